This is an optimization exercise on Yosys and OpenROAD, whose aim is small area, a short achievable clock period and few clock cycles, not a production implementation. At most, simulation tests tie the RTL to the original design; equivalence was not proved. Order is by start time. A run may have started before the one above it ended, and the first run may already hold edits. Some runs may be left out. An edit can pass the tests and still lose a function that they never use. Only the layout flow was run in run 1; the RTL was not checked for function there. Power and IR drop assume default switching activity.

==> flow/design.v <==
module bkc #(
    parameter N_IN   = 64,
    parameter N_OUT  = 128,
    parameter N_BITS = 16
) (
    input  wire        clk,
    input  wire        rst,
    input  wire        bus_valid,
    input  wire        bus_write,
    input  wire [17:0] bus_addr,
    input  wire [31:0] bus_wdata,
    output reg         bus_ack,
    output reg         bus_err,
    output reg  [31:0] bus_rdata
);
    localparam IW = $clog2(N_IN);       
    localparam OW = $clog2(N_OUT);      
    localparam BW = $clog2(N_BITS);     
    localparam F_POS = 4'd1, F_RANGE = 4'd2, F_CAP = 4'd3, F_ILL = 4'd4;
    localparam E_FMT = 3'd1, E_LEN = 3'd2;
    localparam S_IDLE   = 4'd0,
               S_DECODE = 4'd1,
               S_NYB    = 4'd2,
               S_DEN    = 4'd3,
               S_PSCAN  = 4'd4,
               S_PARSE  = 4'd5,
               S_RENDB  = 4'd6,
               S_RLEN   = 4'd7,
               S_REMIT  = 4'd8;
    reg [31:0] cmd;
    reg        busy, done, none, faulted, hazard;
    reg [2:0]  err;
    reg [3:0]  fcode;
    reg [7:0]  data;
    reg [15:0] result;
    reg [15:0] ilen;
    reg [15:0] olen;
    reg [7:0]  blen;
    reg [7:0]  ibuf [0:N_IN-1];
    reg [7:0]  obuf [0:N_OUT-1];
    reg        bseq [0:N_BITS-1];
    wire [31:0] status = {18'd0, hazard, faulted, fcode, none, err, 2'b00, done, busy};
    wire        aligned  = (bus_addr[1:0] == 2'b00);
    wire        is_reg   = aligned && (bus_addr[17:6] == 12'd0) && (bus_addr[5:2] <= 4'd10);
    wire [3:0]  reg_idx  = bus_addr[5:2];
    wire        is_bseq  = aligned && (bus_addr[17:8] == 10'h001) && (bus_addr[7:2] < N_BITS);
    wire        is_ibuf  = aligned && (bus_addr[17:16] == 2'd1) && (bus_addr[15:2] < N_IN);
    wire        is_obuf  = aligned && (bus_addr[17:16] == 2'd2) && (bus_addr[15:2] < N_OUT);
    wire [BW-1:0] bseq_a = bus_addr[BW+1:2];
    wire [IW-1:0] ibuf_a = bus_addr[IW+1:2];
    wire [OW-1:0] obuf_a = bus_addr[OW+1:2];
    wire reg_writable = (reg_idx == 4'd0) || (reg_idx == 4'd2) || (reg_idx == 4'd4) ||
                        (reg_idx == 4'd6) || (reg_idx == 4'd7);
    wire legal = bus_write ? ((is_reg && reg_writable) || is_bseq || is_ibuf)
                           : (is_reg || is_bseq || is_ibuf || is_obuf);
    wire wr_ok    = bus_valid && bus_write && legal;
    wire wr_ctrl  = wr_ok && is_reg && (reg_idx == 4'd7);
    wire srst     = wr_ctrl && bus_wdata[0];
    wire wr_other = wr_ok && !wr_ctrl;            
    wire wr_take  = wr_other && !busy;
    wire wr_cmd   = wr_take && is_reg && (reg_idx == 4'd0);
    wire accept   = wr_cmd && !faulted;
    reg [31:0] rd_val;
    always @(*) begin
        rd_val = 32'd0;
        if (is_reg) begin
            case (reg_idx)
                4'd0:  rd_val = cmd;
                4'd1:  rd_val = status;
                4'd2:  rd_val = {24'd0, data};
                4'd3:  rd_val = {16'd0, result};
                4'd4:  rd_val = {16'd0, ilen};
                4'd5:  rd_val = {16'd0, olen};
                4'd6:  rd_val = {24'd0, blen};
                4'd8:  rd_val = N_IN;
                4'd9:  rd_val = N_OUT;
                4'd10: rd_val = N_BITS;
                default: rd_val = 32'd0;
            endcase
        end else if (is_bseq) begin
            rd_val = {31'd0, bseq[bseq_a]};
        end else if (is_ibuf) begin
            rd_val = {24'd0, ibuf[ibuf_a]};
        end else if (is_obuf) begin
            rd_val = {24'd0, obuf[obuf_a]};
        end
    end
    always @(posedge clk) begin
        if (rst) begin
            bus_ack   <= 1'b0;
            bus_err   <= 1'b0;
            bus_rdata <= 32'd0;
        end else begin
            bus_ack   <= bus_valid;
            bus_err   <= bus_valid && !legal;
            bus_rdata <= (bus_valid && !bus_write && legal) ? rd_val : 32'd0;
        end
    end
    wire [4:0] op    = cmd[4:0];
    wire [3:0] f1    = cmd[11:8];
    wire [3:0] f2    = cmd[15:12];
    wire [7:0] imm_a = cmd[23:16];
    wire [7:0] imm_b = cmd[31:24];
    wire       ord   = cmd[8];
    wire       lc    = cmd[12];
    wire       sep   = cmd[13];
    wire [3:0] mindig = (f1 == 4'd0) ? 4'd2 : f1;
    reg legal_cmd;
    always @(*) begin
        case (op)
            5'h01, 5'h02, 5'h03: legal_cmd = (cmd[31:12] == 20'd0) && (cmd[7:5] == 3'd0);
            5'h04:               legal_cmd = (cmd[31:16] == 16'd0) && (cmd[7:5] == 3'd0);
            5'h05:               legal_cmd = (cmd[31:24] == 8'd0)  && (cmd[7:5] == 3'd0);
            5'h06, 5'h07, 5'h08, 5'h09, 5'h0A, 5'h10:
                                 legal_cmd = (cmd[31:5] == 27'd0);
            5'h0B:               legal_cmd = (cmd[15:5] == 11'd0);
            5'h0C, 5'h0D:        legal_cmd = (cmd[31:9] == 23'd0) && (cmd[7:5] == 3'd0);
            5'h11:               legal_cmd = (cmd[31:13] == 19'd0) && (cmd[7:5] == 3'd0);
            5'h12:               legal_cmd = (cmd[31:14] == 18'd0) && (cmd[7:5] == 3'd0);
            default:             legal_cmd = 1'b0;
        endcase
    end
    wire [7:0] onehot_f1 = 8'd1 << f1[2:0];
    wire [3:0] extr_room = 4'd8 - {1'b0, f1[2:0]};
    wire [3:0] extr_eff  = (f2 < extr_room) ? f2 : extr_room;
    wire [7:0] extr_mask = (8'd1 << extr_eff) - 8'd1;    
    wire [7:0] extr_val  = (data >> f1[2:0]) & ((extr_eff == 4'd8) ? 8'hFF : extr_mask);
    reg [3:0] repl_w;
    always @(*) begin
        if      (imm_a[7]) repl_w = 4'd8;
        else if (imm_a[6]) repl_w = 4'd7;
        else if (imm_a[5]) repl_w = 4'd6;
        else if (imm_a[4]) repl_w = 4'd5;
        else if (imm_a[3]) repl_w = 4'd4;
        else if (imm_a[2]) repl_w = 4'd3;
        else if (imm_a[1]) repl_w = 4'd2;
        else               repl_w = 4'd1;
    end
    wire [3:0]  repl_span = {1'b0, f2[2:0]} - {1'b0, f1[2:0]} + 4'd1;
    wire [3:0]  repl_k    = (repl_w < repl_span) ? repl_w : repl_span;
    wire [15:0] repl_m16  = ((16'd1 << repl_k) - 16'd1) << f1[2:0];
    wire [15:0] repl_v16  = {8'd0, imm_a} << f1[2:0];
    wire [7:0]  repl_val  = (data & ~repl_m16[7:0]) | (repl_v16[7:0] & repl_m16[7:0]);
    reg [7:0] frombits_val;
    integer fb;
    always @(*) begin
        frombits_val = 8'd0;
        for (fb = 0; fb < 8; fb = fb + 1)
            if (fb < blen) frombits_val[fb] = bseq[fb];
    end
    reg  [3:0]    state;
    reg  [IW:0]   idx;         
    reg  [OW:0]   oidx;        
    reg           sub;         
    reg  [7:0]    hold;        
    reg           wsmode;      
    reg  [1:0]    toklen;      
    reg  [3:0]    tok_h0, tok_h1;
    reg           tok_ok0, tok_ok1;
    reg  [3:0]    dig;         
    reg           sep_ph;      
    reg  [10:0]   total;       
    wire [7:0] ib = ibuf[idx[IW-1:0]];
    wire       last_in = (idx == ilen[IW:0] - 1'b1);
    wire ib_ws = (ib == 8'h20) || (ib >= 8'h09 && ib <= 8'h0D);
    wire ib_dec = (ib >= 8'h30 && ib <= 8'h39);
    wire ib_uc  = (ib >= 8'h41 && ib <= 8'h46);
    wire ib_lcx = (ib >= 8'h61 && ib <= 8'h66);
    wire ib_hex = ib_dec || ib_uc || ib_lcx;
    wire [3:0] ib_val = ib_dec ? ib[3:0] : (ib[3:0] + 4'd9);
    wire       in_tok  = !(wsmode && ib_ws);
    wire [1:0] n_len   = (toklen == 2'd3) ? 2'd3 : toklen + 2'd1;
    wire [1:0] t_len   = in_tok ? n_len : toklen;
    wire [3:0] t_h0    = (in_tok && toklen == 2'd0) ? ib_val : tok_h0;
    wire       t_ok0   = (in_tok && toklen == 2'd0) ? ib_hex : tok_ok0;
    wire [3:0] t_h1    = (in_tok && toklen == 2'd1) ? ib_val : tok_h1;
    wire       t_ok1   = (in_tok && toklen == 2'd1) ? ib_hex : tok_ok1;
    wire       tok_end = in_tok ? ((!wsmode && toklen == 2'd1) || last_in)
                                : (toklen != 2'd0);
    wire [7:0] alpha = lc ? 8'h61 : 8'h41;
    wire [7:0] rb      = (state == S_RENDB) ? data : ib;
    wire       rb_two  = (rb >= 8'd16);
    wire [3:0] rb_sig  = rb_two ? 4'd2 : 4'd1;
    wire [3:0] rb_len  = (mindig > rb_sig) ? mindig : rb_sig;
    wire [3:0] rb_pad  = rb_len - rb_sig;
    wire [3:0] rb_nyb  = (rb_two && dig == rb_len - 4'd2) ? rb[7:4] : rb[3:0];
    wire [7:0] rb_char = (dig < rb_pad) ? 8'h30 :
                         (rb_nyb < 4'd10) ? (8'h30 + {4'd0, rb_nyb}) : (alpha + {4'd0, rb_nyb} - 8'd10);
    wire       rb_lastdig = (dig == rb_len - 4'd1);
    reg          ob_we;
    reg [OW-1:0] ob_wa;
    reg [7:0]    ob_wd;
    integer i;
    always @(posedge clk) begin
        if (ob_we) obuf[ob_wa] <= ob_wd;
        if (wr_take && is_ibuf) ibuf[ibuf_a] <= bus_wdata[7:0];
        if (wr_take && is_bseq) bseq[bseq_a] <= bus_wdata[0];
        if (state == S_DECODE && legal_cmd && op == 5'h06)
            for (i = 0; i < 8; i = i + 1) bseq[i] <= data[i];
    end
    always @(*) begin
        ob_we = 1'b0;
        ob_wa = oidx[OW-1:0];
        ob_wd = 8'd0;
        case (state)
            S_NYB: begin
                ob_we = 1'b1;
                ob_wd = {4'd0, (sub ^ ord) ? ib[7:4] : ib[3:0]};
            end
            S_DEN: begin
                ob_we = sub;
                ob_wd = ord ? {hold[3:0], ib[3:0]} : {ib[3:0], hold[3:0]};
            end
            S_PARSE: begin
                ob_we = tok_end && (t_len == 2'd2) && t_ok0 && t_ok1;
                ob_wd = {t_h0, t_h1};
            end
            S_RENDB: begin
                ob_we = 1'b1;
                ob_wd = rb_char;
            end
            S_REMIT: begin
                ob_we = 1'b1;
                ob_wd = sep_ph ? 8'h20 : rb_char;
            end
            default: ;
        endcase
    end
    always @(posedge clk) begin
        if (rst || srst) begin
            cmd     <= 32'd0;
            busy    <= 1'b0;
            done    <= 1'b0;
            none    <= 1'b0;
            faulted <= 1'b0;
            hazard  <= 1'b0;
            err     <= 3'd0;
            fcode   <= 4'd0;
            data    <= 8'd0;
            result  <= 16'd0;
            ilen    <= 16'd0;
            olen    <= 16'd0;
            blen    <= 8'd0;
            state   <= S_IDLE;
            idx     <= 0;
            oidx    <= 0;
            sub     <= 1'b0;
            hold    <= 8'd0;
            wsmode  <= 1'b0;
            toklen  <= 2'd0;
            tok_h0  <= 4'd0;
            tok_h1  <= 4'd0;
            tok_ok0 <= 1'b0;
            tok_ok1 <= 1'b0;
            dig     <= 4'd0;
            sep_ph  <= 1'b0;
            total   <= 11'd0;
        end else begin
            if (wr_other && busy) hazard <= 1'b1;
            if (wr_take && is_reg) begin
                case (reg_idx)
                    4'd2: data <= bus_wdata[7:0];
                    4'd4: ilen <= bus_wdata[15:0];
                    4'd6: blen <= bus_wdata[7:0];
                    default: ;
                endcase
            end
            if (accept) begin
                cmd   <= bus_wdata;
                busy  <= 1'b1;
                done  <= 1'b0;
                err   <= 3'd0;
                none  <= 1'b0;
                state <= S_DECODE;
            end
            case (state)
                S_DECODE: begin
                    idx    <= 0;
                    oidx   <= 0;
                    sub    <= 1'b0;
                    toklen <= 2'd0;
                    wsmode <= 1'b0;
                    dig    <= 4'd0;
                    sep_ph <= 1'b0;
                    total  <= 11'd0;
                    if (!legal_cmd) begin
                        begin faulted <= 1'b1; fcode <= F_ILL; begin busy <= 1'b0; done <= 1'b1; state <= S_IDLE; end end
                    end else begin
                        case (op)
                            5'h01, 5'h02, 5'h03: begin
                                if (f1[3]) begin faulted <= 1'b1; fcode <= F_POS; begin busy <= 1'b0; done <= 1'b1; state <= S_IDLE; end end
                                else begin
                                    if (op == 5'h01) result <= {15'd0, data[f1[2:0]]};
                                    if (op == 5'h02) data <= data | onehot_f1;
                                    if (op == 5'h03) data <= data & ~onehot_f1;
                                    begin busy <= 1'b0; done <= 1'b1; state <= S_IDLE; end
                                end
                            end
                            5'h04: begin
                                if (f1[3]) begin faulted <= 1'b1; fcode <= F_POS; begin busy <= 1'b0; done <= 1'b1; state <= S_IDLE; end end
                                else begin
                                    result <= {8'd0, extr_val};
                                    begin busy <= 1'b0; done <= 1'b1; state <= S_IDLE; end
                                end
                            end
                            5'h05: begin
                                if (f1[3] || f2[3]) begin faulted <= 1'b1; fcode <= F_POS; begin busy <= 1'b0; done <= 1'b1; state <= S_IDLE; end end
                                else if (f1 > f2) begin faulted <= 1'b1; fcode <= F_RANGE; begin busy <= 1'b0; done <= 1'b1; state <= S_IDLE; end end
                                else begin
                                    data <= repl_val;
                                    begin busy <= 1'b0; done <= 1'b1; state <= S_IDLE; end
                                end
                            end
                            5'h06: begin
                                blen <= 8'd8;
                                begin busy <= 1'b0; done <= 1'b1; state <= S_IDLE; end
                            end
                            5'h07: begin
                                if (blen > N_BITS) begin faulted <= 1'b1; fcode <= F_CAP; begin busy <= 1'b0; done <= 1'b1; state <= S_IDLE; end end
                                else begin
                                    result <= {8'd0, frombits_val};
                                    begin busy <= 1'b0; done <= 1'b1; state <= S_IDLE; end
                                end
                            end
                            5'h08: begin result <= {12'd0, data[7:4]}; begin busy <= 1'b0; done <= 1'b1; state <= S_IDLE; end end
                            5'h09: begin result <= {12'd0, data[3:0]}; begin busy <= 1'b0; done <= 1'b1; state <= S_IDLE; end end
                            5'h0A: begin result <= {4'd0, data[7:4], 4'd0, data[3:0]}; begin busy <= 1'b0; done <= 1'b1; state <= S_IDLE; end end
                            5'h0B: begin result <= {8'd0, imm_a[3:0], imm_b[3:0]}; begin busy <= 1'b0; done <= 1'b1; state <= S_IDLE; end end
                            5'h0C: begin
                                if (ilen > N_IN) begin faulted <= 1'b1; fcode <= F_CAP; begin busy <= 1'b0; done <= 1'b1; state <= S_IDLE; end end
                                else if (ilen == 16'd0) begin olen <= 16'd0; begin busy <= 1'b0; done <= 1'b1; state <= S_IDLE; end end
                                else state <= S_NYB;
                            end
                            5'h0D: begin
                                if (ilen > N_IN) begin faulted <= 1'b1; fcode <= F_CAP; begin busy <= 1'b0; done <= 1'b1; state <= S_IDLE; end end
                                else if (ilen[0]) begin olen <= 16'd0; none <= 1'b1; begin busy <= 1'b0; done <= 1'b1; state <= S_IDLE; end end
                                else if (ilen == 16'd0) begin olen <= 16'd0; begin busy <= 1'b0; done <= 1'b1; state <= S_IDLE; end end
                                else state <= S_DEN;
                            end
                            5'h10: begin
                                if (ilen > N_IN) begin faulted <= 1'b1; fcode <= F_CAP; begin busy <= 1'b0; done <= 1'b1; state <= S_IDLE; end end
                                else if (ilen == 16'd0) begin olen <= 16'd0; begin busy <= 1'b0; done <= 1'b1; state <= S_IDLE; end end
                                else state <= S_PSCAN;
                            end
                            5'h11: state <= S_RENDB;
                            5'h12: begin
                                if (ilen > N_IN) begin faulted <= 1'b1; fcode <= F_CAP; begin busy <= 1'b0; done <= 1'b1; state <= S_IDLE; end end
                                else if (ilen == 16'd0) begin olen <= 16'd0; begin busy <= 1'b0; done <= 1'b1; state <= S_IDLE; end end
                                else state <= S_RLEN;
                            end
                            default: begin faulted <= 1'b1; fcode <= F_ILL; begin busy <= 1'b0; done <= 1'b1; state <= S_IDLE; end end
                        endcase
                    end
                end
                S_NYB: begin
                    sub  <= !sub;
                    oidx <= oidx + 1'b1;
                    if (sub) begin
                        idx <= idx + 1'b1;
                        if (last_in) begin
                            olen <= {ilen[14:0], 1'b0};
                            begin busy <= 1'b0; done <= 1'b1; state <= S_IDLE; end
                        end
                    end
                end
                S_DEN: begin
                    sub <= !sub;
                    idx <= idx + 1'b1;
                    if (!sub) hold <= ib;
                    else begin
                        oidx <= oidx + 1'b1;
                        if (last_in) begin
                            olen <= {1'b0, ilen[15:1]};
                            begin busy <= 1'b0; done <= 1'b1; state <= S_IDLE; end
                        end
                    end
                end
                S_PSCAN: begin
                    idx <= idx + 1'b1;
                    if (ib_ws) wsmode <= 1'b1;
                    if (last_in) begin
                        idx   <= 0;
                        state <= S_PARSE;
                    end
                end
                S_PARSE: begin
                    idx     <= idx + 1'b1;
                    toklen  <= (in_tok && !tok_end) ? n_len : 2'd0;
                    tok_h0  <= t_h0;
                    tok_h1  <= t_h1;
                    tok_ok0 <= t_ok0;
                    tok_ok1 <= t_ok1;
                    if (tok_end && t_len != 2'd2) begin
                        err  <= E_LEN;
                        olen <= 16'd0;
                        begin busy <= 1'b0; done <= 1'b1; state <= S_IDLE; end
                    end else if (tok_end && !(t_ok0 && t_ok1)) begin
                        err  <= E_FMT;
                        olen <= 16'd0;
                        begin busy <= 1'b0; done <= 1'b1; state <= S_IDLE; end
                    end else begin
                        if (tok_end) oidx <= oidx + 1'b1;
                        if (last_in) begin
                            olen <= oidx + (tok_end ? 1'b1 : 1'b0);
                            begin busy <= 1'b0; done <= 1'b1; state <= S_IDLE; end
                        end
                    end
                end
                S_RENDB: begin
                    dig  <= dig + 4'd1;
                    oidx <= oidx + 1'b1;
                    if (rb_lastdig) begin
                        olen <= {12'd0, rb_len};
                        begin busy <= 1'b0; done <= 1'b1; state <= S_IDLE; end
                    end
                end
                S_RLEN: begin
                    idx   <= idx + 1'b1;
                    total <= total + rb_len + ((sep && idx != 0) ? 11'd1 : 11'd0);
                    if (last_in) begin
                        idx <= 0;
                        if (total + rb_len + ((sep && idx != 0) ? 11'd1 : 11'd0) > N_OUT)
                            begin faulted <= 1'b1; fcode <= F_CAP; begin busy <= 1'b0; done <= 1'b1; state <= S_IDLE; end end
                        else
                            state <= S_REMIT;
                    end
                end
                S_REMIT: begin
                    oidx <= oidx + 1'b1;
                    if (sep_ph) begin
                        sep_ph <= 1'b0;
                    end else if (rb_lastdig) begin
                        dig <= 4'd0;
                        if (last_in) begin
                            olen <= oidx + 1'b1;
                            begin busy <= 1'b0; done <= 1'b1; state <= S_IDLE; end
                        end else begin
                            idx    <= idx + 1'b1;
                            sep_ph <= sep;
                        end
                    end else begin
                        dig <= dig + 4'd1;
                    end
                end
                default: ;
            endcase
        end
    end
endmodule
==> flow/run.sh <==
#!/bin/bash
# synth_recipe.tcl (not shown) runs the flow's synth.tcl, then flattens the netlist and writes it again
# the make line also repeats each setting of config.mk as NAME=value (left out here)
make -C /OpenROAD-flow-scripts/flow DESIGN_CONFIG=/design/flow/config.mk WORK_HOME=/design/flow/orfs CLKGATE_MAP_FILE= SYNTH_SCRIPT=/design/flow/synth_recipe.tcl finish
==> flow/config.mk <==
export PLATFORM = sky130hd
export DESIGN_NAME = bkc
export DESIGN_NICKNAME = bkc
export VERILOG_FILES = /design/flow/design.v
export SDC_FILE = /design/flow/constraint.sdc
export NUM_CORES = 4
export LEC_CHECK = 0
export CAP_MARGIN = 20
export CORE_MARGIN = 2
export CORE_UTILIZATION = 40
export PLACE_DENSITY = 0.6
export SLEW_MARGIN = 20
==> flow/constraint.sdc <==
create_clock -name core_clock -period 8.0 [get_ports {clk}]
set_input_delay 1.6000 -clock core_clock [delete_from_list [all_inputs] [get_ports {clk}]]
set_output_delay 1.6000 -clock core_clock [all_outputs]
set_load 0.01 [all_outputs]
==> results of run 1 <==
-- synth_stat cells (all sizes together) (7+ instances only) --
cell type | n | area share
a211oi | 30 | 0.0031
a21o | 14 | 0.0013
a21oi | 197 | 0.013
a221oi | 17 | 0.0019
a22oi | 74 | 0.0071
a311oi | 8 | 0.00089
a31oi | 34 | 0.0027
and2 | 38 | 0.0030
and3 | 11 | 0.00088
buf | 109 | 0.0066
clkbuf | 202 | 0.0097
dfxtp | 196 | 0.050
edfxtp | 1552 | 0.60
ha | 50 | 0.0080
inv | 65 | 0.0031
mux2 | 25 | 0.0036
mux2i | 145 | 0.019
mux4 | 612 | 0.18
nand2 | 321 | 0.015
nand2b | 23 | 0.0018
nand3 | 87 | 0.0056
nand3b | 8 | 0.00086
nand4 | 23 | 0.0019
nand4b | 8 | 0.0013
nor2 | 422 | 0.020
nor2b | 46 | 0.0037
nor3 | 62 | 0.0040
nor3b | 10 | 0.00096
nor4 | 19 | 0.0016
o211a | 8 | 0.0010
o211ai | 28 | 0.0027
o21a | 9 | 0.00086
o21ai | 114 | 0.0073
o221ai | 7 | 0.00078
o22ai | 20 | 0.0016
o2bb2ai | 10 | 0.0011
o311ai | 9 | 0.0010
o31ai | 15 | 0.0019
or2 | 11 | 0.00088
or3 | 23 | 0.0018
xnor2 | 23 | 0.0026
xor2 | 19 | 0.0021
-- area by class of cell --
class	instances	area, um^2
fill	16700	105000
sequential	1748	50500
multi-input combinational	2672	26400
clock buffer	230	4700
tap	2624	3280
timing repair buffer	381	3250
clock inverter	93	947
inverter	68	255
-- metrics by stage --
step                      setup WS (ns)  power (mW)
after floorplan                   -1.49        10.4
after global placement            0.169        10.7
after detailed placement          0.188        10.7
after CTS                         0.155        18.8
after global routing             0.0664        19.1
final                             0.374        18.7
-- routing by layer --
metal | GRT usage | up-vias | part of all wire
met5 | 0 | - | 0.00037
met4 | 0.0725 | 14 | 0.033
met3 | 0.0417 | 434 | 0.087
met2 | 0.358 | 2289 | 0.46
met1 | 0.328 | 24600 | 0.42
li1 | - | 19900 | -
-- placed cells by master, fill, tap and decap left out, types with 23 or more instances in the layout --
master and instances:
sky130_fd_sc_hd__edfxtp_1 1552, sky130_fd_sc_hd__clkbuf_1 48, sky130_fd_sc_hd__buf_4 279, sky130_fd_sc_hd__nand3_1 86, sky130_fd_sc_hd__mux2_2 25, sky130_fd_sc_hd__and2_1 38
sky130_fd_sc_hd__dfxtp_1 190, sky130_fd_sc_hd__nor3_1 59, sky130_fd_sc_hd__o21ai_0 106, sky130_fd_sc_hd__mux4_2 612, sky130_fd_sc_hd__clkinv_1 36, sky130_fd_sc_hd__nand2b_1 23
sky130_fd_sc_hd__xnor2_1 23, sky130_fd_sc_hd__a31oi_1 33, sky130_fd_sc_hd__nand2_1 319, sky130_fd_sc_hd__a21oi_1 193, sky130_fd_sc_hd__nor2_1 413, sky130_fd_sc_hd__a22oi_1 74
sky130_fd_sc_hd__mux2i_1 144, sky130_fd_sc_hd__clkdlybuf4s50_1 73, sky130_fd_sc_hd__nor2b_1 46, sky130_fd_sc_hd__clkinv_2 26, sky130_fd_sc_hd__inv_1 62, sky130_fd_sc_hd__clkbuf_16 180
sky130_fd_sc_hd__ha_1 49, sky130_fd_sc_hd__a211oi_1 28, sky130_fd_sc_hd__o211ai_1 27
-- report_power, final --
part | internal, mW | switching [mW]
Clock | 4.59 | 3.57
Combinational | 0.276 | 0.393
Sequential | 9.83 | 0.000145
-- logic make-up (layout without fill, tap and decap cells) --
logic type	count (synthesis)	after routing	share of synthesized area
buf+inv	379	772	0.0195
flops	1748	1748	0.645
xor+xnor	42	42	0.00470
simple gates	1121	1121	0.0650
compound gates	670	670	0.0576
mux	782	782	0.198
fa+ha+maj	57	57	0.00965
-- worst min-delay path, stage by stage, from the launching register on --
cell and delay [ns]:
sky130_fd_sc_hd__dfxtp_1 0.31, sky130_fd_sc_hd__nand2_1 0.05, sky130_fd_sc_hd__a21oi_1 0.05
-- timing repair --
action                     in CTS  in global routing
setup endpoints to repair       0                662
setup buffers                   0                  1
gates resized for setup         0                  1
-- path summary, 6_finish.rpt --
| kind | end | slack, ns | startpoint | cells after the start |
|---|---|---|---|---|
| worst min-delay path | tok_h1[2] | 0.46 | tok_h1[2] | 2 |
| worst max-delay path | obuf[60][3] | 0.37 | register | 29 |
| worst min register to register | tok_h1[2] | 0.46 | tok_h1[2] | 2 |
| worst max register to register | obuf[60][3] | 0.37 | register | 29 |
==> summary.txt, run 1 <==
Status:
- The run finished with no timing, DRC or antenna violations.

Timing:
- In this run the tightest slew margin relative to its limit is 0.223.
- The final max-slew violation count is 0.
- The largest clock skew in the final design is 0.0418 ns.
- The number of hold-slack violations in the final timing report is 0.
- Setup repair after global routing left no endpoint under its margin.
- The shortest period the worst path allows is 7.63 ns.
- Dividing the final minimum period by the clock period gives 0.953.
- The post-route setup TNS is 0 ns.
- At the pin with the least slew margin, the transition time is 1.16 ns.
- The final hold slack is 0.457 ns.
- The setup-violating endpoint count in the final report is 0.
- The maximum clock frequency is 131 MHz.

Detailed routing:
- Using the TritonRoute via totals, the vias-per-cell ratio works out to 6.04.
- The first detailed-routing pass took 6 iterations.
- The detail route stage leaves a number of antenna-violating nets equal to 0.
- The number of vias after detailed routing is 47,200.
- The wire length per cell after detailed routing is 29.5 um.
- After detailed routing, the number of remaining DRC violations is 0.
- The final routed wirelength across all metal layers is 230,000 um.
- The number of DRC markers after the initial detailed-route iteration is 5,826.

Worst setup path:
- Data arrives at the worst endpoint at 8.09 ns.
- The kind of cell with the highest combined delay along the critical path is compound AO/OA/AOI/OAI gates.
- The element type at the critical path start is a register.
- The highest cell delay on the worst timing path is 0.62 ns.
- The worst setup path is captured at a register.
- The library cell contributing the largest single delay on the critical path is sky130_fd_sc_hd__dfxtp_4.
- STA puts the critical path data required time at 8.46 ns.
- The category of the critical setup timing path is reg -> reg.
- Along the worst path, the maximum fanout reaches 128.
- The total buffers and inverters traversed by the critical path is 5.

Floorplanning:
- The total die area is 199,000 um^2.
- Measured along the x axis, the die boundary spans 446 um.
- The total number of placement rows is 162.
- The die is 446 um tall.
- The number of top-level design ports is 88.
- The starting utilization of the core area is 0.402.
- The placeable core region is 195,000 um^2.

Power and ir drop:
- The leakage component of the power is 26.6 nW.
- In this run the power density over the cells is 209 nW/um^2.
- The peak supply drop is 0.178 mV.

Cells and area:
- The count of inserted antenna diode cells is 0.
- The final standard cell area without fillers is 89,400 um^2.
- The number of nets in the finished design is 5,158.
- The final cell count without fillers is 7,816.
- The core occupancy in the finished layout is 0.459.
- The largest registers in the layout are obuf (1024), ibuf (512).
- The register with the highest flop count is obuf.
- Compared with the post-synthesis result, the final layout area differs by 14.2%.
- The flip-flop count of the largest register, all copies and words added is 1,024.
- The fraction of layout instances using a drive strength above 1 is 0.243.

Clock tree:
- The H-tree generated during clock tree synthesis spans 4 levels.
- The library cell used as clock root buffer is sky130_fd_sc_hd__clkbuf_16.
- The number of sinks handled by clock tree synthesis is 1,748.
- TritonCTS built the clock tree.
- The number of hold buffers added after CTS was 0.
- The clock network latency to the later pin of the worst-skew pair is 0.85 ns.
- The number of buffers between clock root and the deepest sink is 3.
- After clock tree synthesis, the clock-pin slew on the worst setup and hold paths is 0.06 ns.
- The total clock buffers created by CTS is 177.

Global routing:
- The number of antenna violations at the first check in global routing is 18.
- The number of global-route vias before repair came to 46,300.
- The maximum number of pins on one net before global-route repair is 129.
- The wire length of the first global-routing pass is 333,000 um.
- The remaining global-route overflow is 0.
- In the global route stage, overall resource usage came out at 0.230.

Synth:
- The prevailing post-synth register cell is sky130_fd_sc_hd__edfxtp_1.
- The number of warning messages in the yosys log is 1.
- The post-synthesis instance total is 4,799.
- The fraction of registers with async set or reset after synthesis is 0.
- Synthesis instantiated 95 different standard cells from the library.
- Summing every instance area after synthesis gives 78,300 um^2.
- The average size of a mapped cell is 16.3 um^2.
- In this run, synthesis produced a sequential element count of 1,748.
- The share of synthesized area occupied by flip-flops and latches is 0.645.
- The number of enable-type register cells in the synthesized netlist is 1,552.

Placement:
- The global placer's final weighted congestion is 0.947.
- The HPWL after detailed placement is 152,000 um.
- The post-placement cell area is 83,700 um^2.
- The total of buffers placed on input and output ports is 87.
- The count of placed standard cells including taps is 7,491.

Hold path:
- The worst hold path belongs to the class reg -> reg.

Job:
- The max-capacitance violation count is 0.
==> inputs of run 2 (changes only) <==
==> flow/design.v (replaced) <==
module bkc #(
    parameter N_IN   = 64,
    parameter N_OUT  = 128,
    parameter N_BITS = 16
) (
    input  wire        clk,
    input  wire        rst,
    input  wire        bus_valid,
    input  wire        bus_write,
    input  wire [17:0] bus_addr,
    input  wire [31:0] bus_wdata,
    output reg         bus_ack,
    output reg         bus_err,
    output reg  [31:0] bus_rdata
);
    localparam F_POS = 3'd1, F_RANGE = 3'd2, F_CAP = 3'd3, F_ILL = 3'd4;
    localparam E_FMT = 2'd1, E_LEN = 2'd2;
    localparam M_NYB = 2'd0, M_DEN = 2'd1, M_PARSE = 2'd2, M_REND = 2'd3;
    reg [31:0] cmd;
    reg        pend;           
    reg        done, none, faulted;
    reg [1:0]  err;
    reg [2:0]  fcode;
    reg [7:0]  data;
    reg [15:0] result;
    reg [15:0] ilen;
    reg [7:0]  olen;
    reg [7:0]  blen;
    reg [511:0] ibuf;          
    reg [15:0] bseq;
    reg [511:0] snap;
    reg [63:0] sflag;          
    reg [63:8] gp;             
    reg [1:0]  mmode;
    reg        mord, mlc, msep, museF;
    reg [3:0]  mm;             
    reg [4:0]  mbase;          
    wire [31:0] status = {19'd0, faulted, 1'b0, fcode, none, 1'b0, err, 2'b00, done, 1'b0};
    wire        aligned  = (bus_addr[1:0] == 2'b00);
    wire        is_reg   = aligned && (bus_addr[17:6] == 12'd0) && (bus_addr[5:2] <= 4'd10);
    wire [3:0]  reg_idx  = bus_addr[5:2];
    wire        is_bseq  = aligned && (bus_addr[17:6] == 12'h004);
    wire        is_ibuf  = aligned && (bus_addr[17:8] == 10'h100);
    wire        is_obuf  = aligned && (bus_addr[17:9] == 9'h100);
    wire [3:0]  bseq_a   = bus_addr[5:2];
    wire [5:0]  ibuf_a   = bus_addr[7:2];
    wire reg_writable = (reg_idx == 4'd0) || (reg_idx == 4'd2) || (reg_idx == 4'd4) ||
                        (reg_idx == 4'd6) || (reg_idx == 4'd7);
    wire legal = bus_write ? ((is_reg && reg_writable) || is_bseq || is_ibuf)
                           : (is_reg || is_bseq || is_ibuf || is_obuf);
    wire wr_ok    = bus_valid && bus_write && legal;
    wire wr_reg   = wr_ok && is_reg;
    wire srst     = wr_reg && (reg_idx == 4'd7) && bus_wdata[0];
    wire wr_cmd   = wr_reg && (reg_idx == 4'd0);
    wire rd_ok    = bus_valid && !bus_write && legal;
    reg        r_reg, r_bseq, r_ibuf, r_obuf;
    reg [6:0]  r_idx;
    always @(posedge clk) begin
        if (rst) begin
            bus_ack <= 1'b0;
            bus_err <= 1'b0;
        end else begin
            bus_ack <= bus_valid;
            bus_err <= bus_valid && !legal;
        end
        r_reg  <= rd_ok && is_reg;
        r_bseq <= rd_ok && is_bseq;
        r_ibuf <= rd_ok && is_ibuf;
        r_obuf <= rd_ok && is_obuf;
        r_idx  <= bus_addr[8:2];
    end
    wire [4:0] op    = cmd[4:0];
    wire [3:0] f1    = cmd[11:8];
    wire [3:0] f2    = cmd[15:12];
    wire [7:0] imm_a = cmd[23:16];
    wire [7:0] imm_b = cmd[31:24];
    wire       ord   = cmd[8];
    wire       lc    = cmd[12];
    wire       sep   = cmd[13];
    wire [3:0] mindig = (f1 == 4'd0) ? 4'd2 : f1;
    reg legal_cmd;
    always @(*) begin
        case (op)
            5'h01, 5'h02, 5'h03: legal_cmd = (cmd[31:12] == 20'd0) && (cmd[7:5] == 3'd0);
            5'h04:               legal_cmd = (cmd[31:16] == 16'd0) && (cmd[7:5] == 3'd0);
            5'h05:               legal_cmd = (cmd[31:24] == 8'd0)  && (cmd[7:5] == 3'd0);
            5'h06, 5'h07, 5'h08, 5'h09, 5'h0A, 5'h10:
                                 legal_cmd = (cmd[31:5] == 27'd0);
            5'h0B:               legal_cmd = (cmd[15:5] == 11'd0);
            5'h0C, 5'h0D:        legal_cmd = (cmd[31:9] == 23'd0) && (cmd[7:5] == 3'd0);
            5'h11:               legal_cmd = (cmd[31:13] == 19'd0) && (cmd[7:5] == 3'd0);
            5'h12:               legal_cmd = (cmd[31:14] == 18'd0) && (cmd[7:5] == 3'd0);
            default:             legal_cmd = 1'b0;
        endcase
    end
    wire op_bit   = (op == 5'h01) || (op == 5'h02) || (op == 5'h03) || (op == 5'h04);
    wire op_repl  = (op == 5'h05);
    wire op_nyb   = (op == 5'h0C);
    wire op_den   = (op == 5'h0D);
    wire op_parse = (op == 5'h10);
    wire op_rendb = (op == 5'h11);
    wire op_rends = (op == 5'h12);
    wire op_ilen  = op_nyb || op_den || op_parse || op_rends;
    wire [7:0] onehot_f1 = 8'd1 << f1[2:0];
    wire [3:0] extr_room = 4'd8 - {1'b0, f1[2:0]};
    wire [3:0] extr_eff  = (f2 < extr_room) ? f2 : extr_room;
    wire [7:0] extr_mask = (8'd1 << extr_eff) - 8'd1;
    wire [7:0] extr_val  = (data >> f1[2:0]) & ((extr_eff == 4'd8) ? 8'hFF : extr_mask);
    reg [3:0] repl_w;
    always @(*) begin
        if      (imm_a[7]) repl_w = 4'd8;
        else if (imm_a[6]) repl_w = 4'd7;
        else if (imm_a[5]) repl_w = 4'd6;
        else if (imm_a[4]) repl_w = 4'd5;
        else if (imm_a[3]) repl_w = 4'd4;
        else if (imm_a[2]) repl_w = 4'd3;
        else if (imm_a[1]) repl_w = 4'd2;
        else               repl_w = 4'd1;
    end
    wire [3:0]  repl_span = {1'b0, f2[2:0]} - {1'b0, f1[2:0]} + 4'd1;
    wire [3:0]  repl_k    = (repl_w < repl_span) ? repl_w : repl_span;
    wire [15:0] repl_m16  = ((16'd1 << repl_k) - 16'd1) << f1[2:0];
    wire [15:0] repl_v16  = {8'd0, imm_a} << f1[2:0];
    wire [7:0]  repl_val  = (data & ~repl_m16[7:0]) | (repl_v16[7:0] & repl_m16[7:0]);
    reg [7:0] frombits_val;
    integer fb, k;
    always @(*) begin
        frombits_val = 8'd0;
        for (fb = 0; fb < 8; fb = fb + 1)
            if (fb < blen) frombits_val[fb] = bseq[fb];
    end
    function is_ws_f(input [7:0] c);
        is_ws_f = (c == 8'h20) || (c >= 8'h09 && c <= 8'h0D);
    endfunction
    function is_hex_f(input [7:0] c);
        is_hex_f = (c >= 8'h30 && c <= 8'h39) || (c >= 8'h41 && c <= 8'h46) || (c >= 8'h61 && c <= 8'h66);
    endfunction
    wire [6:0] n_el = op_rendb ? 7'd1 : ilen[6:0];    
    wire [511:0] src;
    wire [65:0] inr;           
    wire [65:0] wsp;           
    wire [65:0] nws;           
    wire [63:0] hexc;
    wire [63:0] longe;
    genvar p;
    generate
        for (p = 0; p < 64; p = p + 1) begin : g_cls
            wire [7:0] c = ibuf[8*p +: 8];
            if (p == 0) begin : g0
                assign src[7:0] = op_rendb ? data : c;
            end else begin : gn
                assign src[8*p +: 8] = c;
            end
            assign inr[p]   = (p < n_el);
            assign wsp[p]   = inr[p] && is_ws_f(c);
            assign nws[p]   = inr[p] && !is_ws_f(c);
            assign hexc[p]  = is_hex_f(c);
            assign longe[p] = |src[8*p+4 +: 4];
        end
    endgenerate
    assign inr[65:64] = 2'b00;
    assign wsp[65:64] = 2'b00;
    assign nws[65:64] = 2'b00;
    wire wsmode = |wsp[63:0];
    wire [63:0] tstart, bad_len, bad_fmt;
    generate
        for (p = 0; p < 64; p = p + 1) begin : g_tok
            wire st_ws  = nws[p] && ((p == 0) ? 1'b1 : wsp[p-1]);
            wire st_ch  = inr[p] && (p % 2 == 0);
            wire gl_ws  = nws[p+1] && !nws[p+2];
            wire gl_ch  = inr[p+1];
            wire hx     = hexc[p] && ((p == 63) ? 1'b0 : hexc[(p+1) % 64]);
            assign tstart[p]  = wsmode ? st_ws : st_ch;
            wire   glen       = wsmode ? gl_ws : gl_ch;
            assign bad_len[p] = tstart[p] && !glen;
            assign bad_fmt[p] = tstart[p] && glen && !hx;
        end
    endgenerate
    wire [127:0] t_any, t_len;
    generate
        for (p = 0; p < 64; p = p + 1) begin : g_leaf
            assign t_any[64 + p] = bad_len[p] || bad_fmt[p];
            assign t_len[64 + p] = bad_len[p];
        end
        for (p = 63; p >= 1; p = p - 1) begin : g_node
            assign t_any[p] = t_any[2*p] || t_any[2*p+1];
            assign t_len[p] = t_any[2*p] ? t_len[2*p] : t_len[2*p+1];
        end
    endgenerate
    wire parse_bad = t_any[1];
    wire parse_len = t_len[1];
    wire       useF  = op_parse || (mindig == 4'd1);
    wire [4:0] base  = op_parse ? 5'd0 : ((mindig == 4'd1) ? 5'd1 : {1'b0, mindig}) + {4'd0, sep};
    wire [63:0] flg  = op_parse ? tstart : longe;
    wire [63:0] wflg = flg & inr[63:0] & {64{useF}};
    wire [63:0] gsum;
    generate
        for (p = 0; p < 8; p = p + 1) begin : g_gsum
            wire [6:0] lo  = 7'd8 * p;
            wire [3:0] cnt = (n_el <= lo) ? 4'd0 :
                             ((n_el - lo) >= 7'd8) ? 4'd8 : (n_el[3:0] - lo[3:0]);
            wire [7:0] c8  = cnt;
            assign gsum[8*p +: 8] = c8 * base +
                             wflg[8*p+0] + wflg[8*p+1] + wflg[8*p+2] + wflg[8*p+3] +
                             wflg[8*p+4] + wflg[8*p+5] + wflg[8*p+6] + wflg[8*p+7];
        end
    endgenerate
    wire [98:0] gpre;          
    assign gpre[10:0] = 11'd0;
    generate
        for (p = 0; p < 8; p = p + 1) begin : g_gpre
            assign gpre[11*(p+1) +: 11] = gpre[11*p +: 11] + {3'd0, gsum[8*p +: 8]};
        end
    endgenerate
    wire [10:0] wtotal = gpre[88 +: 11];
    wire [10:0] rtotal = wtotal - {10'd0, sep && (n_el != 7'd0)};    
    wire ilen_big = (ilen > 16'd64);
    reg  [2:0] fault_code;
    always @(*) begin
        fault_code = 3'd0;
        if (!legal_cmd)                                            fault_code = F_ILL;
        else if ((op_bit && f1[3]) || (op_repl && (f1[3] || f2[3]))) fault_code = F_POS;
        else if (op_repl && (f1 > f2))                             fault_code = F_RANGE;
        else if ((op == 5'h07) && (blen > 8'd16))                  fault_code = F_CAP;
        else if (op_ilen && ilen_big)                              fault_code = F_CAP;
        else if (op_rends && (rtotal > 11'd128))                   fault_code = F_CAP;
    end
    wire fault_now   = (fault_code != 3'd0);
    wire faulted_eff = faulted || (pend && fault_now);
    wire perf        = pend && !fault_now;           
    wire obuf_wr = perf && (op_nyb || op_den || op_parse || op_rendb || op_rends);
    always @(posedge clk) begin
        if (obuf_wr) begin
            snap  <= src;
            sflag <= flg;
            for (k = 1; k < 8; k = k + 1) gp[8*k +: 8] <= gpre[11*k +: 8];
            mmode <= op_nyb ? M_NYB : op_den ? M_DEN : op_parse ? M_PARSE : M_REND;
            mord  <= ord;
            mlc   <= lc;
            msep  <= sep;
            mm    <= mindig;
            mbase <= base;
            museF <= useF;
        end
        for (k = 0; k < 64; k = k + 1)
            if (wr_ok && is_ibuf && ibuf_a == k) ibuf[8*k +: 8] <= bus_wdata[7:0];
    end
    always @(posedge clk) begin
        if (perf && (op == 5'h06))
            bseq[7:0] <= data;
        for (k = 0; k < 16; k = k + 1)
            if (wr_ok && is_bseq && bseq_a == k) bseq[k] <= bus_wdata[0];
    end
    always @(posedge clk) begin
        if (rst || srst) begin
            cmd     <= 32'd0;
            pend    <= 1'b0;
            done    <= 1'b0;
            none    <= 1'b0;
            faulted <= 1'b0;
            err     <= 2'd0;
            fcode   <= 3'd0;
            data    <= 8'd0;
            result  <= 16'd0;
            ilen    <= 16'd0;
            olen    <= 8'd0;
            blen    <= 8'd0;
        end else begin
            if (pend) begin
                done <= 1'b1;
                err  <= 2'd0;
                none <= 1'b0;
                if (fault_now) begin
                    faulted <= 1'b1;
                    fcode   <= fault_code;
                end else begin
                    case (op)
                        5'h01: result <= {15'd0, data[f1[2:0]]};
                        5'h02: data <= data | onehot_f1;
                        5'h03: data <= data & ~onehot_f1;
                        5'h04: result <= {8'd0, extr_val};
                        5'h05: data <= repl_val;
                        5'h06: blen <= 8'd8;
                        5'h07: result <= {8'd0, frombits_val};
                        5'h08: result <= {12'd0, data[7:4]};
                        5'h09: result <= {12'd0, data[3:0]};
                        5'h0A: result <= {4'd0, data[7:4], 4'd0, data[3:0]};
                        5'h0B: result <= {8'd0, imm_a[3:0], imm_b[3:0]};
                        5'h0C: olen <= {ilen[6:0], 1'b0};
                        5'h0D: begin
                            if (ilen[0]) begin olen <= 8'd0; none <= 1'b1; end
                            else olen <= {2'b00, ilen[6:1]};
                        end
                        5'h10: begin
                            if (parse_bad) begin
                                err  <= parse_len ? E_LEN : E_FMT;
                                olen <= 8'd0;
                            end else olen <= wtotal[7:0];
                        end
                        5'h11, 5'h12: olen <= rtotal[7:0];
                        default: ;
                    endcase
                end
            end
            if (wr_reg) begin
                case (reg_idx)
                    4'd2: data <= bus_wdata[7:0];
                    4'd4: ilen <= bus_wdata[15:0];
                    4'd6: blen <= bus_wdata[7:0];
                    default: ;
                endcase
            end
            pend <= wr_cmd && !faulted_eff;
            if (wr_cmd && !faulted_eff) cmd <= bus_wdata;
        end
    end
    wire [6:0] j = r_idx;
    wire [63:0] gpv = {gp, 8'd0};
    wire [7:1] gt;
    generate
        for (p = 1; p < 8; p = p + 1) begin : g_gt
            assign gt[p]  = (gp[8*p +: 8] <= {1'b0, j});
        end
    endgenerate
    wire [2:0] g = gt[1] + gt[2] + gt[3] + gt[4] + gt[5] + gt[6] + gt[7];
    wire [7:0] rr = {1'b0, j} - gpv[8*g +: 8];
    wire [7:0] lfl = sflag[8*g +: 8] & {8{museF}};
    wire [63:0] q;             
    assign q[7:0] = 8'd0;
    generate
        for (p = 1; p < 8; p = p + 1) begin : g_q
            assign q[8*p +: 8] = q[8*(p-1) +: 8] + {3'd0, mbase} + {7'd0, lfl[p-1]};
        end
    endgenerate
    wire [7:1] lt;
    generate
        for (p = 1; p < 8; p = p + 1) begin : g_lt
            assign lt[p] = (q[8*p +: 8] <= rr);
        end
    endgenerate
    wire [2:0] li = lt[1] + lt[2] + lt[3] + lt[4] + lt[5] + lt[6] + lt[7];
    wire [7:0] dd = rr - q[8*li +: 8];
    reg  [5:0] e;
    always @(*) begin
        case (mmode)
            M_NYB:   e = j[6:1];
            M_DEN:   e = {j[4:0], 1'b0};
            default: e = {g, li};
        endcase
    end
    wire [5:0] e1 = e + 6'd1;
    wire [7:0] ea = snap[8*e +: 8];
    wire [7:0] eb = snap[8*e1 +: 8];
    function [3:0] hexval_f(input [7:0] c);
        hexval_f = c[6] ? (c[3:0] + 4'd9) : c[3:0];
    endfunction
    function [7:0] hexchr_f(input [3:0] v, input l);
        hexchr_f = (v < 4'd10) ? (8'h30 + {4'd0, v}) : ((l ? 8'h57 : 8'h37) + {4'd0, v});
    endfunction
    wire [3:0] rl = (mm == 4'd1) ? (|ea[7:4] ? 4'd2 : 4'd1) : mm;    
    reg  [7:0] rch;
    always @(*) begin
        if (dd[3:0] == rl)               rch = 8'h20;
        else if ({1'b0, dd[3:0]} + 5'd2 < {1'b0, rl})  rch = 8'h30;
        else if ({1'b0, dd[3:0]} + 5'd2 == {1'b0, rl}) rch = hexchr_f(ea[7:4], mlc);
        else                             rch = hexchr_f(ea[3:0], mlc);
    end
    reg [7:0] ob;
    always @(*) begin
        case (mmode)
            M_NYB:   ob = {4'd0, (j[0] ^ mord) ? ea[7:4] : ea[3:0]};
            M_DEN:   ob = mord ? {ea[3:0], eb[3:0]} : {eb[3:0], ea[3:0]};
            M_PARSE: ob = {hexval_f(ea), hexval_f(eb)};
            default: ob = rch;
        endcase
    end
    always @(*) begin
        bus_rdata = 32'd0;
        if (r_reg) begin
            case (r_idx[3:0])
                4'd0:  bus_rdata = cmd;
                4'd1:  bus_rdata = status;
                4'd2:  bus_rdata = {24'd0, data};
                4'd3:  bus_rdata = {16'd0, result};
                4'd4:  bus_rdata = {16'd0, ilen};
                4'd5:  bus_rdata = {24'd0, olen};
                4'd6:  bus_rdata = {24'd0, blen};
                4'd8:  bus_rdata = N_IN;
                4'd9:  bus_rdata = N_OUT;
                4'd10: bus_rdata = N_BITS;
                default: bus_rdata = 32'd0;
            endcase
        end else if (r_bseq) begin
            bus_rdata = {31'd0, bseq[r_idx[3:0]]};
        end else if (r_ibuf) begin
            bus_rdata = {24'd0, ibuf[8*r_idx[5:0] +: 8]};
        end else if (r_obuf) begin
            bus_rdata = {24'd0, ob};
        end
    end
endmodule
==> run 2 against run 1 <==
Compared with the run above:
- the layout now fails its checks (setup timing)
- sequential power decreased by 27%
- fmax decreased by 57%
- combinational power increased to 3.4 times the previous value
- area after synthesis increased by 7.3%
- non-clock buffer count increased by 2085
- critical path depth increased by 36
- flip-flop and latch count decreased by 476
- synthesized cell count increased by 65%
- clock power decreased by 14%
- power decreased by 12%
- largest cell class is now multi-input combinational cells
- highest routed layer unchanged
==> summary.txt, run 2 <==
Status:
- The run finished, with violations left.
- The layout checks failed on setup timing.

Floorplanning:
- The number of top-level design ports is 88 (unchanged).
- The height of the die was 462 um (+3.5%).
- The starting utilization of the core area is 0.402 (about the same).
- The total number of placement rows is 168 (+3.7%).
- The placeable core region is 209,000 um^2 (+7.4%).
- The total die area is 214,000 um^2 (+7.2%).
- The width of the die was 462 um (+3.5%).

Cells and area:
- In the final layout, the registers with the most flip-flops are ibuf (512), snap (512).
- Leaving out fill and tap cells, the most frequent cell in the layout is sky130_fd_sc_hd__buf_4.
- The fraction of layout instances using a drive strength above 1 is 0.337 (+0.0931).
- The number of nets in the finished design was 10,800 (+110%).
- The number of inserted filler cells in the final layout was 17,800 (+6.6%).
- From synthesis to final layout, the design area changed by 37.5%.
- The flip-flop and latch area is 37,200 um^2 (-26%).
- The area of the multi-input gates came to 46,400 um^2 (+76%).
- Leaving out fill and tap cells, the most frequent cells in the layout are sky130_fd_sc_hd__buf_4 (2,122), sky130_fd_sc_hd__edfxtp_1 (1,166), sky130_fd_sc_hd__nand2_1 (957).

Synth:
- The post-synthesis adder-cell area fraction is 0.0901 (+0.0804).
- The area share of the leading cell type in the synthesized netlist is 0.417 (-0.178).
- The cell type contributing the most total cell area after synthesis is sky130_fd_sc_hd__edfxtp_1.
- The post-synthesis instance total is 7,926 (+65%).
- The number of warning messages in the yosys log was 1 (unchanged).
- The average size of a mapped cell is 10.6 um^2 (-35%).
- The flip-flop and latch count after synthesis is 1,272 (-27%).
- By area the synthesized netlist is led by sky130_fd_sc_hd__edfxtp_1 (42%), sky130_fd_sc_hd__mux4_2 (8.2%), sky130_fd_sc_hd__ha_1 (6.2%).
- The fraction of the mapped netlist area in compound gates is 0.140 (+0.0829).
- sky130_fd_sc_hd__edfxtp_1 is the most common cell in the netlist.
- The portion of netlist area occupied by mux cells is 0.0985 (-0.0996).
- The share of synthesized cell area in and, or, nand and nor gates was 0.172 (+0.107).
- The synthesized cell area is 84,000 um^2 (+7.3%).
- By area, the combinational part of the netlist is dominated by simple AND/OR/NAND/NOR gates.
- The number of enable-type register cells in the synthesized netlist is 1,166 (-25%).
- The post-synthesis share of cell area spent on xor and xnor gates is 0.0201 (+0.0154).
- For this run, the leading register cell type out of synthesis is sky130_fd_sc_hd__edfxtp_1.
- The share of synthesized area occupied by flip-flops and latches was 0.442 (-0.203).
- The fraction of registers with async set or reset after synthesis is 0 (unchanged).
- The unique cell type count in the Yosys netlist is 112 (+18%).
- In the synthesized netlist, the cells that appear most often are sky130_fd_sc_hd__edfxtp_1 (1,166), sky130_fd_sc_hd__nand2_1 (974), sky130_fd_sc_hd__nor2_1 (602), sky130_fd_sc_hd__a21oi_1 (522), sky130_fd_sc_hd__ha_1 (419).

Hold path:
- The type of the most critical hold path is reg -> reg.

Power and ir drop:
- The leakage component of the power was 45.5 nW (+71%).
- The power per cell area is 143 nW/um^2 (-32%).
- The peak supply drop is 0.188 mV (+5.2%).

Global routing:
- The remaining global-route overflow is 0 (unchanged).
- The maximum number of pins on one net before global-route repair is 86 (-33%).
- The number of antenna violations at the first check in global routing came to 54 (+36).
- The overall track demand over capacity in global routing is 0.369 (+0.140).
- The number of global-route vias before repair was 77,900 (+68%).
- The wire length of the first global-routing pass is 563,000 um (+69%).

Worst setup path:
- The category of the worst setup path capture point is an output port.
- The element type at the critical path start is a register.
- The required time of the critical path is 6.40 ns (-2.06 ns).
- Broken down by cell family, the worst path's largest delay share belongs to adder cells.
- The total buffers and inverters traversed by the critical path is 11 (+6).
- The largest fanout of any net on the critical path is 6 (-95%).
- The largest individual stage delay along the critical path comes from the cell sky130_fd_sc_hd__mux4_2.
- The critical path is of the reg -> out type.
- The data arrival time of the critical path is 16.10 ns (+8.01 ns).
- The most numerous cell type found on the critical path is sky130_fd_sc_hd__ha_4.
- The highest cell delay on the worst timing path is 0.70 ns (+0.08 ns).

Timing:
- The shortest period the worst path allows is 17.70 ns (+10.07 ns).
- The transition time at the pin with the least slew margin was 1.25 ns (+0.0899 ns).
- The final max-slew violation count is 0 (unchanged).
- The maximum clock frequency came to 56.5 MHz (-57%).
- Setup repair after global routing could not meet its margin everywhere.
- The setup slack after layout is -9.70 ns (-10.07 ns).
- The worst slew slack as a fraction of its limit was 0.160 (-0.0635).
- The final critical-path share of the clock period came to 2.21 (+1.26).
- The setup-violating endpoint count in the final report came to 729 (+729).
- The largest clock skew in the final design is 0.0685 ns (+0.0267 ns).
- The number of hold-slack violations in the final timing report is 0 (unchanged).
- The final hold slack is 0.447 ns (-0.0101 ns).
- The post-route setup TNS is -3463.19 ns (-3463.19 ns).

Detailed routing:
- The length of the first detailed-routing pass in iterations is 7 (+1).
- The number of DRC markers after the initial detailed-route iteration is 11,600 (+98%).
- The count of antenna-violating nets left after detailed routing came to 0 (unchanged).
- The number of vias after detailed routing was 81,800 (+73%).
- The wire length per cell after detailed routing was 31.2 um (+5.8%).
- The routed via count divided by cell count is 6.24 (+3.3%).
- The final routed wirelength across all metal layers is 409,000 um (+77%).
- The final routed DRC violation total came to 0 (unchanged).

Placement:
- The post-placement setup slack is -9.72 ns (-9.91 ns).
- The total of buffers placed on input and output ports is 87 (unchanged).
- The placed wire-length estimate after detailed placement is 309,000 um (+100%).
- The global placer's final weighted congestion is 1.10 (+16%).

Clock tree:
- The number of sinks handled by clock tree synthesis was 1,272 (-27%).
- The depth of the CTS H-tree is 4 (unchanged).
- The number of buffers between clock root and the deepest sink is 3 (unchanged).
- The total clock buffers created by CTS is 149 (-16%).
- TritonCTS built the clock tree.
- The clock-pin slew on the worst setup and hold paths is 0.06 ns (about the same).
- Clock tree synthesis selected as its root buffer the cell sky130_fd_sc_hd__clkbuf_16.
- The clock network latency to the later pin of the worst-skew pair is 0.88 ns (+0.03 ns).

Job:
- The max-capacitance violation count is 0 (unchanged).
run 2: changes by cell type after synthesis, moves of 182 or more:
cell                       change
sky130_fd_sc_hd__inv_1       +320
sky130_fd_sc_hd__nand2_1     +654
sky130_fd_sc_hd__nand3_1     +217
sky130_fd_sc_hd__mux4_2      -307
sky130_fd_sc_hd__edfxtp_1    -386
sky130_fd_sc_hd__nor2_1      +182
sky130_fd_sc_hd__ha_1        +369
sky130_fd_sc_hd__a21oi_1     +328
run 2: worst paths after layout:
| path | start | to | slack [ns] | depth (start not counted) |
|---|---|---|---|---|
| max | r_idx[1] | bus_rdata[1] | -9.70 | 65 |
| min | result[1] | result[1] | 0.45 | 2 |
| max reg2reg | cmd[4] | snap[280] | -4.97 | 57 |
| min reg2reg | result[1] | result[1] | 0.45 | 2 |
run 2: power by group:
group / internal (mW) / total, mW / switching [mW] / leakage [nW]
logic: 0.943 / 2.25 / 1.31 / 31.9
registers: 7.19 / 7.19 / 0.00214 / 11.2
clock network: 3.99 / 7.04 / 3.05 / 2.40
run 2: cells by family (layout without fill, tap and decap cells):
group | Yosys count | count (layout)
buffers and inverters | 774 | 3131
and+or+nand+nor | 2938 | 2938
AOI/OAI and AO/OA | 1774 | 1774
DFF | 1272 | 1272
other | 0 | 20
adders and majority gates | 535 | 535
xor gates and xnor gates | 191 | 191
muxes | 442 | 442
run 2: what timing repair did:
| action | CTS | global route |
|---|---|---|
| pin swaps | 138 | 163 |
| setup endpoints to repair | 739 | 733 |
| setup buffers | 97 | 76 |
| hold buffers | 0 | 0 |
| resized for setup | 331 | 315 |
| gates cloned | 34 | 41 |
run 2: cell type report:
class,count,area share
clock buffers,174,0.0335
inverters,392,0.0129
well taps,2805,0.0304
multi-input cells,5880,0.402
flip-flops and latches,1272,0.322
diodes,20,0.000433
repair buffers,2466,0.189
clock inverters,99,0.00959
run 2: per-stage QoR:
| stage | instances | utilization | cell area (um^2) | total power [mW] |
|---|---|---|---|---|
| 2_1_floorplan | 7926 | - | 84800 | 8.32 |
| 3_3_place_gp | 12600 | 0.500 | 104000 | 9.32 |
| 3_5_place_dp | 12600 | 0.500 | 105000 | 9.32 |
| 4_1_cts | 13000 | 0.539 | 113000 | 16.3 |
| 5_1_grt | 13100 | 0.552 | 115000 | 16.9 |
| 6_report | 13100 | 0.552 | 116000 | 16.5 |
run 2: worst register-to-register path: cells and delay by family, from the launching register on:
kind                     cells  cell delay [ns]
AO/OA/AOI/OAI               15             2.82
XOR/XNOR                     6             1.15
adder cells (fa/ha/maj)     12             4.00
buffers and inverters       10             1.67
flip-flops                   1             0.33
AND/OR/NAND/NOR             14             2.76
run 2: metal layers:
layer,vias to the layer above,GRT usage,share of wire
met3,1281,0.0972,0.12
met1,40300,0.477,0.37
met2,5448,0.554,0.42
met4,38,0.227,0.078
met5,-,0,0.00053
li1,34700,-,-
Testbench counts for the RTL of run 2, summed over its fixed seeds: cycles 6,400.
==> inputs of run 3 (changes only) <==
==> flow/design.v (replaced) <==
module bkc #(
    parameter N_IN   = 64,
    parameter N_OUT  = 128,
    parameter N_BITS = 16
) (
    input  wire        clk,
    input  wire        rst,
    input  wire        bus_valid,
    input  wire        bus_write,
    input  wire [17:0] bus_addr,
    input  wire [31:0] bus_wdata,
    output reg         bus_ack,
    output reg         bus_err,
    output reg  [31:0] bus_rdata
);
    localparam F_POS = 3'd1, F_RANGE = 3'd2, F_CAP = 3'd3, F_ILL = 3'd4;
    localparam M_NYB = 2'd0, M_DEN = 2'd1, M_PARSE = 2'd2, M_REND = 2'd3;
    genvar p;
    integer k;
    reg [31:0]  cmd;
    reg         pend;          
    reg         done, none, faulted;
    reg [1:0]   err;
    reg [2:0]   fcode;
    reg [7:0]   data;
    reg [15:0]  result;
    reg [15:0]  ilen;
    reg [7:0]   olen;
    reg [7:0]   blen;
    reg [511:0] ibuf;          
    reg [15:0]  bseq;
    reg [511:0] snap;          
    reg [63:0]  sflag;         
    reg [63:8]  gp;            
    reg [1:0]   mmode;
    reg         mord, mlc;
    reg [3:0]   mm;            
    reg [4:0]   mbase;
    wire        aligned  = (bus_addr[1:0] == 2'b00);
    wire        is_reg   = aligned && (bus_addr[17:6] == 12'd0) && (bus_addr[5:2] <= 4'd10);
    wire [3:0]  reg_idx  = bus_addr[5:2];
    wire        is_bseq  = aligned && (bus_addr[17:6] == 12'h004);
    wire        is_ibuf  = aligned && (bus_addr[17:8] == 10'h100);
    wire        is_obuf  = aligned && (bus_addr[17:9] == 9'h100);
    wire reg_writable = (reg_idx == 4'd0) || (reg_idx == 4'd2) || (reg_idx == 4'd4) ||
                        (reg_idx == 4'd6) || (reg_idx == 4'd7);
    wire legal = bus_write ? ((is_reg && reg_writable) || is_bseq || is_ibuf)
                           : (is_reg || is_bseq || is_ibuf || is_obuf);
    wire wr_ok    = bus_valid && bus_write && legal;
    wire wr_reg   = wr_ok && is_reg;
    wire srst     = wr_reg && (reg_idx == 4'd7) && bus_wdata[0];
    wire wr_cmd   = wr_reg && (reg_idx == 4'd0);
    wire [4:0] op    = cmd[4:0];
    wire [3:0] f1    = cmd[11:8];
    wire [3:0] f2    = cmd[15:12];
    wire [7:0] imm_a = cmd[23:16];
    wire [7:0] imm_b = cmd[31:24];
    wire       ord   = cmd[8];
    wire       lc    = cmd[12];
    wire       sep   = cmd[13];
    wire [3:0] mindig = (f1 == 4'd0) ? 4'd2 : f1;
    reg legal_cmd;
    always @(*) begin
        case (op)
            5'h01, 5'h02, 5'h03: legal_cmd = (cmd[31:12] == 20'd0) && (cmd[7:5] == 3'd0);
            5'h04:               legal_cmd = (cmd[31:16] == 16'd0) && (cmd[7:5] == 3'd0);
            5'h05:               legal_cmd = (cmd[31:24] == 8'd0)  && (cmd[7:5] == 3'd0);
            5'h06, 5'h07, 5'h08, 5'h09, 5'h0A, 5'h10:
                                 legal_cmd = (cmd[31:5] == 27'd0);
            5'h0B:               legal_cmd = (cmd[15:5] == 11'd0);
            5'h0C, 5'h0D:        legal_cmd = (cmd[31:9] == 23'd0) && (cmd[7:5] == 3'd0);
            5'h11:               legal_cmd = (cmd[31:13] == 19'd0) && (cmd[7:5] == 3'd0);
            5'h12:               legal_cmd = (cmd[31:14] == 18'd0) && (cmd[7:5] == 3'd0);
            default:             legal_cmd = 1'b0;
        endcase
    end
    wire op_bit   = (op == 5'h01) || (op == 5'h02) || (op == 5'h03) || (op == 5'h04);
    wire op_repl  = (op == 5'h05);
    wire op_nyb   = (op == 5'h0C);
    wire op_den   = (op == 5'h0D);
    wire op_parse = (op == 5'h10);
    wire op_rendb = (op == 5'h11);
    wire op_rends = (op == 5'h12);
    wire op_ilen  = op_nyb || op_den || op_parse || op_rends;
    wire [7:0] onehot_f1 = 8'd1 << f1[2:0];
    wire [3:0] extr_room = 4'd8 - {1'b0, f1[2:0]};
    wire [3:0] extr_eff  = (f2 < extr_room) ? f2 : extr_room;
    wire [7:0] extr_mask = (8'd1 << extr_eff) - 8'd1;
    wire [7:0] extr_val  = (data >> f1[2:0]) & ((extr_eff == 4'd8) ? 8'hFF : extr_mask);
    reg [3:0] repl_w;
    always @(*) begin
        if      (imm_a[7]) repl_w = 4'd8;
        else if (imm_a[6]) repl_w = 4'd7;
        else if (imm_a[5]) repl_w = 4'd6;
        else if (imm_a[4]) repl_w = 4'd5;
        else if (imm_a[3]) repl_w = 4'd4;
        else if (imm_a[2]) repl_w = 4'd3;
        else if (imm_a[1]) repl_w = 4'd2;
        else               repl_w = 4'd1;
    end
    wire [3:0]  repl_span = {1'b0, f2[2:0]} - {1'b0, f1[2:0]} + 4'd1;
    wire [3:0]  repl_k    = (repl_w < repl_span) ? repl_w : repl_span;
    wire [15:0] repl_m16  = ((16'd1 << repl_k) - 16'd1) << f1[2:0];
    wire [15:0] repl_v16  = {8'd0, imm_a} << f1[2:0];
    wire [7:0]  repl_val  = (data & ~repl_m16[7:0]) | (repl_v16[7:0] & repl_m16[7:0]);
    reg [7:0] frombits_val;
    always @(*) begin
        frombits_val = 8'd0;
        for (k = 0; k < 8; k = k + 1)
            if (k < blen) frombits_val[k] = bseq[k];
    end
    function is_ws_f(input [7:0] c);
        is_ws_f = (c == 8'h20) || (c >= 8'h09 && c <= 8'h0D);
    endfunction
    function is_hex_f(input [7:0] c);
        is_hex_f = (c >= 8'h30 && c <= 8'h39) || (c >= 8'h41 && c <= 8'h46) || (c >= 8'h61 && c <= 8'h66);
    endfunction
    wire [6:0] n_el = op_rendb ? 7'd1 : ilen[6:0];
    wire [7:0] n_hi_gt;
    generate
        for (p = 0; p < 8; p = p + 1) begin : g_ngt
            assign n_hi_gt[p] = (n_el[6:3] > p);
        end
    endgenerate
    wire [7:0] i_hi_gt, i_hi_eq, i_lo_gt;
    generate
        for (p = 0; p < 8; p = p + 1) begin : g_nth
            assign i_hi_gt[p] = (ilen[6:3] > p);
            assign i_hi_eq[p] = (ilen[6:3] == p);
            assign i_lo_gt[p] = (ilen[2:0] > p);
        end
    endgenerate
    wire [511:0] src;          
    wire [65:0]  inr;          
    wire [65:0]  wsp;          
    wire [65:0]  nws;          
    wire [63:0]  hexc;
    wire [63:0]  longe_i;      
    generate
        for (p = 0; p < 64; p = p + 1) begin : g_cls
            wire [7:0] c = ibuf[8*p +: 8];
            if (p == 0) begin : g0
                assign src[7:0] = op_rendb ? data : c;
            end else begin : gn
                assign src[8*p +: 8] = c;
            end
            assign inr[p]   = i_hi_gt[p/8] || (i_hi_eq[p/8] && i_lo_gt[p%8]);
            wire   ws       = is_ws_f(c);
            assign wsp[p]   = inr[p] && ws;
            assign nws[p]   = inr[p] && !ws;
            assign hexc[p]  = is_hex_f(c);
            assign longe_i[p] = |c[7:4];
        end
    endgenerate
    assign inr[65:64] = 2'b00;
    assign wsp[65:64] = 2'b00;
    assign nws[65:64] = 2'b00;
    wire wsmode = |wsp[63:0];
    wire [63:0] tstart, pairs, bad_len, bad_fmt;
    generate
        for (p = 0; p < 64; p = p + 1) begin : g_tok
            wire   pstart     = (p == 0) ? 1'b1 : ((p % 2 == 0) ? (!wsmode || wsp[p-1]) : wsp[p-1]);
            assign tstart[p]  = nws[p] && pstart;
            assign pairs[p]   = inr[p] && (p % 2 == 0);
            wire   glen       = nws[p+1] && (!wsmode || !nws[p+2]);
            wire   hx         = hexc[p] && ((p == 63) ? 1'b0 : hexc[(p+1) % 64]);
            assign bad_len[p] = tstart[p] && !glen;
            assign bad_fmt[p] = tstart[p] && glen && !hx;
        end
    endgenerate
    wire [127:0] t_any, t_len;
    generate
        for (p = 0; p < 64; p = p + 1) begin : g_leaf
            assign t_any[64 + p] = bad_len[p] || bad_fmt[p];
            assign t_len[64 + p] = bad_len[p];
        end
        for (p = 63; p >= 1; p = p - 1) begin : g_node
            assign t_any[p] = t_any[2*p] || t_any[2*p+1];
            assign t_len[p] = t_any[2*p] ? t_len[2*p] : t_len[2*p+1];
        end
    endgenerate
    wire parse_bad = t_any[1];
    wire parse_len = t_len[1];
    function [1:0] fa_f(input a, input b, input c);
        fa_f = {(a & b) | (a & c) | (b & c), a ^ b ^ c};
    endfunction
    function [3:0] pc8_f(input [7:0] t);      
        reg [1:0] x1, x2, x3, x4, x5, x6;
        begin
            x1 = fa_f(t[0], t[1], t[2]);
            x2 = fa_f(t[3], t[4], t[5]);
            x3 = {t[6] & t[7], t[6] ^ t[7]};
            x4 = fa_f(x1[0], x2[0], x3[0]);   
            x5 = fa_f(x1[1], x2[1], x3[1]);   
            x6 = {x5[0] & x4[1], x5[0] ^ x4[1]};
            pc8_f = {x5[1] & x6[1], x5[1] ^ x6[1], x6[0], x4[0]};
        end
    endfunction
    reg [31:0] a_tc;           
    reg [31:0] a_lc;           
    reg        a_pbad, a_plen;
    always @(posedge clk) begin
        for (k = 0; k < 8; k = k + 1) begin
            a_tc[4*k +: 4] <= pc8_f(tstart[8*k +: 8]);
            a_lc[4*k +: 4] <= pc8_f(longe_i[8*k +: 8] & inr[8*k +: 8]);
        end
        a_pbad <= parse_bad;
        a_plen <= parse_len;
    end
    function [55:0] pre8_f(input [31:0] c);
        reg [4:0] s01, s23, s45, s67;
        reg [5:0] s03, s47, s02, s46, s45b;
        reg [6:0] p5, p6, p7, p8;
        begin
            s01 = c[3:0] + c[7:4];
            s23 = c[11:8] + c[15:12];
            s45 = c[19:16] + c[23:20];
            s67 = c[27:24] + c[31:28];
            s02 = s01 + c[11:8];
            s03 = s01 + s23;
            s46 = s45 + c[27:24];
            s47 = s45 + s67;
            p5 = s03 + c[19:16];
            p6 = s03 + s45;
            p7 = s03 + s46;
            p8 = s03 + s47;
            pre8_f = {p8, p7, p6, p5, 1'b0, s03, 1'b0, s02, 2'b0, s01, 3'b0, c[3:0]};
        end
    endfunction
    wire [55:0] tpre = pre8_f(a_tc);    
    wire [55:0] lpre = pre8_f(a_lc);
    wire        m_one = (mindig == 4'd1);
    wire        rend  = op_rendb || op_rends;
    wire        long0 = |data[7:4];
    wire [4:0]  base  = (op_nyb) ? 5'd2 :
                        (op_den || op_parse) ? 5'd0 :
                        (m_one ? 5'd1 : {1'b0, mindig}) + {4'd0, sep};
    wire [63:0] flg   = op_den   ? pairs :
                        op_parse ? tstart :
                        (op_rends && m_one) ? (longe_i & inr[63:0]) :
                        (op_rendb && m_one) ? {63'd0, long0} : 64'd0;
    wire [7:0]  b1 = {3'd0, base};
    wire [7:0]  b2 = {2'd0, base, 1'b0};
    wire [7:0]  b3 = b1 + b2;
    wire [7:0]  b4 = {1'd0, base, 2'b0};
    wire [7:0]  b5 = b1 + b4;
    wire [7:0]  b6 = {b3[6:0], 1'b0};
    wire [7:0]  b7 = {base, 3'b0} - b1;
    wire [10:0] nb = n_el * base;                    
    wire [55:0] gb = {b7, b6, b5, b4, b3, b2, b1};   
    wire [63:8] gpn;
    generate
        for (p = 1; p < 8; p = p + 1) begin : g_gpn
            wire       full = n_hi_gt[p-1];          
            wire [7:0] a = full ? {gb[8*(p-1) +: 5], 3'b000} : nb[7:0];
            wire [6:0] f = op_parse ? tpre[7*(p-1) +: 7] :
                           op_den   ? (full ? 7'd4 * p : {1'b0, n_el[6:1]}) :
                           (op_rends && m_one) ? lpre[7*(p-1) +: 7] :
                           (op_rendb && m_one) ? {6'd0, long0} : 7'd0;
            assign gpn[8*p +: 8] = a + {1'b0, f};
        end
    endgenerate
    wire [6:0]  ltot   = op_rendb ? {6'd0, long0} : lpre[49 +: 7];
    wire [7:0]  rtotal = nb[7:0] + (m_one ? {1'b0, ltot} : 8'd0) - {7'd0, sep && (n_el != 7'd0)};
    reg [6:0] rthr;
    always @(*) begin
        case ({sep, mindig})
            5'h02: rthr = 7'd64;  5'h03: rthr = 7'd42;  5'h04: rthr = 7'd32;
            5'h05: rthr = 7'd25;  5'h06: rthr = 7'd21;  5'h07: rthr = 7'd18;
            5'h08: rthr = 7'd16;  5'h09: rthr = 7'd14;  5'h0A: rthr = 7'd12;
            5'h0B: rthr = 7'd11;  5'h0C: rthr = 7'd10;  5'h0D: rthr = 7'd9;
            5'h0E: rthr = 7'd9;   5'h0F: rthr = 7'd8;
            5'h12: rthr = 7'd43;  5'h13: rthr = 7'd32;  5'h14: rthr = 7'd25;
            5'h15: rthr = 7'd21;  5'h16: rthr = 7'd18;  5'h17: rthr = 7'd16;
            5'h18: rthr = 7'd14;  5'h19: rthr = 7'd12;  5'h1A: rthr = 7'd11;
            5'h1B: rthr = 7'd10;  5'h1C: rthr = 7'd9;   5'h1D: rthr = 7'd9;
            5'h1E: rthr = 7'd8;   5'h1F: rthr = 7'd8;
            default: rthr = 7'd127;
        endcase
    end
    wire [7:0] rl1  = {ilen[6:0], 1'b0} + {1'b0, lpre[49 +: 7]};
    wire rends_big  = m_one ? (sep && (rl1 > 8'd129)) : (ilen[6:0] > rthr);
    wire ilen_big = (ilen > 16'd64);
    reg  [2:0] fault_code;
    always @(*) begin
        fault_code = 3'd0;
        if (!legal_cmd)                                              fault_code = F_ILL;
        else if ((op_bit && f1[3]) || (op_repl && (f1[3] || f2[3]))) fault_code = F_POS;
        else if (op_repl && (f1 > f2))                               fault_code = F_RANGE;
        else if ((op == 5'h07) && (blen > 8'd16))                    fault_code = F_CAP;
        else if (op_ilen && ilen_big)                                fault_code = F_CAP;
        else if (op_rends && rends_big)                              fault_code = F_CAP;
    end
    wire fault_now = (fault_code != 3'd0);
    wire pfault    = pend && fault_now;
    wire perf      = pend && !fault_now;           
    wire       done_n    = pend || done;
    wire       none_n    = pend ? (perf && op_den && ilen[0]) : none;
    wire [1:0] err_n     = pend ? ((perf && op_parse && a_pbad) ? (a_plen ? 2'd2 : 2'd1) : 2'd0) : err;
    wire       faulted_n = faulted || pfault;
    wire [2:0] fcode_n   = pfault ? fault_code : fcode;
    wire [31:0] status_n = {19'd0, faulted_n, 1'b0, fcode_n, none_n, 1'b0, err_n, 2'b00, done_n, 1'b0};
    wire obuf_wr = perf && (op_nyb || op_den || op_parse || op_rendb || op_rends);
    always @(posedge clk) begin
        if (obuf_wr) begin
            snap  <= src;
            sflag <= flg;
            gp    <= gpn;
            mmode <= op_nyb ? M_NYB : op_den ? M_DEN : op_parse ? M_PARSE : M_REND;
            mord  <= ord;
            mlc   <= lc;
            mm    <= mindig;
            mbase <= base;
        end
        for (k = 0; k < 64; k = k + 1)
            if (wr_ok && is_ibuf && bus_addr[7:2] == k) ibuf[8*k +: 8] <= bus_wdata[7:0];
    end
    always @(posedge clk) begin
        if (perf && (op == 5'h06))
            bseq[7:0] <= data;
        for (k = 0; k < 16; k = k + 1)
            if (wr_ok && is_bseq && bus_addr[5:2] == k) bseq[k] <= bus_wdata[0];
    end
    always @(posedge clk) begin
        if (rst || srst) begin
            cmd     <= 32'd0;
            pend    <= 1'b0;
            done    <= 1'b0;
            none    <= 1'b0;
            faulted <= 1'b0;
            err     <= 2'd0;
            fcode   <= 3'd0;
            data    <= 8'd0;
            result  <= 16'd0;
            ilen    <= 16'd0;
            olen    <= 8'd0;
            blen    <= 8'd0;
        end else begin
            done    <= done_n;
            none    <= none_n;
            err     <= err_n;
            faulted <= faulted_n;
            fcode   <= fcode_n;
            if (perf) begin
                case (op)
                    5'h01: result <= {15'd0, data[f1[2:0]]};
                    5'h02: data <= data | onehot_f1;
                    5'h03: data <= data & ~onehot_f1;
                    5'h04: result <= {8'd0, extr_val};
                    5'h05: data <= repl_val;
                    5'h06: blen <= 8'd8;
                    5'h07: result <= {8'd0, frombits_val};
                    5'h08: result <= {12'd0, data[7:4]};
                    5'h09: result <= {12'd0, data[3:0]};
                    5'h0A: result <= {4'd0, data[7:4], 4'd0, data[3:0]};
                    5'h0B: result <= {8'd0, imm_a[3:0], imm_b[3:0]};
                    5'h0C: olen <= {ilen[6:0], 1'b0};
                    5'h0D: olen <= ilen[0] ? 8'd0 : {2'b00, ilen[6:1]};
                    5'h10: olen <= a_pbad ? 8'd0 : {1'b0, tpre[49 +: 7]};
                    5'h11, 5'h12: olen <= rtotal;
                    default: ;
                endcase
            end
            if (wr_reg) begin
                case (reg_idx)
                    4'd2: data <= bus_wdata[7:0];
                    4'd4: ilen <= bus_wdata[15:0];
                    4'd6: blen <= bus_wdata[7:0];
                    default: ;
                endcase
            end
            pend <= wr_cmd && !faulted_n;
            if (wr_cmd && !faulted_n) cmd <= bus_wdata;
        end
    end
    wire [6:0] j = bus_addr[8:2];
    wire [71:0] dg;            
    wire [8:0]  geg;           
    assign dg[8:0] = {2'b00, j};
    assign geg[0] = 1'b1;
    assign geg[8] = 1'b0;
    generate
        for (p = 1; p < 8; p = p + 1) begin : g_dg
            assign dg[9*p +: 9] = {2'b00, j} - {1'b0, gp[8*p +: 8]};
            assign geg[p] = !dg[9*p + 8];
        end
    endgenerate
    wire [7:0] ohg = geg[7:0] & ~geg[8:1];
    reg  [7:0]  rr;            
    reg  [7:0]  lf;            
    reg  [71:0] win;           
    always @(*) begin
        rr  = 8'd0;
        lf  = 8'd0;
        win = 72'd0;
        for (k = 0; k < 8; k = k + 1) begin
            rr  = rr  | ({8{ohg[k]}} & dg[9*k +: 8]);
            lf  = lf  | ({8{ohg[k]}} & sflag[8*k +: 8]);
            win = win | ({72{ohg[k]}} & ((k == 7) ? {8'd0, snap[448 +: 64]} : snap[64*k +: 72]));
        end
    end
    wire [7:0] mb1 = {3'd0, mbase};
    wire [7:0] mb3 = mb1 + {2'd0, mbase, 1'b0};
    wire [55:0] ib = {{mbase, 3'b0} - mb1, mb3[6:0], 1'b0, mb1 + {1'd0, mbase, 2'b0},
                      {1'd0, mbase, 2'b0}, mb3, {2'd0, mbase, 1'b0}, mb1};
    wire [20:0] pcg [0:7];
    generate
        for (p = 0; p < 8; p = p + 1) begin : g_pcg
            wire [7:0] f = sflag[8*p +: 8];
            wire [2:0] c1 = f[0];
            wire [2:0] c2 = f[0] + f[1];
            wire [2:0] c3 = c2 + f[2];
            wire [2:0] c4 = c2 + (f[2] + f[3]);
            wire [2:0] c5 = c4 + f[4];
            wire [2:0] c6 = c4 + (f[4] + f[5]);
            wire [2:0] c7 = c6 + f[6];
            assign pcg[p] = {c7, c6, c5, c4, c3, c2, c1};
        end
    endgenerate
    reg [20:0] pcs;
    always @(*) begin
        pcs = 21'd0;
        for (k = 0; k < 8; k = k + 1)
            pcs = pcs | ({21{ohg[k]}} & pcg[k]);
    end
    wire [71:0] ui;            
    wire [8:0]  gei;
    assign ui[8:0] = {1'b0, rr};
    assign gei[0] = 1'b1;
    assign gei[8] = 1'b0;
    generate
        for (p = 1; p < 8; p = p + 1) begin : g_ui
            wire [7:0] q = ib[8*(p-1) +: 8] + {5'd0, pcs[3*(p-1) +: 3]};
            assign ui[9*p +: 9] = {1'b0, rr} - {1'b0, q};
            assign gei[p] = !ui[9*p + 8];
        end
    endgenerate
    wire [7:0] ohi = gei[7:0] & ~gei[8:1];
    function [3:0] hexval_f(input [7:0] c);
        hexval_f = c[6] ? {1'b1, c[2:0] + 3'd1} : c[3:0];
    endfunction
    function [7:0] hexchr_f(input [3:0] v, input l);
        hexchr_f = (v[3] && (v[2] || v[1])) ? {2'b01, l, 2'b00, v[2:0] - 3'd1}
                                            : {4'h3, v};
    endfunction
    reg  [3:0] dd;
    reg  [7:0] ea, eb;
    reg        k_sp, k_zero, k_hi;
    always @(*) begin
        dd = 4'd0; ea = 8'd0; eb = 8'd0;
        k_sp = 1'b0; k_zero = 1'b0; k_hi = 1'b0;
        for (k = 0; k < 8; k = k + 1) begin : cand
            reg [3:0] d, rl;
            d  = ui[9*k +: 4];
            rl = (mm == 4'd1) ? (lf[k] ? 4'd2 : 4'd1) : mm;
            dd     = dd     | ({4{ohi[k]}} & d);
            ea     = ea     | ({8{ohi[k]}} & win[8*k +: 8]);
            eb     = eb     | ({8{ohi[k]}} & win[8*k + 8 +: 8]);
            k_sp   = k_sp   | (ohi[k] && (d == rl));
            k_zero = k_zero | (ohi[k] && ({1'b0, d} + 5'd2 < {1'b0, rl}));
            k_hi   = k_hi   | (ohi[k] && ({1'b0, d} + 5'd2 == {1'b0, rl}));
        end
    end
    wire [3:0] rnyb = k_hi ? ea[7:4] : ea[3:0];
    wire [7:0] rch  = k_sp ? 8'h20 : k_zero ? 8'h30 : hexchr_f(rnyb, mlc);
    reg [7:0] ob;
    always @(*) begin
        case (mmode)
            M_NYB:   ob = {4'd0, (dd[0] ^ mord) ? ea[7:4] : ea[3:0]};
            M_DEN:   ob = mord ? {ea[3:0], eb[3:0]} : {eb[3:0], ea[3:0]};
            M_PARSE: ob = {hexval_f(ea), hexval_f(eb)};
            default: ob = rch;
        endcase
    end
    reg [31:0] rd_val;
    always @(*) begin
        rd_val = 32'd0;
        if (is_reg) begin
            case (reg_idx)
                4'd0:  rd_val = cmd;
                4'd1:  rd_val = status_n;
                4'd2:  rd_val = {24'd0, data};
                4'd3:  rd_val = {16'd0, result};
                4'd4:  rd_val = {16'd0, ilen};
                4'd5:  rd_val = {24'd0, olen};
                4'd6:  rd_val = {24'd0, blen};
                4'd8:  rd_val = N_IN;
                4'd9:  rd_val = N_OUT;
                4'd10: rd_val = N_BITS;
                default: rd_val = 32'd0;
            endcase
        end else if (is_bseq) begin
            rd_val = {31'd0, bseq[bus_addr[5:2]]};
        end else if (is_ibuf) begin
            rd_val = {24'd0, ibuf[8*bus_addr[7:2] +: 8]};
        end else if (is_obuf) begin
            rd_val = {24'd0, ob};
        end
    end
    always @(posedge clk) begin
        if (rst) begin
            bus_ack <= 1'b0;
            bus_err <= 1'b0;
        end else begin
            bus_ack <= bus_valid;
            bus_err <= bus_valid && !legal;
        end
        bus_rdata <= rd_val;
    end
endmodule
--- a/flow/config.mk
+++ b/flow/config.mk
@@ -9,4 +9,5 @@
 export CORE_MARGIN = 2
 export CORE_UTILIZATION = 40
 export PLACE_DENSITY = 0.6
+export SETUP_SLACK_MARGIN = 1.5
 export SLEW_MARGIN = 20
==> run 3 against run 2 <==
Compared with the run above:
- clock skew grew 0.056 ns
- fmax is 140% higher
- flip-flop and latch count grew 94
- worst setup slack better by 10 ns
- critical endpoint is now bus_rdata[2]
- critical path depth shrank 31
- power rose by 7.4%
- register-to-register slack better by 5.5 ns
- sequential share of layout area grew 4.6 points
- critical path type is now in -> reg
- the run now finishes clean
- final cell count shrank 11%
- largest cell class unchanged
==> summary.txt, run 3 <==
Status:
- The run finished with no timing, DRC or antenna violations.

Timing:
- The maximum clock frequency was 133 MHz (+140%).
- The final critical-path share of the clock period was 0.939 (-1.27).
- The setup-violating endpoint count in the final report is 0 (-100%).
- The number of hold-slack violations in the final timing report is 0 (unchanged).
- Setup repair after global routing could not meet its margin everywhere.
- The final hold slack is 0.465 ns (+0.0172 ns).
- The transition time at the pin with the least slew margin is 1.34 ns (+0.0906 ns).
- The largest clock skew in the final design is 0.124 ns (+0.0557 ns).
- The final max-slew violation count is 0 (unchanged).
- The worst slew slack as a fraction of its limit is 0.103 (-0.0573).
- The shortest period the worst path allows came to 7.51 ns (-10.19 ns).

Synth:
- The largest total area in the synthesized netlist belongs to sky130_fd_sc_hd__edfxtp_1.
- The unique cell type count in the Yosys netlist is 111 (-0.89%).
- In the synthesized netlist the dominant register cell turns out to be sky130_fd_sc_hd__edfxtp_1.
- The average size of a mapped cell came to 11.0 um^2 (+4.0%).
- The fraction of registers with async set or reset after synthesis is 0 (unchanged).
- The most common cell in the netlist is sky130_fd_sc_hd__edfxtp_1.
- Yosys attributes the largest share of cell area to sky130_fd_sc_hd__edfxtp_1 (42%), sky130_fd_sc_hd__ha_1 (6.9%), sky130_fd_sc_hd__mux4_2 (4.7%).
- The number of enable-type register cells in the synthesized netlist is 1,173 (+0.60%).
- The synthesized cell area is 84,900 um^2 (+1.0%).
- By count the netlist is led by sky130_fd_sc_hd__edfxtp_1 (1,173), sky130_fd_sc_hd__inv_1 (561), sky130_fd_sc_hd__nor2_1 (561), sky130_fd_sc_hd__nand2_1 (545), sky130_fd_sc_hd__ha_1 (470).
- The number of warning messages in the yosys log is 1 (unchanged).
- The area share of the leading cell type in the synthesized netlist is 0.415 (-0.00175).
- The flip-flop and latch count after synthesis is 1,366 (+7.4%).
- The post-synthesis instance total is 7,702 (-2.8%).
- The share of synthesized area occupied by flip-flops and latches is 0.461 (+0.0185).

Worst setup path:
- The worst register-to-register path begins at sflag[25].
- The data arrival time of the critical path is 8.25 ns (-7.85 ns).
- Broken down by cell family, the worst path's largest delay share belongs to compound AO/OA/AOI/OAI gates.
- Counting stages on the worst path, the most repeated cell is sky130_fd_sc_hd__buf_4.
- The number of gates on the worst path with buffers counted was 34 (-48%).
- The launching instance or port of the critical path is bus_addr[2].
- The slowest stage of the critical path is the sky130_fd_sc_hd__fa_1 cell.
- The category of the worst setup path capture point is a register.
- The required time of the critical path came to 8.74 ns (+2.34 ns).
- The total buffers and inverters traversed by the critical path is 12 (+1).
- The depth of the most critical reg-to-reg path was 34 (-40%).
- The highest cell delay on the worst timing path is 0.54 ns (-0.16 ns).
- The largest fanout of any net on the critical path is 7 (+1).
- The element type at the critical path start is a primary input.
- The setup path with the least slack is of type in -> reg.

Detailed routing:
- The final routed wirelength across all metal layers is 491,000 um (+20%).
- The number of vias after detailed routing is 78,200 (-4.4%).
- The final routed DRC violation total came to 0 (unchanged).
- The count of antenna-violating nets left after detailed routing is 0 (unchanged).
- The wire length per cell after detailed routing is 42.3 um (+36%).
- The routed via count divided by cell count is 6.73 (+7.9%).
- The number of DRC markers after the initial detailed-route iteration was 13,900 (+20%).
- The length of the first detailed-routing pass in iterations is 10 (+3).

Floorplanning:
- The width of the die is 465 um (+0.51%).
- The number of top-level design ports is 88 (unchanged).
- The starting utilization of the core area is 0.401 (about the same).
- The total die area is 216,000 um^2 (+1.0%).
- The placeable core region is 211,000 um^2 (+1.1%).
- The height of the die came to 465 um (+0.51%).
- The total number of placement rows came to 169 (+0.60%).

Cells and area:
- The library cell used most frequently in the layout, excluding fill and tap cells, is sky130_fd_sc_hd__edfxtp_1.
- The largest registers in the layout are ibuf (512), snap (512), sflag (64).
- The flip-flop and latch area is 39,100 um^2 (+5.2%).
- The area of the multi-input gates is 44,300 um^2 (-4.6%).
- The fraction of layout instances using a drive strength above 1 is 0.219 (-0.118).
- The number of nets in the finished design is 9,338 (-13%).
- The number of inserted filler cells in the final layout is 18,900 (+6.4%).
- The synthesis-to-finish area growth is 25.3%.
- Leaving out fill and tap cells, the most frequent cells in the layout are sky130_fd_sc_hd__edfxtp_1 (1,173), sky130_fd_sc_hd__buf_4 (737), sky130_fd_sc_hd__inv_1 (538).

Power and ir drop:
- The leakage component of the power came to 39.7 nW (-13%).
- The peak supply drop is 0.241 mV (+28%).
- The switching power of the nets is 4.83 mW (+11%).
- The cell-internal power was 12.9 mW (+6.1%).
- The clock network fraction of total power is 0.424 (-0.003).
- The share of total power in combinational logic was 0.143 (+0.006).
- The fraction of power consumed by sequential logic came to 0.433 (-0.003).
- The overall power of the completed layout is 17.7 mW (+7.4%).
- The switching part of the total is 0.273 (+0.00851).
- The power per cell area was 166 nW/um^2 (+17%).

Global routing:
- The number of antenna violations at the first check in global routing is 90 (+67%).
- The number of global-route vias before repair was 71,800 (-7.8%).
- The maximum number of pins on one net before global-route repair is 73 (-15%).
- The remaining global-route overflow is 0 (unchanged).
- The wire length of the first global-routing pass is 647,000 um (+15%).
- The overall track demand over capacity in global routing is 0.443 (+0.0736).

Clock tree:
- The clock-pin slew on the worst setup and hold paths is 0.06 ns (about the same).
- The clock tree from TritonCTS is done.
- The total clock buffers created by CTS is 154 (+3.4%).
- The number of sinks handled by clock tree synthesis is 1,366 (+7.4%).
- The library cell used as clock root buffer is sky130_fd_sc_hd__clkbuf_16.
- The depth of the CTS H-tree came to 4 (unchanged).
- The number of buffers between clock root and the deepest sink came to 3 (unchanged).
- The clock network latency to the later pin of the worst-skew pair is 0.93 ns (+0.05 ns).

Hold path:
- The type of the most critical hold path is reg -> reg.
- The startpoint of the lowest-slack hold path is done.
- The worst hold path depth is 2 (unchanged).

Placement:
- The global placer's final weighted congestion is 1.12 (+1.8%).
- The placed wire-length estimate after detailed placement is 384,000 um (+24%).
- The total of buffers placed on input and output ports was 87 (unchanged).

Job:
- The max-capacitance violation count is 0 (unchanged).
[run 3: changes by cell type after synthesis, sizes merged, moves of 63 or more]
cell | before | now
dfxtp | 106 | 193
a22oi | 65 | 128
inv | 386 | 565
a222oi | 5 | 96
buf | 148 | 84
nor3 | 216 | 124
mux4 | 305 | 176
fa | 116 | 196
a21oi | 524 | 447
nand3 | 304 | 212
o21ai | 291 | 380
nand2 | 974 | 546
[run 3: logic make-up after synthesis]
group / Yosys count / synth area share
adders and majority gates: 669 / 0.116
muxes: 288 / 0.0603
and+or+nand+nor: 2256 / 0.137
other: 1 / 0.0000442
AOI/OAI and AO/OA: 2028 / 0.165
xor gates and xnor gates: 202 / 0.0208
buffers and inverters: 892 / 0.0406
DFF: 1366 / 0.461
[run 3: what timing repair did]
action	4_1_cts	5_1_grt
resized for setup	342	210
endpoints found under the setup margin	746	742
hold buffers	0	0
gates cloned	88	18
setup buffers	112	48
pin swaps	45	129
[run 3: through the flow]
stage | utilization | TNS, ns | setup slack, ns | std cells | cell area (um^2)
after floorplan | - | -2.94 | -0.519 | 7704 | 85600
after global placement | 0.447 | -3.28 | -0.509 | 11000 | 94400
after detailed placement | 0.447 | -3.61 | -0.567 | 11000 | 94500
after CTS | 0.494 | 0 | 0.503 | 11500 | 104000
after global routing | 0.502 | 0 | 0.259 | 11600 | 106000
final | 0.503 | 0 | 0.488 | 11600 | 106000
[run 3: area by class of cell]
class / count / area share
Sequential cell: 1366 / 0.368
Multi-Input combinational cell: 5448 / 0.417
Antenna cell: 37 / 0.000871
Clock inverter: 102 / 0.0125
Clock buffer: 184 / 0.0379
Tap cell: 2821 / 0.0332
Inverter: 569 / 0.0202
Timing Repair Buffer: 1079 / 0.111
[run 3: power groups by stage]
stage	registers (mW)	clock network, mW	logic (mW)
after global routing	7.66	7.78	2.61
after global placement	7.82	0	2.28
after detailed placement	7.82	0	2.27
after floorplan	7.82	0	1.11
final	7.66	7.51	2.53
after CTS	7.66	7.51	2.35
[run 3: final timing paths]
| check | endpoint | slack, ns |
|---|---|---|
| worst min-delay path | done | 0.46 |
| worst max-delay path | bus_rdata[2] | 0.49 |
| worst max register to register | bus_rdata[2] | 0.51 |
| worst min register to register | done | 0.46 |
[run 3: worst reg2reg max path, delay by kind of cell, from the launching register on]
kind	cells	cell delay [ns]
DFF	1	0.50
muxes	1	0.18
and+or+nand+nor	6	0.73
adders and majority gates	7	2.55
AOI/OAI and AO/OA	13	2.55
xor gates and xnor gates	2	0.30
buffers and inverters	5	0.62
[run 3: routing by layer]
metal / GRT usage / vias to the layer above / share of wire
li1: - / 31500 / -
met2: 0.611 / 5909 / 0.40
met5: 0 / - / 0.00091
met4: 0.281 / 68 / 0.080
met1: 0.589 / 39400 / 0.39
met3: 0.155 / 1321 / 0.13
Testbench counts for the RTL of run 3, summed over its fixed seeds: cycles 6,400.
==> inputs of run 4 (changes only) <==
--- a/flow/design.v
+++ b/flow/design.v
@@ -198,7 +198,7 @@
     endfunction
     reg [31:0] a_tc;           
     reg [31:0] a_lc;           
-    reg        a_pbad, a_plen;
+    reg        a_pbad, a_plen, a_m1big;
     always @(posedge clk) begin
         for (k = 0; k < 8; k = k + 1) begin
             a_tc[4*k +: 4] <= pc8_f(tstart[8*k +: 8]);
@@ -229,6 +229,13 @@
     endfunction
     wire [55:0] tpre = pre8_f(a_tc);    
     wire [55:0] lpre = pre8_f(a_lc);
+    reg  [31:0] lcnow;
+    always @(*)
+        for (k = 0; k < 8; k = k + 1)
+            lcnow[4*k +: 4] = pc8_f(longe_i[8*k +: 8] & inr[8*k +: 8]);
+    wire [55:0] lnow = pre8_f(lcnow);
+    always @(posedge clk)
+        a_m1big <= ({ilen[6:0], 1'b0} + {1'b0, lnow[49 +: 7]}) > 8'd129;
     wire        m_one = (mindig == 4'd1);
     wire        rend  = op_rendb || op_rends;
     wire        long0 = |data[7:4];
@@ -246,7 +253,14 @@
     wire [7:0]  b5 = b1 + b4;
     wire [7:0]  b6 = {b3[6:0], 1'b0};
     wire [7:0]  b7 = {base, 3'b0} - b1;
-    wire [10:0] nb = n_el * base;                    
+    wire [4:0]  w_op   = bus_wdata[4:0];
+    wire [3:0]  w_md   = (bus_wdata[11:8] == 4'd0) ? 4'd2 : bus_wdata[11:8];
+    wire [4:0]  w_base = (w_op == 5'h0C) ? 5'd2 :
+                         (w_op == 5'h0D || w_op == 5'h10) ? 5'd0 :
+                         ((w_md == 4'd1) ? 5'd1 : {1'b0, w_md}) + {4'd0, bus_wdata[13]};
+    wire [6:0]  w_n    = (w_op == 5'h11) ? 7'd1 : ilen[6:0];
+    reg  [10:0] nb;
+    always @(posedge clk) nb <= w_n * w_base;
     wire [55:0] gb = {b7, b6, b5, b4, b3, b2, b1};   
     wire [63:8] gpn;
     generate
@@ -278,8 +292,7 @@
             default: rthr = 7'd127;
         endcase
     end
-    wire [7:0] rl1  = {ilen[6:0], 1'b0} + {1'b0, lpre[49 +: 7]};
-    wire rends_big  = m_one ? (sep && (rl1 > 8'd129)) : (ilen[6:0] > rthr);
+    wire rends_big  = m_one ? (sep && a_m1big) : (ilen[6:0] > rthr);
     wire ilen_big = (ilen > 16'd64);
     reg  [2:0] fault_code;
     always @(*) begin
@@ -374,6 +387,25 @@
         end
     end
     wire [6:0] j = bus_addr[8:2];
+    function ge8_f(input [7:0] a, input [7:0] b);
+        reg [7:0] g, e;
+        reg [3:0] g2, e2;
+        reg [1:0] g4, e4;
+        integer t;
+        begin
+            g = a & ~b;
+            e = ~(a ^ b);
+            for (t = 0; t < 4; t = t + 1) begin
+                g2[t] = g[2*t+1] | (e[2*t+1] & g[2*t]);
+                e2[t] = e[2*t+1] & e[2*t];
+            end
+            for (t = 0; t < 2; t = t + 1) begin
+                g4[t] = g2[2*t+1] | (e2[2*t+1] & g2[2*t]);
+                e4[t] = e2[2*t+1] & e2[2*t];
+            end
+            ge8_f = g4[1] | (e4[1] & g4[0]) | (e4[1] & e4[0]);
+        end
+    endfunction
     wire [71:0] dg;            
     wire [8:0]  geg;           
     assign dg[8:0] = {2'b00, j};
@@ -382,7 +414,7 @@
     generate
         for (p = 1; p < 8; p = p + 1) begin : g_dg
             assign dg[9*p +: 9] = {2'b00, j} - {1'b0, gp[8*p +: 8]};
-            assign geg[p] = !dg[9*p + 8];
+            assign geg[p] = ge8_f({1'b0, j}, gp[8*p +: 8]);
         end
     endgenerate
     wire [7:0] ohg = geg[7:0] & ~geg[8:1];
@@ -436,6 +468,17 @@
         end
     endgenerate
     wire [7:0] ohi = gei[7:0] & ~gei[8:1];
+    reg [71:0] r_win;
+    reg [7:0]  r_ohi, r_lf;
+    reg [31:0] r_ui;
+    reg        r_obuf;
+    always @(posedge clk) begin
+        r_win  <= win;
+        r_ohi  <= ohi;
+        r_lf   <= lf;
+        for (k = 0; k < 8; k = k + 1) r_ui[4*k +: 4] <= ui[9*k +: 4];
+        r_obuf <= is_obuf;
+    end
     function [3:0] hexval_f(input [7:0] c);
         hexval_f = c[6] ? {1'b1, c[2:0] + 3'd1} : c[3:0];
     endfunction
@@ -445,22 +488,20 @@
     endfunction
     reg  [3:0] dd;
     reg  [7:0] ea, eb;
-    reg        k_sp, k_zero, k_hi;
+    reg        elf;
     always @(*) begin
-        dd = 4'd0; ea = 8'd0; eb = 8'd0;
-        k_sp = 1'b0; k_zero = 1'b0; k_hi = 1'b0;
-        for (k = 0; k < 8; k = k + 1) begin : cand
-            reg [3:0] d, rl;
-            d  = ui[9*k +: 4];
-            rl = (mm == 4'd1) ? (lf[k] ? 4'd2 : 4'd1) : mm;
-            dd     = dd     | ({4{ohi[k]}} & d);
-            ea     = ea     | ({8{ohi[k]}} & win[8*k +: 8]);
-            eb     = eb     | ({8{ohi[k]}} & win[8*k + 8 +: 8]);
-            k_sp   = k_sp   | (ohi[k] && (d == rl));
-            k_zero = k_zero | (ohi[k] && ({1'b0, d} + 5'd2 < {1'b0, rl}));
-            k_hi   = k_hi   | (ohi[k] && ({1'b0, d} + 5'd2 == {1'b0, rl}));
+        dd = 4'd0; ea = 8'd0; eb = 8'd0; elf = 1'b0;
+        for (k = 0; k < 8; k = k + 1) begin
+            dd  = dd  | ({4{r_ohi[k]}} & r_ui[4*k +: 4]);
+            ea  = ea  | ({8{r_ohi[k]}} & r_win[8*k +: 8]);
+            eb  = eb  | ({8{r_ohi[k]}} & r_win[8*k + 8 +: 8]);
+            elf = elf | (r_ohi[k] & r_lf[k]);
         end
     end
+    wire [3:0] rl     = (mm == 4'd1) ? (elf ? 4'd2 : 4'd1) : mm;    
+    wire       k_sp   = (dd == rl);
+    wire       k_zero = ({1'b0, dd} + 5'd2 < {1'b0, rl});
+    wire       k_hi   = ({1'b0, dd} + 5'd2 == {1'b0, rl});
     wire [3:0] rnyb = k_hi ? ea[7:4] : ea[3:0];
     wire [7:0] rch  = k_sp ? 8'h20 : k_zero ? 8'h30 : hexchr_f(rnyb, mlc);
     reg [7:0] ob;
@@ -493,10 +534,9 @@
             rd_val = {31'd0, bseq[bus_addr[5:2]]};
         end else if (is_ibuf) begin
             rd_val = {24'd0, ibuf[8*bus_addr[7:2] +: 8]};
-        end else if (is_obuf) begin
-            rd_val = {24'd0, ob};
         end
     end
+    reg [31:0] r_rd;
     always @(posedge clk) begin
         if (rst) begin
             bus_ack <= 1'b0;
@@ -505,6 +545,9 @@
             bus_ack <= bus_valid;
             bus_err <= bus_valid && !legal;
         end
-        bus_rdata <= rd_val;
+        r_rd <= rd_val;
+    end
+    always @(*) begin
+        bus_rdata = r_obuf ? {24'd0, ob} : r_rd;
     end
 endmodule
--- a/flow/config.mk
+++ b/flow/config.mk
@@ -9,5 +9,5 @@
 export CORE_MARGIN = 2
 export CORE_UTILIZATION = 40
 export PLACE_DENSITY = 0.6
-export SETUP_SLACK_MARGIN = 1.5
+export SETUP_SLACK_MARGIN = 3
 export SLEW_MARGIN = 20
==> run 4 against run 3 <==
Compared with the run above:
- still clean on timing, DRC and antenna
- non-clock buffer count is 345 lower
- combinational power shrank 61%
- power fell by 2.3%
- global-route usage shrank 3.4 points
- sequential share of layout area is 2.6 points higher
- first-iteration DRC count is 3.7% lower
- critical path type is now reg -> reg
- critical endpoint is now olen[6]
- largest cell class unchanged
==> summary.txt, run 4 <==
Detailed routing:
- The count of antenna-violating nets left after detailed routing is 0 (unchanged).
- The routed via count divided by cell count came to 6.68 (-0.82%).
- The number of vias after detailed routing was 76,200 (-2.5%).
- The final routed wirelength across all metal layers was 470,000 um (-4.3%).
- The length of the first detailed-routing pass in iterations was 12 (+2).
- The final routed DRC violation total is 0 (unchanged).
- The number of DRC markers after the initial detailed-route iteration was 13,400 (-3.7%).
- The wire length per cell after detailed routing is 41.2 um (-2.7%).

Floorplanning:
- The number of top-level design ports was 88 (unchanged).
- The total die area is 223,000 um^2 (+3.2%).
- The width of the die was 472 um (+1.6%).
- The starting utilization of the core area is 0.403 (+0.00179).
- The total number of placement rows is 171 (+1.2%).
- The placeable core region is 217,000 um^2 (+2.8%).
- The height of the die came to 472 um (+1.6%).

Power and ir drop:
- The clock network fraction of total power is 0.461 (+0.037).
- The leakage component of the power is 39.7 nW (about the same).
- The peak supply drop came to 0.244 mV (+1.3%).
- The cell-internal power came to 13.2 mW (+2.3%).
- The power per cell area is 163 nW/um^2 (-1.9%).
- The share of total power in combinational logic came to 0.057 (-0.086).
- The switching power of the nets is 4.11 mW (-15%).
- The fraction of power consumed by sequential logic is 0.481 (+0.048).
- The switching part of the total is 0.238 (-0.0350).

Clock tree:
- The number of buffers between clock root and the deepest sink came to 3 (unchanged).
- The clock-pin slew on the worst setup and hold paths was 0.06 ns (about the same).
- The clock network latency to the later pin of the worst-skew pair is 0.88 ns (-0.05 ns).
- The depth of the CTS H-tree is 4 (unchanged).
- TritonCTS built the clock tree.
- The library cell used as clock root buffer is sky130_fd_sc_hd__clkbuf_16.
- The number of sinks handled by clock tree synthesis is 1,493 (+9.3%).
- The total clock buffers created by CTS is 169 (+9.7%).
- The number of buffers added to fix hold violations after cts was 0 (unchanged).

Synth:
- The most common cell in the netlist is sky130_fd_sc_hd__edfxtp_1.
- The flip-flop and latch count after synthesis was 1,493 (+9.3%).
- The area share of the leading cell type in the synthesized netlist was 0.402 (-0.0131).
- The fraction of registers with async set or reset after synthesis came to 0 (unchanged).
- The average size of a mapped cell is 11.2 um^2 (+1.8%).
- Sorting the synthesized cells by area gives the leading types as sky130_fd_sc_hd__edfxtp_1 (40%), sky130_fd_sc_hd__dfxtp_1 (7.3%), sky130_fd_sc_hd__ha_1 (6.4%).
- The number of warning messages in the yosys log is 1 (unchanged).
- Ranked by instance count, the synthesized netlist is headed by sky130_fd_sc_hd__edfxtp_1 (1,173), sky130_fd_sc_hd__inv_1 (708), sky130_fd_sc_hd__nor2_1 (535), sky130_fd_sc_hd__a21oi_1 (455), sky130_fd_sc_hd__ha_1 (451).
- The number of enable-type register cells in the synthesized netlist is 1,173 (unchanged).
- The cell type contributing the most total cell area after synthesis is sky130_fd_sc_hd__edfxtp_1.
- The synthesized cell area is 87,600 um^2 (+3.3%).
- For this run, the leading register cell type out of synthesis is sky130_fd_sc_hd__edfxtp_1.
- The unique cell type count in the Yosys netlist came to 118 (+6.3%).
- The post-synthesis instance total was 7,811 (+1.4%).
- The share of synthesized area occupied by flip-flops and latches is 0.475 (+0.0145).

Worst setup path:
- The required time of the critical path was 8.70 ns (-0.04 ns).
- STA classifies the critical path endpoint as a register.
- The data arrival time of the critical path is 7.08 ns (-1.17 ns).
- The element type at the critical path start is a register.
- The largest fanout of any net on the critical path is 2 (-5).
- The worst setup path is of the reg -> reg kind.

Global routing:
- The maximum number of pins on one net before global-route repair was 110 (+51%).
- The number of global-route vias before repair is 70,500 (-1.8%).
- The remaining global-route overflow is 0 (unchanged).
- The wire length of the first global-routing pass is 619,000 um (-4.3%).
- The number of antenna violations at the first check in global routing came to 61 (-32%).
- The overall track demand over capacity in global routing is 0.410 (-0.0335).

Timing:
- The final critical-path share of the clock period is 0.798 (-0.141).
- The shortest period the worst path allows is 6.38 ns (-1.13 ns).
- The post-route setup TNS is 0 ns (unchanged).
- The number of hold-slack violations in the final timing report is 0 (unchanged).
- The largest clock skew in the final design is 0.0664 ns (-0.0578 ns).
- The transition time at the pin with the least slew margin is 1.28 ns (-0.0625 ns).
- The final max-slew violation count is 0 (unchanged).
- Setup repair after global routing could not meet its margin everywhere.
- The maximum clock frequency was 157 MHz (+18%).
- The worst slew slack as a fraction of its limit is 0.146 (+0.0429).
- The setup-violating endpoint count in the final report is 0 (unchanged).

Cells and area:
- In the final layout, the registers with the most flip-flops are ibuf (512), snap (512), r_win (69).
- The core occupancy in the finished layout is 0.487 (-0.0159).
- The synthesis-to-finish area growth is 20.8%.
- The library cells used most frequently in the layout, excluding fill and tap cells, are sky130_fd_sc_hd__edfxtp_1 (1,173), sky130_fd_sc_hd__inv_1 (665), sky130_fd_sc_hd__buf_4 (522).
- The number of inserted filler cells in the final layout was 19,500 (+3.3%).
- The commonest non-fill, non-tap cell in the layout is sky130_fd_sc_hd__edfxtp_1.
- The number of nets in the finished design is 9,111 (-2.4%).
- The fraction of layout instances using a drive strength above 1 is 0.214 (-0.00517).

Hold path:
- The min-delay analysis places its worst path in the category reg -> reg.

Status:
- The flow ran to the end and the layout has no timing, DRC or antenna violations.

Placement:
- The total of buffers placed on input and output ports is 87 (unchanged).
- The placed wire-length estimate after detailed placement is 362,000 um (-5.5%).
- The global placer's final weighted congestion is 1.18 (+5.6%).

Job:
- The max-capacitance violation count is 0 (unchanged).
==> run 4: per-layer routing <==
layer / GRT usage / wire length, um / vias up
met3: 0.114 / 54600 / 1230
met5: 0.000216 / 256 / -
li1: - / - / 30800
met1: 0.522 / 176000 / 38700
met4: 0.309 / 44200 / 38
met2: 0.591 / 195000 / 5431
==> run 4: worst paths after layout <==
check / startpoint / endpoint / slack (ns) / cells past startpoint
worst min-delay path: snap[91] / r_win[27] / 0.47 / 2
worst max register to register: a_lc[4] / olen[6] / 1.62 / 24
worst max-delay path: a_lc[4] / olen[6] / 1.62 / 24
worst min register to register: snap[91] / r_win[27] / 0.47 / 2
==> run 4: worst max-delay path: stages (launching register included) <==
cell                       delay [ns]
sky130_fd_sc_hd__dfxtp_1         0.32
sky130_fd_sc_hd__ha_4            0.17
sky130_fd_sc_hd__fa_2            0.55
sky130_fd_sc_hd__inv_2           0.05
sky130_fd_sc_hd__fa_1            0.49
sky130_fd_sc_hd__inv_2           0.05
sky130_fd_sc_hd__ha_4            0.15
sky130_fd_sc_hd__fa_2            0.58
sky130_fd_sc_hd__inv_4           0.05
sky130_fd_sc_hd__fa_1            0.47
sky130_fd_sc_hd__inv_1           0.05
sky130_fd_sc_hd__fa_1            0.48
sky130_fd_sc_hd__fa_2            0.54
sky130_fd_sc_hd__nand2_1         0.05
sky130_fd_sc_hd__ha_1            0.32
sky130_fd_sc_hd__inv_2           0.07
sky130_fd_sc_hd__ha_4            0.20
sky130_fd_sc_hd__a21o_1          0.18
sky130_fd_sc_hd__a21o_1          0.17
sky130_fd_sc_hd__a21o_1          0.17
sky130_fd_sc_hd__a21oi_2         0.17
sky130_fd_sc_hd__xnor2_2         0.12
sky130_fd_sc_hd__a22oi_2         0.35
sky130_fd_sc_hd__o31a_1          0.38
sky130_fd_sc_hd__a211oi_2        0.11
==> run 4: power groups by stage <==
stage / Clock, mW / Sequential [mW] / Combinational, mW
finish: 7.97 / 8.32 / 0.988
global route: 8.33 / 8.32 / 1.01
CTS: 8.03 / 8.32 / 0.880
detailed placement: 0 / 8.49 / 0.779
global placement: 0 / 8.49 / 0.774
floorplan: 0 / 8.48 / 0.395
==> run 4: layout make-up <==
| cell class | instances | area [um^2] | area share |
|---|---|---|---|
| multi-input combinational | 5272 | 45400 | 0.429 |
| clock buffer | 220 | 4560 | 0.0431 |
| sequential | 1493 | 41700 | 0.394 |
| clock inverter | 96 | 1070 | 0.0101 |
| inverter | 714 | 2740 | 0.0259 |
| timing repair buffer | 734 | 6690 | 0.0632 |
| antenna | 31 | 77.6 | 0.000733 |
| tap | 2854 | 3570 | 0.0337 |
==> run 4: per-stage QoR <==
| stage | setup slack, ns | power (mW) | hold WS [ns] | area [um^2] | std cells |
|---|---|---|---|---|---|
| floorplan | 1.18 | 8.88 | 0.424 | 88100 | 7813 |
| global placement | 0.691 | 9.27 | 0.448 | 93500 | 10700 |
| detailed placement | 0.666 | 9.27 | 0.459 | 93500 | 10700 |
| CTS | 1.59 | 17.2 | 0.466 | 103000 | 11200 |
| global route | 1.50 | 17.7 | 0.503 | 106000 | 11400 |
| finish | 1.62 | 17.3 | 0.471 | 106000 | 11400 |
==> run 4: kinds of logic after synthesis <==
family / after synthesis / share of synthesized area
AND/OR/NAND/NOR: 2077 / 0.124
AO/OA/AOI/OAI: 2019 / 0.161
flip-flops: 1493 / 0.475
buffers and inverters: 1050 / 0.0458
adder cells (fa/ha/maj): 675 / 0.115
multiplexers: 284 / 0.0582
XOR/XNOR: 212 / 0.0212
other: 1 / 0.0000428
==> run 4: what timing repair did <==
action                                   CTS  global route
gates resized for setup                  591           326
pin swaps                                181           216
setup buffers                            215           131
gates cloned                               1             5
endpoints found under the setup margin  1097           746
Testbench counts for the RTL of run 4, summed over its fixed seeds: cycles 6,400.
==> inputs of run 5 (changes only) <==
--- a/flow/design.v
+++ b/flow/design.v
@@ -455,59 +455,77 @@
         for (k = 0; k < 8; k = k + 1)
             pcs = pcs | ({21{ohg[k]}} & pcg[k]);
     end
-    wire [71:0] ui;            
     wire [8:0]  gei;
-    assign ui[8:0] = {1'b0, rr};
+    wire [7:0]  d0;            
+    wire [23:0] kind;          
     assign gei[0] = 1'b1;
     assign gei[8] = 1'b0;
     generate
-        for (p = 1; p < 8; p = p + 1) begin : g_ui
-            wire [7:0] q = ib[8*(p-1) +: 8] + {5'd0, pcs[3*(p-1) +: 3]};
-            assign ui[9*p +: 9] = {1'b0, rr} - {1'b0, q};
-            assign gei[p] = !ui[9*p + 8];
+        for (p = 0; p < 8; p = p + 1) begin : g_i
+            wire [7:0] q  = (p == 0) ? 8'd0 : ib[8*(p-1) +: 8] + {5'd0, pcs[3*(p-1) +: 3]};
+            if (p > 0) begin : gi
+                assign gei[p] = ge8_f(rr, q);
+            end
+            wire [3:0] d  = rr[3:0] - q[3:0];
+            wire [3:0] rl = (mm == 4'd1) ? (lf[p] ? 4'd2 : 4'd1) : mm;
+            assign d0[p] = d[0];
+            assign kind[3*p +: 3] = {d == rl, {1'b0, d} + 5'd2 < {1'b0, rl}, {1'b0, d} + 5'd2 == {1'b0, rl}};
         end
     endgenerate
     wire [7:0] ohi = gei[7:0] & ~gei[8:1];
     reg [71:0] r_win;
-    reg [7:0]  r_ohi, r_lf;
-    reg [31:0] r_ui;
+    reg [7:0]  r_ohi, r_d0;
+    reg [23:0] r_kind;
     reg        r_obuf;
     always @(posedge clk) begin
         r_win  <= win;
         r_ohi  <= ohi;
-        r_lf   <= lf;
-        for (k = 0; k < 8; k = k + 1) r_ui[4*k +: 4] <= ui[9*k +: 4];
+        r_d0   <= d0;
+        r_kind <= kind;
         r_obuf <= is_obuf;
     end
     function [3:0] hexval_f(input [7:0] c);
-        hexval_f = c[6] ? {1'b1, c[2:0] + 3'd1} : c[3:0];
+        case ({c[6], c[2:0]})
+            4'b1001: hexval_f = 4'd10;
+            4'b1010: hexval_f = 4'd11;
+            4'b1011: hexval_f = 4'd12;
+            4'b1100: hexval_f = 4'd13;
+            4'b1101: hexval_f = 4'd14;
+            4'b1110: hexval_f = 4'd15;
+            default: hexval_f = c[3:0];
+        endcase
     endfunction
     function [7:0] hexchr_f(input [3:0] v, input l);
-        hexchr_f = (v[3] && (v[2] || v[1])) ? {2'b01, l, 2'b00, v[2:0] - 3'd1}
-                                            : {4'h3, v};
+        case (v)
+            4'd10:   hexchr_f = {2'b01, l, 5'd1};
+            4'd11:   hexchr_f = {2'b01, l, 5'd2};
+            4'd12:   hexchr_f = {2'b01, l, 5'd3};
+            4'd13:   hexchr_f = {2'b01, l, 5'd4};
+            4'd14:   hexchr_f = {2'b01, l, 5'd5};
+            4'd15:   hexchr_f = {2'b01, l, 5'd6};
+            default: hexchr_f = {4'h3, v};
+        endcase
     endfunction
-    reg  [3:0] dd;
     reg  [7:0] ea, eb;
-    reg        elf;
+    reg        dd0, k_sp, k_zero, k_hi;
     always @(*) begin
-        dd = 4'd0; ea = 8'd0; eb = 8'd0; elf = 1'b0;
+        ea = 8'd0; eb = 8'd0; dd0 = 1'b0; k_sp = 1'b0; k_zero = 1'b0; k_hi = 1'b0;
         for (k = 0; k < 8; k = k + 1) begin
-            dd  = dd  | ({4{r_ohi[k]}} & r_ui[4*k +: 4]);
-            ea  = ea  | ({8{r_ohi[k]}} & r_win[8*k +: 8]);
-            eb  = eb  | ({8{r_ohi[k]}} & r_win[8*k + 8 +: 8]);
-            elf = elf | (r_ohi[k] & r_lf[k]);
+            ea     = ea     | ({8{r_ohi[k]}} & r_win[8*k +: 8]);
+            eb     = eb     | ({8{r_ohi[k]}} & r_win[8*k + 8 +: 8]);
+            dd0    = dd0    | (r_ohi[k] & r_d0[k]);
+            k_sp   = k_sp   | (r_ohi[k] & r_kind[3*k + 2]);
+            k_zero = k_zero | (r_ohi[k] & r_kind[3*k + 1]);
+            k_hi   = k_hi   | (r_ohi[k] & r_kind[3*k]);
         end
     end
-    wire [3:0] rl     = (mm == 4'd1) ? (elf ? 4'd2 : 4'd1) : mm;    
-    wire       k_sp   = (dd == rl);
-    wire       k_zero = ({1'b0, dd} + 5'd2 < {1'b0, rl});
-    wire       k_hi   = ({1'b0, dd} + 5'd2 == {1'b0, rl});
-    wire [3:0] rnyb = k_hi ? ea[7:4] : ea[3:0];
-    wire [7:0] rch  = k_sp ? 8'h20 : k_zero ? 8'h30 : hexchr_f(rnyb, mlc);
+    wire [7:0] ch_hi = hexchr_f(ea[7:4], mlc);
+    wire [7:0] ch_lo = hexchr_f(ea[3:0], mlc);
+    wire [7:0] rch   = k_sp ? 8'h20 : k_zero ? 8'h30 : k_hi ? ch_hi : ch_lo;
     reg [7:0] ob;
     always @(*) begin
         case (mmode)
-            M_NYB:   ob = {4'd0, (dd[0] ^ mord) ? ea[7:4] : ea[3:0]};
+            M_NYB:   ob = {4'd0, (dd0 ^ mord) ? ea[7:4] : ea[3:0]};
             M_DEN:   ob = mord ? {ea[3:0], eb[3:0]} : {eb[3:0], ea[3:0]};
             M_PARSE: ob = {hexval_f(ea), hexval_f(eb)};
             default: ob = rch;
--- a/flow/config.mk
+++ b/flow/config.mk
@@ -9,5 +9,5 @@
 export CORE_MARGIN = 2
 export CORE_UTILIZATION = 40
 export PLACE_DENSITY = 0.6
-export SETUP_SLACK_MARGIN = 3
+export SETUP_SLACK_MARGIN = 2
 export SLEW_MARGIN = 20
==> run 5 against run 4 <==
Compared with the run above:
- die area up 1.1%
- largest cell class unchanged
- clock-buffer cell count unchanged
- still clean on timing, DRC and antenna
- design area down 2.0%
- hold slack worse by 0.017 ns
- highest routed layer unchanged
==> summary.txt, run 5 <==
Status:
- The run finished with no timing, DRC or antenna violations.

Floorplanning:
- The starting utilization of the core area is 0.403 (about the same).
- The total number of placement rows is 172 (+0.58%).
- The number of top-level design ports was 88 (unchanged).
- The placeable core region is 220,000 um^2 (+1.2%).
- The height of the die is 475 um (+0.57%).
- The total die area is 225,000 um^2 (+1.1%).
- The width of the die is 475 um (+0.57%).

Clock tree:
- The total clock buffers created by CTS is 167 (-1.2%).
- TritonCTS built the clock tree.
- The clock-pin slew on the worst setup and hold paths is 0.06 ns (about the same).
- The number of sinks handled by clock tree synthesis is 1,485 (-0.54%).
- The clock network latency to the later pin of the worst-skew pair was 0.87 ns (about the same).
- The depth of the CTS H-tree was 4 (unchanged).
- The library cell used as clock root buffer is sky130_fd_sc_hd__clkbuf_16.
- The number of buffers between clock root and the deepest sink came to 3 (unchanged).

Worst setup path:
- The highest cell delay on the worst timing path came to 0.54 ns (-0.04 ns).
- The data arrival time of the critical path came to 6.99 ns (-0.09 ns).
- The largest fanout of any net on the critical path is 5 (+3).
- The setup slack on the worst flop-to-flop path came to 1.76 ns (+0.14 ns).
- STA classifies the critical path endpoint as a register.
- STA classifies the critical path startpoint as a register.
- The critical path is of the reg -> reg type.
- The most numerous cell type found on the critical path is sky130_fd_sc_hd__fa_1.
- The critical path's top delay family is adder cells.
- The library cell contributing the largest single delay on the critical path is sky130_fd_sc_hd__fa_1.
- The signal on the critical path passes through clkinvlp_4, o21ai_2, o41ai_4, fa_1, inv_2, fa_1, ha_2, ha_1, inv_2, fa_1, inv_2, fa_2, fa_1, inv_1, fa_2, inv_1, ha_1, a21o_1, a21oi_2, o21bai_1, a21oi_1, xnor2_1, a31oi_1.
- The total buffers and inverters traversed by the critical path was 6 (+1).
- The required time of the critical path was 8.76 ns (+0.06 ns).

Power and ir drop:
- The power per cell area is 165 nW/um^2 (+1.1%).
- The fraction of power consumed by sequential logic was 0.484 (+0.003).
- The peak supply drop is 0.214 mV (-12%).
- The cell-internal power is 13.0 mW (-1.3%).
- The switching part of the total is 0.240 (+0.00266).
- The switching power of the nets is 4.12 mW (+0.16%).
- The leakage component of the power came to 38.5 nW (-2.9%).
- The share of total power in combinational logic is 0.052 (-0.005).
- The clock network fraction of total power is 0.464 (+0.003).

Cells and area:
- Compared with the post-synthesis result, the final layout area differs by 17.0%.
- The final cell count without fillers was 11,600 (+1.2%).
- In the final layout, the registers with the most flip-flops are ibuf (512), snap (512), r_win (69).
- Leaving out fill and tap cells, the most frequent cell in the layout is sky130_fd_sc_hd__edfxtp_1.
- The number of nets in the finished design is 9,184 (+0.80%).
- The fraction of layout instances using a drive strength above 1 was 0.164 (-0.0492).
- The core occupancy in the finished layout is 0.472 (-0.0154).
- The top cell types in the final layout, fill and taps aside, are sky130_fd_sc_hd__edfxtp_1 (1,173), sky130_fd_sc_hd__inv_1 (688), sky130_fd_sc_hd__nor2_1 (491).

Synth:
- The average size of a mapped cell is 11.0 um^2 (-1.9%).
- Among all flip-flop cells after synthesis, the most frequent one is sky130_fd_sc_hd__edfxtp_1.
- The flip-flop and latch count after synthesis came to 1,485 (-0.54%).
- The share of synthesized area occupied by flip-flops and latches was 0.468 (-0.00721).
- The area share of the leading cell type in the synthesized netlist was 0.397 (-0.00457).
- The unique cell type count in the Yosys netlist is 100 (-15%).
- The post-synthesis instance total is 8,055 (+3.1%).
- The synthesized cell area is 88,600 um^2 (+1.1%).
- By area the synthesized netlist is led by sky130_fd_sc_hd__edfxtp_1 (40%), sky130_fd_sc_hd__dfxtp_1 (7.0%), sky130_fd_sc_hd__ha_1 (7.0%).
- The number of enable-type register cells in the synthesized netlist came to 1,173 (unchanged).
- Summed over all instances, the cell type with the most area after synthesis is sky130_fd_sc_hd__edfxtp_1.
- The fraction of registers with async set or reset after synthesis was 0 (unchanged).
- The number of warning messages in the yosys log was 1 (unchanged).
- The most common cell in the netlist is sky130_fd_sc_hd__edfxtp_1.
- In the synthesized netlist, the cells that appear most often are sky130_fd_sc_hd__edfxtp_1 (1,173), sky130_fd_sc_hd__inv_1 (717), sky130_fd_sc_hd__nor2_1 (517), sky130_fd_sc_hd__nand2_1 (501), sky130_fd_sc_hd__ha_1 (494).

Timing:
- The number of hold-slack violations in the final timing report is 0 (unchanged).
- The setup slack after layout is 1.76 ns (+0.145 ns).
- The shortest period the worst path allows is 6.24 ns (-0.145 ns).
- The worst slew slack as a fraction of its limit is 0.0912 (-0.0543).
- The transition time at the pin with the least slew margin is 1.36 ns (+0.0846 ns).
- The maximum clock frequency was 160 MHz (+2.3%).
- The final max-slew violation count is 0 (unchanged).
- The final critical-path share of the clock period was 0.780 (-0.0181).
- The setup-violating endpoint count in the final report is 0 (unchanged).
- The post-route setup TNS was 0 ns (unchanged).
- The largest clock skew in the final design is 0.0826 ns (+0.0162 ns).
- Setup repair after global routing could not meet its margin everywhere.

Detailed routing:
- The final routed DRC violation total is 0 (unchanged).
- The final routed wirelength across all metal layers is 472,000 um (+0.32%).
- The count of antenna-violating nets left after detailed routing was 0 (unchanged).
- The number of vias after detailed routing was 76,400 (+0.18%).
- The length of the first detailed-routing pass in iterations is 10 (-2).
- The wire length per cell after detailed routing is 40.8 um (-0.88%).
- The number of DRC markers after the initial detailed-route iteration was 13,100 (-2.2%).
- The routed via count divided by cell count is 6.61 (-1.0%).

Placement:
- The post-placement setup slack is 0.816 ns (+0.149 ns).
- The placed wire-length estimate after detailed placement is 368,000 um (+1.4%).
- The count of placed standard cells including taps is 11,100 (+3.3%).
- The global placer's final weighted congestion is 1.08 (-8.7%).
- The total of buffers placed on input and output ports is 87 (unchanged).

Global routing:
- The number of antenna violations at the first check in global routing came to 71 (+16%).
- The number of global-route vias before repair is 70,700 (+0.30%).
- The maximum number of pins on one net before global-route repair was 161 (+46%).
- The remaining global-route overflow is 0 (unchanged).
- The overall track demand over capacity in global routing came to 0.411 (+0.00177).
- The wire length of the first global-routing pass is 628,000 um (+1.4%).

Job:
- The max-capacitance violation count is 0 (unchanged).

Hold path:
- The type of the most critical hold path is reg -> reg.
==> run 5: area by class of cell <==
type	instances	area (um^2)
Clock buffer	220	4580
Clock inverter	88	996
Sequential cell	1485	41500
Inverter	724	2770
Fill cell	20300	116000
Tap cell	2958	3700
Timing Repair Buffer	535	4740
Antenna cell	36	90.1
Multi-Input combinational cell	5506	45300
==> run 5: cell families after synthesis <==
| family | count (synthesis) | synth area share |
|---|---|---|
| AO/OA/AOI/OAI | 2142 | 0.165 |
| XOR/XNOR | 242 | 0.0239 |
| adder cells (fa/ha/maj) | 714 | 0.119 |
| buffers and inverters | 1069 | 0.0458 |
| flip-flops | 1485 | 0.468 |
| multiplexers | 232 | 0.0517 |
| other | 1 | 0.0000423 |
| AND/OR/NAND/NOR | 2170 | 0.126 |
==> run 5: per-layer routing <==
layer,global-route usage,vias up,wire [um]
met5,0.0102,-,576
met4,0.184,40,26100
met3,0.143,835,62900
met2,0.573,5340,191000
met1,0.571,38900,191000
li1,-,31200,-
==> run 5: power by group through the flow <==
stage	clock network, mW	logic (mW)	registers, mW
final	7.95	0.891	8.28
after global routing	8.27	0.912	8.28
after global placement	0	0.817	8.45
after CTS	7.98	0.849	8.28
after detailed placement	0	0.826	8.45
after floorplan	0	0.424	8.44
==> run 5: what timing repair did <==
action,CTS,global route
pin swaps,71,73
hold buffers,0,0
setup buffers,89,42
gates cloned,6,1
gates resized for setup,253,77
setup endpoints to repair,37,502
==> run 5: final timing paths <==
check,from,endpoint,cells after the start
setup / recovery,ilen[5],a_m1big,23
hold / removal,snap[221],r_win[29],2
setup reg to reg,ilen[5],a_m1big,23
hold reg to reg,snap[221],r_win[29],2
==> run 5: worst min-delay path, stage by stage, from the launching register on <==
cell and delay, ns:
sky130_fd_sc_hd__edfxtp_1 0.33, sky130_fd_sc_hd__a222oi_1 0.07, sky130_fd_sc_hd__nand3_1 0.07
==> run 5: metrics by stage <==
stage	hold WS [ns]	total power [mW]	cell area [um^2]
finish	0.454	17.1	104000
detailed placement	0.459	9.27	95300
floorplan	0.424	8.86	89800
global route	0.465	17.5	104000
CTS	0.441	17.1	103000
global placement	0.451	9.27	95300
Testbench counts for the RTL of run 5, summed over its fixed seeds: cycles 6,400.
==> inputs of run 6 (changes only) <==
--- a/flow/design.v
+++ b/flow/design.v
@@ -19,6 +19,8 @@
     integer k;
     reg [31:0]  cmd;
     reg         pend;          
+    reg         busy;          
+    reg         hazard;
     reg         done, none, faulted;
     reg [1:0]   err;
     reg [2:0]   fcode;
@@ -49,7 +51,11 @@
     wire wr_ok    = bus_valid && bus_write && legal;
     wire wr_reg   = wr_ok && is_reg;
     wire srst     = wr_reg && (reg_idx == 4'd7) && bus_wdata[0];
-    wire wr_cmd   = wr_reg && (reg_idx == 4'd0);
+    wire wr_ctrl  = wr_reg && (reg_idx == 4'd7);
+    wire wr_take  = wr_ok && !busy;              
+    wire wr_rtake = wr_take && is_reg;
+    wire wr_cmd   = wr_rtake && (reg_idx == 4'd0);
+    wire slow_w   = (bus_wdata[4:0] == 5'h12) && (bus_wdata[11:8] == 4'd1);
     wire [4:0] op    = cmd[4:0];
     wire [3:0] f1    = cmd[11:8];
     wire [3:0] f2    = cmd[15:12];
@@ -198,7 +204,7 @@
     endfunction
     reg [31:0] a_tc;           
     reg [31:0] a_lc;           
-    reg        a_pbad, a_plen, a_m1big;
+    reg        a_pbad, a_plen;
     always @(posedge clk) begin
         for (k = 0; k < 8; k = k + 1) begin
             a_tc[4*k +: 4] <= pc8_f(tstart[8*k +: 8]);
@@ -229,13 +235,9 @@
     endfunction
     wire [55:0] tpre = pre8_f(a_tc);    
     wire [55:0] lpre = pre8_f(a_lc);
-    reg  [31:0] lcnow;
-    always @(*)
-        for (k = 0; k < 8; k = k + 1)
-            lcnow[4*k +: 4] = pc8_f(longe_i[8*k +: 8] & inr[8*k +: 8]);
-    wire [55:0] lnow = pre8_f(lcnow);
+    reg [6:0] r_L;
     always @(posedge clk)
-        a_m1big <= ({ilen[6:0], 1'b0} + {1'b0, lnow[49 +: 7]}) > 8'd129;
+        r_L <= lpre[49 +: 7];
     wire        m_one = (mindig == 4'd1);
     wire        rend  = op_rendb || op_rends;
     wire        long0 = |data[7:4];
@@ -261,12 +263,13 @@
     wire [6:0]  w_n    = (w_op == 5'h11) ? 7'd1 : ilen[6:0];
     reg  [10:0] nb;
     always @(posedge clk) nb <= w_n * w_base;
+    wire [7:0]  nbx = (op_rends && (mindig == 4'd1)) ? ({1'b0, ilen[6:0]} << sep) : nb[7:0];
     wire [55:0] gb = {b7, b6, b5, b4, b3, b2, b1};   
     wire [63:8] gpn;
     generate
         for (p = 1; p < 8; p = p + 1) begin : g_gpn
             wire       full = n_hi_gt[p-1];          
-            wire [7:0] a = full ? {gb[8*(p-1) +: 5], 3'b000} : nb[7:0];
+            wire [7:0] a = full ? {gb[8*(p-1) +: 5], 3'b000} : nbx;
             wire [6:0] f = op_parse ? tpre[7*(p-1) +: 7] :
                            op_den   ? (full ? 7'd4 * p : {1'b0, n_el[6:1]}) :
                            (op_rends && m_one) ? lpre[7*(p-1) +: 7] :
@@ -274,8 +277,8 @@
             assign gpn[8*p +: 8] = a + {1'b0, f};
         end
     endgenerate
-    wire [6:0]  ltot   = op_rendb ? {6'd0, long0} : lpre[49 +: 7];
-    wire [7:0]  rtotal = nb[7:0] + (m_one ? {1'b0, ltot} : 8'd0) - {7'd0, sep && (n_el != 7'd0)};
+    wire [6:0]  ltot   = op_rendb ? {6'd0, long0} : r_L;
+    wire [7:0]  rtotal = nbx + (m_one ? {1'b0, ltot} : 8'd0) - {7'd0, sep && (n_el != 7'd0)};
     reg [6:0] rthr;
     always @(*) begin
         case ({sep, mindig})
@@ -292,7 +295,7 @@
             default: rthr = 7'd127;
         endcase
     end
-    wire rends_big  = m_one ? (sep && a_m1big) : (ilen[6:0] > rthr);
+    wire rends_big  = m_one ? (sep && ({ilen[6:0], 1'b0} + {1'b0, r_L} > 8'd129)) : (ilen[6:0] > rthr);
     wire ilen_big = (ilen > 16'd64);
     reg  [2:0] fault_code;
     always @(*) begin
@@ -312,7 +315,8 @@
     wire [1:0] err_n     = pend ? ((perf && op_parse && a_pbad) ? (a_plen ? 2'd2 : 2'd1) : 2'd0) : err;
     wire       faulted_n = faulted || pfault;
     wire [2:0] fcode_n   = pfault ? fault_code : fcode;
-    wire [31:0] status_n = {19'd0, faulted_n, 1'b0, fcode_n, none_n, 1'b0, err_n, 2'b00, done_n, 1'b0};
+    wire [31:0] status_n = busy ? {18'd0, hazard, faulted, 1'b0, fcode, 7'd0, 1'b1}
+                                : {18'd0, hazard, faulted_n, 1'b0, fcode_n, none_n, 1'b0, err_n, 2'b00, done_n, 1'b0};
     wire obuf_wr = perf && (op_nyb || op_den || op_parse || op_rendb || op_rends);
     always @(posedge clk) begin
         if (obuf_wr) begin
@@ -326,18 +330,20 @@
             mbase <= base;
         end
         for (k = 0; k < 64; k = k + 1)
-            if (wr_ok && is_ibuf && bus_addr[7:2] == k) ibuf[8*k +: 8] <= bus_wdata[7:0];
+            if (wr_take && is_ibuf && bus_addr[7:2] == k) ibuf[8*k +: 8] <= bus_wdata[7:0];
     end
     always @(posedge clk) begin
         if (perf && (op == 5'h06))
             bseq[7:0] <= data;
         for (k = 0; k < 16; k = k + 1)
-            if (wr_ok && is_bseq && bus_addr[5:2] == k) bseq[k] <= bus_wdata[0];
+            if (wr_take && is_bseq && bus_addr[5:2] == k) bseq[k] <= bus_wdata[0];
     end
     always @(posedge clk) begin
         if (rst || srst) begin
             cmd     <= 32'd0;
             pend    <= 1'b0;
+            busy    <= 1'b0;
+            hazard  <= 1'b0;
             done    <= 1'b0;
             none    <= 1'b0;
             faulted <= 1'b0;
@@ -374,7 +380,7 @@
                     default: ;
                 endcase
             end
-            if (wr_reg) begin
+            if (wr_rtake) begin
                 case (reg_idx)
                     4'd2: data <= bus_wdata[7:0];
                     4'd4: ilen <= bus_wdata[15:0];
@@ -382,7 +388,9 @@
                     default: ;
                 endcase
             end
-            pend <= wr_cmd && !faulted_n;
+            if (wr_ok && busy && !wr_ctrl) hazard <= 1'b1;
+            pend <= busy || (wr_cmd && !faulted_n && !slow_w);
+            busy <= wr_cmd && !faulted_n && slow_w;
             if (wr_cmd && !faulted_n) cmd <= bus_wdata;
         end
     end
--- a/flow/config.mk
+++ b/flow/config.mk
@@ -7,7 +7,9 @@
 export LEC_CHECK = 0
 export CAP_MARGIN = 20
 export CORE_MARGIN = 2
-export CORE_UTILIZATION = 40
-export PLACE_DENSITY = 0.6
-export SETUP_SLACK_MARGIN = 2
+export CORE_UTILIZATION = 55
+export CTS_CLUSTER_DIAMETER = 80
+export CTS_CLUSTER_SIZE = 24
+export PLACE_DENSITY = 0.75
+export SETUP_SLACK_MARGIN = 2.5
 export SLEW_MARGIN = 20
==> run 6 against run 5 <==
Compared with the run above:
- clock power down 33%
- critical endpoint is now r_kind[16]
- largest power group unchanged
- highest routed layer unchanged
- combinational power up 72%
- global-route usage rose by 8.0 points
- clock skew up 0.0041 ns
- die area fell by 28%
- wire length down 13%
==> summary.txt, run 6 <==
Timing:
- The maximum clock frequency is 174 MHz (+8.3%).
- The worst slew slack as a fraction of its limit is 0.107 (+0.0154).
- The final critical-path share of the clock period came to 0.720 (-0.0595).
- The shortest period the worst path allows came to 5.76 ns (-0.476 ns).
- The final max-slew violation count is 0 (unchanged).
- The largest clock skew in the final design came to 0.0866 ns (+0.00406 ns).
- The number of hold-slack violations in the final timing report is 0 (unchanged).
- Setup repair after global routing could not meet its margin everywhere.
- The post-route setup TNS was 0 ns (unchanged).
- The final hold slack is 0.460 ns (+0.00592 ns).
- The transition time at the pin with the least slew margin is 1.34 ns (-0.0263 ns).
- The setup-violating endpoint count in the final report came to 0 (unchanged).

Detailed routing:
- The number of DRC markers after the initial detailed-route iteration came to 16,000 (+23%).
- The final routed wirelength across all metal layers is 412,000 um (-13%).
- The length of the first detailed-routing pass in iterations is 11 (+1).
- The number of vias after detailed routing is 77,100 (+0.92%).
- The count of antenna-violating nets left after detailed routing is 0 (unchanged).
- The routed via count divided by cell count is 7.37 (+11%).
- The final routed DRC violation total is 0 (unchanged).
- The wire length per cell after detailed routing is 39.3 um (-3.7%).

Synth:
- The post-synthesis adder-cell area fraction is 0.114 (-0.00513).
- The flip-flop and latch count after synthesis is 1,493 (+0.54%).
- In the synthesized netlist the dominant register cell turns out to be sky130_fd_sc_hd__edfxtp_1.
- In the synthesized netlist, the cells that appear most often are sky130_fd_sc_hd__edfxtp_1 (1,173), sky130_fd_sc_hd__inv_1 (682), sky130_fd_sc_hd__a21oi_1 (589), sky130_fd_sc_hd__nand2_1 (550), sky130_fd_sc_hd__nor2_1 (526).
- The average size of a mapped cell is 11.0 um^2 (about the same).
- The share of synthesized cell area in and, or, nand and nor gates came to 0.122 (-0.00439).
- The fraction of registers with async set or reset after synthesis is 0 (unchanged).
- The post-synthesis share of cell area spent on xor and xnor gates was 0.0242 (+0.000287).
- The synthesized cell area is 87,900 um^2 (-0.78%).
- The fraction of the mapped netlist area in compound gates is 0.166 (+0.000573).
- By area, the combinational part of the netlist is dominated by compound AO/OA/AOI/OAI gates.
- Sorting the synthesized cells by area gives the leading types as sky130_fd_sc_hd__edfxtp_1 (40%), sky130_fd_sc_hd__dfxtp_1 (7.3%), sky130_fd_sc_hd__ha_1 (7.0%).
- The post-synthesis instance total is 7,996 (-0.73%).
- The unique cell type count in the Yosys netlist is 101 (+1.0%).
- The number of enable-type register cells in the synthesized netlist is 1,173 (unchanged).
- The portion of netlist area occupied by mux cells came to 0.0562 (+0.00447).
- The cell type contributing the most total cell area after synthesis is sky130_fd_sc_hd__edfxtp_1.
- The share of synthesized area occupied by flip-flops and latches is 0.473 (+0.00550).
- The area share of the leading cell type in the synthesized netlist is 0.401 (+0.00312).
- The most common cell in the netlist is sky130_fd_sc_hd__edfxtp_1.
- The number of warning messages in the yosys log is 1 (unchanged).

Worst setup path:
- The depth of the most critical reg-to-reg path is 16 (-30%).
- The largest fanout of any net on the critical path is 10 (+5).
- The required time of the critical path is 8.64 ns (-0.12 ns).
- The data arrival time of the critical path is 6.40 ns (-0.59 ns).
- The worst setup path is launched from a primary input.
- STA classifies the critical path endpoint as a register.
- The category of the critical setup timing path is in -> reg.

Cells and area:
- The largest registers in the layout are ibuf (512), snap (512), r_win (69).
- The number of nets in the finished design is 9,017 (-1.8%).
- The fraction of layout instances using a drive strength above 1 came to 0.145 (-0.0196).
- The synthesis-to-finish area growth is 12.9%.
- Leaving out fill and tap cells, the most frequent cell in the layout is sky130_fd_sc_hd__edfxtp_1.
- The top cell types in the final layout, fill and taps aside, are sky130_fd_sc_hd__edfxtp_1 (1,173), sky130_fd_sc_hd__inv_1 (658), sky130_fd_sc_hd__nand2_1 (545).
- The number of inserted filler cells in the final layout is 12,400 (-39%).
- The core occupancy in the finished layout is 0.626 (+0.154).

Clock tree:
- The number of buffers between clock root and the deepest sink is 3 (unchanged).
- The total clock buffers created by CTS was 92 (-45%).
- The clock tree from TritonCTS is done.
- The library cell used as clock root buffer is sky130_fd_sc_hd__clkbuf_16.
- The number of buffers added to fix hold violations after cts is 0 (unchanged).
- The depth of the CTS H-tree is 3 (-1).
- The clock-pin slew on the worst setup and hold paths is 0.09 ns (+0.03 ns).
- The number of sinks handled by clock tree synthesis was 1,493 (+0.54%).
- The clock network latency to the later pin of the worst-skew pair came to 0.80 ns (-0.07 ns).

Power and ir drop:
- The switching part of the total is 0.267 (+0.0265).
- The overall power of the completed layout is 15.2 mW (-11%).
- The power per cell area is 153 nW/um^2 (-7.0%).
- The cell-internal power is 11.2 mW (-14%).
- The leakage component of the power is 37.0 nW (-4.0%).
- The switching power of the nets is 4.07 mW (-1.2%).
- The peak supply drop is 0.246 mV (+15%).
- The fraction of power consumed by sequential logic is 0.549 (+0.065).
- The share of total power in combinational logic is 0.100 (+0.048).
- The clock network fraction of total power is 0.350 (-0.114).

Hold path:
- The type of the most critical hold path is reg -> reg.
- The worst hold path depth was 2 (unchanged).

Floorplanning:
- The starting utilization of the core area is 0.555 (+0.152).
- The total die area was 163,000 um^2 (-28%).
- The number of top-level design ports is 88 (unchanged).
- The width of the die was 404 um (-15%).
- The total number of placement rows is 146 (-15%).
- The placeable core region is 159,000 um^2 (-28%).
- The height of the die is 404 um (-15%).

Global routing:
- The maximum number of pins on one net before global-route repair came to 129 (-20%).
- The overall track demand over capacity in global routing is 0.492 (+0.0802).
- The wire length of the first global-routing pass is 556,000 um (-11%).
- The number of antenna violations at the first check in global routing is 66 (-7.0%).
- The number of global-route vias before repair was 69,800 (-1.4%).
- The remaining global-route overflow was 0 (unchanged).

Placement:
- The placed wire-length estimate after detailed placement was 309,000 um (-16%).
- The total of buffers placed on input and output ports is 87 (unchanged).
- The global placer's final weighted congestion was 1.14 (+5.5%).

Status:
- The flow ran to the end and the layout has no timing, DRC or antenna violations.

Job:
- The max-capacitance violation count was 0 (unchanged).
-- run 6: cell types whose count changed after synthesis, moves of 28 or more --
cell,change
sky130_fd_sc_hd__mux2i_1,+38
sky130_fd_sc_hd__o21ai_0,-73
sky130_fd_sc_hd__nand2_1,+49
sky130_fd_sc_hd__nor4b_1,-28
sky130_fd_sc_hd__nand2b_1,+30
sky130_fd_sc_hd__a21oi_1,+103
sky130_fd_sc_hd__nand3_1,-29
sky130_fd_sc_hd__o22a_1,+30
sky130_fd_sc_hd__inv_1,-35
sky130_fd_sc_hd__a222oi_1,+57
sky130_fd_sc_hd__a22oi_1,-39
-- run 6: logic make-up (layout without fill, tap and decap cells) --
family | Yosys count | count (layout)
muxes | 269 | 269
AOI/OAI and AO/OA | 2140 | 2140
and+or+nand+nor | 2137 | 2145
DFF | 1493 | 1493
other | 1 | 49
buffers and inverters | 1028 | 1366
adders and majority gates | 685 | 685
xor gates and xnor gates | 243 | 243
-- run 6: layout make-up --
class                   count  area, um^2  area share
multi-input cells        5485       44500       0.448
flip-flops and latches   1493       41700       0.420
repair buffers            516        4650      0.0469
inverters                 692        2640      0.0266
well taps                2072        2590      0.0261
clock buffers             106        2350      0.0237
clock inverters            52         737     0.00743
diodes                     46         115     0.00116
-- run 6: worst paths after layout --
check / start / endpoint / slack (ns)
max: bus_addr[8] / r_kind[16] / 2.24
min: result[7] / result[7] / 0.46
max reg2reg: ibuf[177] / a_plen / 2.36
min reg2reg: result[7] / result[7] / 0.46
-- run 6: metrics by stage --
| step | instances | area [um^2] | worst slack, ns |
|---|---|---|---|
| after detailed placement | 10100 | 93100 | 0.893 |
| after floorplan | 7998 | 89000 | -5.06 |
| after CTS | 10300 | 97800 | 2.35 |
| final | 10500 | 99200 | 2.24 |
| after global routing | 10400 | 99100 | 2.09 |
| after global placement | 10100 | 93000 | 0.977 |
-- run 6: power by group through the flow --
stage	sequential (mW)	clock [mW]	combinational, mW
after floorplan	8.52	0	0.734
after global placement	8.54	0	1.27
after detailed placement	8.54	0	1.29
after CTS	8.36	5.31	1.39
after global routing	8.37	5.55	1.56
final	8.36	5.34	1.53
-- run 6: timing repair --
item | 4_1_cts | 5_1_grt
pin swaps | 84 | 107
resized for setup | 183 | 158
setup buffers | 96 | 52
gates cloned | 9 | 5
endpoints found under the setup margin | 745 | 621
-- run 6: routing by layer --
layer	routed length, um	track usage
met5	309	0.00327
met1	146000	0.653
met4	31000	0.282
met2	163000	0.669
met3	71500	0.210
-- run 6: critical path, cell delays in order --
cell and delay, ns:
sky130_fd_sc_hd__dlygate4sd2_1 0.78, sky130_fd_sc_hd__ha_1 0.40, sky130_fd_sc_hd__o21a_1 0.15, sky130_fd_sc_hd__o21bai_4 0.24
sky130_fd_sc_hd__buf_4 0.18, sky130_fd_sc_hd__nor3_1 0.04, sky130_fd_sc_hd__a221oi_1 0.31, sky130_fd_sc_hd__nand3_2 0.20
sky130_fd_sc_hd__ha_4 0.26, sky130_fd_sc_hd__ha_4 0.16, sky130_fd_sc_hd__fa_1 0.55, sky130_fd_sc_hd__inv_2 0.05
sky130_fd_sc_hd__ha_4 0.31, sky130_fd_sc_hd__xor2_4 0.19, sky130_fd_sc_hd__ha_4 0.22, sky130_fd_sc_hd__ha_1 0.31
sky130_fd_sc_hd__a21oi_1 0.13, sky130_fd_sc_hd__o22ai_1 0.09, sky130_fd_sc_hd__a311oi_1 0.20
Testbench counts for the RTL of run 6, summed over its fixed seeds: cycles 6,408.
==> inputs of run 7 (changes only) <==
--- a/flow/design.v
+++ b/flow/design.v
@@ -128,14 +128,12 @@
             assign n_hi_gt[p] = (n_el[6:3] > p);
         end
     endgenerate
-    wire [7:0] i_hi_gt, i_hi_eq, i_lo_gt;
-    generate
-        for (p = 0; p < 8; p = p + 1) begin : g_nth
-            assign i_hi_gt[p] = (ilen[6:3] > p);
-            assign i_hi_eq[p] = (ilen[6:3] == p);
-            assign i_lo_gt[p] = (ilen[2:0] > p);
-        end
-    endgenerate
+    wire [6:0]  ilen_nx = (rst || srst) ? 7'd0 :
+                          (wr_rtake && reg_idx == 4'd4) ? bus_wdata[6:0] : ilen[6:0];
+    reg  [63:0] inr_r;
+    always @(posedge clk)
+        for (k = 0; k < 64; k = k + 1)
+            inr_r[k] <= (ilen_nx > k);
     wire [511:0] src;          
     wire [65:0]  inr;          
     wire [65:0]  wsp;          
@@ -150,7 +148,7 @@
             end else begin : gn
                 assign src[8*p +: 8] = c;
             end
-            assign inr[p]   = i_hi_gt[p/8] || (i_hi_eq[p/8] && i_lo_gt[p%8]);
+            assign inr[p]   = inr_r[p];
             wire   ws       = is_ws_f(c);
             assign wsp[p]   = inr[p] && ws;
             assign nws[p]   = inr[p] && !ws;
@@ -463,6 +461,8 @@
         for (k = 0; k < 8; k = k + 1)
             pcs = pcs | ({21{ohg[k]}} & pcg[k]);
     end
+    wire       m1  = (mm == 4'd1);
+    wire [3:0] mm2 = mm - 4'd2;
     wire [8:0]  gei;
     wire [7:0]  d0;            
     wire [23:0] kind;          
@@ -475,9 +475,9 @@
                 assign gei[p] = ge8_f(rr, q);
             end
             wire [3:0] d  = rr[3:0] - q[3:0];
-            wire [3:0] rl = (mm == 4'd1) ? (lf[p] ? 4'd2 : 4'd1) : mm;
+            wire [3:0] rl = m1 ? (lf[p] ? 4'd2 : 4'd1) : mm;
             assign d0[p] = d[0];
-            assign kind[3*p +: 3] = {d == rl, {1'b0, d} + 5'd2 < {1'b0, rl}, {1'b0, d} + 5'd2 == {1'b0, rl}};
+            assign kind[3*p +: 3] = {d == rl, !m1 && (d < mm2), m1 ? (lf[p] && d == 4'd0) : (d == mm2)};
         end
     endgenerate
     wire [7:0] ohi = gei[7:0] & ~gei[8:1];
--- a/flow/config.mk
+++ b/flow/config.mk
@@ -11,5 +11,5 @@
 export CTS_CLUSTER_DIAMETER = 80
 export CTS_CLUSTER_SIZE = 24
 export PLACE_DENSITY = 0.75
-export SETUP_SLACK_MARGIN = 2.5
+export SETUP_SLACK_MARGIN = 3
 export SLEW_MARGIN = 20
==> run 7 against run 6 <==
Compared with the run above:
- design area up 5.3%
- flip-flop and latch count up 64
- worst setup slack better by 0.20 ns
- non-clock buffer count up 156
- sequential power up 4.2%
- hold slack better by 0.0016 ns
- via count up 2.7%
- critical path type unchanged
- critical endpoint is now r_kind[10]
- largest cell class unchanged
- highest routed layer unchanged
==> summary.txt, run 7 <==
Clock tree:
- The number of sinks handled by clock tree synthesis is 1,557 (+4.3%).
- The total clock buffers created by CTS is 96 (+4.3%).
- The clock network latency to the later pin of the worst-skew pair is 0.81 ns (about the same).
- The library cell used as clock root buffer is sky130_fd_sc_hd__clkbuf_16.
- The depth of the CTS H-tree is 3 (unchanged).
- TritonCTS built the clock tree.
- The number of buffers between clock root and the deepest sink is 3 (unchanged).
- The clock-pin slew on the worst setup and hold paths is 0.10 ns (about the same).
- The number of buffers added to fix hold violations after cts is 0 (unchanged).

Placement:
- The total of buffers placed on input and output ports is 87 (unchanged).
- The global placer's final weighted congestion is 1.15 (+1.1%).
- The count of placed standard cells including taps is 10,300 (+2.6%).
- The placed wire-length estimate after detailed placement is 312,000 um (+0.85%).

Worst setup path:
- The critical path's top delay family is adder cells.
- The depth of the most critical reg-to-reg path was 20 (+4).
- The highest cell delay on the worst timing path is 0.61 ns (-0.17 ns).
- The number of gates on the worst path with buffers counted is 24 (+5).
- The total buffers and inverters traversed by the critical path is 6 (+3).
- The data arrival time of the critical path is 6.27 ns (-0.13 ns).
- Traced cell by cell, the critical path runs through buf_16, clkinvlp_4, buf_6, ha_4, o21ai_2, a21oi_1, o21ai_1, a21oi_1, o21ai_1, a211o_1, and2_4, buf_8, a222oi_1, nand3_1, ha_4, inv_2, fa_2, buf_6, fa_2, ha_4, nor2b_1, o21ai_1, nand2b_1, a211oi_2.
- The category of the worst setup path capture point is a register.
- The largest individual stage delay along the critical path comes from the cell sky130_fd_sc_hd__fa_2.
- The element type at the critical path start is a primary input.
- The required time of the critical path is 8.71 ns (+0.07 ns).
- The largest fanout of any net on the critical path was 6 (-4).
- By startpoint and endpoint, the worst setup path is classified as in -> reg.

Synth:
- The number of enable-type register cells in the synthesized netlist was 1,173 (unchanged).
- The synthesized design spends more area on one cell type than any other, namely sky130_fd_sc_hd__edfxtp_1.
- The fraction of registers with async set or reset after synthesis is 0 (unchanged).
- The area share of the leading cell type in the synthesized netlist came to 0.391 (-0.00953).
- The flip-flop and latch count after synthesis was 1,557 (+4.3%).
- The post-synthesis instance total is 8,178 (+2.3%).
- The share of synthesized cell area in and, or, nand and nor gates was 0.130 (+0.00822).
- The average size of a mapped cell is 11.0 um^2 (+0.16%).
- The post-synthesis share of cell area spent on xor and xnor gates was 0.0239 (-0.000284).
- The fraction of the mapped netlist area in compound gates is 0.164 (-0.00209).
- The commonest cells after synthesis are sky130_fd_sc_hd__edfxtp_1 (1,173), sky130_fd_sc_hd__inv_1 (692), sky130_fd_sc_hd__nand2_1 (558), sky130_fd_sc_hd__a21oi_1 (544), sky130_fd_sc_hd__nor2_1 (494).
- The share of synthesized area occupied by flip-flops and latches was 0.476 (+0.00295).
- After synthesis, the cell types taking the most area are sky130_fd_sc_hd__edfxtp_1 (39%), sky130_fd_sc_hd__dfxtp_1 (8.5%), sky130_fd_sc_hd__ha_1 (6.7%).
- The most common cell in the netlist is sky130_fd_sc_hd__edfxtp_1.
- The synthesized cell area is 90,100 um^2 (+2.4%).
- The unique cell type count in the Yosys netlist is 108 (+6.9%).
- The most used flip-flop cell after synthesis is sky130_fd_sc_hd__edfxtp_1.
- The portion of netlist area occupied by mux cells came to 0.0521 (-0.00406).
- The post-synthesis adder-cell area fraction is 0.110 (-0.00380).
- The number of warning messages in the yosys log came to 1 (unchanged).
- After synthesis, the largest family of logic cells by area is compound AO/OA/AOI/OAI gates.

Cells and area:
- The final cell count without fillers is 10,900 (+4.3%).
- The library cell used most frequently in the layout, excluding fill and tap cells, is sky130_fd_sc_hd__edfxtp_1.
- The number of nets in the finished design was 9,359 (+3.8%).
- The number of inserted filler cells in the final layout is 12,500 (+0.74%).
- The core occupancy in the finished layout is 0.642 (+0.0163).
- In the layout the commonest cells are sky130_fd_sc_hd__edfxtp_1 (1,173), sky130_fd_sc_hd__inv_1 (649), sky130_fd_sc_hd__nand2_1 (550).
- The largest registers in the layout are ibuf (512), snap (512), r_win (69).
- The fraction of layout instances using a drive strength above 1 is 0.179 (+0.0344).
- Compared with the post-synthesis result, the final layout area differs by 16.0%.

Detailed routing:
- Signal routing reaches up to met5.
- The length of the first detailed-routing pass in iterations was 13 (+2).
- The number of DRC markers after the initial detailed-route iteration is 15,400 (-4.1%).
- The number of vias after detailed routing is 79,200 (+2.7%).
- The final routed DRC violation total is 0 (unchanged).
- The routed via count divided by cell count is 7.26 (-1.5%).
- The final routed wirelength across all metal layers is 419,000 um (+1.8%).
- The detailed route wirelength on metal2 is 168,000 um (+3.1%).
- The wire length per cell after detailed routing is 38.4 um (-2.4%).
- The detailed route wirelength on metal3 is 71,100 um (-0.61%).
- The detailed-routing wirelength on met1 is 147,000 um (+0.67%).
- The count of antenna-violating nets left after detailed routing is 0 (unchanged).

Floorplanning:
- The placeable core region came to 163,000 um^2 (+2.7%).
- The total die area is 167,000 um^2 (+2.4%).
- The height of the die came to 409 um (+1.2%).
- The number of top-level design ports is 88 (unchanged).
- The total number of placement rows is 148 (+1.4%).
- The width of the die is 409 um (+1.2%).
- The starting utilization of the core area is 0.553 (-0.00117).

Timing:
- The number of hold-slack violations in the final timing report is 0 (unchanged).
- The maximum clock frequency is 180 MHz (+3.6%).
- Setup repair after global routing could not meet its margin everywhere.
- The post-route setup TNS is 0 ns (unchanged).
- The final critical-path share of the clock period was 0.695 (-0.0254).
- The largest clock skew in the final design is 0.0683 ns (-0.0183 ns).
- The final hold slack was 0.461 ns (+0.00164 ns).
- The worst slew slack as a fraction of its limit came to 0.0780 (-0.0286).
- The shortest period the worst path allows is 5.56 ns (-0.203 ns).
- The final max-slew violation count is 0 (unchanged).
- The transition time at the pin with the least slew margin is 1.38 ns (+0.0461 ns).
- The setup-violating endpoint count in the final report was 0 (unchanged).

Global routing:
- The number of global-route vias before repair is 72,600 (+4.0%).
- The number of antenna violations at the first check in global routing was 61 (-7.6%).
- The wire length of the first global-routing pass is 567,000 um (+1.9%).
- The remaining global-route overflow is 0 (unchanged).
- The overall track demand over capacity in global routing came to 0.485 (-0.00627).
- The maximum number of pins on one net before global-route repair is 131 (+1.6%).

Hold path:
- The worst hold path depth is 2 (unchanged).
- The worst hold path belongs to the class reg -> reg.

Power and ir drop:
- The power per cell area is 157 nW/um^2 (+2.2%).
- The overall power of the completed layout is 16.4 mW (+7.6%).
- The peak supply drop came to 0.248 mV (+0.66%).
- The leakage component of the power is 38.9 nW (+5.1%).

Job:
- The max-capacitance violation count is 0 (unchanged).

Status:
- The run finished with no timing, DRC or antenna violations.
[run 7: cell types whose count changed after synthesis, sizes merged, moves of 29 or more]
cell,delta
a22oi,+45
or3,-34
o21ai,+43
a21oi,-47
nor2,-29
nor2b,+70
dfxtp,+64
nor3,+34
and2,+31
nor4,+39
[run 7: where the power goes]
| group | total (mW) | switching, mW | internal (mW) |
|---|---|---|---|
| sequential | 8.71 | 0.0484 | 8.66 |
| combinational | 1.93 | 1.16 | 0.770 |
| clock | 5.76 | 3.19 | 2.57 |
| total | 16.4 | 4.40 | 12.0 |
[run 7: worst min-delay path, cell delays in order (launching register included)]
cell and delay, ns:
sky130_fd_sc_hd__dfxtp_1 0.32, sky130_fd_sc_hd__nand2_1 0.05, sky130_fd_sc_hd__a21oi_1 0.05
[run 7: kinds of logic after synthesis]
logic type,after synthesis
buf+inv,1030
simple gates,2275
fa+ha+maj,677
compound gates,2146
other cells,1
flops,1557
xor+xnor,246
mux,246
[run 7: per-stage QoR]
stage                     instance area, um^2  worst slack [ns]
after floorplan                         91100             -5.35
after global placement                  95000             0.766
after detailed placement                95100             0.745
after CTS                              102000              2.58
after global routing                   104000              2.27
final                                  105000              2.44
[run 7: final cells by class]
cell class | count | area (um^2) | area share
Antenna cell | 34 | 85.1 | 0.000814
Clock buffer | 113 | 2540 | 0.0243
Clock inverter | 57 | 828 | 0.00792
Inverter | 699 | 2700 | 0.0258
Multi-Input combinational cell | 5602 | 46300 | 0.443
Sequential cell | 1557 | 42900 | 0.411
Tap cell | 2175 | 2720 | 0.0260
Timing Repair Buffer | 672 | 6380 | 0.0610
Timing Repair inverter | 1 | 5.00 | 0.0000479
[run 7: metal layers]
layer / vias to the layer above / track usage
met5: - / 0
met4: 44 / 0.281
met3: 1518 / 0.214
met2: 7026 / 0.677
met1: 38700 / 0.624
li1: 31900 / -
[run 7: path summary, 6_finish.rpt]
kind / from / endpoint / slack, ns
max: bus_addr[2] / r_kind[10] / 2.44
min: result[6] / result[6] / 0.46
max reg2reg: a_lc[0] / gp[63] / 2.63
min reg2reg: result[6] / result[6] / 0.46
[run 7: repair_timing]
action                     4_1_cts  5_1_grt
hold endpoints to repair         0        0
cloned                          14       10
setup endpoints to repair     1236      797
resized for setup              399      294
setup buffers                  186      124
pin swaps                      194      207
Testbench counts for the RTL of run 7, summed over its fixed seeds: cycles 6,408.

==> port drivers added, routing unchanged <==
In the flow no input, the clock included, has a driving cell. The finished layouts below were timed again as built, in two steps.
Step 1, drivers: a clkbuf_16 drives clk and a buf_2 each remaining input, both assumed.
Step 2 moves the port delays by t, midway between the first and last clock arrival at a register: inputs arrive t later, outputs are due t later. That takes back most of the time a late clock gives input paths.
Slacks: no drivers / after step 1 / after step 2; pairs: no drivers / after step 1.
run	t, ns	slack for setup (ns)	worst register clock-pin slew, ns
run 1	0.909	0.374 / 0.374 / 0.374	0.07 / 0.07
run 2	0.945	-9.700 / -9.799 / -8.854	0.07 / 0.07
run 3	0.954	0.488 / 0.515 / -0.423	0.08 / 0.08
run 4	0.934	1.618 / 1.618 / 1.416	0.07 / 0.07
run 5	0.940	1.762 / 1.762 / 1.174	0.07 / 0.07
run 6	0.840	2.238 / 2.276 / 1.436	0.10 / 0.10
run 7	0.873	2.441 / 2.217 / 1.344	0.10 / 0.10
With both steps, setup timing fails in run 3, where it was met with ideal ports. The setup slack of run 7, which loses most, moves by -0.224 ns with the drivers and by -1.097 ns with both steps.
